This is an optimization exercise on Yosys and OpenROAD, whose aim is small area, a short achievable clock period and few clock cycles, not a production implementation.
RTL that was checked went through simulation tests only; none was proved equivalent to the original.
The runs stand in the order in which they began. Some may have run side by side, so a run need not build on the results above it, and the first need not be the original design.
Some runs may be left out. An edit can pass the tests and still lose a function that they never use.
Function not checked in run 2: the RTL went through the layout flow alone.

## design/flow/constraint.sdc

```tcl
create_clock -name core_clock -period 11.0 [get_ports {clk}]
set_input_delay 2.2000 -clock core_clock [delete_from_list [all_inputs] [get_ports {clk}]]
set_output_delay 2.2000 -clock core_clock [all_outputs]
set_load 0.01 [all_outputs]
```

## design/flow/design.v

```verilog
module mips_core (
    input  wire        clk,
    input  wire        rst,
    input  wire        host_cmd_valid,
    output wire        host_cmd_ready,
    input  wire [2:0]  host_cmd_op,
    input  wire [4:0]  host_cmd_idx,
    input  wire [31:0] host_cmd_data,
    output reg         host_resp_valid,
    output reg  [2:0]  host_resp_status,
    output reg  [7:0]  host_resp_code,
    output reg  [31:0] host_resp_data,
    output reg         mem_req_valid,
    input  wire        mem_req_ready,
    output reg         mem_req_we,
    output reg  [31:0] mem_req_addr,
    output reg  [31:0] mem_req_wdata,
    input  wire        mem_resp_valid,
    input  wire        mem_resp_err,
    input  wire [7:0]  mem_resp_code,
    input  wire [31:0] mem_resp_rdata
);
    localparam OP_STEP    = 3'd0;
    localparam OP_GET_REG = 3'd1;
    localparam OP_SET_REG = 3'd2;
    localparam OP_GET_PC  = 3'd3;
    localparam OP_SET_PC  = 3'd4;
    localparam ST_OK     = 3'd0;
    localparam ST_INVAL  = 3'd1;
    localparam ST_ALIGN  = 3'd2;
    localparam ST_OVF    = 3'd3;
    localparam ST_MEMERR = 3'd4;
    localparam ST_BADARG = 3'd5;
    localparam S_IDLE       = 4'd0;
    localparam S_FETCH_REQ  = 4'd1;
    localparam S_FETCH_WAIT = 4'd2;
    localparam S_EXEC       = 4'd3;
    localparam S_LD_REQ     = 4'd4;
    localparam S_LD_WAIT    = 4'd5;
    localparam S_ST_REQ     = 4'd6;
    localparam S_ST_WAIT    = 4'd7;
    localparam S_MULDIV     = 4'd8;
    reg [3:0]  state;
    reg [31:0] pc;
    reg [31:0] npc;
    reg [31:0] hi;
    reg [31:0] lo;
    reg [31:0] rf [1:31];
    reg [31:0] ir;
    reg [1:0]  k_q;        
    reg [31:0] rdata_q;    
    wire [5:0]  opcode = ir[31:26];
    wire [4:0]  rs     = ir[25:21];
    wire [4:0]  rt     = ir[20:16];
    wire [4:0]  rd     = ir[15:11];
    wire [4:0]  shamt  = ir[10:6];
    wire [5:0]  funct  = ir[5:0];
    wire [15:0] imm    = ir[15:0];
    wire [31:0] simm   = {{16{imm[15]}}, imm};
    wire [31:0] zimm   = {16'd0, imm};
    wire [31:0] rs_val = (rs == 5'd0) ? 32'd0 : rf[rs];
    wire [31:0] rt_val = (rt == 5'd0) ? 32'd0 : rf[rt];
    wire op_special = (opcode == 6'd0);
    wire op_regimm  = (opcode == 6'd1);
    wire sh_ok      = (shamt == 5'd0);
    wire i_sll   = op_special && funct == 6'h00;
    wire i_srl   = op_special && funct == 6'h02;
    wire i_sra   = op_special && funct == 6'h03;
    wire i_sllv  = op_special && funct == 6'h04 && sh_ok;
    wire i_srlv  = op_special && funct == 6'h06 && sh_ok;
    wire i_srav  = op_special && funct == 6'h07 && sh_ok;
    wire i_jr    = op_special && funct == 6'h08 && sh_ok;
    wire i_jalr  = op_special && funct == 6'h09 && sh_ok;
    wire i_mfhi  = op_special && funct == 6'h10 && sh_ok;
    wire i_mthi  = op_special && funct == 6'h11 && sh_ok;
    wire i_mflo  = op_special && funct == 6'h12 && sh_ok;
    wire i_mtlo  = op_special && funct == 6'h13 && sh_ok;
    wire i_mult  = op_special && funct == 6'h18 && sh_ok;
    wire i_multu = op_special && funct == 6'h19 && sh_ok;
    wire i_div   = op_special && funct == 6'h1A && sh_ok;
    wire i_divu  = op_special && funct == 6'h1B && sh_ok;
    wire i_add   = op_special && funct == 6'h20 && sh_ok;
    wire i_addu  = op_special && funct == 6'h21 && sh_ok;
    wire i_sub   = op_special && funct == 6'h22 && sh_ok;
    wire i_subu  = op_special && funct == 6'h23 && sh_ok;
    wire i_and   = op_special && funct == 6'h24 && sh_ok;
    wire i_or    = op_special && funct == 6'h25 && sh_ok;
    wire i_xor   = op_special && funct == 6'h26 && sh_ok;
    wire i_slt   = op_special && funct == 6'h2A && sh_ok;
    wire i_sltu  = op_special && funct == 6'h2B && sh_ok;
    wire i_bltz   = op_regimm && rt == 5'd0;
    wire i_bgez   = op_regimm && rt == 5'd1;
    wire i_bltzal = op_regimm && rt == 5'd16;
    wire i_bgezal = op_regimm && rt == 5'd17;
    wire i_j     = opcode == 6'd2;
    wire i_jal   = opcode == 6'd3;
    wire i_beq   = opcode == 6'd4;
    wire i_bne   = opcode == 6'd5;
    wire i_blez  = opcode == 6'd6;
    wire i_bgtz  = opcode == 6'd7;
    wire i_addi  = opcode == 6'd8;
    wire i_addiu = opcode == 6'd9;
    wire i_slti  = opcode == 6'd10;
    wire i_sltiu = opcode == 6'd11;
    wire i_andi  = opcode == 6'd12;
    wire i_ori   = opcode == 6'd13;
    wire i_xori  = opcode == 6'd14;
    wire i_lui   = opcode == 6'd15;
    wire i_lb    = opcode == 6'd32;
    wire i_lh    = opcode == 6'd33;
    wire i_lwl   = opcode == 6'd34;
    wire i_lw    = opcode == 6'd35;
    wire i_lbu   = opcode == 6'd36;
    wire i_lhu   = opcode == 6'd37;
    wire i_lwr   = opcode == 6'd38;
    wire i_sb    = opcode == 6'd40;
    wire i_sh    = opcode == 6'd41;
    wire i_sw    = opcode == 6'd43;
    wire c_rtype_alu = i_add | i_addu | i_sub | i_subu | i_and | i_or | i_xor |
                       i_slt | i_sltu | i_sll | i_srl | i_sra | i_sllv | i_srlv |
                       i_srav | i_mfhi | i_mflo;
    wire c_itype_alu = i_addi | i_addiu | i_slti | i_sltiu | i_andi | i_ori |
                       i_xori | i_lui;
    wire c_branch    = i_beq | i_bne | i_blez | i_bgtz | i_bltz | i_bgez |
                       i_bltzal | i_bgezal;
    wire c_jump      = i_j | i_jal | i_jr | i_jalr;
    wire c_muldiv    = i_mult | i_multu | i_div | i_divu;
    wire c_hilo_wr   = i_mthi | i_mtlo;
    wire c_load      = i_lb | i_lbu | i_lh | i_lhu | i_lw | i_lwl | i_lwr;
    wire c_store     = i_sb | i_sh | i_sw;
    wire valid_inst  = c_rtype_alu | c_itype_alu | c_branch | c_jump | c_muldiv |
                       c_hilo_wr | c_load | c_store;
    wire [31:0] alu_b   = op_special ? rt_val : (i_andi | i_ori | i_xori) ? zimm : simm;
    wire [31:0] sum     = rs_val + alu_b;
    wire [31:0] diff    = rs_val - alu_b;
    wire        add_ovf = (rs_val[31] == alu_b[31]) && (sum[31] != rs_val[31]);
    wire        sub_ovf = (rs_val[31] != alu_b[31]) && (diff[31] != rs_val[31]);
    wire        lt_s    = $signed(rs_val) < $signed(alu_b);
    wire        lt_u    = rs_val < alu_b;
    wire [4:0]  shift_n = (i_sll | i_srl | i_sra) ? shamt : rs_val[4:0];
    wire [31:0] shl     = rt_val << shift_n;
    wire [31:0] shr     = rt_val >> shift_n;
    wire [31:0] sar     = $signed(rt_val) >>> shift_n;
    reg [31:0] alu_res;
    always @(*) begin
        alu_res = 32'd0;
        if (i_add | i_addu | i_addi | i_addiu) alu_res = sum;
        else if (i_sub | i_subu)               alu_res = diff;
        else if (i_and | i_andi)               alu_res = rs_val & alu_b;
        else if (i_or  | i_ori)                alu_res = rs_val | alu_b;
        else if (i_xor | i_xori)               alu_res = rs_val ^ alu_b;
        else if (i_slt | i_slti)               alu_res = {31'd0, lt_s};
        else if (i_sltu | i_sltiu)             alu_res = {31'd0, lt_u};
        else if (i_sll | i_sllv)               alu_res = shl;
        else if (i_srl | i_srlv)               alu_res = shr;
        else if (i_sra | i_srav)               alu_res = sar;
        else if (i_lui)                        alu_res = {imm, 16'd0};
        else if (i_mfhi)                       alu_res = hi;
        else if (i_mflo)                       alu_res = lo;
    end
    wire alu_ovf = ((i_add | i_addi) & add_ovf) | (i_sub & sub_ovf);
    wire br_taken = (i_beq  & (rs_val == rt_val)) |
                    (i_bne  & (rs_val != rt_val)) |
                    (i_blez & (rs_val[31] | (rs_val == 32'd0))) |
                    (i_bgtz & (~rs_val[31] & (rs_val != 32'd0))) |
                    ((i_bltz | i_bltzal) & rs_val[31]) |
                    ((i_bgez | i_bgezal) & ~rs_val[31]);
    wire [31:0] br_target = npc + {simm[29:0], 2'b00};
    wire [31:0] j_target  = {npc[31:28], ir[25:0], 2'b00};
    wire [31:0] link_addr = pc + 32'd8;
    reg [31:0] ctl_npc;
    always @(*) begin
        if (i_j | i_jal)        ctl_npc = j_target;
        else if (i_jr | i_jalr) ctl_npc = rs_val;
        else if (br_taken)      ctl_npc = br_target;
        else                    ctl_npc = npc + 32'd4;
    end
    wire [31:0] ea      = rs_val + simm;
    wire        half_misaligned = ea[0];
    wire [1:0]  k       = k_q;
    reg  [7:0]  ld_byte;
    always @(*) begin
        case (k)
            2'd0: ld_byte = mem_resp_rdata[31:24];
            2'd1: ld_byte = mem_resp_rdata[23:16];
            2'd2: ld_byte = mem_resp_rdata[15:8];
            default: ld_byte = mem_resp_rdata[7:0];
        endcase
    end
    wire [15:0] ld_half = k[1] ? mem_resp_rdata[15:0] : mem_resp_rdata[31:16];
    reg [31:0] lwl_val;
    reg [31:0] lwr_val;
    always @(*) begin
        case (k)
            2'd0: lwl_val = mem_resp_rdata;
            2'd1: lwl_val = {mem_resp_rdata[23:0], rt_val[7:0]};
            2'd2: lwl_val = {mem_resp_rdata[15:0], rt_val[15:0]};
            default: lwl_val = {mem_resp_rdata[7:0], rt_val[23:0]};
        endcase
        case (k)
            2'd0: lwr_val = {rt_val[31:8], mem_resp_rdata[31:24]};
            2'd1: lwr_val = {rt_val[31:16], mem_resp_rdata[31:16]};
            2'd2: lwr_val = {rt_val[31:24], mem_resp_rdata[31:8]};
            default: lwr_val = mem_resp_rdata;
        endcase
    end
    reg [31:0] load_val;
    always @(*) begin
        if (i_lb | i_lbu)  load_val = {24'd0, ld_byte};
        else if (i_lh)     load_val = {{16{ld_half[15]}}, ld_half};
        else if (i_lhu)    load_val = {16'd0, ld_half};
        else if (i_lwl)    load_val = lwl_val;
        else if (i_lwr)    load_val = lwr_val;
        else               load_val = mem_resp_rdata;
    end
    reg [31:0] store_merge;
    always @(*) begin
        store_merge = rdata_q;
        if (i_sb) begin
            case (k)
                2'd0: store_merge[31:24] = rt_val[7:0];
                2'd1: store_merge[23:16] = rt_val[7:0];
                2'd2: store_merge[15:8]  = rt_val[7:0];
                default: store_merge[7:0] = rt_val[7:0];
            endcase
        end else begin
            if (k[1]) store_merge[15:0]  = rt_val[15:0];
            else      store_merge[31:16] = rt_val[15:0];
        end
    end
    reg [5:0]  md_count;
    reg        md_is_div;
    reg        md_neg_q;      
    reg        md_neg_r;      
    reg [31:0] md_b;          
    reg [63:0] md_acc;        
    wire        md_signed = i_mult | i_div;
    wire [31:0] mag_a = (md_signed & rs_val[31]) ? (32'd0 - rs_val) : rs_val;
    wire [31:0] mag_b = (md_signed & rt_val[31]) ? (32'd0 - rt_val) : rt_val;
    wire [32:0] mul_add  = {1'b0, md_acc[63:32]} + (md_acc[0] ? {1'b0, md_b} : 33'd0);
    wire [63:0] mul_next = {mul_add, md_acc[31:1]};
    wire [32:0] div_rem  = {md_acc[63:31]};
    wire [32:0] div_sub  = div_rem - {1'b0, md_b};
    wire [63:0] div_next = div_sub[32] ? {div_rem[31:0], md_acc[30:0], 1'b0}
                                       : {div_sub[31:0], md_acc[30:0], 1'b1};
    wire [63:0] prod_fix = md_neg_q ? (64'd0 - md_acc) : md_acc;
    wire [31:0] quot_fix = md_neg_q ? (32'd0 - md_acc[31:0])  : md_acc[31:0];
    wire [31:0] rem_fix  = md_neg_r ? (32'd0 - md_acc[63:32]) : md_acc[63:32];
    wire cmd_fire = host_cmd_valid && host_cmd_ready;
    assign host_cmd_ready = (state == S_IDLE);
    integer i;
    task finish_ok;
        input [31:0] new_pc;
        begin
            host_resp_valid  <= 1'b1;
            host_resp_status <= ST_OK;
            host_resp_code   <= 8'd0;
            host_resp_data   <= new_pc;
            state            <= S_IDLE;
        end
    endtask
    task finish_err;
        input [2:0] status;
        input [7:0] code;
        begin
            host_resp_valid  <= 1'b1;
            host_resp_status <= status;
            host_resp_code   <= code;
            host_resp_data   <= pc;
            state            <= S_IDLE;
        end
    endtask
    always @(posedge clk) begin
        if (rst) begin
            state            <= S_IDLE;
            pc               <= 32'd0;
            npc              <= 32'd0;
            hi               <= 32'd0;
            lo               <= 32'd0;
            for (i = 1; i < 32; i = i + 1) rf[i] <= 32'd0;
            ir               <= 32'd0;
            k_q              <= 2'd0;
            rdata_q          <= 32'd0;
            host_resp_valid  <= 1'b0;
            host_resp_status <= 3'd0;
            host_resp_code   <= 8'd0;
            host_resp_data   <= 32'd0;
            mem_req_valid    <= 1'b0;
            mem_req_we       <= 1'b0;
            mem_req_addr     <= 32'd0;
            mem_req_wdata    <= 32'd0;
            md_count         <= 6'd0;
            md_is_div        <= 1'b0;
            md_neg_q         <= 1'b0;
            md_neg_r         <= 1'b0;
            md_b             <= 32'd0;
            md_acc           <= 64'd0;
        end else begin
            host_resp_valid <= 1'b0;
            case (state)
                S_IDLE: begin
                    if (cmd_fire) begin
                        case (host_cmd_op)
                            OP_STEP: begin
                                mem_req_valid <= 1'b1;
                                mem_req_we    <= 1'b0;
                                mem_req_addr  <= pc;
                                state         <= S_FETCH_REQ;
                            end
                            OP_GET_REG: begin
                                host_resp_valid  <= 1'b1;
                                host_resp_status <= ST_OK;
                                host_resp_code   <= 8'd0;
                                host_resp_data   <= (host_cmd_idx == 5'd0) ? 32'd0 : rf[host_cmd_idx];
                            end
                            OP_SET_REG: begin
                                if (host_cmd_idx != 5'd0) rf[host_cmd_idx] <= host_cmd_data;
                                host_resp_valid  <= 1'b1;
                                host_resp_status <= ST_OK;
                                host_resp_code   <= 8'd0;
                                host_resp_data   <= 32'd0;
                            end
                            OP_GET_PC: begin
                                host_resp_valid  <= 1'b1;
                                host_resp_status <= ST_OK;
                                host_resp_code   <= 8'd0;
                                host_resp_data   <= pc;
                            end
                            OP_SET_PC: begin
                                pc  <= host_cmd_data;
                                npc <= host_cmd_data + 32'd4;
                                host_resp_valid  <= 1'b1;
                                host_resp_status <= ST_OK;
                                host_resp_code   <= 8'd0;
                                host_resp_data   <= 32'd0;
                            end
                            default: begin
                                host_resp_valid  <= 1'b1;
                                host_resp_status <= ST_BADARG;
                                host_resp_code   <= 8'd0;
                                host_resp_data   <= 32'd0;
                            end
                        endcase
                    end
                end
                S_FETCH_REQ: begin
                    if (mem_req_ready) begin
                        mem_req_valid <= 1'b0;
                        state         <= S_FETCH_WAIT;
                    end
                end
                S_FETCH_WAIT: begin
                    if (mem_resp_valid) begin
                        if (mem_resp_err) begin
                            finish_err(ST_MEMERR, mem_resp_code);
                        end else begin
                            ir    <= mem_resp_rdata;
                            state <= S_EXEC;
                        end
                    end
                end
                S_EXEC: begin
                    if (!valid_inst) begin
                        finish_err(ST_INVAL, 8'd0);
                    end else if (c_branch | c_jump) begin
                        if (i_jal | i_bltzal | i_bgezal) rf[31] <= link_addr;
                        if (i_jalr && rd != 5'd0)       rf[rd] <= link_addr;
                        pc  <= npc;
                        npc <= ctl_npc;
                        finish_ok(npc);
                    end else if (c_rtype_alu | c_itype_alu) begin
                        if (alu_ovf) begin
                            finish_err(ST_OVF, 8'd0);
                        end else begin
                            if (c_rtype_alu && rd != 5'd0) rf[rd] <= alu_res;
                            if (c_itype_alu && rt != 5'd0) rf[rt] <= alu_res;
                            pc  <= npc;
                            npc <= npc + 32'd4;
                            finish_ok(npc);
                        end
                    end else if (c_hilo_wr) begin
                        if (i_mthi) hi <= rs_val;
                        else        lo <= rs_val;
                        pc  <= npc;
                        npc <= npc + 32'd4;
                        finish_ok(npc);
                    end else if (c_muldiv) begin
                        if ((i_div | i_divu) && rt_val == 32'd0) begin
                            hi <= 32'd0;
                            lo <= 32'd0;
                            if (i_divu) begin
                                finish_err(ST_INVAL, 8'd0);
                            end else begin
                                pc  <= npc;
                                npc <= npc + 32'd4;
                                finish_ok(npc);
                            end
                        end else begin
                            md_count  <= 6'd32;
                            md_is_div <= i_div | i_divu;
                            md_b      <= mag_b;
                            md_neg_q  <= md_signed & (rs_val[31] ^ rt_val[31]);
                            md_neg_r  <= md_signed & rs_val[31];
                            md_acc    <= {32'd0, mag_a};
                            state     <= S_MULDIV;
                        end
                    end else begin
                        if ((i_lh | i_lhu | i_sh) && half_misaligned) begin
                            finish_err(ST_ALIGN, 8'd0);
                        end else begin
                            k_q           <= ea[1:0];
                            mem_req_valid <= 1'b1;
                            mem_req_we    <= i_sw;
                            mem_req_addr  <= {ea[31:2], 2'b00};
                            mem_req_wdata <= rt_val;
                            state         <= S_LD_REQ;
                        end
                    end
                end
                S_MULDIV: begin
                    if (md_count != 6'd0) begin
                        md_acc   <= md_is_div ? div_next : mul_next;
                        md_count <= md_count - 6'd1;
                    end else begin
                        if (md_is_div) begin
                            hi <= rem_fix;
                            lo <= quot_fix;
                        end else begin
                            hi <= prod_fix[63:32];
                            lo <= prod_fix[31:0];
                        end
                        pc  <= npc;
                        npc <= npc + 32'd4;
                        finish_ok(npc);
                    end
                end
                S_LD_REQ: begin
                    if (mem_req_ready) begin
                        mem_req_valid <= 1'b0;
                        state         <= S_LD_WAIT;
                    end
                end
                S_LD_WAIT: begin
                    if (mem_resp_valid) begin
                        if (mem_resp_err) begin
                            finish_err(ST_MEMERR, mem_resp_code);
                        end else if (i_sw) begin
                            pc  <= npc;
                            npc <= npc + 32'd4;
                            finish_ok(npc);
                        end else if (i_sb | i_sh) begin
                            rdata_q <= mem_resp_rdata;
                            state   <= S_ST_REQ;
                        end else begin
                            if (rt != 5'd0) rf[rt] <= load_val;
                            pc  <= npc;
                            npc <= npc + 32'd4;
                            finish_ok(npc);
                        end
                    end
                end
                S_ST_REQ: begin
                    if (!mem_req_valid) begin
                        mem_req_valid <= 1'b1;
                        mem_req_we    <= 1'b1;
                        mem_req_wdata <= store_merge;
                    end else if (mem_req_ready) begin
                        mem_req_valid <= 1'b0;
                        state         <= S_ST_WAIT;
                    end
                end
                S_ST_WAIT: begin
                    if (mem_resp_valid) begin
                        if (mem_resp_err) begin
                            finish_err(ST_MEMERR, mem_resp_code);
                        end else begin
                            pc  <= npc;
                            npc <= npc + 32'd4;
                            finish_ok(npc);
                        end
                    end
                end
                default: state <= S_IDLE;
            endcase
        end
    end
endmodule
```

## design/flow/run.sh

```bash
#!/bin/bash
# synth_recipe.tcl (not shown) runs the flow's synth.tcl, then flattens the netlist and writes it again
# the make line also repeats each setting of config.mk as NAME=value (left out here)
make -C /OpenROAD-flow-scripts/flow DESIGN_CONFIG=/design/flow/config.mk WORK_HOME=/design/flow/orfs CLKGATE_MAP_FILE= SYNTH_SCRIPT=/design/flow/synth_recipe.tcl finish
```

## design/flow/config.mk

```make
export PLATFORM = sky130hd
export DESIGN_NAME = mips_core
export DESIGN_NICKNAME = mips_core
export VERILOG_FILES = /design/flow/design.v
export SDC_FILE = /design/flow/constraint.sdc
export NUM_CORES = 8
export LEC_CHECK = 0
export CAP_MARGIN = 20
export CORE_MARGIN = 2
export CORE_UTILIZATION = 40
export SLEW_MARGIN = 20
```

==> results.yml, run 1 <==
place:
  gp_congestion: 1.087
  dp_hpwl_um: 430900
  port_buffers: 196
timing:
  setup_tns_ps: 0
  finalHoldViolations: 0
  skew_ps: 116.3
  tightest_slew_ps: 1391
  max_slew_margin: 0.07278
  fmax_mhz: 99.27
  slew_violations: 0
  post-route-period-util: 0.9158
  min_period_ps: 10070
  rsz0062_at_grt: "no"
  setup_violations: 0
route:
  met2WireLength_um: 251900
  top_layer_used: "met5"
  routedWlPerCell_um: 41.50
  drt-met1-wl_um: 211300
  routed-wl-met3_um: 82840
  drc: 0
  ant_nets: 0
  dr.first_iter.drc_count: 18472
  wl_um: 601800
  firstDrtPassIters: 10
  num_vias: 103840
  post_drt_via_cell_ratio: 7.161
yosys:
  syn_inst: 10812
  synthTopCellsByArea: "edfxtp_1 (29%), mux4_2 (15%), dfxtp_1 (7.9%), nor2_1 (5.7%), mux2i_1 (4.1%)"
  synth_flop_cell: "edfxtp_1"
  ys.warnings.count: 1
  synth-seq-area-share: 0.3669
  syn-cell-area_um2: 106900
  ys_async_sr_fraction: 0
  synth_top_area_frac: 0.2877
  ys_seq_elements: 1447
  synth_area_leader_cell: "edfxtp_1"
  ys_types: 122
  synth_edf_count: 1024
  avgSynthCellArea_um2: 9.887
final_layout:
  layout_common_cells: "nor2_1 (1,601), edfxtp_1 (1,024), nand2_1 (851)"
  nNetsFinal: 11105
  area.growth.synth_to_final_pct: 13.50
  max_flop_register: "rf"
  fill_cells: 24930
  top_regs: "rf x1024, md_acc x64"
  largest_reg_flops: 1024
  drive_above_1_share: 0.1937
  final_common_cell: "nor2_1"
floorplanning:
  initial_utilization: 0.4025
  core_area_um2: 265600
  dieArea_um2: 271400
  fp.dieH_um: 521.0
  fp.dieW_um: 521.0
  io_pins: 197
  rows: 189
global_route:
  gr-total-overflow: 0
  antenna_found_initial: 56
  grt_max_degree: 93
  grt_pass1_vias: 96410
  grt_usage: 0.4301
  grt_pass1_wl_um: 813600
clocking:
  cts.sinks: 1447
  cts_buffers: 181
  postCtsSetupBuffers: 0
  ctsHtreeMaxLevel: 4
  clk_pin_slew_ps: 60
  cts_tree: "built"
  clock_latency_ps: 950
  post_cts_resized: 0
  cts_hold_buf: 0
  clockBufferDepth: 4
  cts-root-buf: "clkbuf_16"
worst_setup_path:
  path_class: "reg2reg"
  cp_max_fo: 32
  critPathLaunchType: "register"
  path_buf_inv: 5
  cp_common_cell: "buf_4"
  crit_required_ps: 11560
  path_delay_family: "simple AND/OR/NAND/NOR gates"
  crit_arrival_ps: 10630
  crit_path_end_kind: "register"
  slowest_stage: "dfxtp_4"
  cpPeakStageDelay_ps: 790
run_status:
  status: "timing/DRC/antenna clean"
run:
  drv_cap: 0
worst_hold_path:
  hold_path.class: "reg2reg"
-- Yosys cell counts, drive strengths merged (64+ instances only) --
| library cell | number |
|---|---|
| dfxtp | 423 |
| mux2i | 435 |
| a221oi | 117 |
| mux2 | 80 |
| inv | 220 |
| a211oi | 182 |
| xor2 | 116 |
| mux4 | 725 |
| o22ai | 78 |
| nand3 | 200 |
| or3 | 66 |
| a21oi | 760 |
| edfxtp | 1024 |
| a21o | 82 |
| nor2 | 1758 |
| buf | 378 |
| nand2 | 886 |
| clkbuf | 653 |
| nand2b | 87 |
| o211ai | 163 |
| nor3 | 127 |
| o21ai | 464 |
| xnor2 | 241 |
| ha | 229 |
| a22oi | 301 |
| and3 | 64 |
| a31oi | 87 |
-- kinds of logic after synthesis --
| family | Yosys count | synth area share |
|---|---|---|
| compound gates | 2804 | 0.1771 |
| xor+xnor | 357 | 0.02925 |
| fa+ha+maj | 235 | 0.02793 |
| buf+inv | 1255 | 0.05192 |
| flops | 1447 | 0.3669 |
| mux | 1240 | 0.2019 |
| other cells | 1 | 0.00003508 |
| simple gates | 3473 | 0.1450 |
-- layout make-up --
| class | instances | area (um^2) | area share |
|---|---|---|---|
| multi-input cells | 8141 | 63060 | 0.5198 |
| flip-flops and latches | 1447 | 39250 | 0.3235 |
| repair buffers | 789 | 7622 | 0.06283 |
| clock buffers | 220 | 4758 | 0.03922 |
| well taps | 3533 | 4420 | 0.03644 |
| clock inverters | 101 | 1256 | 0.01035 |
| inverters | 224 | 840.8 | 0.006930 |
| diodes | 46 | 115.1 | 0.0009488 |
-- path summary, 6_finish.rpt --
kind                end  cells after the start  slack [ps]     start
min reg2reg    md_b[25]                      2         450  md_b[25]
min            md_b[25]                      2         450  md_b[25]
max          rf[24][19]                     26         930  register
max reg2reg  rf[24][19]                     26         930  register
-- metal layers --
metal  track usage  vias to the layer above
li1              -                    40986
met1        0.5286                    51413
met2        0.6232                     9131
met3        0.1459                     2276
met4        0.3238                       34
met5      0.003335                        -
-- tightest hold or removal path, stage by stage (launching register included) --
cell and delay [ps]:
dfxtp_1 310, nand2_1 50, a21oi_1 50
-- through the flow --
| step | worst slack [ps] | utilization | hold WS [ps] | cell area [um^2] | std cells |
|---|---|---|---|---|---|
| 2_1_floorplan | 2766 | - | 431.9 | 107000 | 10843 |
| 3_3_place_gp | 1222 | 0.4330 | 440.3 | 115000 | 14123 |
| 3_5_place_dp | 1484 | 0.4333 | 445.3 | 115100 | 14129 |
| 4_1_cts | 1416 | 0.4560 | 452.3 | 121100 | 14450 |
| 5_1_grt | 897.9 | 0.4565 | 469.2 | 121200 | 14460 |
| 6_report | 926.5 | 0.4569 | 452.1 | 121300 | 14501 |
Testbench counts, summed over its fixed seeds: cycles 265,049.
Power of run 1 is not shown: the default activity estimate is doubtful for this run.
==> run 2, diff against run 1 <==
==> design/flow/design.v (replaced) <==
module mips_core (
    input  wire        clk,
    input  wire        rst,
    input  wire        host_cmd_valid,
    output reg         host_cmd_ready,
    input  wire [2:0]  host_cmd_op,
    input  wire [4:0]  host_cmd_idx,
    input  wire [31:0] host_cmd_data,
    output reg         host_resp_valid,
    output reg  [2:0]  host_resp_status,
    output reg  [7:0]  host_resp_code,
    output reg  [31:0] host_resp_data,
    output reg         mem_req_valid,
    input  wire        mem_req_ready,
    output reg         mem_req_we,
    output reg  [31:0] mem_req_addr,
    output reg  [31:0] mem_req_wdata,
    input  wire        mem_resp_valid,
    input  wire        mem_resp_err,
    input  wire [7:0]  mem_resp_code,
    input  wire [31:0] mem_resp_rdata
);
    localparam EARLY_DREQ = 1;
    localparam OP_STEP    = 3'd0;
    localparam OP_GET_REG = 3'd1;
    localparam OP_SET_REG = 3'd2;
    localparam OP_GET_PC  = 3'd3;
    localparam OP_SET_PC  = 3'd4;
    localparam ST_OK     = 3'd0;
    localparam ST_INVAL  = 3'd1;
    localparam ST_ALIGN  = 3'd2;
    localparam ST_OVF    = 3'd3;
    localparam ST_MEMERR = 3'd4;
    localparam ST_BADARG = 3'd5;
    localparam S_IDLE  = 4'd0;    
    localparam S_FREQ  = 4'd1;    
    localparam S_FWAIT = 4'd2;    
    localparam S_DREQ  = 4'd3;    
    localparam S_DWAIT = 4'd4;    
    localparam S_RESP  = 4'd5;    
    localparam S_OK    = 4'd6;    
    localparam S_MD0   = 4'd7;    
    localparam S_MD    = 4'd8;    
    localparam S_MDF   = 4'd9;    
    reg [3:0]  st;
    reg [31:0] pc;
    reg [31:0] npc;
    reg [31:0] hi;
    reg [31:0] lo;
    reg [31:0] rf [1:31];
    reg [31:0] ir;         
    reg [31:0] ta;         
    reg [31:0] tb;         
    reg [4:0]  idx_q;      
    reg        wr_q;       
    reg        getreg_q;   
    reg [2:0]  status_q;
    reg [7:0]  code_q;
    reg        we_q;       
    reg        rmw_q;      
    reg [4:0]  md_cnt;
    reg        md_div;
    reg        md_sgn;
    reg        md_neg_q;
    reg        md_neg_r;
    wire [31:0] x      = mem_resp_rdata;
    wire [5:0]  opcode = x[31:26];
    wire [4:0]  rs     = x[25:21];
    wire [4:0]  rt     = x[20:16];
    wire [4:0]  rd     = x[15:11];
    wire [4:0]  shamt  = x[10:6];
    wire [5:0]  funct  = x[5:0];
    wire [15:0] imm    = x[15:0];
    wire [31:0] simm   = {{16{imm[15]}}, imm};
    wire [31:0] zimm   = {16'd0, imm};
    wire in_fw = (st == S_FWAIT);
    wire [4:0]  ra1    = in_fw ? rs : idx_q;
    wire [31:0] rs_val = (ra1 == 5'd0) ? 32'd0 : rf[ra1];
    wire [31:0] rt_val = (rt == 5'd0) ? 32'd0 : rf[rt];
    wire op_special = (opcode == 6'd0);
    wire op_regimm  = (opcode == 6'd1);
    wire sh_ok      = (shamt == 5'd0);
    wire i_sll   = op_special && funct == 6'h00;
    wire i_srl   = op_special && funct == 6'h02;
    wire i_sra   = op_special && funct == 6'h03;
    wire i_sllv  = op_special && funct == 6'h04 && sh_ok;
    wire i_srlv  = op_special && funct == 6'h06 && sh_ok;
    wire i_srav  = op_special && funct == 6'h07 && sh_ok;
    wire i_jr    = op_special && funct == 6'h08 && sh_ok;
    wire i_jalr  = op_special && funct == 6'h09 && sh_ok;
    wire i_mfhi  = op_special && funct == 6'h10 && sh_ok;
    wire i_mthi  = op_special && funct == 6'h11 && sh_ok;
    wire i_mflo  = op_special && funct == 6'h12 && sh_ok;
    wire i_mtlo  = op_special && funct == 6'h13 && sh_ok;
    wire i_mult  = op_special && funct == 6'h18 && sh_ok;
    wire i_multu = op_special && funct == 6'h19 && sh_ok;
    wire i_div   = op_special && funct == 6'h1A && sh_ok;
    wire i_divu  = op_special && funct == 6'h1B && sh_ok;
    wire i_add   = op_special && funct == 6'h20 && sh_ok;
    wire i_addu  = op_special && funct == 6'h21 && sh_ok;
    wire i_sub   = op_special && funct == 6'h22 && sh_ok;
    wire i_subu  = op_special && funct == 6'h23 && sh_ok;
    wire i_and   = op_special && funct == 6'h24 && sh_ok;
    wire i_or    = op_special && funct == 6'h25 && sh_ok;
    wire i_xor   = op_special && funct == 6'h26 && sh_ok;
    wire i_slt   = op_special && funct == 6'h2A && sh_ok;
    wire i_sltu  = op_special && funct == 6'h2B && sh_ok;
    wire i_bltz   = op_regimm && rt == 5'd0;
    wire i_bgez   = op_regimm && rt == 5'd1;
    wire i_bltzal = op_regimm && rt == 5'd16;
    wire i_bgezal = op_regimm && rt == 5'd17;
    wire i_j     = opcode == 6'd2;
    wire i_jal   = opcode == 6'd3;
    wire i_beq   = opcode == 6'd4;
    wire i_bne   = opcode == 6'd5;
    wire i_blez  = opcode == 6'd6;
    wire i_bgtz  = opcode == 6'd7;
    wire i_addi  = opcode == 6'd8;
    wire i_addiu = opcode == 6'd9;
    wire i_slti  = opcode == 6'd10;
    wire i_sltiu = opcode == 6'd11;
    wire i_andi  = opcode == 6'd12;
    wire i_ori   = opcode == 6'd13;
    wire i_xori  = opcode == 6'd14;
    wire i_lui   = opcode == 6'd15;
    wire i_lb    = opcode == 6'd32;
    wire i_lh    = opcode == 6'd33;
    wire i_lwl   = opcode == 6'd34;
    wire i_lw    = opcode == 6'd35;
    wire i_lbu   = opcode == 6'd36;
    wire i_lhu   = opcode == 6'd37;
    wire i_lwr   = opcode == 6'd38;
    wire i_sb    = opcode == 6'd40;
    wire i_sh    = opcode == 6'd41;
    wire i_sw    = opcode == 6'd43;
    wire c_rtype_alu = i_addu | i_subu | i_and | i_or | i_xor |
                       i_slt | i_sltu | i_sll | i_srl | i_sra | i_sllv | i_srlv |
                       i_srav | i_mfhi | i_mflo;
    wire c_itype_alu = i_addiu | i_slti | i_sltiu | i_andi | i_ori | i_xori | i_lui;
    wire c_ovf       = i_add | i_sub | i_addi;
    wire c_branch    = i_beq | i_bne | i_blez | i_bgtz | i_bltz | i_bgez |
                       i_bltzal | i_bgezal;
    wire c_jump      = i_j | i_jal | i_jr | i_jalr;
    wire c_muldiv    = i_mult | i_multu | i_div | i_divu;
    wire c_hilo_wr   = i_mthi | i_mtlo;
    wire c_load      = i_lb | i_lbu | i_lh | i_lhu | i_lw | i_lwl | i_lwr;
    wire c_store     = i_sb | i_sh | i_sw;
    wire c_fast      = c_rtype_alu | c_itype_alu | c_branch | c_jump | c_hilo_wr;
    wire valid_inst  = c_fast | c_ovf | c_muldiv | c_load | c_store;
    wire        alu_sub = i_sub | i_subu | i_slt | i_sltu | i_slti | i_sltiu;
    wire [31:0] alu_b   = op_special ? rt_val : (i_andi | i_ori | i_xori) ? zimm : simm;
    wire [31:0] alu_bx  = alu_sub ? ~alu_b : alu_b;
    wire [32:0] sum     = {1'b0, rs_val} + {1'b0, alu_bx} + {32'd0, alu_sub};
    wire        ovf     = (rs_val[31] == alu_bx[31]) && (sum[31] != rs_val[31]);
    wire        lt_s    = (rs_val[31] != alu_b[31]) ? rs_val[31] : sum[31];
    wire        lt_u    = ~sum[32];
    wire [31:0] ea      = sum[31:0];
    wire        sh_left = i_sll | i_sllv;
    wire [4:0]  shift_n = (i_sll | i_srl | i_sra) ? shamt : rs_val[4:0];
    reg  [31:0] sh_in;
    reg  [31:0] sh_out;
    integer j;
    always @(*) begin
        for (j = 0; j < 32; j = j + 1) sh_in[j] = sh_left ? rt_val[31-j] : rt_val[j];
    end
    wire        sh_fill = (i_sra | i_srav) & rt_val[31];
    wire [63:0] sh_wide = {{32{sh_fill}}, sh_in} >> shift_n;
    always @(*) begin
        for (j = 0; j < 32; j = j + 1) sh_out[j] = sh_left ? sh_wide[31-j] : sh_wide[j];
    end
    wire [31:0] link_addr = pc + 32'd8;
    wire [31:0] alu_res =
        ({32{i_addu | i_addiu | i_subu}}      & sum[31:0]) |
        ({32{i_and | i_andi}}                 & (rs_val & alu_b)) |
        ({32{i_or  | i_ori}}                  & (rs_val | alu_b)) |
        ({32{i_xor | i_xori}}                 & (rs_val ^ alu_b)) |
        ({32{i_slt | i_slti}}                 & {31'd0, lt_s}) |
        ({32{i_sltu | i_sltiu}}               & {31'd0, lt_u}) |
        ({32{i_sll | i_sllv | i_srl | i_srlv | i_sra | i_srav}} & sh_out) |
        ({32{i_lui}}                          & {imm, 16'd0}) |
        ({32{i_mfhi}}                         & hi) |
        ({32{i_mflo}}                         & lo) |
        ({32{i_jal | i_jalr | i_bltzal | i_bgezal}} & link_addr);
    wire [4:0] x_dest = (i_jal | i_bltzal | i_bgezal) ? 5'd31 :
                        (c_rtype_alu | i_jalr) ? rd :
                        c_itype_alu ? rt : 5'd0;
    wire br_taken = (i_beq  & (rs_val == rt_val)) |
                    (i_bne  & (rs_val != rt_val)) |
                    (i_blez & (rs_val[31] | (rs_val == 32'd0))) |
                    (i_bgtz & (~rs_val[31] & (rs_val != 32'd0))) |
                    ((i_bltz | i_bltzal) & rs_val[31]) |
                    ((i_bgez | i_bgezal) & ~rs_val[31]);
    wire [31:0] br_target = npc + {simm[29:0], 2'b00};
    wire [31:0] j_target  = {npc[31:28], x[25:0], 2'b00};
    wire        cmd_fire;
    wire        setpc_fire = cmd_fire && host_cmd_op == OP_SET_PC;
    wire [31:0] inc_in     = setpc_fire ? host_cmd_data : npc;
    wire [31:0] inc4       = {inc_in[31:2] + 30'd1, inc_in[1:0]};
    wire [31:0] ctl_npc = (i_j | i_jal)   ? j_target :
                          (i_jr | i_jalr) ? rs_val :
                          br_taken        ? br_target : inc4;
    wire [5:0]  d_op  = ir[31:26];
    wire        d_lh  = d_op == 6'd33;
    wire        d_lhu = d_op == 6'd37;
    wire        d_lwl = d_op == 6'd34;
    wire        d_lwr = d_op == 6'd38;
    wire        d_lb  = (d_op == 6'd32) | (d_op == 6'd36);
    wire        d_sb  = d_op == 6'd40;
    wire        d_load = ~d_op[3];
    wire [1:0]  k     = ta[1:0];
    wire [31:0] rdata = mem_resp_rdata;
    reg  [7:0]  ld_byte;
    always @(*) begin
        case (k)
            2'd0: ld_byte = rdata[31:24];
            2'd1: ld_byte = rdata[23:16];
            2'd2: ld_byte = rdata[15:8];
            default: ld_byte = rdata[7:0];
        endcase
    end
    wire [15:0] ld_half = k[1] ? rdata[15:0] : rdata[31:16];
    reg [31:0] lwl_val;
    reg [31:0] lwr_val;
    always @(*) begin
        case (k)
            2'd0: lwl_val = rdata;
            2'd1: lwl_val = {rdata[23:0], tb[7:0]};
            2'd2: lwl_val = {rdata[15:0], tb[15:0]};
            default: lwl_val = {rdata[7:0], tb[23:0]};
        endcase
        case (k)
            2'd0: lwr_val = {tb[31:8], rdata[31:24]};
            2'd1: lwr_val = {tb[31:16], rdata[31:16]};
            2'd2: lwr_val = {tb[31:24], rdata[31:8]};
            default: lwr_val = rdata;
        endcase
    end
    reg [31:0] load_val;
    always @(*) begin
        if (d_lb)       load_val = {24'd0, ld_byte};
        else if (d_lh)  load_val = {{16{ld_half[15]}}, ld_half};
        else if (d_lhu) load_val = {16'd0, ld_half};
        else if (d_lwl) load_val = lwl_val;
        else if (d_lwr) load_val = lwr_val;
        else            load_val = rdata;
    end
    reg [31:0] store_merge;
    always @(*) begin
        store_merge = rdata;
        if (d_sb) begin
            case (k)
                2'd0: store_merge[31:24] = tb[7:0];
                2'd1: store_merge[23:16] = tb[7:0];
                2'd2: store_merge[15:8]  = tb[7:0];
                default: store_merge[7:0] = tb[7:0];
            endcase
        end else begin
            if (k[1]) store_merge[15:0]  = tb[15:0];
            else      store_merge[31:16] = tb[15:0];
        end
    end
    wire [31:0] lo_neg  = ~lo + 32'd1;
    wire [31:0] n2_in   = (st == S_MD0) ? tb : hi;
    wire        n2_cin  = (st == S_MD0) | md_div | (lo == 32'd0);
    wire [31:0] n2_neg  = ~n2_in + {31'd0, n2_cin};
    wire        a_neg   = md_sgn & lo[31];
    wire        b_neg   = md_sgn & tb[31];
    wire [31:0] mag_a   = a_neg ? lo_neg : lo;
    wire [31:0] mag_b   = b_neg ? n2_neg : tb;
    function [5:0] clz32;
        input [31:0] v;
        integer n;
        begin
            clz32 = 6'd32;
            for (n = 0; n < 32; n = n + 1)
                if (v[n]) clz32 = 6'd31 - n[5:0];
        end
    endfunction
    wire [5:0]  za      = clz32(mag_a);
    wire [5:0]  zb      = clz32(mag_b);
    wire [5:0]  dz      = zb - za;
    wire        q_zero  = zb < za;
    wire [31:0] b_align = mag_b << dz[4:0];
    wire [32:0] dv_sub  = {1'b0, hi} - {1'b0, tb};
    wire        dv_ge   = ~dv_sub[32];
    wire [32:0] ml_s1   = {1'b0, hi} + (lo[0] ? {1'b0, tb} : 33'd0);
    wire [33:0] ml_sum  = {1'b0, ml_s1} + (lo[1] ? {1'b0, tb, 1'b0} : 34'd0);
    wire [31:0] md_hi_n = md_div ? (dv_ge ? dv_sub[31:0] : hi) : ml_sum[33:2];
    wire [31:0] md_lo_n = md_div ? {lo[30:0], dv_ge} : {ml_sum[1:0], lo[31:2]};
    wire        md_fix  = md_neg_q | md_neg_r;
    wire        md_last = (md_cnt == 5'd0);
    wire fw_resp = in_fw & mem_resp_valid;
    wire fw_ok   = fw_resp & ~mem_resp_err;
    wire dw_resp = (st == S_DWAIT) & mem_resp_valid;
    wire dw_ok   = dw_resp & ~mem_resp_err;
    wire resp_ok = (fw_ok & c_fast) | (dw_ok & ~rmw_q) | (st == S_OK) |
                   ((st == S_MD) & md_last & ~md_fix) | (st == S_MDF);
    always @(*) host_cmd_ready = (st == S_IDLE) | (st == S_RESP) | resp_ok;
    assign cmd_fire = host_cmd_valid & host_cmd_ready;
    wire step_fire = cmd_fire & (host_cmd_op == OP_STEP);
    wire x_mis     = (i_lh | i_lhu | i_sh) & ea[0];
    wire ex_dreq   = (EARLY_DREQ != 0) & fw_ok & (c_load | c_store) & ~x_mis;
    wire rmw_wreq  = dw_ok & rmw_q;
    always @(*) begin
        host_resp_valid  = resp_ok | (st == S_RESP);
        host_resp_status = (st == S_RESP) ? status_q : ST_OK;
        host_resp_code   = code_q;
        host_resp_data   = (st == S_RESP) ? (getreg_q ? rs_val : pc) :
                           ((st == S_IDLE) ? pc : npc);
        mem_req_valid = step_fire | (st == S_FREQ) | (st == S_DREQ) | ex_dreq | rmw_wreq;
        mem_req_we    = ((st == S_DREQ) & we_q) | (in_fw & i_sw) | (st == S_DWAIT & rmw_q);
        if (in_fw)
            mem_req_addr = (c_load | c_store) ? {ea[31:2], 2'b00} : npc;
        else if ((st == S_DREQ) | (st == S_DWAIT & rmw_q))
            mem_req_addr = {ta[31:2], 2'b00};
        else if ((st == S_IDLE) | (st == S_RESP) | (st == S_FREQ))
            mem_req_addr = pc;
        else
            mem_req_addr = npc;
        mem_req_wdata = in_fw ? rt_val : (st == S_DWAIT) ? store_merge : tb;
    end
    reg        rf_we;
    reg [4:0]  rf_wa;
    reg [31:0] rf_wd;
    always @(*) begin
        rf_we = 1'b0;
        rf_wa = idx_q;
        rf_wd = ta;
        if (in_fw) begin
            rf_we = fw_ok & c_fast & (x_dest != 5'd0);
            rf_wa = x_dest;
            rf_wd = alu_res;
        end else if (st == S_DWAIT) begin
            rf_we = dw_ok & ~rmw_q & d_load & (idx_q != 5'd0);
            rf_wd = load_val;
        end else if ((st == S_OK) | (st == S_RESP)) begin
            rf_we = wr_q;
        end
    end
    integer i;
    always @(posedge clk) begin
        if (rst) begin
            for (i = 1; i < 32; i = i + 1) rf[i] <= 32'd0;
        end else if (rf_we) begin
            rf[rf_wa] <= rf_wd;
        end
    end
    always @(posedge clk) begin
        if (rst) begin
            st       <= S_IDLE;
            pc       <= 32'd0;
            npc      <= 32'd0;
            hi       <= 32'd0;
            lo       <= 32'd0;
            ir       <= 32'd0;
            ta       <= 32'd0;
            tb       <= 32'd0;
            idx_q    <= 5'd0;
            wr_q     <= 1'b0;
            getreg_q <= 1'b0;
            status_q <= 3'd0;
            code_q   <= 8'd0;
            we_q     <= 1'b0;
            rmw_q    <= 1'b0;
            md_cnt   <= 5'd0;
            md_div   <= 1'b0;
            md_sgn   <= 1'b0;
            md_neg_q <= 1'b0;
            md_neg_r <= 1'b0;
        end else begin
            if (resp_ok) begin
                pc  <= npc;
                npc <= inc4;
                st  <= S_IDLE;
            end
            if (st == S_RESP) st <= S_IDLE;
            case (st)
                S_FREQ: begin
                    if (mem_req_ready) st <= S_FWAIT;
                end
                S_FWAIT: begin
                    if (fw_resp) begin
                        ir <= x;
                        if (mem_resp_err) begin
                            status_q <= ST_MEMERR;
                            code_q   <= mem_resp_code;
                            getreg_q <= 1'b0;
                            wr_q     <= 1'b0;
                            st       <= S_RESP;
                        end else if (!valid_inst) begin
                            status_q <= ST_INVAL;
                            getreg_q <= 1'b0;
                            wr_q     <= 1'b0;
                            st       <= S_RESP;
                        end else if (c_fast) begin
                            npc <= ctl_npc;
                            if (i_mthi) hi <= rs_val;
                            if (i_mtlo) lo <= rs_val;
                        end else if (c_ovf) begin
                            ta       <= sum[31:0];
                            idx_q    <= i_addi ? rt : rd;
                            wr_q     <= ~ovf;
                            getreg_q <= 1'b0;
                            status_q <= ST_OVF;
                            st       <= ovf ? S_RESP : S_OK;
                        end else if (c_muldiv) begin
                            getreg_q <= 1'b0;
                            wr_q     <= 1'b0;
                            if ((i_div | i_divu) && rt_val == 32'd0) begin
                                hi       <= 32'd0;
                                lo       <= 32'd0;
                                status_q <= ST_INVAL;
                                st       <= i_divu ? S_RESP : S_OK;
                            end else begin
                                lo     <= rs_val;
                                tb     <= rt_val;
                                md_div <= i_div | i_divu;
                                md_sgn <= i_div | i_mult;
                                st     <= S_MD0;
                            end
                        end else begin
                            if (x_mis) begin
                                status_q <= ST_ALIGN;
                                getreg_q <= 1'b0;
                                wr_q     <= 1'b0;
                                st       <= S_RESP;
                            end else begin
                                ta    <= ea;
                                tb    <= rt_val;
                                idx_q <= rt;
                                we_q  <= i_sw;
                                rmw_q <= i_sb | i_sh;
                                if (EARLY_DREQ != 0)
                                    st <= mem_req_ready ? S_DWAIT : S_DREQ;
                                else
                                    st <= S_DREQ;
                            end
                        end
                    end
                end
                S_DREQ: begin
                    if (mem_req_ready) st <= S_DWAIT;
                end
                S_DWAIT: begin
                    if (dw_resp) begin
                        if (mem_resp_err) begin
                            status_q <= ST_MEMERR;
                            code_q   <= mem_resp_code;
                            getreg_q <= 1'b0;
                            wr_q     <= 1'b0;
                            st       <= S_RESP;
                        end else if (rmw_q) begin
                            tb    <= store_merge;
                            we_q  <= 1'b1;
                            rmw_q <= 1'b0;
                            st    <= mem_req_ready ? S_DWAIT : S_DREQ;
                        end
                    end
                end
                S_MD0: begin
                    md_neg_q <= a_neg ^ b_neg;
                    md_neg_r <= a_neg;
                    if (!md_div) begin
                        hi     <= 32'd0;
                        lo     <= mag_a;
                        tb     <= mag_b;
                        md_cnt <= 5'd15;
                        st     <= S_MD;
                    end else if (q_zero) begin
                        hi <= mag_a;
                        lo <= 32'd0;
                        st <= S_MDF;
                    end else begin
                        hi     <= mag_a;
                        lo     <= 32'd0;
                        tb     <= b_align;
                        md_cnt <= dz[4:0];
                        st     <= S_MD;
                    end
                end
                S_MD: begin
                    hi     <= md_hi_n;
                    lo     <= md_lo_n;
                    if (md_div) tb <= {1'b0, tb[31:1]};
                    md_cnt <= md_cnt - 5'd1;
                    if (md_last && md_fix) st <= S_MDF;
                end
                S_MDF: begin
                    if (md_div) begin
                        if (md_neg_q) lo <= lo_neg;
                        if (md_neg_r) hi <= n2_neg;
                    end else if (md_neg_q) begin
                        lo <= lo_neg;
                        hi <= n2_neg;
                    end
                end
                default: ;
            endcase
            if (cmd_fire) begin
                getreg_q <= host_cmd_op == OP_GET_REG;
                wr_q     <= (host_cmd_op == OP_SET_REG) && host_cmd_idx != 5'd0;
                idx_q    <= host_cmd_idx;
                ta       <= host_cmd_data;
                status_q <= (host_cmd_op > OP_SET_PC) ? ST_BADARG : ST_OK;
                if (host_cmd_op == OP_STEP)
                    st <= mem_req_ready ? S_FWAIT : S_FREQ;
                else
                    st <= S_RESP;
                if (setpc_fire) begin
                    pc  <= host_cmd_data;
                    npc <= inc4;
                end
            end
        end
    end
endmodule
==> results.yml, run 2 <==
run_status:
  status: "finished with violations"
  so_faults: "negative setup slack"
worst_setup_path:
  r2r-end: "tb[17]"
  slowest_stage: "clkdlybuf4s50_1"
  r2r_slack_ps: 770
  path_depth: 27
  crit_arrival_ps: 8810
  rr_startpoint: "lo[2]"
  path_buf_inv: 10
  crit_end: "mem_req_addr[30]"
  path_class: "in2out"
  reg2reg_depth: 39
  path_delay_family: "buffers and inverters"
  cp_common_cell: "buf_4"
  cpPeakStageDelay_ps: 530
  timing.critical_path.from: "mem_resp_rdata[21]"
  cp_max_fo: 14
  crit_required_ps: 8800
  crit_path_end_kind: "primary output"
  critPathLaunchType: "input pin"
timing:
  fmax_mhz: 90.81
  skew_ps: 67.99
  tightest_slew_ps: 1410
  post-route-worst-setup-slack_ps: -12.28
  slew_violations: 0
  rsz0062_at_grt: "yes"
  max_slew_margin: 0.06012
  setup_violations: 1
  post-route-period-util: 1.001
  min_period_ps: 11010
  finalHoldViolations: 0
floorplanning:
  dieArea_um2: 235800
  rows: 176
  core_area_um2: 230300
  fp.dieH_um: 485.6
  io_pins: 197
  initial_utilization: 0.4028
  fp.dieW_um: 485.6
yosys:
  synth_common_cells: "nor2_1 (1,652), nand2_1 (1,080), edfxtp_1 (1,024)"
  synth_area_leader_cell: "edfxtp_1"
  synth-seq-area-share: 0.3812
  yosysMostFrequentCell: "nor2_1"
  avgSynthCellArea_um2: 9.163
  ys_async_sr_fraction: 0
  ys_types: 115
  synth_top_area_frac: 0.3314
  synthTopCellsByArea: "edfxtp_1 (33%), mux4_2 (8.2%), mux2i_1 (7.1%), nor2_1 (6.7%), dfxtp_1 (5.0%)"
  syn_inst: 10127
  synth_flop_cell: "edfxtp_1"
  synth_edf_count: 1024
  ys.warnings.count: 1
  ys_seq_elements: 1255
  syn-cell-area_um2: 92790
place:
  dp_hpwl_um: 393600
  gp_congestion: 1.117
  dp.cells: 13322
  port_buffers: 196
worst_hold_path:
  hold_path.class: "reg2reg"
global_route:
  antenna_found_initial: 43
  gr-total-overflow: 0
  grt_usage: 0.4417
  grt_pass1_vias: 87580
  grt_pass1_wl_um: 727800
  grt_max_degree: 70
clocking:
  cts-root-buf: "clkbuf_16"
  clockBufferDepth: 3
  ctsHtreeMaxLevel: 4
  clock_latency_ps: 870
  cts_tree: "built"
  clk_pin_slew_ps: 60
  cts.sinks: 1255
  cts_buffers: 152
route:
  ant_nets: 0
  firstDrtPassIters: 10
  dr.first_iter.drc_count: 15445
  routedWlPerCell_um: 39.33
  wl_um: 536600
  num_vias: 93591
  drc: 0
  post_drt_via_cell_ratio: 6.859
final_layout:
  layout_common_cells: "nor2_1 (1,637), nand2_1 (1,025), edfxtp_1 (1,024)"
  max_flop_register: "rf"
  nNetsFinal: 10780
  area.growth.synth_to_final_pct: 17.10
  final_common_cell: "nor2_1"
  fin_cells: 13644
  utilization: 0.4717
  largest_reg_flops: 1024
  drive_above_1_share: 0.1684
run:
  drv_cap: 0
run 2: cell type report:
type                       count  area, um^2
clock buffer                 185        4010
clock inverter                98        1215
multi-input combinational   7634       53160
antenna                       33       82.58
inverter                     308        1162
fill                       21796      121700
sequential                  1255       35380
timing repair buffer        1105        9858
tap                         3026        3786
run 2: how the worst min path moves through the flow:
stage	from	end	slack [ps]	cells past startpoint
after floorplan	wr_q	wr_q	430	2
after global placement	md_cnt[4]	md_cnt[4]	450	2
after detailed placement	wr_q	wr_q	460	2
after CTS	md_cnt[4]	md_cnt[4]	470	2
after global routing	wr_q	wr_q	480	2
final	md_cnt[4]	md_cnt[4]	460	2
run 2: logic make-up after synthesis:
group | synth area share
fa+ha+maj | 0.03501
simple gates | 0.1667
xor+xnor | 0.02803
flops | 0.3812
buf+inv | 0.05626
mux | 0.1624
compound gates | 0.1704
run 2: timing repair:
item                                    in CTS  in global routing
cloned                                       0                  1
pin swaps                                    3                  5
endpoints found under the setup margin       7                  8
resized for setup                           15                 28
setup buffers                                1                  3
hold buffers                                 0                  0
run 2: per-layer routing:
layer / vias to the layer above / track usage / share of wire
met5: - / 0 / 0.00029
met4: 20 / 0.3554 / 0.10
met3: 1758 / 0.1220 / 0.12
met2: 7735 / 0.6494 / 0.42
met1: 45929 / 0.5433 / 0.36
li1: 38149 / - / -
run 2: through the flow:
| stage | TNS, ps | hold slack (ps) | setup slack [ps] | area, um^2 |
|---|---|---|---|---|
| finish | -12.28 | 462.2 | -12.28 | 108700 |
| detailed placement | -1533 | 457.0 | -747.9 | 103100 |
| global route | -72.50 | 477.3 | -44.30 | 108600 |
| floorplan | 0 | 433.9 | 1318 | 92790 |
| global placement | -2440 | 447.4 | -868.3 | 103000 |
| CTS | -61.04 | 466.1 | -61.04 | 108400 |
run 2: worst register-to-register path, delay by kind of cell (launching register included):
family | cells | cell delay (ps)
adders and majority gates | 4 | 1190
DFF | 1 | 450
buffers and inverters | 6 | 980
and+or+nand+nor | 11 | 3380
muxes | 1 | 850
AOI/OAI and AO/OA | 17 | 3150
Power of run 2 is not shown: the default activity estimate is doubtful for this run.
==> run 3, diff against run 2 <==
==> design/flow/design.v (replaced) <==
module mips_core (
    input  wire        clk,
    input  wire        rst,
    input  wire        host_cmd_valid,
    output reg         host_cmd_ready,
    input  wire [2:0]  host_cmd_op,
    input  wire [4:0]  host_cmd_idx,
    input  wire [31:0] host_cmd_data,
    output reg         host_resp_valid,
    output reg  [2:0]  host_resp_status,
    output reg  [7:0]  host_resp_code,
    output reg  [31:0] host_resp_data,
    output reg         mem_req_valid,
    input  wire        mem_req_ready,
    output reg         mem_req_we,
    output reg  [31:0] mem_req_addr,
    output reg  [31:0] mem_req_wdata,
    input  wire        mem_resp_valid,
    input  wire        mem_resp_err,
    input  wire [7:0]  mem_resp_code,
    input  wire [31:0] mem_resp_rdata
);
    localparam OP_STEP    = 3'd0;
    localparam OP_GET_REG = 3'd1;
    localparam OP_SET_REG = 3'd2;
    localparam OP_GET_PC  = 3'd3;
    localparam OP_SET_PC  = 3'd4;
    localparam ST_OK     = 3'd0;
    localparam ST_INVAL  = 3'd1;
    localparam ST_ALIGN  = 3'd2;
    localparam ST_OVF    = 3'd3;
    localparam ST_MEMERR = 3'd4;
    localparam ST_BADARG = 3'd5;
    localparam S_IDLE  = 4'd0;    
    localparam S_FREQ  = 4'd1;    
    localparam S_FWAIT = 4'd2;    
    localparam S_X     = 4'd3;    
    localparam S_DREQ  = 4'd4;    
    localparam S_DWAIT = 4'd5;    
    localparam S_RESP  = 4'd6;    
    localparam S_OK    = 4'd7;    
    localparam S_MD1   = 4'd8;    
    localparam S_MD    = 4'd9;    
    localparam S_MDF   = 4'd10;   
    localparam S_GET   = 4'd11;   
    reg [3:0]  st;
    reg [31:0] pc;
    reg [31:0] npc;
    reg [31:0] hi;
    reg [31:0] lo;
    reg [31:0] rf [1:31];
    reg        x_v;        
    reg [31:0] ir;         
    reg [31:0] opa;        
    reg [31:0] opb;        
    reg [31:0] tgt;        
    reg [4:0]  idx_q;      
    reg        wr_q;       
    reg        getreg_q;   
    reg [2:0]  status_q;
    reg [7:0]  code_q;
    reg        we_q;       
    reg        rmw_q;      
    reg        c_bimm, c_sub, c_rsum, c_rand, c_ror, c_rxor, c_rslt, c_rsltu;
    reg        c_rsh, c_rb, c_rlink, c_rhi, c_rlo, c_shl, c_sha, c_shv;
    reg        c_wb, c_dnz, c_ctl, c_jr, c_jmp, c_beq, c_bne, c_blez, c_bgtz, c_bri;
    reg        c_mthi, c_mtlo;
    reg [4:0]  c_dest;
    reg [4:0]  md_cnt;
    reg        md_div;
    reg        md_neg_q;
    reg        md_neg_r;
    wire [31:0] x      = mem_resp_rdata;
    wire [5:0]  f_op   = x[31:26];
    wire [4:0]  f_rs   = x[25:21];
    wire [4:0]  f_rt   = x[20:16];
    wire [4:0]  f_sh   = x[10:6];
    wire [5:0]  f_fn   = x[5:0];
    wire f_special = (f_op == 6'd0);
    wire f_regimm  = (f_op == 6'd1);
    wire f_shz     = (f_sh == 5'd0);
    reg  f_sp_ok, f_sp_fast;
    always @(*) begin
        f_sp_ok = 1'b0;
        f_sp_fast = 1'b0;
        case (f_fn)
            6'h00, 6'h02, 6'h03: begin f_sp_ok = 1'b1; f_sp_fast = 1'b1; end
            6'h04, 6'h06, 6'h07, 6'h08, 6'h09, 6'h10, 6'h11, 6'h12, 6'h13,
            6'h21, 6'h23, 6'h24, 6'h25, 6'h26, 6'h2A, 6'h2B:
                begin f_sp_ok = f_shz; f_sp_fast = f_shz; end
            6'h18, 6'h19, 6'h1A, 6'h1B, 6'h20, 6'h22:
                f_sp_ok = f_shz;
            default: ;
        endcase
    end
    wire f_ri_ok = (f_rt == 5'd0) | (f_rt == 5'd1) | (f_rt == 5'd16) | (f_rt == 5'd17);
    reg  f_valid, f_fast;
    always @(*) begin
        case (f_op)
            6'd0:  begin f_valid = f_sp_ok; f_fast = f_sp_fast; end
            6'd1:  begin f_valid = f_ri_ok; f_fast = f_ri_ok; end
            6'd2, 6'd3, 6'd4, 6'd5, 6'd6, 6'd7, 6'd9, 6'd10, 6'd11, 6'd12, 6'd13, 6'd14, 6'd15:
                   begin f_valid = 1'b1; f_fast = 1'b1; end
            6'd8, 6'd32, 6'd33, 6'd34, 6'd35, 6'd36, 6'd37, 6'd38, 6'd40, 6'd41, 6'd43:
                   begin f_valid = 1'b1; f_fast = 1'b0; end
            default: begin f_valid = 1'b0; f_fast = 1'b0; end
        endcase
    end
    wire f_link = (f_op == 6'd3) | (f_regimm & f_rt[4]) | (f_special & f_fn == 6'h09);
    wire f_jump = (f_op == 6'd2) | (f_op == 6'd3);
    wire [4:0]  ra1    = (st == S_FWAIT) ? f_rs : idx_q;
    wire [31:0] rf_a   = (ra1 == 5'd0) ? 32'd0 : rf[ra1];
    wire [31:0] rf_b   = (f_rt == 5'd0) ? 32'd0 : rf[f_rt];
    wire        wb_en = x_v & c_wb;    
    wire [31:0] alu_res;
    wire        byp_a = wb_en & (c_dest == f_rs);
    wire        byp_b = wb_en & (c_dest == f_rt);
    wire f_sp  = f_special;
    wire [31:0] f_imm_ext = (f_op == 6'd15) ? {x[15:0], 16'd0} :
                            (f_op[5:2] == 4'b0011) ? {16'd0, x[15:0]} :
                            {{16{x[15]}}, x[15:0]};
    wire f_ctl  = (f_sp & (f_fn[5:1] == 5'b00100)) | f_regimm | (f_op[5:3] == 3'b000 && f_op[2:1] != 2'b00);
    wire [4:0] f_dest = (f_op == 6'd3 || (f_regimm && f_rt[4])) ? 5'd31 :
                        f_sp ? x[15:11] :
                        (f_op[5:3] == 3'b001) ? f_rt : 5'd0;
    wire f_nowb = f_sp & ((f_fn == 6'h08) | (f_fn == 6'h11) | (f_fn == 6'h13));
    wire [31:0] src_a = byp_a ? alu_res : rf_a;
    wire [31:0] src_b = byp_b ? alu_res : rf_b;
    wire [5:0]  d_op   = ir[31:26];
    wire [4:0]  d_rt   = ir[20:16];
    wire [4:0]  d_rd   = ir[15:11];
    wire [4:0]  d_sa   = ir[10:6];
    wire [5:0]  d_fn   = ir[5:0];
    wire [15:0] d_imm  = ir[15:0];
    wire [31:0] d_simm = {{16{d_imm[15]}}, d_imm};
    wire d_special = (d_op == 6'd0);
    wire d_regimm  = (d_op == 6'd1);
    wire d_sll   = d_special & (d_fn == 6'h00);
    wire d_srl   = d_special & (d_fn == 6'h02);
    wire d_sra   = d_special & (d_fn == 6'h03);
    wire d_sllv  = d_special & (d_fn == 6'h04);
    wire d_srlv  = d_special & (d_fn == 6'h06);
    wire d_srav  = d_special & (d_fn == 6'h07);
    wire d_jr    = d_special & (d_fn == 6'h08);
    wire d_jalr  = d_special & (d_fn == 6'h09);
    wire d_mfhi  = d_special & (d_fn == 6'h10);
    wire d_mthi  = d_special & (d_fn == 6'h11);
    wire d_mflo  = d_special & (d_fn == 6'h12);
    wire d_mtlo  = d_special & (d_fn == 6'h13);
    wire d_mult  = d_special & (d_fn == 6'h18);
    wire d_div   = d_special & (d_fn == 6'h1A);
    wire d_divu  = d_special & (d_fn == 6'h1B);
    wire d_add   = d_special & (d_fn == 6'h20);
    wire d_addu  = d_special & (d_fn == 6'h21);
    wire d_sub   = d_special & (d_fn == 6'h22);
    wire d_subu  = d_special & (d_fn == 6'h23);
    wire d_and   = d_special & (d_fn == 6'h24);
    wire d_or    = d_special & (d_fn == 6'h25);
    wire d_xor   = d_special & (d_fn == 6'h26);
    wire d_slt   = d_special & (d_fn == 6'h2A);
    wire d_sltu  = d_special & (d_fn == 6'h2B);
    wire d_j     = d_op == 6'd2;
    wire d_jal   = d_op == 6'd3;
    wire d_beq   = d_op == 6'd4;
    wire d_bne   = d_op == 6'd5;
    wire d_blez  = d_op == 6'd6;
    wire d_bgtz  = d_op == 6'd7;
    wire d_addi  = d_op == 6'd8;
    wire d_addiu = d_op == 6'd9;
    wire d_slti  = d_op == 6'd10;
    wire d_sltiu = d_op == 6'd11;
    wire d_andi  = d_op == 6'd12;
    wire d_ori   = d_op == 6'd13;
    wire d_xori  = d_op == 6'd14;
    wire d_lui   = d_op == 6'd15;
    wire d_lb    = (d_op == 6'd32) | (d_op == 6'd36);
    wire d_lh    = d_op == 6'd33;
    wire d_lwl   = d_op == 6'd34;
    wire d_lhu   = d_op == 6'd37;
    wire d_lwr   = d_op == 6'd38;
    wire d_sb    = d_op == 6'd40;
    wire d_sh    = d_op == 6'd41;
    wire d_sw    = d_op == 6'd43;
    wire d_mem   = d_op[5];
    wire d_load  = d_op[5] & ~d_op[3];
    wire d_link  = d_jal | d_jalr | (d_regimm & d_rt[4]);
    wire d_md    = d_special & (d_fn[5:2] == 4'b0110);
    wire d_mdsgn = d_mult | d_div;
    wire d_isdiv = d_div | d_divu;
    wire [31:0] alu_b   = c_bimm ? tgt : opb;
    wire [31:0] alu_bx  = c_sub ? ~alu_b : alu_b;
    wire [31:0] sum;
    wire        sum_co;
    mc_add #(32) u_alu_add (.a(opa), .b(alu_bx), .cin(c_sub), .s(sum), .cout(sum_co));
    wire        ovf     = (opa[31] == alu_bx[31]) & (sum[31] != opa[31]);
    wire        lt_s    = (opa[31] != alu_b[31]) ? opa[31] : sum[31];
    wire        lt_u    = ~sum_co;
    wire [31:0] ea;
    mc_add #(32) u_ea (.a(opa), .b(tgt), .cin(1'b0), .s(ea), .cout());
    wire [4:0]  shift_n = c_shv ? opa[4:0] : d_sa;
    reg  [31:0] sh_in;
    reg  [31:0] sh_out;
    integer j;
    always @(*) begin
        for (j = 0; j < 32; j = j + 1) sh_in[j] = c_shl ? opb[31-j] : opb[j];
    end
    wire        sh_fill = c_sha & opb[31];
    wire [63:0] sh_wide = {{32{sh_fill}}, sh_in} >> shift_n;
    always @(*) begin
        for (j = 0; j < 32; j = j + 1) sh_out[j] = c_shl ? sh_wide[31-j] : sh_wide[j];
    end
    assign alu_res =
        ({32{c_rsum}}  & sum) |
        ({32{c_rand}}  & (opa & alu_b)) |
        ({32{c_ror}}   & (opa | alu_b)) |
        ({32{c_rxor}}  & (opa ^ alu_b)) |
        ({32{c_rslt}}  & {31'd0, lt_s}) |
        ({32{c_rsltu}} & {31'd0, lt_u}) |
        ({32{c_rsh}}   & sh_out) |
        ({32{c_rb}}    & tgt) |
        ({32{c_rhi}}   & hi) |
        ({32{c_rlo}}   & lo) |
        ({32{c_rlink}} & opb);
    wire       x_ovf  = d_add | d_sub | d_addi;
    wire a_zero   = (opa == 32'd0);
    wire a_eq_b   = (opa == opb);
    wire br_taken = (c_beq  & a_eq_b) |
                    (c_bne  & ~a_eq_b) |
                    (c_blez & (opa[31] | a_zero)) |
                    (c_bgtz & ~(opa[31] | a_zero)) |
                    (c_bri  & (opa[31] ^ d_rt[0]));
    wire [31:0] ctl_npc = c_jr ? opa : (br_taken | c_jmp) ? tgt : npc;
    wire [31:0] npc_cur = (x_v & c_ctl) ? ctl_npc : npc;
    wire        cmd_fire;
    wire        setpc_fire = cmd_fire & (host_cmd_op == OP_SET_PC);
    wire [31:0] inc_in = setpc_fire ? host_cmd_data : npc_cur;
    wire [31:0] inc4;
    mc_add #(30) u_inc4 (.a(inc_in[31:2]), .b(30'd0), .cin(1'b1), .s(inc4[31:2]), .cout());
    assign inc4[1:0] = inc_in[1:0];
    wire [31:0] link_addr;
    mc_add #(29, 1) u_link (.a(pc[31:3]), .b(29'd0), .cin(1'b1), .s(link_addr[31:3]), .cout());
    assign link_addr[2:0] = pc[2:0];
    wire [25:0] t_idx  = (st == S_X) ? ir[25:0] : x[25:0];
    wire        t_jump = (st == S_X) ? (ir[31:27] == 5'b00001) : f_jump;
    wire [29:0] t_off  = {{14{t_idx[15]}}, t_idx[15:0]};
    wire [31:0] br_tgt;
    mc_add #(30, 1) u_br (.a(npc[31:2]), .b(t_off), .cin(1'b0), .s(br_tgt[31:2]), .cout());
    assign br_tgt[1:0] = npc[1:0];
    wire [31:0] f_tgt = t_jump ? {npc[31:28], t_idx, 2'b00} : br_tgt;
    wire [1:0]  k     = ea[1:0];
    wire        mis   = (d_lh | d_lhu | d_sh) & ea[0];
    wire [31:0] rdata = mem_resp_rdata;
    reg  [7:0]  ld_byte;
    always @(*) begin
        case (k)
            2'd0: ld_byte = rdata[31:24];
            2'd1: ld_byte = rdata[23:16];
            2'd2: ld_byte = rdata[15:8];
            default: ld_byte = rdata[7:0];
        endcase
    end
    wire [15:0] ld_half = k[1] ? rdata[15:0] : rdata[31:16];
    reg [31:0] lwl_val;
    reg [31:0] lwr_val;
    always @(*) begin
        case (k)
            2'd0: lwl_val = rdata;
            2'd1: lwl_val = {rdata[23:0], opb[7:0]};
            2'd2: lwl_val = {rdata[15:0], opb[15:0]};
            default: lwl_val = {rdata[7:0], opb[23:0]};
        endcase
        case (k)
            2'd0: lwr_val = {opb[31:8], rdata[31:24]};
            2'd1: lwr_val = {opb[31:16], rdata[31:16]};
            2'd2: lwr_val = {opb[31:24], rdata[31:8]};
            default: lwr_val = rdata;
        endcase
    end
    reg [31:0] load_val;
    always @(*) begin
        if (d_lb)       load_val = {24'd0, ld_byte};
        else if (d_lh)  load_val = {{16{ld_half[15]}}, ld_half};
        else if (d_lhu) load_val = {16'd0, ld_half};
        else if (d_lwl) load_val = lwl_val;
        else if (d_lwr) load_val = lwr_val;
        else            load_val = rdata;
    end
    reg [31:0] store_merge;
    always @(*) begin
        store_merge = rdata;
        if (d_sb) begin
            case (k)
                2'd0: store_merge[31:24] = opb[7:0];
                2'd1: store_merge[23:16] = opb[7:0];
                2'd2: store_merge[15:8]  = opb[7:0];
                default: store_merge[7:0] = opb[7:0];
            endcase
        end else begin
            if (k[1]) store_merge[15:0]  = opb[15:0];
            else      store_merge[31:16] = opb[15:0];
        end
    end
    wire [31:0] n1_in  = (st == S_X) ? opa : lo;
    wire [31:0] n1_neg;
    mc_add #(32, 1) u_n1 (.a(~n1_in), .b(32'd0), .cin(1'b1), .s(n1_neg), .cout());
    wire [31:0] n2_in  = (st == S_X) ? opb : hi;
    wire        n2_cin = (st == S_X) | md_div | (lo == 32'd0);
    wire [31:0] n2_neg;
    mc_add #(32, 1) u_n2 (.a(~n2_in), .b(32'd0), .cin(n2_cin), .s(n2_neg), .cout());
    wire        a_neg  = d_mdsgn & opa[31];
    wire        b_neg  = d_mdsgn & opb[31];
    function [5:0] clz32;
        input [31:0] v;
        integer n;
        begin
            clz32 = 6'd32;
            for (n = 0; n < 32; n = n + 1)
                if (v[n]) clz32 = 6'd31 - n[5:0];
        end
    endfunction
    wire [5:0]  za      = clz32(lo);
    wire [5:0]  zb      = clz32(opb);
    wire [5:0]  dz      = zb - za;
    wire        q_zero  = zb < za;
    wire [31:0] b_align = opb << dz[4:0];
    wire [31:0] dv_sub;
    wire        dv_ge;
    mc_add #(32, 1) u_dv (.a(hi), .b(~opb), .cin(1'b1), .s(dv_sub), .cout(dv_ge));
    wire [32:0] ml_x  = {1'b0, hi};
    wire [32:0] ml_y  = lo[0] ? {1'b0, opb} : 33'd0;
    wire [32:0] ml_z  = lo[1] ? {opb, 1'b0} : 33'd0;
    wire [32:0] ml_cs = ml_x ^ ml_y ^ ml_z;
    wire [32:0] ml_cc = (ml_x & ml_y) | (ml_x & ml_z) | (ml_y & ml_z);
    wire [33:0] ml_sum;
    mc_add #(33, 1) u_ml (.a(ml_cs), .b({ml_cc[31:0], 1'b0}), .cin(1'b0), .s(ml_sum[32:0]), .cout(ml_sum[33]));
    wire [31:0] md_hi_n = md_div ? (dv_ge ? dv_sub : hi) : ml_sum[33:2];
    wire [31:0] md_lo_n = md_div ? {lo[30:0], dv_ge} : {ml_sum[1:0], lo[31:2]};
    wire        md_fix  = md_neg_q | md_neg_r;
    wire        md_last = (md_cnt == 5'd0);
    wire fw_resp = (st == S_FWAIT) & mem_resp_valid;
    wire fw_ok   = fw_resp & ~mem_resp_err;
    wire ds_ctl  = x_v & c_ctl & f_ctl;           
    wire s1_ans  = fw_ok & f_fast & ~ds_ctl;      
    wire x_ans   = (st == S_X) & c_ctl;           
    wire dw_resp = (st == S_DWAIT) & mem_resp_valid;
    wire dw_ok   = dw_resp & ~mem_resp_err;
    wire late_ok = (dw_ok & ~rmw_q) | (st == S_OK) |
                   ((st == S_MD) & md_last & ~md_fix) | (st == S_MDF);
    always @(*) host_cmd_ready = (st == S_IDLE) | (st == S_RESP) | late_ok |
                                 ((s1_ans | x_ans) & (host_cmd_op == OP_STEP));
    assign cmd_fire = host_cmd_valid & host_cmd_ready;
    wire step_fire = cmd_fire & (host_cmd_op == OP_STEP);
    wire x_dreq   = (st == S_X) & d_mem & ~mis;
    wire rmw_wreq = dw_ok & rmw_q;
    always @(*) begin
        host_resp_valid  = s1_ans | x_ans | late_ok | (st == S_RESP);
        host_resp_status = (st == S_RESP) ? status_q : ST_OK;
        host_resp_code   = code_q;
        host_resp_data   = (st == S_RESP) ? (getreg_q ? opb : pc) :
                           (st == S_FWAIT) ? npc_cur : npc;
        mem_req_valid = step_fire | (st == S_FREQ) | (st == S_DREQ) | x_dreq | rmw_wreq;
        mem_req_we    = ((st == S_X) & d_sw) | ((st == S_DREQ) & we_q) | ((st == S_DWAIT) & rmw_q);
        if (((st == S_X) & ~c_ctl) | (st == S_DREQ) | (st == S_DWAIT & rmw_q))
            mem_req_addr = {ea[31:2], 2'b00};
        else if ((st == S_IDLE) | (st == S_RESP) | (st == S_FREQ))
            mem_req_addr = pc;
        else if (st == S_FWAIT)
            mem_req_addr = npc_cur;
        else
            mem_req_addr = npc;
        mem_req_wdata = (st == S_DWAIT) ? store_merge : opb;
    end
    reg        rf_we;
    reg [4:0]  rf_wa;
    reg [31:0] rf_wd;
    always @(*) begin
        rf_we = wb_en;
        rf_wa = c_dest;
        rf_wd = alu_res;
        if (st == S_OK) begin
            rf_we = wr_q;
            rf_wd = tgt;
        end else if (st == S_DWAIT) begin
            rf_we = dw_ok & ~rmw_q & d_load & (d_rt != 5'd0);
            rf_wa = d_rt;
            rf_wd = load_val;
        end else if (st == S_RESP) begin
            rf_we = wr_q;
            rf_wa = idx_q;
            rf_wd = opb;
        end
    end
    wire [31:0] rf_d = rst ? 32'd0 : rf_wd;
    genvar gi;
    generate
        for (gi = 1; gi < 32; gi = gi + 1) begin : g_rf
            always @(posedge clk)
                if (rst | (rf_we & (rf_wa == gi))) rf[gi] <= rf_d;
        end
    endgenerate
    always @(posedge clk) begin
        if (rst) begin
            st       <= S_IDLE;
            pc       <= 32'd0;
            npc      <= 32'd0;
            hi       <= 32'd0;
            lo       <= 32'd0;
            x_v      <= 1'b0;
            ir       <= 32'd0;
            idx_q    <= 5'd0;
            wr_q     <= 1'b0;
            getreg_q <= 1'b0;
            status_q <= 3'd0;
            code_q   <= 8'd0;
            we_q     <= 1'b0;
            rmw_q    <= 1'b0;
            md_cnt   <= 5'd0;
            md_div   <= 1'b0;
            md_neg_q <= 1'b0;
            md_neg_r <= 1'b0;
        end else begin
            x_v <= 1'b0;
            if (x_v) begin
                if (c_ctl) npc <= ctl_npc;
                if (c_mthi) hi <= opa;
                if (c_mtlo) lo <= opa;
            end
            if (late_ok) begin
                pc  <= npc;
                npc <= inc4;
            end
            case (st)
                S_RESP, S_OK: st <= S_IDLE;
                S_FREQ: begin
                    if (mem_req_ready) st <= S_FWAIT;
                end
                S_FWAIT: begin
                    if (fw_resp) begin
                        ir  <= x;
                        opa <= src_a;
                        opb <= f_link ? link_addr : src_b;
                        tgt <= f_ctl ? f_tgt : f_imm_ext;
                        c_bimm  <= ~f_sp;
                        c_sub   <= (f_sp & ((f_fn == 6'h22) | (f_fn == 6'h23) | (f_fn == 6'h2A) | (f_fn == 6'h2B))) |
                                   (f_op == 6'd10) | (f_op == 6'd11);
                        c_rsum  <= (f_sp & (f_fn[5:2] == 4'b1000)) | (f_op == 6'd8) | (f_op == 6'd9);
                        c_rand  <= (f_sp & (f_fn == 6'h24)) | (f_op == 6'd12);
                        c_ror   <= (f_sp & (f_fn == 6'h25)) | (f_op == 6'd13);
                        c_rxor  <= (f_sp & (f_fn == 6'h26)) | (f_op == 6'd14);
                        c_rslt  <= (f_sp & (f_fn == 6'h2A)) | (f_op == 6'd10);
                        c_rsltu <= (f_sp & (f_fn == 6'h2B)) | (f_op == 6'd11);
                        c_rsh   <= f_sp & (f_fn[5:3] == 3'b000) & (f_fn[1:0] != 2'b01);
                        c_rb    <= (f_op == 6'd15);
                        c_rlink <= f_link;
                        c_rhi   <= f_sp & (f_fn == 6'h10);
                        c_rlo   <= f_sp & (f_fn == 6'h12);
                        c_shl   <= (f_fn[1:0] == 2'b00);
                        c_sha   <= (f_fn[1:0] == 2'b11);
                        c_shv   <= f_fn[2];
                        c_dest  <= f_dest;
                        c_dnz   <= (f_dest != 5'd0);
                        c_wb    <= ~f_nowb & (f_dest != 5'd0);
                        c_ctl   <= f_ctl;
                        c_jr    <= f_sp & (f_fn[5:1] == 5'b00100);
                        c_jmp   <= (f_op == 6'd2) | (f_op == 6'd3);
                        c_beq   <= (f_op == 6'd4);
                        c_bne   <= (f_op == 6'd5);
                        c_blez  <= (f_op == 6'd6);
                        c_bgtz  <= (f_op == 6'd7);
                        c_bri   <= f_regimm;
                        c_mthi  <= f_sp & (f_fn == 6'h11);
                        c_mtlo  <= f_sp & (f_fn == 6'h13);
                        getreg_q <= 1'b0;
                        wr_q     <= 1'b0;
                        if (mem_resp_err) begin
                            status_q <= ST_MEMERR;
                            code_q   <= mem_resp_code;
                            st       <= S_RESP;
                        end else if (!f_valid) begin
                            status_q <= ST_INVAL;
                            st       <= S_RESP;
                        end else if (f_fast & ~ds_ctl) begin
                            x_v <= 1'b1;
                            pc  <= npc_cur;
                            npc <= inc4;
                            st  <= S_IDLE;
                        end else begin
                            st  <= S_X;
                        end
                    end
                end
                S_X: begin
                    we_q  <= d_sw;
                    rmw_q <= d_sb | d_sh;
                    wr_q <= 1'b0;
                    if (c_ctl) begin
                        tgt <= f_tgt;
                        x_v <= 1'b1;
                        pc  <= npc;
                        npc <= inc4;
                        st  <= S_IDLE;
                    end else if (x_ovf) begin
                        status_q <= ST_OVF;
                        tgt      <= sum;
                        wr_q     <= ~ovf & c_dnz;
                        st       <= ovf ? S_RESP : S_OK;
                    end else if (d_mem) begin
                        if (mis) begin
                            status_q <= ST_ALIGN;
                            st       <= S_RESP;
                        end else begin
                            st <= mem_req_ready ? S_DWAIT : S_DREQ;
                        end
                    end else begin
                        md_div   <= d_isdiv;
                        md_neg_q <= a_neg ^ b_neg;
                        md_neg_r <= a_neg;
                        md_cnt   <= 5'd15;
                        if (d_isdiv && opb == 32'd0) begin
                            hi       <= 32'd0;
                            lo       <= 32'd0;
                            status_q <= ST_INVAL;
                            st       <= d_divu ? S_RESP : S_OK;
                        end else begin
                            hi  <= 32'd0;
                            lo  <= a_neg ? n1_neg : opa;
                            opb <= b_neg ? n2_neg : opb;
                            st  <= d_isdiv ? S_MD1 : S_MD;
                        end
                    end
                end
                S_DREQ: begin
                    if (mem_req_ready) st <= S_DWAIT;
                end
                S_DWAIT: begin
                    if (dw_resp) begin
                        if (mem_resp_err) begin
                            status_q <= ST_MEMERR;
                            code_q   <= mem_resp_code;
                            st       <= S_RESP;
                        end else if (rmw_q) begin
                            opb   <= store_merge;
                            we_q  <= 1'b1;
                            rmw_q <= 1'b0;
                            st    <= mem_req_ready ? S_DWAIT : S_DREQ;
                        end else begin
                            st <= S_IDLE;
                        end
                    end
                end
                S_GET: begin
                    opb <= rf_a;
                    st  <= S_RESP;
                end
                S_MD1: begin
                    hi  <= lo;
                    lo  <= 32'd0;
                    opb <= b_align;
                    md_cnt <= dz[4:0];
                    st  <= q_zero ? S_MDF : S_MD;
                end
                S_MD: begin
                    hi     <= md_hi_n;
                    lo     <= md_lo_n;
                    if (md_div) opb <= {1'b0, opb[31:1]};
                    md_cnt <= md_cnt - 5'd1;
                    if (md_last) st <= md_fix ? S_MDF : S_IDLE;
                end
                S_MDF: begin
                    if (md_div) begin
                        if (md_neg_q) lo <= n1_neg;
                        if (md_neg_r) hi <= n2_neg;
                    end else if (md_neg_q) begin
                        lo <= n1_neg;
                        hi <= n2_neg;
                    end
                    st <= S_IDLE;
                end
                default: ;
            endcase
            if (cmd_fire) begin
                getreg_q <= host_cmd_op == OP_GET_REG;
                wr_q     <= (host_cmd_op == OP_SET_REG) && host_cmd_idx != 5'd0;
                idx_q    <= host_cmd_idx;
                status_q <= (host_cmd_op > OP_SET_PC) ? ST_BADARG : ST_OK;
                if (host_cmd_op == OP_STEP) begin
                    st <= mem_req_ready ? S_FWAIT : S_FREQ;
                end else begin
                    opb <= host_cmd_data;
                    st  <= (host_cmd_op == OP_GET_REG) ? S_GET : S_RESP;
                end
                if (setpc_fire) begin
                    pc  <= host_cmd_data;
                    npc <= inc4;
                end
            end
        end
    end
endmodule
module mc_add #(parameter W = 32, parameter BK = 0) (
    input  wire [W-1:0] a,
    input  wire [W-1:0] b,
    input  wire         cin,
    output wire [W-1:0] s,
    output wire         cout
);
    reg [W-1:0] g;
    reg [W-1:0] p;
    localparam DM = (W > 64) ? 64 : (W > 32) ? 32 : (W > 16) ? 16 : (W > 8) ? 8 :
                    (W > 4) ? 4 : (W > 2) ? 2 : 1;
    integer d, i;
    always @(*) begin
        g = a & b;
        p = a ^ b;
        g[0] = g[0] | (p[0] & cin);
        if (BK == 0) begin
            for (d = 1; d < W; d = d * 2) begin
                for (i = W - 1; i >= d; i = i - 1) begin
                    g[i] = g[i] | (p[i] & g[i-d]);
                    p[i] = p[i] & p[i-d];
                end
            end
        end else begin
            for (d = 1; d < W; d = d * 2) begin
                for (i = 2 * d - 1; i < W; i = i + 2 * d) begin
                    g[i] = g[i] | (p[i] & g[i-d]);
                    p[i] = p[i] & p[i-d];
                end
            end
            for (d = DM; d >= 1; d = d / 2) begin
                for (i = 3 * d - 1; i < W; i = i + 2 * d) begin
                    g[i] = g[i] | (p[i] & g[i-d]);
                    p[i] = p[i] & p[i-d];
                end
            end
        end
    end
    wire [W-1:0] carry = {g[W-2:0], cin};
    assign s    = a ^ b ^ carry;
    assign cout = g[W-1];
endmodule
--- a/design/flow/config.mk
+++ b/design/flow/config.mk
@@ -9,3 +9,4 @@
 export CORE_MARGIN = 2
 export CORE_UTILIZATION = 40
+export SETUP_SLACK_MARGIN = 5
 export SLEW_MARGIN = 20
==> results.yml, run 3 <==
run_status:
  status: "finished with violations"
  so_faults: "max-capacitance violations, max-slew violations"
final_layout:
  utilization: 0.4981
  area.growth.synth_to_final_pct: 23.70
  drive_above_1_share: 0.2156
  final-seq-area_um2: 37530
  max_flop_register: "rf"
  largest_reg_flops: 992
  multi_input_area_um2: 50780
  nNetsFinal: 9817
  final_common_cell: "edfxtp_1"
  fill_cells: 19674
  layout_common_cells: "edfxtp_1 (1,121), buf_4 (687), a21oi_1 (671)"
timing:
  setup_tns_ps: 0
  tightest_slew_ps: 1588
  finalHoldViolations: 0
  skew_ps: 94.58
  fmax_mhz: 142.3
  min_period_ps: 7027
  slew_violations: 3
  max_slew_margin: -0.06995
  rsz0062_at_grt: "yes"
  post-route-period-util: 0.6388
  setup_violations: 0
floorplanning:
  io_pins: 197
  fp.dieW_um: 471.6
  fp.dieH_um: 471.6
  rows: 171
  initial_utilization: 0.4027
  core_area_um2: 217200
  dieArea_um2: 222400
clocking:
  clockBufferDepth: 3
  ctsHtreeMaxLevel: 4
  clock_latency_ps: 900
  cts_tree: "built"
  cts_buffers: 148
  clk_pin_slew_ps: 60
  cts-root-buf: "clkbuf_16"
  cts.sinks: 1314
route:
  drc: 0
  dr.first_iter.drc_count: 21169
  routedWlPerCell_um: 48.19
  ant_nets: 0
  post_drt_via_cell_ratio: 7.826
  firstDrtPassIters: 11
  wl_um: 598600
  num_vias: 97211
worst_setup_path:
  path_buf_inv: 1
  crit_path_end_kind: "primary output"
  cpPeakStageDelay_ps: 920
  path_class: "reg2out"
  path_delay_family: "compound AO/OA/AOI/OAI gates"
  cp_max_fo: 5
  crit_chain: "ha_2, a21o_1, a221o_1, o31a_1, a41o_1, a21bo_2, o41a_1, a211oi_2, xnor2_1, nand2_1, o21ai_2, buf_2"
  crit_arrival_ps: 4830
  slowest_stage: "edfxtp_1"
  critPathLaunchType: "register"
  crit_required_ps: 8800
yosys:
  synth_edf_count: 1121
  syn_inst: 8949
  ys_seq_elements: 1314
  synth_top_area_frac: 0.3849
  ys_async_sr_fraction: 0
  ys.warnings.count: 40
  synthTopCellsByArea: "edfxtp_1 (38%), dfxtp_1 (4.4%), a21oi_1 (4.3%), ha_1 (3.9%), a22oi_1 (3.8%)"
  synth_area_leader_cell: "edfxtp_1"
  synth-seq-area-share: 0.4291
  ys_types: 98
  yosysMostFrequentCell: "edfxtp_1"
  avgSynthCellArea_um2: 9.772
  synth_flop_cell: "edfxtp_1"
  syn-cell-area_um2: 87450
  synth_common_cells: "edfxtp_1 (1,121), a21oi_1 (758), nor2_1 (711)"
place:
  dp_hpwl_um: 392900
  port_buffers: 196
  gp_congestion: 1.118
worst_hold_path:
  hold_path.class: "reg2reg"
global_route:
  gr-total-overflow: 0
  grt_max_degree: 125
  grt_pass1_wl_um: 780200
  antenna_found_initial: 97
  grt_pass1_vias: 86990
  grt_usage: 0.5138
run:
  drv_cap: 1
run 3: logic make-up after synthesis:
family | count (synthesis) | share of synthesized area
DFF | 1314 | 0.4291
AOI/OAI and AO/OA | 3256 | 0.2603
buffers and inverters | 999 | 0.04380
xor gates and xnor gates | 252 | 0.02524
and+or+nand+nor | 2319 | 0.1229
muxes | 456 | 0.06115
adders and majority gates | 353 | 0.05746
run 3: worst reg2reg max path, delay by kind of cell, from the launching register on:
family / cells / cell delay [ps]
buffers and inverters: 7 / 2020
multiplexers: 2 / 620
flip-flops: 1 / 640
adder cells (fa/ha/maj): 2 / 740
AO/OA/AOI/OAI: 8 / 2040
run 3: per-stage QoR:
step / setup WS (ps) / cell area, um^2 / hold slack [ps] / cells
after floorplan: 4684 / 87640 / 436.0 / 8949
after CTS: 4156 / 104200 / 455.9 / 12159
final: 3973 / 108200 / 458.3 / 12422
after detailed placement: 2817 / 94780 / 447.9 / 11663
after global routing: 4066 / 108000 / 477.1 / 12368
after global placement: 2809 / 94680 / 443.9 / 11656
run 3: what timing repair did:
item                       in CTS  in global routing
setup buffers                 214                186
setup endpoints to repair    1030                516
cloned                         10                  5
hold buffers                    0                  0
gates resized for setup       854                553
hold endpoints to repair        0                  0
pin swaps                     128                237
run 3: path summary, 6_finish.rpt:
kind	slack, ps	start	end	cells after the start
setup / recovery	3970	tgt[16]	mem_req_addr[28]	12
hold / removal	460	ir[1]	ir[1]	2
setup reg to reg	4660	opb[25]	opb[9]	19
hold reg to reg	460	ir[1]	ir[1]	2
run 3: routing by layer:
layer	share of wire	track usage	vias up
met5	0.00051	0.0002163	-
met4	0.12	0.4690	40
met3	0.16	0.2323	3578
met2	0.39	0.7105	10805
met1	0.33	0.5900	46719
li1	-	-	36069
run 3: cell type report:
cell class,count,area share
multi-input combinational,6641,0.4694
sequential,1314,0.3470
antenna,68,0.001573
tap,2854,0.03301
clock inverter,92,0.01202
clock buffer,180,0.03620
inverter,204,0.007726
timing repair buffer,1069,0.09306
Testbench counts for the RTL of run 3, summed over its fixed seeds: cycles 74,255.
Power of run 3 is not shown: the default activity estimate is doubtful for this run.
==> run 4, diff against run 3 <==
--- a/design/flow/design.v
+++ b/design/flow/design.v
@@ -43,4 +43,8 @@
     localparam S_MD    = 4'd9;    
     localparam S_MDF   = 4'd10;   
+    localparam S_MDF2  = 4'd12;   
+    localparam S_MDF3  = 4'd13;   
+    localparam S_N1    = 4'd14;   
+    localparam S_N2    = 4'd15;   
     localparam S_GET   = 4'd11;   
     reg [3:0]  st;
@@ -71,4 +75,45 @@
     reg        md_neg_q;
     reg        md_neg_r;
+    function [32:0] add_ks;
+        input [31:0] a;
+        input [31:0] b;
+        input        cin;
+        reg   [31:0] g, p;
+        integer d, i;
+        begin
+            g = a & b;
+            p = a ^ b;
+            g[0] = g[0] | (p[0] & cin);
+            for (d = 1; d < 32; d = d * 2)
+                for (i = 31; i >= d; i = i - 1) begin
+                    g[i] = g[i] | (p[i] & g[i-d]);
+                    p[i] = p[i] & p[i-d];
+                end
+            add_ks = {g[31], a ^ b ^ {g[30:0], cin}};
+        end
+    endfunction
+    function [32:0] add_bk;
+        input [31:0] a;
+        input [31:0] b;
+        input        cin;
+        reg   [31:0] g, p;
+        integer d, i;
+        begin
+            g = a & b;
+            p = a ^ b;
+            g[0] = g[0] | (p[0] & cin);
+            for (d = 1; d < 32; d = d * 2)
+                for (i = 2 * d - 1; i < 32; i = i + 2 * d) begin
+                    g[i] = g[i] | (p[i] & g[i-d]);
+                    p[i] = p[i] & p[i-d];
+                end
+            for (d = 16; d >= 1; d = d / 2)
+                for (i = 3 * d - 1; i < 32; i = i + 2 * d) begin
+                    g[i] = g[i] | (p[i] & g[i-d]);
+                    p[i] = p[i] & p[i-d];
+                end
+            add_bk = {g[31], a ^ b ^ {g[30:0], cin}};
+        end
+    endfunction
     wire [31:0] x      = mem_resp_rdata;
     wire [5:0]  f_op   = x[31:26];
@@ -80,31 +125,16 @@
     wire f_regimm  = (f_op == 6'd1);
     wire f_shz     = (f_sh == 5'd0);
-    reg  f_sp_ok, f_sp_fast;
-    always @(*) begin
-        f_sp_ok = 1'b0;
-        f_sp_fast = 1'b0;
-        case (f_fn)
-            6'h00, 6'h02, 6'h03: begin f_sp_ok = 1'b1; f_sp_fast = 1'b1; end
-            6'h04, 6'h06, 6'h07, 6'h08, 6'h09, 6'h10, 6'h11, 6'h12, 6'h13,
-            6'h21, 6'h23, 6'h24, 6'h25, 6'h26, 6'h2A, 6'h2B:
-                begin f_sp_ok = f_shz; f_sp_fast = f_shz; end
-            6'h18, 6'h19, 6'h1A, 6'h1B, 6'h20, 6'h22:
-                f_sp_ok = f_shz;
-            default: ;
-        endcase
-    end
-    wire f_ri_ok = (f_rt == 5'd0) | (f_rt == 5'd1) | (f_rt == 5'd16) | (f_rt == 5'd17);
-    reg  f_valid, f_fast;
-    always @(*) begin
-        case (f_op)
-            6'd0:  begin f_valid = f_sp_ok; f_fast = f_sp_fast; end
-            6'd1:  begin f_valid = f_ri_ok; f_fast = f_ri_ok; end
-            6'd2, 6'd3, 6'd4, 6'd5, 6'd6, 6'd7, 6'd9, 6'd10, 6'd11, 6'd12, 6'd13, 6'd14, 6'd15:
-                   begin f_valid = 1'b1; f_fast = 1'b1; end
-            6'd8, 6'd32, 6'd33, 6'd34, 6'd35, 6'd36, 6'd37, 6'd38, 6'd40, 6'd41, 6'd43:
-                   begin f_valid = 1'b1; f_fast = 1'b0; end
-            default: begin f_valid = 1'b0; f_fast = 1'b0; end
-        endcase
-    end
+    wire f_valid, f_fast, f_ctl, s1_ans, ds_ctl, cmd_fire;
+    wire late_ok, x_ans, other_req;
+    mc_hs u_hs (
+        .x(x), .mem_resp_valid(mem_resp_valid), .mem_resp_err(mem_resp_err),
+        .host_cmd_valid(host_cmd_valid), .host_cmd_op(host_cmd_op),
+        .st_fwait(st == S_FWAIT), .st_idle(st == S_IDLE), .st_resp(st == S_RESP),
+        .late_ok(late_ok), .x_ans(x_ans), .x_ctl(x_v & c_ctl), .other_req(other_req),
+        .f_valid(f_valid), .f_fast(f_fast), .f_ctl(f_ctl), .s1_ans(s1_ans), .ds_ctl(ds_ctl),
+        .cmd_fire(cmd_fire), .host_resp_valid(host_resp_valid_w),
+        .host_cmd_ready(host_cmd_ready_w), .mem_req_valid(mem_req_valid_w)
+    );
+    wire host_resp_valid_w, host_cmd_ready_w, mem_req_valid_w;
     wire f_link = (f_op == 6'd3) | (f_regimm & f_rt[4]) | (f_special & f_fn == 6'h09);
     wire f_jump = (f_op == 6'd2) | (f_op == 6'd3);
@@ -120,5 +150,4 @@
                             (f_op[5:2] == 4'b0011) ? {16'd0, x[15:0]} :
                             {{16{x[15]}}, x[15:0]};
-    wire f_ctl  = (f_sp & (f_fn[5:1] == 5'b00100)) | f_regimm | (f_op[5:3] == 3'b000 && f_op[2:1] != 2'b00);
     wire [4:0] f_dest = (f_op == 6'd3 || (f_regimm && f_rt[4])) ? 5'd31 :
                         f_sp ? x[15:11] :
@@ -129,9 +158,6 @@
     wire [5:0]  d_op   = ir[31:26];
     wire [4:0]  d_rt   = ir[20:16];
-    wire [4:0]  d_rd   = ir[15:11];
-    wire [4:0]  d_sa   = ir[10:6];
-    wire [5:0]  d_fn   = ir[5:0];
-    wire [15:0] d_imm  = ir[15:0];
-    wire [31:0] d_simm = {{16{d_imm[15]}}, d_imm};
+    wire [4:0]  d_sa   = tgt[10:6];
+    wire [5:0]  d_fn   = tgt[5:0];
     wire d_special = (d_op == 6'd0);
     wire d_regimm  = (d_op == 6'd1);
@@ -192,10 +218,24 @@
     wire [31:0] sum;
     wire        sum_co;
-    mc_add #(32) u_alu_add (.a(opa), .b(alu_bx), .cin(c_sub), .s(sum), .cout(sum_co));
+    wire [32:0] u_alu_add_r = add_ks(opa, alu_bx, c_sub);
+    assign sum = u_alu_add_r[31:0];
+    assign sum_co = u_alu_add_r[32];
     wire        ovf     = (opa[31] == alu_bx[31]) & (sum[31] != opa[31]);
     wire        lt_s    = (opa[31] != alu_b[31]) ? opa[31] : sum[31];
     wire        lt_u    = ~sum_co;
     wire [31:0] ea;
-    mc_add #(32) u_ea (.a(opa), .b(tgt), .cin(1'b0), .s(ea), .cout());
+    wire [31:0] ctl_npc, npc_cur, req_addr_w, resp_data_w;
+    mc_front u_front (
+        .opa(opa), .opb(opb), .tgt(tgt), .pc(pc), .npc(npc),
+        .x_ctl(x_v & c_ctl), .c_jr(c_jr), .c_jmp(c_jmp), .c_beq(c_beq), .c_bne(c_bne),
+        .c_blez(c_blez), .c_bgtz(c_bgtz), .c_bri(c_bri), .rt0(d_rt[0]),
+        .a_sel_ea(((st == S_X) & ~c_ctl) | (st == S_DREQ) | ((st == S_DWAIT) & rmw_q)),
+        .a_sel_pc((st == S_IDLE) | (st == S_RESP) | (st == S_FREQ)),
+        .a_sel_cur(st == S_FWAIT),
+        .d_sel_opb((st == S_RESP) & getreg_q), .d_sel_pc((st == S_RESP) & ~getreg_q),
+        .d_sel_cur(st == S_FWAIT),
+        .ea(ea), .ctl_npc(ctl_npc), .npc_cur(npc_cur),
+        .mem_req_addr(req_addr_w), .host_resp_data(resp_data_w)
+    );
     wire [4:0]  shift_n = c_shv ? opa[4:0] : d_sa;
     reg  [31:0] sh_in;
@@ -223,27 +263,20 @@
         ({32{c_rlink}} & opb);
     wire       x_ovf  = d_add | d_sub | d_addi;
-    wire a_zero   = (opa == 32'd0);
-    wire a_eq_b   = (opa == opb);
-    wire br_taken = (c_beq  & a_eq_b) |
-                    (c_bne  & ~a_eq_b) |
-                    (c_blez & (opa[31] | a_zero)) |
-                    (c_bgtz & ~(opa[31] | a_zero)) |
-                    (c_bri  & (opa[31] ^ d_rt[0]));
-    wire [31:0] ctl_npc = c_jr ? opa : (br_taken | c_jmp) ? tgt : npc;
-    wire [31:0] npc_cur = (x_v & c_ctl) ? ctl_npc : npc;
-    wire        cmd_fire;
     wire        setpc_fire = cmd_fire & (host_cmd_op == OP_SET_PC);
     wire [31:0] inc_in = setpc_fire ? host_cmd_data : npc_cur;
     wire [31:0] inc4;
-    mc_add #(30) u_inc4 (.a(inc_in[31:2]), .b(30'd0), .cin(1'b1), .s(inc4[31:2]), .cout());
+    wire [32:0] u_inc4_r = add_ks({{2{1'b0}}, inc_in[31:2]}, {{2{1'b0}}, 30'd0}, 1'b1);
+    assign inc4[31:2] = u_inc4_r[29:0];
     assign inc4[1:0] = inc_in[1:0];
     wire [31:0] link_addr;
-    mc_add #(29, 1) u_link (.a(pc[31:3]), .b(29'd0), .cin(1'b1), .s(link_addr[31:3]), .cout());
+    wire [32:0] u_link_r = add_bk({{3{1'b0}}, pc[31:3]}, {{3{1'b0}}, 29'd0}, 1'b1);
+    assign link_addr[31:3] = u_link_r[28:0];
     assign link_addr[2:0] = pc[2:0];
-    wire [25:0] t_idx  = (st == S_X) ? ir[25:0] : x[25:0];
+    wire [25:0] t_idx  = (st == S_X) ? tgt[25:0] : x[25:0];
     wire        t_jump = (st == S_X) ? (ir[31:27] == 5'b00001) : f_jump;
     wire [29:0] t_off  = {{14{t_idx[15]}}, t_idx[15:0]};
     wire [31:0] br_tgt;
-    mc_add #(30, 1) u_br (.a(npc[31:2]), .b(t_off), .cin(1'b0), .s(br_tgt[31:2]), .cout());
+    wire [32:0] u_br_r = add_bk({{2{1'b0}}, npc[31:2]}, {{2{1'b0}}, t_off}, 1'b0);
+    assign br_tgt[31:2] = u_br_r[29:0];
     assign br_tgt[1:0] = npc[1:0];
     wire [31:0] f_tgt = t_jump ? {npc[31:28], t_idx, 2'b00} : br_tgt;
@@ -301,11 +334,4 @@
         end
     end
-    wire [31:0] n1_in  = (st == S_X) ? opa : lo;
-    wire [31:0] n1_neg;
-    mc_add #(32, 1) u_n1 (.a(~n1_in), .b(32'd0), .cin(1'b1), .s(n1_neg), .cout());
-    wire [31:0] n2_in  = (st == S_X) ? opb : hi;
-    wire        n2_cin = (st == S_X) | md_div | (lo == 32'd0);
-    wire [31:0] n2_neg;
-    mc_add #(32, 1) u_n2 (.a(~n2_in), .b(32'd0), .cin(n2_cin), .s(n2_neg), .cout());
     wire        a_neg  = d_mdsgn & opa[31];
     wire        b_neg  = d_mdsgn & opb[31];
@@ -319,12 +345,11 @@
         end
     endfunction
-    wire [5:0]  za      = clz32(lo);
+    wire [5:0]  za      = clz32(opa);
     wire [5:0]  zb      = clz32(opb);
     wire [5:0]  dz      = zb - za;
     wire        q_zero  = zb < za;
     wire [31:0] b_align = opb << dz[4:0];
-    wire [31:0] dv_sub;
-    wire        dv_ge;
-    mc_add #(32, 1) u_dv (.a(hi), .b(~opb), .cin(1'b1), .s(dv_sub), .cout(dv_ge));
+    wire        dv_ge   = sum_co;               
+    wire [31:0] dv_rem  = dv_ge ? sum : opa;
     wire [32:0] ml_x  = {1'b0, hi};
     wire [32:0] ml_y  = lo[0] ? {1'b0, opb} : 33'd0;
@@ -333,6 +358,7 @@
     wire [32:0] ml_cc = (ml_x & ml_y) | (ml_x & ml_z) | (ml_y & ml_z);
     wire [33:0] ml_sum;
-    mc_add #(33, 1) u_ml (.a(ml_cs), .b({ml_cc[31:0], 1'b0}), .cin(1'b0), .s(ml_sum[32:0]), .cout(ml_sum[33]));
-    wire [31:0] md_hi_n = md_div ? (dv_ge ? dv_sub : hi) : ml_sum[33:2];
+    wire [32:0] u_ml_r = add_bk(ml_cs[32:1], ml_cc[31:0], 1'b0);
+    assign ml_sum = {u_ml_r, ml_cs[0]};
+    wire [31:0] md_hi_n = md_div ? dv_rem : ml_sum[33:2];
     wire [31:0] md_lo_n = md_div ? {lo[30:0], dv_ge} : {ml_sum[1:0], lo[31:2]};
     wire        md_fix  = md_neg_q | md_neg_r;
@@ -340,34 +366,22 @@
     wire fw_resp = (st == S_FWAIT) & mem_resp_valid;
     wire fw_ok   = fw_resp & ~mem_resp_err;
-    wire ds_ctl  = x_v & c_ctl & f_ctl;           
-    wire s1_ans  = fw_ok & f_fast & ~ds_ctl;      
-    wire x_ans   = (st == S_X) & c_ctl;           
     wire dw_resp = (st == S_DWAIT) & mem_resp_valid;
     wire dw_ok   = dw_resp & ~mem_resp_err;
-    wire late_ok = (dw_ok & ~rmw_q) | (st == S_OK) |
-                   ((st == S_MD) & md_last & ~md_fix) | (st == S_MDF);
-    always @(*) host_cmd_ready = (st == S_IDLE) | (st == S_RESP) | late_ok |
-                                 ((s1_ans | x_ans) & (host_cmd_op == OP_STEP));
-    assign cmd_fire = host_cmd_valid & host_cmd_ready;
-    wire step_fire = cmd_fire & (host_cmd_op == OP_STEP);
+    assign x_ans   = (st == S_X) & c_ctl;       
+    assign late_ok = (dw_ok & ~rmw_q) | (st == S_OK) |
+                     ((st == S_MD) & md_last & ~md_fix) | (st == S_MDF3);
     wire x_dreq   = (st == S_X) & d_mem & ~mis;
     wire rmw_wreq = dw_ok & rmw_q;
+    assign other_req = (st == S_FREQ) | (st == S_DREQ) | x_dreq | rmw_wreq;
     always @(*) begin
-        host_resp_valid  = s1_ans | x_ans | late_ok | (st == S_RESP);
+        host_cmd_ready   = host_cmd_ready_w;
+        host_resp_valid  = host_resp_valid_w;
         host_resp_status = (st == S_RESP) ? status_q : ST_OK;
         host_resp_code   = code_q;
-        host_resp_data   = (st == S_RESP) ? (getreg_q ? opb : pc) :
-                           (st == S_FWAIT) ? npc_cur : npc;
-        mem_req_valid = step_fire | (st == S_FREQ) | (st == S_DREQ) | x_dreq | rmw_wreq;
-        mem_req_we    = ((st == S_X) & d_sw) | ((st == S_DREQ) & we_q) | ((st == S_DWAIT) & rmw_q);
-        if (((st == S_X) & ~c_ctl) | (st == S_DREQ) | (st == S_DWAIT & rmw_q))
-            mem_req_addr = {ea[31:2], 2'b00};
-        else if ((st == S_IDLE) | (st == S_RESP) | (st == S_FREQ))
-            mem_req_addr = pc;
-        else if (st == S_FWAIT)
-            mem_req_addr = npc_cur;
-        else
-            mem_req_addr = npc;
-        mem_req_wdata = (st == S_DWAIT) ? store_merge : opb;
+        host_resp_data   = resp_data_w;
+        mem_req_valid    = mem_req_valid_w;
+        mem_req_we       = ((st == S_X) & d_sw) | ((st == S_DREQ) & we_q) | ((st == S_DWAIT) & rmw_q);
+        mem_req_addr     = req_addr_w;
+        mem_req_wdata    = (st == S_DWAIT) ? store_merge : opb;
     end
     reg        rf_we;
@@ -440,8 +454,9 @@
                         opa <= src_a;
                         opb <= f_link ? link_addr : src_b;
-                        tgt <= f_ctl ? f_tgt : f_imm_ext;
+                        tgt <= ds_ctl ? {6'd0, x[25:0]} : f_ctl ? f_tgt : f_imm_ext;
                         c_bimm  <= ~f_sp;
                         c_sub   <= (f_sp & ((f_fn == 6'h22) | (f_fn == 6'h23) | (f_fn == 6'h2A) | (f_fn == 6'h2B))) |
-                                   (f_op == 6'd10) | (f_op == 6'd11);
+                                   (f_op == 6'd10) | (f_op == 6'd11) |
+                                   (f_sp & (f_fn[5:2] == 4'b0110));
                         c_rsum  <= (f_sp & (f_fn[5:2] == 4'b1000)) | (f_op == 6'd8) | (f_op == 6'd9);
                         c_rand  <= (f_sp & (f_fn == 6'h24)) | (f_op == 6'd12);
@@ -522,9 +537,20 @@
                             status_q <= ST_INVAL;
                             st       <= d_divu ? S_RESP : S_OK;
+                        end else if (d_divu) begin
+                            hi     <= opa;
+                            lo     <= 32'd0;
+                            opb    <= b_align;
+                            md_cnt <= dz[4:0];
+                            st     <= q_zero ? S_OK : S_MD;
+                        end else if (d_mdsgn) begin
+                            hi     <= 32'd0;
+                            tgt    <= opa;
+                            opa    <= 32'd0;
+                            c_bimm <= 1'b1;
+                            st     <= S_N1;
                         end else begin
                             hi  <= 32'd0;
-                            lo  <= a_neg ? n1_neg : opa;
-                            opb <= b_neg ? n2_neg : opb;
-                            st  <= d_isdiv ? S_MD1 : S_MD;
+                            lo  <= opa;
+                            st  <= S_MD;
                         end
                     end
@@ -553,26 +579,46 @@
                     st  <= S_RESP;
                 end
+                S_N1: begin
+                    lo     <= md_neg_r ? sum : tgt;
+                    c_bimm <= 1'b0;
+                    st     <= S_N2;
+                end
+                S_N2: begin
+                    if (md_neg_q ^ md_neg_r) opb <= sum;
+                    opa <= lo;
+                    st  <= md_div ? S_MD1 : S_MD;
+                end
                 S_MD1: begin
-                    hi  <= lo;
-                    lo  <= 32'd0;
-                    opb <= b_align;
+                    hi     <= opa;
+                    lo     <= 32'd0;
+                    opb    <= b_align;
                     md_cnt <= dz[4:0];
-                    st  <= q_zero ? S_MDF : S_MD;
+                    st     <= q_zero ? (md_fix ? S_MDF : S_OK) : S_MD;
                 end
                 S_MD: begin
                     hi     <= md_hi_n;
                     lo     <= md_lo_n;
-                    if (md_div) opb <= {1'b0, opb[31:1]};
+                    if (md_div) begin
+                        opa <= dv_rem;
+                        opb <= {1'b0, opb[31:1]};
+                    end
                     md_cnt <= md_cnt - 5'd1;
                     if (md_last) st <= md_fix ? S_MDF : S_IDLE;
                 end
                 S_MDF: begin
-                    if (md_div) begin
-                        if (md_neg_q) lo <= n1_neg;
-                        if (md_neg_r) hi <= n2_neg;
-                    end else if (md_neg_q) begin
-                        lo <= n1_neg;
-                        hi <= n2_neg;
-                    end
+                    opa    <= 32'd0;
+                    opb    <= lo;
+                    tgt    <= hi;
+                    c_bimm <= 1'b0;
+                    st     <= S_MDF2;
+                end
+                S_MDF2: begin
+                    if (md_neg_q) lo <= sum;
+                    opa    <= {32{~md_div & (opb != 32'd0)}};
+                    c_bimm <= 1'b1;
+                    st     <= S_MDF3;
+                end
+                S_MDF3: begin
+                    if (md_div ? md_neg_r : md_neg_q) hi <= sum;
                     st <= S_IDLE;
                 end
@@ -598,44 +644,121 @@
     end
 endmodule
-module mc_add #(parameter W = 32, parameter BK = 0) (
-    input  wire [W-1:0] a,
-    input  wire [W-1:0] b,
-    input  wire         cin,
-    output wire [W-1:0] s,
-    output wire         cout
+module mc_hs (
+    input  wire [31:0] x,
+    input  wire        mem_resp_valid,
+    input  wire        mem_resp_err,
+    input  wire        host_cmd_valid,
+    input  wire [2:0]  host_cmd_op,
+    input  wire        st_fwait,
+    input  wire        st_idle,
+    input  wire        st_resp,
+    input  wire        late_ok,
+    input  wire        x_ans,
+    input  wire        x_ctl,
+    input  wire        other_req,
+    output reg         f_valid,
+    output reg         f_fast,
+    output wire        f_ctl,
+    output wire        s1_ans,
+    output wire        ds_ctl,
+    output wire        cmd_fire,
+    output wire        host_resp_valid,
+    output wire        host_cmd_ready,
+    output wire        mem_req_valid
+);
+    wire [5:0] f_op = x[31:26];
+    wire [4:0] f_rt = x[20:16];
+    wire [5:0] f_fn = x[5:0];
+    wire       f_shz = (x[10:6] == 5'd0);
+    wire       f_sp  = (f_op == 6'd0);
+    reg  f_sp_ok, f_sp_fast;
+    always @(*) begin
+        f_sp_ok = 1'b0;
+        f_sp_fast = 1'b0;
+        case (f_fn)
+            6'h00, 6'h02, 6'h03: begin f_sp_ok = 1'b1; f_sp_fast = 1'b1; end
+            6'h04, 6'h06, 6'h07, 6'h08, 6'h09, 6'h10, 6'h11, 6'h12, 6'h13,
+            6'h21, 6'h23, 6'h24, 6'h25, 6'h26, 6'h2A, 6'h2B:
+                begin f_sp_ok = f_shz; f_sp_fast = f_shz; end
+            6'h18, 6'h19, 6'h1A, 6'h1B, 6'h20, 6'h22:
+                f_sp_ok = f_shz;
+            default: ;
+        endcase
+    end
+    wire f_ri_ok = (f_rt == 5'd0) | (f_rt == 5'd1) | (f_rt == 5'd16) | (f_rt == 5'd17);
+    always @(*) begin
+        case (f_op)
+            6'd0:  begin f_valid = f_sp_ok; f_fast = f_sp_fast; end
+            6'd1:  begin f_valid = f_ri_ok; f_fast = f_ri_ok; end
+            6'd2, 6'd3, 6'd4, 6'd5, 6'd6, 6'd7, 6'd9, 6'd10, 6'd11, 6'd12, 6'd13, 6'd14, 6'd15:
+                   begin f_valid = 1'b1; f_fast = 1'b1; end
+            6'd8, 6'd32, 6'd33, 6'd34, 6'd35, 6'd36, 6'd37, 6'd38, 6'd40, 6'd41, 6'd43:
+                   begin f_valid = 1'b1; f_fast = 1'b0; end
+            default: begin f_valid = 1'b0; f_fast = 1'b0; end
+        endcase
+    end
+    assign f_ctl  = (f_sp & (f_fn[5:1] == 5'b00100)) | (f_op == 6'd1) |
+                    (f_op[5:3] == 3'b000 && f_op[2:1] != 2'b00);
+    assign ds_ctl = x_ctl & f_ctl;
+    assign s1_ans = st_fwait & mem_resp_valid & ~mem_resp_err & f_fast & ~ds_ctl;
+    wire   is_step = (host_cmd_op == 3'd0);
+    assign host_cmd_ready  = st_idle | st_resp | late_ok | ((s1_ans | x_ans) & is_step);
+    assign host_resp_valid = s1_ans | x_ans | late_ok | st_resp;
+    assign cmd_fire        = host_cmd_valid & host_cmd_ready;
+    assign mem_req_valid   = (cmd_fire & is_step) | other_req;
+endmodule
+module mc_front (
+    input  wire [31:0] opa,
+    input  wire [31:0] opb,
+    input  wire [31:0] tgt,
+    input  wire [31:0] pc,
+    input  wire [31:0] npc,
+    input  wire        x_ctl,       
+    input  wire        c_jr,
+    input  wire        c_jmp,
+    input  wire        c_beq,
+    input  wire        c_bne,
+    input  wire        c_blez,
+    input  wire        c_bgtz,
+    input  wire        c_bri,
+    input  wire        rt0,
+    input  wire        a_sel_ea,
+    input  wire        a_sel_pc,
+    input  wire        a_sel_cur,
+    input  wire        d_sel_opb,
+    input  wire        d_sel_pc,
+    input  wire        d_sel_cur,
+    output wire [31:0] ea,
+    output wire [31:0] ctl_npc,
+    output wire [31:0] npc_cur,
+    output wire [31:0] mem_req_addr,
+    output wire [31:0] host_resp_data
 );
-    reg [W-1:0] g;
-    reg [W-1:0] p;
-    localparam DM = (W > 64) ? 64 : (W > 32) ? 32 : (W > 16) ? 16 : (W > 8) ? 8 :
-                    (W > 4) ? 4 : (W > 2) ? 2 : 1;
+    reg [31:0] g, p;
     integer d, i;
     always @(*) begin
-        g = a & b;
-        p = a ^ b;
-        g[0] = g[0] | (p[0] & cin);
-        if (BK == 0) begin
-            for (d = 1; d < W; d = d * 2) begin
-                for (i = W - 1; i >= d; i = i - 1) begin
-                    g[i] = g[i] | (p[i] & g[i-d]);
-                    p[i] = p[i] & p[i-d];
-                end
+        g = opa & tgt;
+        p = opa ^ tgt;
+        for (d = 1; d < 32; d = d * 2)
+            for (i = 31; i >= d; i = i - 1) begin
+                g[i] = g[i] | (p[i] & g[i-d]);
+                p[i] = p[i] & p[i-d];
             end
-        end else begin
-            for (d = 1; d < W; d = d * 2) begin
-                for (i = 2 * d - 1; i < W; i = i + 2 * d) begin
-                    g[i] = g[i] | (p[i] & g[i-d]);
-                    p[i] = p[i] & p[i-d];
-                end
-            end
-            for (d = DM; d >= 1; d = d / 2) begin
-                for (i = 3 * d - 1; i < W; i = i + 2 * d) begin
-                    g[i] = g[i] | (p[i] & g[i-d]);
-                    p[i] = p[i] & p[i-d];
-                end
-            end
-        end
     end
-    wire [W-1:0] carry = {g[W-2:0], cin};
-    assign s    = a ^ b ^ carry;
-    assign cout = g[W-1];
+    assign ea = opa ^ tgt ^ {g[30:0], 1'b0};
+    wire a_zero   = (opa == 32'd0);
+    wire a_eq_b   = (opa == opb);
+    wire br_taken = (c_beq  & a_eq_b) |
+                    (c_bne  & ~a_eq_b) |
+                    (c_blez & (opa[31] | a_zero)) |
+                    (c_bgtz & ~(opa[31] | a_zero)) |
+                    (c_bri  & (opa[31] ^ rt0));
+    assign ctl_npc = c_jr ? opa : (br_taken | c_jmp) ? tgt : npc;
+    assign npc_cur = x_ctl ? ctl_npc : npc;
+    assign mem_req_addr = a_sel_ea  ? {ea[31:2], 2'b00} :
+                          a_sel_pc  ? pc :
+                          a_sel_cur ? npc_cur : npc;
+    assign host_resp_data = d_sel_opb ? opb :
+                            d_sel_pc  ? pc :
+                            d_sel_cur ? npc_cur : npc;
 endmodule
--- a/design/flow/config.mk
+++ b/design/flow/config.mk
@@ -8,5 +8,7 @@
 export CAP_MARGIN = 20
 export CORE_MARGIN = 2
-export CORE_UTILIZATION = 40
+export CORE_UTILIZATION = 60
 export SETUP_SLACK_MARGIN = 5
 export SLEW_MARGIN = 20
+export SYNTH_HIERARCHICAL = 1
+export SYNTH_MINIMUM_KEEP_SIZE = 0
==> results.yml, run 4 <==
run_status:
  status: "aborted with a tool error"
  haltStage: "global routing (5_1_grt)"
  toolErrorMsg: "[ERROR GRT-0116] Global routing finished with congestion. Check the congestion regions in the DRC Viewer."
place:
  gp_congestion: 1.253
  dp.cells: 10855
  dp_hpwl_um: 370200
  port_buffers: 196
floorplanning:
  rows: 140
  io_pins: 197
  fp.dieW_um: 387.6
  initial_utilization: 0.6051
  fp.dieH_um: 387.6
yosys:
  avgSynthCellArea_um2: 9.716
  ys.warnings.count: 42
  syn_inst: 9087
  syn-cell-area_um2: 88290
global_route:
  grt_pass1_vias: 105936
  grt_max_degree: 71
  gr-total-overflow: 299
  grt_pass1_wl_um: 896900
  grt_usage: 0.8383
clocking:
  cts.sinks: 1293
  clockBufferDepth: 3
  cts-root-buf: "clkbuf_16"
  ctsHtreeMaxLevel: 4
  cts_buffers: 137
## run 4: how the worst min path moves through the flow
stage	start	to	slack, ps	cells after the start
2_1_floorplan	status_q[0]	status_q[0]	430	2
3_3_place_gp	status_q[1]	status_q[1]	440	2
3_5_place_dp	status_q[1]	status_q[1]	450	2
4_1_cts	status_q[1]	status_q[1]	460	2
## run 4: routing by layer
layer,overflow,GRT usage
met4,127,0.8122
met3,11,0.7352
met1,9,0.8577
met5,4,0.4775
met2,148,0.9434
## run 4: stage by stage
stage	cell area, um^2	worst slack (ps)	util
after global placement	94150	2563	0.6452
after floorplan	88400	4708	-
after CTS	103300	4730	0.7078
after detailed placement	94200	2465	0.6456
## run 4: repair_timing
action / CTS
cloned: 25
gates resized for setup: 802
hold endpoints to repair: 0
setup buffers: 193
hold buffers: 0
endpoints found under the setup margin: 573
pin swaps: 96
Testbench counts for the RTL of run 4, summed over its fixed seeds: cycles 73,516.
==> run 5, diff against run 4 <==
--- a/design/flow/config.mk
+++ b/design/flow/config.mk
@@ -6,9 +6,9 @@
 export NUM_CORES = 8
 export LEC_CHECK = 0
-export CAP_MARGIN = 20
+export CAP_MARGIN = 30
 export CORE_MARGIN = 2
-export CORE_UTILIZATION = 60
+export CORE_UTILIZATION = 50
 export SETUP_SLACK_MARGIN = 5
-export SLEW_MARGIN = 20
+export SLEW_MARGIN = 30
 export SYNTH_HIERARCHICAL = 1
 export SYNTH_MINIMUM_KEEP_SIZE = 0
==> results.yml, run 5 <==
route:
  num_vias: 103741
  routedWlPerCell_um: 50.57
  dr.first_iter.drc_count: 28130
  firstDrtPassIters: 17
  wl_um: 610100
  post_drt_via_cell_ratio: 8.599
  ant_nets: 0
  drc: 0
floorplanning:
  fp.dieW_um: 424.2
  dieArea_um2: 180000
  rows: 154
  io_pins: 197
  fp.dieH_um: 424.2
  initial_utilization: 0.5024
  core_area_um2: 175700
worst_setup_path:
  cp_max_fo: 4
  crit_required_ps: 8800
  timing.critical_path.from: "opa[31]"
  critPathLaunchType: "register"
  path_class: "reg2out"
  crit_path_end_kind: "primary output"
  reg2reg_depth: 38
  crit_arrival_ps: 4410
  r2r_slack_ps: 4630
  rr_startpoint: "opa[31]"
timing:
  skew_ps: 54.42
  tightest_slew_ps: 1272
  min_period_ps: 6615
  setup_tns_ps: 0
  rsz0062_at_grt: "yes"
  setup_violations: 0
  slew_violations: 0
  post-route-period-util: 0.6013
  finalHoldViolations: 0
  max_slew_margin: 0.1505
  fmax_mhz: 151.2
clocking:
  ctsHtreeMaxLevel: 4
  clock_latency_ps: 900
  clockBufferDepth: 3
  cts_hold_buf: 0
  clk_pin_slew_ps: 60
  cts.sinks: 1293
  cts-root-buf: "clkbuf_16"
  cts_tree: "built"
  cts_buffers: 143
yosys:
  ys.warnings.count: 42
  syn-cell-area_um2: 88290
  syn_inst: 9087
  avgSynthCellArea_um2: 9.716
final_layout:
  fill_cells: 14453
  largest_reg_flops: 992
  nNetsFinal: 9887
  multi_input_area_um2: 51720
  max_flop_register: "rf"
  layout_common_cells: "edfxtp_1 (1,121), nand2_1 (900), a22oi_1 (853)"
  area.growth.synth_to_final_pct: 22.41
  final-seq-area_um2: 37110
  drive_above_1_share: 0.2178
  final_common_cell: "edfxtp_1"
global_route:
  grt_usage: 0.6499
  gr-total-overflow: 0
  grt_pass1_vias: 92256
  grt_max_degree: 71
  antenna_found_initial: 87
  grt_pass1_wl_um: 801900
run_status:
  status: "timing/DRC/antenna clean"
place:
  dp_hpwl_um: 384000
  gp_congestion: 1.173
  port_buffers: 196
run:
  drv_cap: 0
worst_hold_path:
  hold_start: "ir[20]"
  hold_path_depth: 2
  hold_path.class: "reg2reg"
## run 5: critical path, cell delays in order, from the launching register on
cell and delay (ps):
edfxtp_1 440, buf_6 170, xor2_4 190, a211oi_4 540, mux2_4 360, buf_6 130, buf_6 90, buf_6 110
buf_6 120, nand3_4 120, buf_12 170, o311ai_4 280, mux2i_1 160, a211oi_2 430, buf_2 220
## run 5: metal layers
| layer | vias to the layer above | global-route usage | wire, um |
|---|---|---|---|
| met3 | 5218 | 0.4597 | 120300 |
| met4 | 86 | 0.6182 | 84290 |
| met1 | 48387 | 0.6883 | 183100 |
| met2 | 13281 | 0.8210 | 220400 |
| li1 | 36769 | - | - |
| met5 | - | 0.09841 | 2023 |
## run 5: path summary, 6_finish.rpt
check / endpoint
worst min register to register: ir[20]
worst max-delay path: mem_req_addr[0]
worst min-delay path: ir[20]
worst max register to register: npc[31]
## run 5: cell type report
| class | instances | area share |
|---|---|---|
| multi-input cells | 6805 | 0.4785 |
| flip-flops and latches | 1293 | 0.3434 |
| repair buffers | 1116 | 0.09713 |
| clock buffers | 177 | 0.03556 |
| well taps | 2340 | 0.02709 |
| clock inverters | 84 | 0.009817 |
| inverters | 166 | 0.006495 |
| diodes | 81 | 0.001875 |
| repair inverters | 2 | 0.0001505 |
## run 5: repair_timing
item / 4_1_cts / 5_1_grt
setup endpoints to repair: 633 / 647
pin swaps: 198 / 172
cloned: 25 / 6
setup buffers: 299 / 97
gates resized for setup: 914 / 329
## run 5: per-stage QoR
step | worst slack (ps) | instance area (um^2) | hold WS, ps | std cells | utilization
floorplan | 4708 | 88400 | 427.3 | 9087 | -
global placement | 2724 | 94660 | 454.2 | 11261 | 0.5387
detailed placement | 2746 | 95030 | 463.7 | 11282 | 0.5408
CTS | 4671 | 105200 | 474.0 | 11867 | 0.5988
global route | 4531 | 107900 | 502.7 | 12000 | 0.6141
finish | 4385 | 108100 | 481.1 | 12064 | 0.6150
Power of run 5 is not shown: the default activity estimate is doubtful for this run.
==> run 6, diff against run 5 <==
--- a/design/flow/config.mk
+++ b/design/flow/config.mk
@@ -9,4 +9,6 @@
 export CORE_MARGIN = 2
 export CORE_UTILIZATION = 50
+export CTS_CLUSTER_DIAMETER = 60
+export CTS_CLUSTER_SIZE = 30
 export SETUP_SLACK_MARGIN = 5
 export SLEW_MARGIN = 30
==> results.yml, run 6 <==
place:
  dp_hpwl_um: 384000
  placed_cell_area_um2: 95030
  pre_cts_ws_ps: 2746
  gp_congestion: 1.173
  port_buffers: 196
yosys:
  avgSynthCellArea_um2: 9.716
  syn-cell-area_um2: 88290
  ys.warnings.count: 42
  syn_inst: 9087
route:
  post_drt_via_cell_ratio: 8.626
  firstDrtPassIters: 29
  drc: 0
  num_vias: 103334
  dr.first_iter.drc_count: 26456
  routedWlPerCell_um: 50.81
  wl_um: 608600
  ant_nets: 0
worst_setup_path:
  slowest_stage: "a211oi_1"
  reg2reg_depth: 23
  r2r-end: "opb[14]"
  path_class: "reg2reg"
  rr_startpoint: "opa[2]"
  cp_common_cell: "a21oi_2"
  crit_path_end_kind: "register"
  crit_chain: "buf_12, buf_4, clkinvlp_4, a21oi_2, o21ai_0, a21oi_2, o21ai_2, a21oi_2, o211ai_1, o2111ai_2, a311oi_4, a211oi_2, ha_2, inv_1, fa_2, a21o_1, a21oi_4, xnor2_4, buf_4, nand2_1, a211oi_1, a2111oi_2, a31oi_1"
  timing.critical_path.from: "opa[2]"
  crit_end: "opb[14]"
  cpPeakStageDelay_ps: 1370
  path_delay_family: "compound AO/OA/AOI/OAI gates"
  crit_arrival_ps: 7330
  critPathLaunchType: "register"
  path_depth: 23
  cp_max_fo: 6
  path_buf_inv: 5
  r2r_slack_ps: 4310
  crit_required_ps: 11640
timing:
  post-route-period-util: 0.6082
  min_period_ps: 6690
  finalHoldViolations: 0
  setup_tns_ps: 0
  whs_ps: 484.5
  fmax_mhz: 149.5
  skew_ps: 115.8
  slew_violations: 4
  setup_violations: 0
  max_slew_margin: -0.1439
  post-route-worst-setup-slack_ps: 4310
  tightest_slew_ps: 1706
  rsz0062_at_grt: "yes"
floorplanning:
  fp.dieH_um: 424.2
  fp.dieW_um: 424.2
  io_pins: 197
  dieArea_um2: 180000
  rows: 154
  core_area_um2: 175700
  initial_utilization: 0.5024
run:
  drv_cap: 2
clocking:
  cts_buffers: 113
  ctsHtreeMaxLevel: 3
  cts.sinks: 1293
  clockBufferDepth: 3
  cts_tree: "built"
  clock_latency_ps: 900
  cts-root-buf: "clkbuf_16"
  clk_pin_slew_ps: 60
final_layout:
  layout_common_cells: "edfxtp_1 (1,121), nand2_1 (894), a22oi_1 (853)"
  max_flop_register: "rf"
  stdcell_area_um2: 106900
  area.growth.synth_to_final_pct: 21.05
  drive_above_1_share: 0.2134
  final_common_cell: "edfxtp_1"
  nNetsFinal: 9817
  largest_reg_flops: 992
global_route:
  grt_max_degree: 71
  gr-total-overflow: 0
  antenna_found_initial: 87
  grt_pass1_wl_um: 800000
  grt_pass1_vias: 91390
  grt_usage: 0.6491
worst_hold_path:
  hold_path.class: "reg2reg"
run_status:
  status: "finished with violations"
  so_faults: "max-capacitance violations, max-slew violations"
[run 6: what timing repair did]
item / in CTS / in global routing
hold buffers: 0 / 0
resized for setup: 848 / 344
gates cloned: 24 / 5
pin swaps: 151 / 174
endpoints found under the setup margin: 572 / 626
setup buffers: 240 / 113
[run 6: worst min-delay path by stage]
| stage | startpoint | to | slack (ps) | cells after the start |
|---|---|---|---|---|
| after floorplan | status_q[0] | status_q[0] | 430 | 2 |
| after global placement | ir[17] | ir[17] | 450 | 2 |
| after detailed placement | status_q[1] | status_q[1] | 460 | 2 |
| after CTS | status_q[1] | status_q[1] | 470 | 2 |
| after global routing | md_cnt[3] | md_cnt[3] | 500 | 2 |
| final | md_cnt[3] | md_cnt[3] | 480 | 2 |
[run 6: routing by layer]
| layer | vias to the layer above | GRT usage | wire length, um |
|---|---|---|---|
| met3 | 5054 | 0.4573 | 119900 |
| met4 | 71 | 0.6138 | 82480 |
| met2 | 13350 | 0.8185 | 220500 |
| met1 | 48263 | 0.6917 | 183500 |
| li1 | 36596 | - | - |
| met5 | - | 0.09312 | 2251 |
[run 6: layout make-up]
cell class / instances / area [um^2]
Antenna cell: 81 / 202.7
Clock buffer: 120 / 2907
Clock inverter: 96 / 1430
Fill cell: 14609 / 68850
Inverter: 166 / 703.2
Multi-Input combinational cell: 6804 / 51410
Sequential cell: 1293 / 37110
Tap cell: 2340 / 2928
Timing Repair Buffer: 1078 / 10180
Timing Repair inverter: 1 / 5.005
[run 6: worst register-to-register path, stage by stage (launching register included)]
cell	delay (ps)
edfxtp_1	390
buf_12	160
buf_4	230
clkinvlp_4	220
a21oi_2	170
o21ai_0	120
a21oi_2	220
o21ai_2	90
a21oi_2	170
o211ai_1	210
o2111ai_2	160
a311oi_4	160
a211oi_2	420
ha_2	230
inv_1	70
fa_2	450
a21o_1	240
a21oi_4	300
xnor2_4	250
buf_4	210
nand2_1	190
a211oi_1	1370
a2111oi_2	120
a31oi_1	330
[run 6: per-stage QoR]
step	instances	util
after floorplan	9087	-
after global placement	11261	0.5387
after detailed placement	11282	0.5408
after CTS	11762	0.5919
after global routing	11913	0.6072
final	11979	0.6082
Power of run 6 is not shown: the default activity estimate is doubtful for this run.
==> run 7, diff against run 6 <==
--- a/design/flow/config.mk
+++ b/design/flow/config.mk
@@ -6,5 +6,5 @@
 export NUM_CORES = 8
 export LEC_CHECK = 0
-export CAP_MARGIN = 30
+export CAP_MARGIN = 45
 export CORE_MARGIN = 2
 export CORE_UTILIZATION = 50
@@ -12,5 +12,6 @@
 export CTS_CLUSTER_SIZE = 30
 export SETUP_SLACK_MARGIN = 5
-export SLEW_MARGIN = 30
+export SLEW_MARGIN = 45
 export SYNTH_HIERARCHICAL = 1
 export SYNTH_MINIMUM_KEEP_SIZE = 0
+export TNS_END_PERCENT = 0
==> results.yml, run 7 <==
floorplanning:
  fp.dieH_um: 424.2
  dieArea_um2: 180000
  rows: 154
  fp.dieW_um: 424.2
  initial_utilization: 0.5024
  core_area_um2: 175700
  io_pins: 197
worst_setup_path:
  r2r_slack_ps: 4160
  path_buf_inv: 4
  rr_startpoint: "opb[4]"
  cp_max_fo: 25
  crit_chain: "buf_4, mux2i_1, xnor2_1, ha_1, a211oi_1, o211ai_1, o22ai_1, o21ai_2, a2111oi_1, a311oi_4, a2111oi_2, buf_4, a21oi_1, a21oi_4, a211oi_4, buf_4, buf_6"
  path_class: "reg2reg"
  cpPeakStageDelay_ps: 660
  crit_required_ps: 11660
  cp_common_cell: "buf_4"
  reg2reg_depth: 17
  path_delay_family: "compound AO/OA/AOI/OAI gates"
  slowest_stage: "edfxtp_1"
  crit_path_end_kind: "register"
  r2r-end: "rf[9][23]"
  crit_arrival_ps: 7500
  critPathLaunchType: "register"
clocking:
  clk_pin_slew_ps: 90
  cts_hold_buf: 0
  clockBufferDepth: 3
  ctsHtreeMaxLevel: 3
  cts.sinks: 1293
  cts_tree: "built"
  cts-root-buf: "clkbuf_16"
  cts_buffers: 115
  clock_latency_ps: 940
timing:
  whs_ps: 461.8
  skew_ps: 106.6
  tightest_slew_ps: 1042
  fmax_mhz: 146.2
  post-route-worst-setup-slack_ps: 4158
  setup_violations: 0
  slew_violations: 0
  max_slew_margin: 0.3056
  setup_tns_ps: 0
  post-route-period-util: 0.6220
  min_period_ps: 6842
  rsz0062_at_grt: "yes"
  finalHoldViolations: 0
place:
  placed_cell_area_um2: 96040
  pre_cts_ws_ps: 2822
  dp_hpwl_um: 401900
  port_buffers: 196
  gp_congestion: 1.174
route:
  post_drt_via_cell_ratio: 8.732
  wl_um: 613600
  ant_nets: 0
  drc: 0
  num_vias: 103496
  firstDrtPassIters: 36
  routedWlPerCell_um: 51.77
  dr.first_iter.drc_count: 27581
worst_hold_path:
  min_to: "status_q[0]"
  hold_path.class: "reg2reg"
  hold_path_depth: 2
  hold_start: "status_q[0]"
global_route:
  gr-total-overflow: 0
  antenna_found_initial: 99
  grt_pass1_wl_um: 816600
  grt_pass1_vias: 93118
  grt_usage: 0.6615
  grt_max_degree: 71
final_layout:
  drive_above_1_share: 0.1812
  nNetsFinal: 9672
  max_flop_register: "rf"
  largest_reg_flops: 992
  stdcell_area_um2: 104000
  fill_cells: 14937
  area.growth.synth_to_final_pct: 17.81
  layout_common_cells: "edfxtp_1 (1,121), nand2_1 (908), a22oi_1 (851)"
  final_common_cell: "edfxtp_1"
yosys:
  avgSynthCellArea_um2: 9.716
  syn_inst: 9087
  syn-cell-area_um2: 88290
  ys.warnings.count: 42
run_status:
  status: "timing/DRC/antenna clean"
run:
  drv_cap: 0
[run 7: worst max-delay path by stage]
stage	startpoint	to	slack, ps	depth (start not counted)
finish	opb[4]	rf[9][23]	4160	17
global route	ir[31]	mem_req_wdata[31]	4310	6
CTS	opa[31]	host_resp_data[19]	4670	14
global placement	opa[31]	host_resp_data[29]	2310	11
detailed placement	mem_resp_rdata[29]	npc[31]	2820	18
floorplan	mem_resp_err	npc[24]	4410	23
[run 7: timing repair]
action | CTS | global route
endpoints found under the setup margin | 471 | 625
pin swaps | 95 | 17
gates cloned | 19 | 0
gates resized for setup | 583 | 28
setup buffers | 133 | 3
[run 7: through the flow]
stage | instances | utilization
3_3_place_gp | 11318 | 0.5406
5_1_grt | 11766 | 0.5907
3_5_place_dp | 11362 | 0.5465
2_1_floorplan | 9087 | -
6_report | 11852 | 0.5919
4_1_cts | 11729 | 0.5869
[run 7: final cells by class]
cell class | instances | area [um^2] | share of cell area
sequential | 1293 | 37110 | 0.3568
clock buffer | 120 | 2960 | 0.02846
tap | 2340 | 2928 | 0.02815
inverter | 166 | 665.6 | 0.006399
timing repair buffer | 936 | 8546 | 0.08216
antenna | 102 | 255.2 | 0.002454
multi-input combinational | 6800 | 50220 | 0.4828
clock inverter | 95 | 1330 | 0.01279
[run 7: tightest hold or removal path, cell delays in order (launching register included)]
cell and delay (ps):
dfxtp_1 310, nand2_1 50, a21oi_1 50
[run 7: routing by layer]
metal,global-route usage,up-vias,share of wire
li1,-,36337,-
met4,0.6250,76,0.14
met3,0.4703,5282,0.19
met5,0.09788,-,0.0040
met2,0.8383,13412,0.36
met1,0.6987,48389,0.30
Power of run 7 is not shown: the default activity estimate is doubtful for this run.
==> run 8, diff against run 7 <==
==> design/flow/config.mk (replaced) <==
export PLATFORM = sky130hd
export DESIGN_NAME = mips_core
export DESIGN_NICKNAME = mips_core
export VERILOG_FILES = /design/flow/design.v
export SDC_FILE = /design/flow/constraint.sdc
export NUM_CORES = 8
export LEC_CHECK = 0
export CAP_MARGIN = 30
export CORE_MARGIN = 2
export CORE_UTILIZATION = 40
export SETUP_SLACK_MARGIN = 5
export SLEW_MARGIN = 30
export SYNTH_HIERARCHICAL = 1
export SYNTH_MINIMUM_KEEP_SIZE = 0
export TNS_END_PERCENT = 0
==> results.yml, run 8 <==
timing:
  min_period_ps: 6586
  skew_ps: 75.40
  fmax_mhz: 151.8
  slew_violations: 0
  rsz0062_at_grt: "yes"
  max_slew_margin: 0.1275
  post-route-period-util: 0.5987
  finalHoldViolations: 0
  setup_violations: 0
  setup_tns_ps: 0
  tightest_slew_ps: 1304
worst_hold_path:
  hold_start: "status_q[1]"
  min_to: "status_q[1]"
  hold_path_depth: 2
  hold_path.class: "reg2reg"
worst_setup_path:
  cp_max_fo: 38
  critPathLaunchType: "input pin"
  cp_common_cell: "buf_4"
  path_delay_family: "buffers and inverters"
  r2r-end: "opa[25]"
  crit_arrival_ps: 7210
  path_class: "in2reg"
  cpPeakStageDelay_ps: 860
  slowest_stage: "a21oi_1"
  crit_chain: "clkdlybuf4s50_1, buf_4, mux2_2, buf_4, and2_2, buf_4, a22oi_1, nand3_1, nor3_1, a21oi_1, nand2_1, o211a_1, a31oi_1"
  path_buf_inv: 4
  reg2reg_depth: 16
  crit_path_end_kind: "register"
  rr_startpoint: "opb[6]"
  crit_required_ps: 11630
  r2r_slack_ps: 4420
route:
  num_vias: 100401
  drc: 0
  routedWlPerCell_um: 49.54
  ant_nets: 0
  post_drt_via_cell_ratio: 8.087
  wl_um: 615100
  dr.first_iter.drc_count: 24373
  firstDrtPassIters: 14
final_layout:
  layout_common_cells: "edfxtp_1 (1,121), nand2_1 (909), a22oi_1 (853)"
  drive_above_1_share: 0.1814
  largest_reg_flops: 992
  fin_cells: 12415
  final_common_cell: "edfxtp_1"
  area.growth.synth_to_final_pct: 19.43
  max_flop_register: "rf"
  fill_cells: 20455
  nNetsFinal: 9679
  stdcell_area_um2: 105400
clocking:
  cts_hold_buf: 0
  clk_pin_slew_ps: 70
  cts_buffers: 147
  cts_tree: "built"
  ctsHtreeMaxLevel: 4
  clockBufferDepth: 3
  cts-root-buf: "clkbuf_16"
  cts.sinks: 1293
  clock_latency_ps: 880
place:
  port_buffers: 196
  dp.cells: 11818
  dp_hpwl_um: 398300
  placed_cell_area_um2: 95610
  gp_congestion: 1.147
floorplanning:
  io_pins: 197
  rows: 172
  core_area_um2: 219500
  fp.dieH_um: 473.8
  fp.dieW_um: 473.8
  initial_utilization: 0.4022
  dieArea_um2: 224500
yosys:
  syn_inst: 9087
  ys.warnings.count: 42
  syn-cell-area_um2: 88290
  avgSynthCellArea_um2: 9.716
global_route:
  grt_pass1_vias: 89450
  antenna_found_initial: 94
  grt_max_degree: 71
  gr-total-overflow: 0
  grt_usage: 0.5294
  grt_pass1_wl_um: 809500
run:
  drv_cap: 0
run_status:
  status: "timing/DRC/antenna clean"
==> run 8: stage by stage <==
step / hold slack (ps) / util / worst slack (ps)
final: 456.1 / 0.4804 / 4414
after global routing: 491.2 / 0.4794 / 4544
after CTS: 458.2 / 0.4726 / 4716
after detailed placement: 448.3 / 0.4355 / 2305
after global placement: 442.2 / 0.4342 / 2352
after floorplan: 427.3 / - / 4415
==> run 8: tightest hold or removal path, cell delays in order, from the launching register on <==
cell and delay (ps):
dfxtp_1 310, nand2_1 50, a21oi_1 50
==> run 8: cell type report <==
| cell class | instances | area [um^2] | area share |
|---|---|---|---|
| multi-input cells | 6802 | 50480 | 0.4787 |
| flip-flops and latches | 1293 | 37110 | 0.3519 |
| repair buffers | 907 | 8213 | 0.07789 |
| clock buffers | 185 | 3914 | 0.03712 |
| well taps | 2871 | 3592 | 0.03407 |
| clock inverters | 88 | 1177 | 0.01117 |
| inverters | 166 | 686.9 | 0.006514 |
| diodes | 101 | 252.7 | 0.002397 |
| repair inverters | 2 | 17.52 | 0.0001661 |
==> run 8: timing repair <==
action	CTS	global route
pin swaps	92	66
endpoints found under the setup margin	636	667
cloned	16	3
setup buffers	141	46
resized for setup	643	175
==> run 8: layer usage <==
| metal | part of all wire | GRT usage |
|---|---|---|
| met1 | 0.32 | 0.5843 |
| met4 | 0.12 | 0.5051 |
| met2 | 0.37 | 0.6880 |
| met5 | 0.0030 | 0.02704 |
| met3 | 0.18 | 0.3167 |
==> run 8: how the worst max path moves through the flow <==
stage,startpoint,end,slack [ps],cells after the start
finish,mem_resp_rdata[22],opa[29],4410,13
global route,st[0],tgt[31],4540,25
CTS,mem_resp_rdata[4],host_resp_valid,4720,10
detailed placement,mem_resp_rdata[17],npc[24],2300,19
global placement,mem_resp_rdata[17],npc[24],2350,19
floorplan,mem_resp_err,npc[24],4410,23
Power of run 8 is not shown: the default activity estimate is doubtful for this run.
==> run 9, diff against run 8 <==
--- a/design/flow/config.mk
+++ b/design/flow/config.mk
@@ -8,5 +8,5 @@
 export CAP_MARGIN = 30
 export CORE_MARGIN = 2
-export CORE_UTILIZATION = 40
+export CORE_UTILIZATION = 30
 export SETUP_SLACK_MARGIN = 5
 export SLEW_MARGIN = 30
==> results.yml, run 9 <==
final_layout:
  utilization: 0.3616
  multi_input_area_um2: 50180
  max_flop_register: "rf"
  layout_common_cells: "edfxtp_1 (1,121), nand2_1 (905), a22oi_1 (853)"
  final-seq-area_um2: 37110
  largest_reg_flops: 992
  area.growth.synth_to_final_pct: 20.12
  drive_above_1_share: 0.1765
  nNetsFinal: 9687
  final_common_cell: "edfxtp_1"
  fill_cells: 29457
floorplanning:
  fp.dieW_um: 546.5
  io_pins: 197
  rows: 199
  initial_utilization: 0.3010
  fp.dieH_um: 546.5
  core_area_um2: 293300
  dieArea_um2: 298700
place:
  port_buffers: 196
  gp_congestion: 1.139
  dp_hpwl_um: 443200
timing:
  max_slew_margin: 0.1754
  setup_tns_ps: 0
  fmax_mhz: 147.8
  rsz0062_at_grt: "yes"
  finalHoldViolations: 0
  setup_violations: 0
  skew_ps: 106.3
  tightest_slew_ps: 1229
  min_period_ps: 6765
  post-route-period-util: 0.6150
  slew_violations: 0
worst_setup_path:
  path_class: "in2reg"
  crit_path_end_kind: "register"
  crit_arrival_ps: 7410
  cp_max_fo: 25
  critPathLaunchType: "input pin"
  crit_required_ps: 11640
yosys:
  syn-cell-area_um2: 88290
  ys.warnings.count: 42
  avgSynthCellArea_um2: 9.716
  syn_inst: 9087
run:
  drv_cap: 0
global_route:
  grt_pass1_wl_um: 862300
  grt_pass1_vias: 90912
  met3_usage: 0.1926
  antenna_found_initial: 102
  grt_usage: 0.4243
  use_met2: 0.5914
  top_usage_layer: "met2"
  grt_max_degree: 104
  gr-total-overflow: 0
  grt_use_met1: 0.4814
route:
  wl_um: 664400
  ant_nets: 0
  post_drt_via_cell_ratio: 7.393
  firstDrtPassIters: 11
  dr.first_iter.drc_count: 22248
  drc: 0
  num_vias: 99285
  routedWlPerCell_um: 49.47
clocking:
  clk_pin_slew_ps: 70
  ctsHtreeMaxLevel: 4
  cts.sinks: 1293
  clockBufferDepth: 4
  cts_tree: "built"
  clock_latency_ps: 900
  cts_buffers: 162
  cts-root-buf: "clkbuf_16"
run_status:
  status: "timing/DRC/antenna clean"
worst_hold_path:
  hold_path.class: "reg2reg"
[run 9: worst max-delay path, cell delays in order]
cell	delay, ps
clkdlybuf4s50_1	500
buf_6	340
nand4b_1	140
mux2i_1	570
and2_2	950
buf_4	530
a22oi_1	220
nand4_1	170
nor3_1	60
a21oi_1	770
mux2i_1	380
a22oi_1	490
[run 9: final cells by class]
| class | count | share of cell area |
|---|---|---|
| clock buffer | 201 | 0.04108 |
| clock inverter | 79 | 0.007774 |
| timing repair buffer | 901 | 0.07410 |
| multi-input combinational | 6803 | 0.4731 |
| tap | 3919 | 0.04623 |
| sequential | 1293 | 0.3499 |
| antenna | 67 | 0.001581 |
| inverter | 166 | 0.006241 |
[run 9: worst paths after layout]
path                      start     endpoint  slack, ps  cells after the start
min reg2reg         status_q[0]  status_q[0]        450                      2
max reg2reg              opa[6]      opb[22]       4280                     20
max          mem_resp_rdata[25]       opa[1]       4240                     12
min                 status_q[0]  status_q[0]        450                      2
[run 9: repair_timing]
| item | in CTS | in global routing |
|---|---|---|
| resized for setup | 439 | 133 |
| gates cloned | 13 | 2 |
| setup buffers | 75 | 49 |
| hold buffers | 0 | 0 |
| pin swaps | 48 | 36 |
| setup endpoints to repair | 1027 | 1050 |
[run 9: metal layers]
metal | share of wire | routed length (um)
met5 | 0.00061 | 405
met4 | 0.12 | 76580
met3 | 0.16 | 103300
met2 | 0.40 | 262900
met1 | 0.33 | 221200
[run 9: stage by stage]
step / instances / setup slack (ps) / hold slack (ps) / cell area [um^2]
2_1_floorplan: 9087 / 4415 / 427.3 / 88310
3_3_place_gp: 12929 / 2165 / 440.2 / 97400
3_5_place_dp: 12939 / 2397 / 441.4 / 97670
4_1_cts: 13307 / 4399 / 447.7 / 104800
5_1_grt: 13368 / 4371 / 483.9 / 105900
6_report: 13429 / 4235 / 445.2 / 106100
Power of run 9 is not shown: the default activity estimate is doubtful for this run.

## separate check: timing with driven ports
In the flow no input, the clock included, has a driving cell. The finished layouts below were timed again as built, in two steps.
Step 1 sets driving cells, clkbuf_16 on the clock port and buf_2 on the other inputs (assumed; they add their load-dependent delay and slew).
Step 2 moves the port delays by t, midway between the first and last clock arrival at a register: inputs arrive t later, outputs are due t later. That takes back most of the time a late clock gives input paths.
a / b / c = ideal ports / drivers / drivers and shift; a / b = the first two.
run	t, ns	setup slack, ns	worst setup path after step 2	latest minus earliest clock arrival (ns)	worst slew at a driven data input, ns
run 1	0.993	0.926 / 0.926 / 0.926	register to register	0.116 / 0.116	0.09
run 2	0.932	-0.012 / -0.036 / -0.036	input to output	0.068 / 0.068	0.09
run 3	0.944	3.973 / 3.880 / 3.864	input to register	0.094 / 0.094	0.25
run 5	0.964	4.385 / 4.291 / 3.738	input to register	0.054 / 0.054	0.07
run 6	0.942	4.310 / 4.310 / 3.596	input to register	0.115 / 0.116	0.07
run 7	0.989	4.158 / 4.158 / 3.358	input to register	0.110 / 0.111	0.15
run 8	0.939	4.414 / 4.375 / 3.542	input to register	0.075 / 0.075	0.07
run 9	0.963	4.235 / 4.170 / 3.357	input to register	0.106 / 0.106	0.10
For run 9, which loses most, drivers alone change the setup slack by -0.065 ns; drivers and shift together by -0.878 ns.
